From an optimization exercise on the open Yosys and OpenROAD flow, aimed at small area, a short achievable clock period and few clock cycles; shortcuts taken in it are not production practice. In this exercise RTL edits were held to simulation tests only and were not proved equivalent to the original. Runs are listed by start time; runs that overlapped did not see each other's results, and the first one shown may already differ from the original design. Some runs may be left out. An edit can pass the tests and still lose a function that they never use. Power figures rest on the tool's default switching activity, not on a simulated workload.

==> flow/design.v <==
module mbcore (
    input  wire        clk,
    input  wire        rst,           
    input  wire        req_valid,
    input  wire        req_write,
    input  wire        req_wide,      
    input  wire [23:0] req_addr,
    input  wire [31:0] req_wdata,
    output reg         rsp_valid,
    output reg  [31:0] rsp_rdata,
    output reg         rsp_err
);
    localparam integer IN_MAX  = 128;
    localparam integer OUT_MAX = 128;
    localparam [7:0] ST_OK       = 8'h00;
    localparam [7:0] ST_MALFORM  = 8'h01;
    localparam [7:0] ST_ENC_OVF  = 8'h02;
    localparam [7:0] ST_SHORT    = 8'h03;
    localparam [7:0] ST_ILL_CMD  = 8'h04;
    localparam [7:0] ST_ILL_OPND = 8'h05;
    localparam [7:0] OP_WFB   = 8'h01;
    localparam [7:0] OP_BFW   = 8'h02;
    localparam [7:0] OP_PACK  = 8'h08;
    localparam [7:0] OP_UNPK  = 8'h09;
    localparam [7:0] OP_UNPKS = 8'h0A;
    localparam [7:0] OP_DEC   = 8'h10;
    localparam [7:0] OP_ENC   = 8'h11;
    localparam [7:0] OP_VAL   = 8'h18;
    localparam [7:0] OP_EXB   = 8'h19;
    localparam [31:0] ID_VALUE  = 32'h4D420001;
    localparam [31:0] CFG_VALUE = 32'h00000003;   
    reg [31:0] cw, a, b, hin0, hin1, in_len;
    reg [7:0]  st;
    reg [31:0] r, hout0, hout1, out_len;
    wire [8*IN_MAX-1:0]  in_mem;    
    wire [8*OUT_MAX-1:0] out_mem;   
    function [7:0] in_byte(input [8:0] i);
        in_byte = in_mem[8*i +: 8];
    endfunction
    function [7:0] out_byte(input [8:0] i);
        out_byte = out_mem[8*i +: 8];
    endfunction
    wire        is_reg   = (req_addr[23:6] == 18'd0) && (req_addr[5:0] < 6'h38);
    wire        in_win   = (req_addr[23:20] == 4'h1) && (req_addr[19:0] < IN_MAX);
    wire        out_win  = (req_addr[23:20] == 4'h2) && (req_addr[19:0] < OUT_MAX);
    wire [8:0]  win_idx  = req_addr[8:0];
    wire        reg_ok   = is_reg && req_wide && (req_addr[1:0] == 2'b00);
    wire        win_ok   = !req_wide || (req_addr[1:0] == 2'b00);
    wire        bus_ok   = reg_ok || (in_win && win_ok) || (out_win && win_ok && !req_write);
    reg [31:0] reg_rdata;
    always @(*) begin
        case (req_addr[5:2])
            4'h0: reg_rdata = cw;
            4'h1: reg_rdata = a;
            4'h2: reg_rdata = b;
            4'h3: reg_rdata = hin0;
            4'h4: reg_rdata = hin1;
            4'h5: reg_rdata = in_len;
            4'h6: reg_rdata = {24'd0, st};
            4'h7: reg_rdata = r;
            4'h8: reg_rdata = hout0;
            4'h9: reg_rdata = hout1;
            4'hA: reg_rdata = out_len;
            4'hB: reg_rdata = 32'd0;           
            4'hC: reg_rdata = ID_VALUE;
            4'hD: reg_rdata = CFG_VALUE;
            default: reg_rdata = 32'd0;
        endcase
    end
    wire [31:0] in_word   = in_mem[32*win_idx[8:2] +: 32];
    wire [31:0] out_word  = out_mem[32*win_idx[8:2] +: 32];
    wire [31:0] in_rdata  = req_wide ? {in_word[7:0], in_word[15:8], in_word[23:16], in_word[31:24]}
                                     : {24'd0, in_word[8*win_idx[1:0] +: 8]};
    wire [31:0] out_rdata = req_wide ? {out_word[7:0], out_word[15:8], out_word[23:16], out_word[31:24]}
                                     : {24'd0, out_word[8*win_idx[1:0] +: 8]};
    wire [7:0] c_x   = cw[31:24];
    wire [7:0] c_y   = cw[23:16];
    wire [3:0] c_rsv = cw[15:12];
    wire [3:0] c_w   = cw[11:8];
    wire [7:0] c_op  = cw[7:0];
    reg        dec_illegal;
    always @(*) begin
        dec_illegal = 1'b0;
        if (c_rsv != 4'd0)
            dec_illegal = 1'b1;
        else begin
            case (c_op)
                OP_WFB:   dec_illegal = (c_w != 4'd0);
                OP_BFW:   dec_illegal = (c_x != 8'd0) || (c_y != 8'd0) ||
                                        (c_w < 4'd1) || (c_w > 4'd4);
                OP_PACK, OP_UNPKS, OP_DEC, OP_ENC, OP_VAL:
                          dec_illegal = (c_x != 8'd0) || (c_y != 8'd0) || (c_w != 4'd0);
                OP_UNPK, OP_EXB:
                          dec_illegal = (c_y != 8'd0) || (c_w != 4'd0);
                default:  dec_illegal = 1'b1;
            endcase
        end
    end
    wire reads_in   = (c_op == OP_PACK) || (c_op == OP_UNPKS) || (c_op == OP_DEC) ||
                      (c_op == OP_ENC)  || (c_op == OP_VAL);
    wire in_len_big = (in_len > IN_MAX);
    wire [8:0] n9   = in_len[8:0];    
    wire [32:0] bfw_sum = {1'b0, a} + {1'b0, b};
    reg         bfw_ovf;
    always @(*) begin
        case (c_w)
            4'd1:    bfw_ovf = (bfw_sum[32:8]  != 25'd0);
            4'd2:    bfw_ovf = (bfw_sum[32:16] != 17'd0);
            4'd3:    bfw_ovf = (bfw_sum[32:24] != 9'd0);
            default: bfw_ovf = bfw_sum[32];
        endcase
    end
    wire [15:0] dec_l    = {in_byte(9'd4), in_byte(9'd5)};
    wire        dec_bad  = (in_len < 32'd8) || (in_len < 32'd6 + dec_l);
    wire [15:0] dec_d    = (dec_l >= 16'd2) ? dec_l - 16'd2 : 16'd0;
    wire        enc_big  = (in_len + 32'd8 > OUT_MAX);
    wire        unpks_big = ({in_len, 3'b000} > OUT_MAX);
    wire [7:0]  fc       = hin1[7:0];
    wire        exb_bad_code = (c_x < 8'd1) || (c_x > 8'd3);
    wire        exb_ovf  = fc[7];
    wire [15:0] v_wa     = {in_byte(9'd0), in_byte(9'd1)};
    wire [15:0] v_q      = {in_byte(9'd2), in_byte(9'd3)};
    wire [7:0]  v_bc     = in_byte(9'd4);
    wire [16:0] v_start  = {1'b0, v_wa} + 17'd1;                   
    wire [17:0] v_end    = {1'b0, v_start} + {2'b00, v_q} - 18'd1;  
    wire        v_multi  = (fc == 8'h0F) || (fc == 8'h10);
    wire        v_supported = (fc == 8'h01) || (fc == 8'h02) || (fc == 8'h03) || (fc == 8'h04) ||
                              (fc == 8'h05) || (fc == 8'h06) || v_multi;
    wire        v_short  = in_len < (v_multi ? 32'd5 : 32'd4);
    wire        v_start_ok = (v_start <= 17'd249);
    wire        v_range_ok = v_start_ok && (v_end >= 18'd1) && (v_end <= 18'd249);
    wire        v_single = (fc == 8'h05) || (fc == 8'h06);
    wire        v_addr_ok = v_single ? v_start_ok : v_range_ok;
    wire        v_payload = (in_len >= 32'd5 + v_bc);
    wire [15:0] v_bc_coils = (v_q + 16'd7) >> 3;
    reg         v_value_ok;
    always @(*) begin
        case (fc)
            8'h01, 8'h02: v_value_ok = (v_q >= 16'd1) && (v_q <= 16'd249);
            8'h03, 8'h04: v_value_ok = (v_q >= 16'd1) && (v_q <= 16'd125);
            8'h05:        v_value_ok = (v_q == 16'h0000) || (v_q == 16'hFF00);
            8'h06:        v_value_ok = 1'b1;
            8'h0F:        v_value_ok = (v_q >= 16'd1) && (v_q <= 16'd249) &&
                                       ({8'd0, v_bc} == v_bc_coils) && v_payload;
            8'h10:        v_value_ok = (v_q >= 16'd1) && (v_q <= 16'd123) &&
                                       ({9'd0, v_bc} == {1'b0, v_q[15:0]} << 1) && v_payload;
            default:      v_value_ok = 1'b0;
        endcase
    end
    wire [1:0]  v_verdict = !v_supported ? 2'd1 :
                            !v_addr_ok   ? 2'd2 :
                            !v_value_ok  ? 2'd3 : 2'd0;
    localparam [1:0] S_IDLE = 2'd0;
    localparam [1:0] S_CMD  = 2'd1;    
    localparam [1:0] S_LOOP = 2'd2;    
    localparam [1:0] S_FIN  = 2'd3;    
    reg [1:0]  state;
    reg [8:0]  idx;       
    reg [8:0]  cnt;       
    reg [7:0]  pack_acc;
    reg [8:0]  rd_idx;
    always @(*) begin
        case (c_op)
            OP_UNPKS: rd_idx = {3'd0, idx[8:3]};
            OP_DEC:   rd_idx = idx + 9'd8;
            OP_ENC:   rd_idx = idx - 9'd8;
            default:  rd_idx = idx;
        endcase
    end
    wire [7:0] rd_byte = in_byte(rd_idx);
    reg [7:0]  loop_byte;
    reg        loop_bad;    
    reg [7:0]  elem;
    always @(*) begin
        loop_byte = 8'd0;
        loop_bad  = 1'b0;
        elem      = 8'd0;
        case (c_op)
            OP_BFW: begin
                case (c_w - 4'd1 - idx[3:0])
                    4'd0:    loop_byte = bfw_sum[7:0];
                    4'd1:    loop_byte = bfw_sum[15:8];
                    4'd2:    loop_byte = bfw_sum[23:16];
                    default: loop_byte = bfw_sum[31:24];
                endcase
            end
            OP_PACK: begin
                elem      = rd_byte;
                loop_bad  = (elem > 8'd1);
                loop_byte = pack_acc | ({7'd0, elem[0]} << idx[2:0]);
            end
            OP_UNPK:  loop_byte = {7'd0, c_x[idx[2:0]]};
            OP_UNPKS: begin
                elem      = rd_byte;
                loop_byte = {7'd0, elem[idx[2:0]]};
            end
            OP_DEC:   loop_byte = rd_byte;
            OP_ENC: begin
                case (idx)
                    9'd0: loop_byte = hin0[31:24];
                    9'd1: loop_byte = hin0[23:16];
                    9'd2: loop_byte = hin0[15:8];
                    9'd3: loop_byte = hin0[7:0];
                    9'd4: loop_byte = 8'd0;                
                    9'd5: loop_byte = n9[7:0] + 8'd2;
                    9'd6: loop_byte = hin1[15:8];
                    9'd7: loop_byte = hin1[7:0];
                    default: loop_byte = rd_byte;
                endcase
            end
            OP_EXB:   loop_byte = c_x;
            default:  loop_byte = 8'd0;
        endcase
    end
    wire [8:0] loop_widx = (c_op == OP_PACK) ? {3'd0, idx[8:3]} : idx;
    task finish_err(input [7:0] code);
        begin
            st      <= code;
            r       <= 32'd0;
            hout0   <= 32'd0;
            hout1   <= 32'd0;
            out_len <= 32'd0;
            rsp_valid <= 1'b1;
            rsp_rdata <= 32'd0;
            rsp_err   <= 1'b0;
            state   <= S_IDLE;
        end
    endtask
    always @(posedge clk) begin
        if (rst) begin
            state     <= S_IDLE;
            cw        <= 32'd0;
            a         <= 32'd0;
            b         <= 32'd0;
            hin0      <= 32'd0;
            hin1      <= 32'd0;
            in_len    <= 32'd0;
            st        <= 8'd0;
            r         <= 32'd0;
            hout0     <= 32'd0;
            hout1     <= 32'd0;
            out_len   <= 32'd0;
            idx       <= 9'd0;
            cnt       <= 9'd0;
            pack_acc  <= 8'd0;
            rsp_valid <= 1'b0;
            rsp_rdata <= 32'd0;
            rsp_err   <= 1'b0;
        end else begin
            rsp_valid <= 1'b0;
            case (state)
                S_IDLE: begin
                    if (req_valid) begin
                        if (!bus_ok) begin
                            rsp_valid <= 1'b1;
                            rsp_rdata <= 32'd0;
                            rsp_err   <= 1'b1;
                        end else if (req_write) begin
                            rsp_rdata <= 32'd0;
                            rsp_err   <= 1'b0;
                            if (is_reg) begin
                                case (req_addr[5:2])
                                    4'h0: cw     <= req_wdata;
                                    4'h1: a      <= req_wdata;
                                    4'h2: b      <= req_wdata;
                                    4'h3: hin0   <= req_wdata;
                                    4'h4: hin1   <= req_wdata;
                                    4'h5: in_len <= req_wdata;
                                    default: ;
                                endcase
                                if (req_addr[5:2] == 4'h0)
                                    state <= S_CMD;
                                else
                                    rsp_valid <= 1'b1;
                            end else begin
                                rsp_valid <= 1'b1;    
                            end
                        end else begin
                            rsp_valid <= 1'b1;
                            rsp_err   <= 1'b0;
                            rsp_rdata <= is_reg ? reg_rdata : in_win ? in_rdata : out_rdata;
                        end
                    end
                end
                S_CMD: begin
                    idx      <= 9'd0;
                    pack_acc <= 8'd0;
                    if (dec_illegal)
                        finish_err(ST_ILL_CMD);
                    else if (reads_in && in_len_big)
                        finish_err(ST_ILL_OPND);
                    else begin
                        case (c_op)
                            OP_WFB: state <= S_FIN;
                            OP_VAL: begin
                                if (v_supported && v_short)
                                    finish_err(ST_SHORT);
                                else
                                    state <= S_FIN;
                            end
                            OP_BFW: begin
                                if (bfw_ovf)
                                    finish_err(ST_ENC_OVF);
                                else begin
                                    cnt   <= {5'd0, c_w};
                                    state <= S_LOOP;
                                end
                            end
                            OP_PACK: begin
                                cnt   <= n9;
                                state <= (n9 == 9'd0) ? S_FIN : S_LOOP;
                            end
                            OP_UNPK: begin
                                cnt   <= 9'd8;
                                state <= S_LOOP;
                            end
                            OP_UNPKS: begin
                                if (unpks_big)
                                    finish_err(ST_ILL_OPND);
                                else begin
                                    cnt   <= {n9[5:0], 3'b000};
                                    state <= (n9 == 9'd0) ? S_FIN : S_LOOP;
                                end
                            end
                            OP_DEC: begin
                                if (dec_bad)
                                    finish_err(ST_MALFORM);
                                else begin
                                    cnt   <= dec_d[8:0];
                                    state <= (dec_d == 16'd0) ? S_FIN : S_LOOP;
                                end
                            end
                            OP_ENC: begin
                                if (enc_big)
                                    finish_err(ST_ILL_OPND);
                                else begin
                                    cnt   <= n9 + 9'd8;
                                    state <= S_LOOP;
                                end
                            end
                            OP_EXB: begin
                                if (exb_bad_code)
                                    finish_err(ST_ILL_OPND);
                                else if (exb_ovf)
                                    finish_err(ST_ENC_OVF);
                                else begin
                                    cnt   <= 9'd1;
                                    state <= S_LOOP;
                                end
                            end
                            default: finish_err(ST_ILL_CMD);
                        endcase
                    end
                end
                S_LOOP: begin
                    if (loop_bad)
                        finish_err(ST_ILL_OPND);
                    else begin
                        if (c_op == OP_PACK)
                            pack_acc <= (idx[2:0] == 3'd7) ? 8'd0 : loop_byte;
                        idx <= idx + 9'd1;
                        if (idx + 9'd1 == cnt)
                            state <= S_FIN;
                    end
                end
                S_FIN: begin
                    st        <= ST_OK;
                    r         <= 32'd0;
                    hout0     <= 32'd0;
                    hout1     <= 32'd0;
                    out_len   <= 32'd0;
                    rsp_valid <= 1'b1;
                    rsp_rdata <= 32'd0;
                    rsp_err   <= 1'b0;
                    state     <= S_IDLE;
                    case (c_op)
                        OP_WFB: r <= {16'd0, c_x, c_y};
                        OP_BFW: begin
                            r       <= bfw_sum[31:0];
                            out_len <= {28'd0, c_w};
                        end
                        OP_PACK: begin
                            r       <= {26'd0, n9[8:3]} + (n9[2:0] != 3'd0 ? 32'd1 : 32'd0);
                            out_len <= {26'd0, n9[8:3]} + (n9[2:0] != 3'd0 ? 32'd1 : 32'd0);
                        end
                        OP_UNPK: begin
                            r       <= 32'd8;
                            out_len <= 32'd8;
                        end
                        OP_UNPKS: begin
                            r       <= {in_len[28:0], 3'b000};
                            out_len <= {in_len[28:0], 3'b000};
                        end
                        OP_DEC: begin
                            hout0   <= {in_byte(9'd0), in_byte(9'd1), in_byte(9'd2), in_byte(9'd3)};
                            hout1   <= {dec_l, in_byte(9'd6), in_byte(9'd7)};
                            out_len <= {16'd0, dec_d};
                            r       <= {16'd0, dec_d} + 32'd8;
                        end
                        OP_ENC: begin
                            hout0   <= hin0;
                            hout1   <= {in_len[15:0] + 16'd2, hin1[15:0]};
                            out_len <= in_len + 32'd8;
                            r       <= in_len + 32'd8;
                        end
                        OP_VAL: r <= {30'd0, v_verdict};
                        OP_EXB: begin
                            hout0   <= hin0;
                            hout1   <= {16'd3, hin1[15:8], fc + 8'h80};
                            out_len <= 32'd1;
                            r       <= {24'd0, c_x};
                        end
                        default: ;
                    endcase
                end
            endcase
        end
    end
    wire in_we = !rst && (state == S_IDLE) && req_valid && req_write && bus_ok && !is_reg;
    wire out_we = !rst && (state == S_LOOP) && !loop_bad;
    genvar g;
    generate
        for (g = 0; g < IN_MAX; g = g + 1) begin : g_in
            reg  [7:0] q;
            wire       sel = req_wide ? (win_idx[8:2] == g / 4) : (win_idx == g);
            always @(posedge clk)
                if (in_we && sel)
                    q <= req_wide ? req_wdata[31 - 8 * (g % 4) -: 8] : req_wdata[7:0];
            assign in_mem[8*g +: 8] = q;
        end
        for (g = 0; g < OUT_MAX; g = g + 1) begin : g_out
            reg  [7:0] q;
            always @(posedge clk)
                if (out_we && loop_widx == g)
                    q <= loop_byte;
            assign out_mem[8*g +: 8] = q;
        end
    endgenerate
endmodule
==> flow/run.sh <==
#!/bin/bash
# synth_recipe.tcl (not shown) runs the flow's synth.tcl, then flattens the netlist and writes it again
# the make line also repeats each setting of config.mk as NAME=value (left out here)
make -C /OpenROAD-flow-scripts/flow DESIGN_CONFIG=/design/flow/config.mk WORK_HOME=/design/flow/orfs CLKGATE_MAP_FILE= SYNTH_SCRIPT=/design/flow/synth_recipe.tcl finish
==> flow/config.mk <==
export PLATFORM = sky130hd
export DESIGN_NAME = mbcore
export DESIGN_NICKNAME = mbcore
export VERILOG_FILES = /design/flow/design.v
export SDC_FILE = /design/flow/constraint.sdc
export NUM_CORES = 8
export LEC_CHECK = 0
export CAP_MARGIN = 20
export CORE_MARGIN = 2
export CORE_UTILIZATION = 30
export SLEW_MARGIN = 20
==> flow/constraint.sdc <==
create_clock -name core_clock -period 10.0 [get_ports {clk}]
set_input_delay 2.0000 -clock core_clock [delete_from_list [all_inputs] [get_ports {clk}]]
set_output_delay 2.0000 -clock core_clock [all_outputs]
set_load 0.01 [all_outputs]
==> flow_summary.yaml, run 1 <==
outcome:
  status: "no timing/DRC/antenna violations"
die:
  core_area_um2: 399000
  num_io_pins: 95
  start_util_pct: 30.1
  fp.dieW_um: 637
  fp-row-count: 232
  dieArea_um2: 406000
  chipHeight_um: 637
routing:
  num_vias: 95000
  drc_errors: 0
  via_per_inst: 6.50
  wl_per_cell_um: 39.9
  dr.first_iter.drc_count: 19000
  wirelength_mm: 584
  dr.pass1.iters: 7
  ant_nets: 0
cells_and_area:
  n_fill_cell: 38100
  instances_no_fill: 14600
  fin_util_pct: 34.4
  multi_input_area_um2: 48300
  final_area_um2: 137000
  post_route_cells_drive_above_1_share_pct: 19.6
  nets: 9292
  syn2layout_area_growth_pct: 14.4
  regArea_um2: 69200
yosys:
  async_flop_share_pct: 0
  synth-seq-cells: 2433
  synth_area_um2: 120000
  ys_seq_area_share_pct: 57.6
  avgSynthCellArea_um2: 13.2
  synth-edff-count: 2048
  synth_flop_cell: "edfxtp_1"
  muxShareOfSynthArea_pct: 16.9
  synth.distinct_cells: 107
  synthAdderAreaFrac_pct: 1.13
  synthSimpleGateAreaFrac_pct: 9.67
  syn_nets: 9285
  yosysWarnings: 1
  synth-xor-area-share_pct: 1.25
  synth_compound_area_share_pct: 10.7
  syn-instance-count: 9117
  synth_comb_area_leader: "multiplexers"
timing:
  fin_worst_skew_ns: 0.0845
  setup_slack_ns: 1.29
  fin_setup_tns_ns: 0
  drv_slew: 0
  worst_pin_slew_ns: 1.34
  slew_headroom_pct: 10.6
  min_period_over_period_pct: 87.1
  rsz0062_at_grt: "false"
  finalHoldViolations: 0
  fmax_mhz: 115
  finalSetupViolations: 0
  fin_crit_ns: 8.71
setup_path:
  worst-path-buf-inv: 3
  crit_type: "flip-flop to flip-flop"
  worstPathArrival_ns: 9.23
  setup.worst_path.start_class: "flip-flop"
  crit_path_frequent_cell: "buf_4"
  cp_max_fo: 19
  max_stage_delay_ns: 0.83
  critPathRequiredTime_ns: 10.52
  path_cells: "nor4b_1 -> nand2_1 -> nor2_1 -> buf_4 -> xnor2_1 -> ha_1 -> or3b_2 -> a211o_1 -> a21oi_1 -> or2_0 -> nand3_1 -> nor4_1 -> nor4_1 -> buf_4 -> or3_4 -> o31ai_4 -> nand4_1 -> buf_4 -> nor2_1"
  end_kind: "flip-flop"
  cp_slowest_cell: "dfxtp_1"
  cp_top_family: "simple AND/OR/NAND/NOR gates"
placement:
  postPlaceCellArea_um2: 129000
  dp_slack_ns: 1.75
  portBuffers: 94
  gp_congestion: 1.11
  dp_cells: 14100
  place_hpwl_mm: 405
global_routing:
  grt_pass1_wl_mm: 778
  first_global_vias: 87700
  track_usage_pct: 27.7
  antenna_found_initial: 63
  grt_max_degree: 130
  grt_overflow_total: 0
clock_network:
  post_cts_buffers: 0
  clockBufferDepth: 4
  cts_resized: 0
  clockRootBuffer: "clkbuf_16"
  cts_buffers: 264
  ctsHoldBuffers: 0
  clock_latency_ns: 0.95
  cts_tree: "built"
  path_clk_slew_ns: 0.06
  numClockSinks: 2433
  htreeDepth: 5
power:
  p_int_mw: 17.0
  irDropWorstVdd_v: 0.000168
  pwr-share-seq_pct: 49.4
  p_per_area_nw_per_um2: 161
  p_leak_nw: 40.4
  p_switching_mw: 5.15
  clkPwrFrac_pct: 45.9
  switching_share_pct: 23.3
  combPwrFrac_pct: 4.7
worst_hold_path:
  hp-class: "flip-flop to flip-flop"
flow_run:
  drv_cap: 0
-- power groups by stage --
stage / clock network [mW] / logic (mW) / registers (mW)
3_5_place_dp: 0 / 0.976 / 11.1
3_3_place_gp: 0 / 0.970 / 11.1
6_report: 10.1 / 1.04 / 10.9
2_1_floorplan: 0 / 0.452 / 11.1
5_1_grt: 10.5 / 1.01 / 10.9
4_1_cts: 10.1 / 0.977 / 10.9
-- per-layer routing --
| layer | vias to the layer above | wire, um | track usage, % |
|---|---|---|---|
| li1 | 35900 | - | - |
| met1 | 47900 | 203000 | 34.4 |
| met2 | 9086 | 239000 | 39.1 |
| met3 | 2105 | 89400 | 10.9 |
| met4 | 30 | 52600 | 19.6 |
| met5 | - | 238 | 0.165 |
-- final timing paths --
check                         from                        to  slack, ns  depth (start not counted)
max             cw[4]$_SDFFE_PP0P_  g_out[83].q[6]$_DFFE_PP_       1.29                         19
min          hin1[25]$_SDFFE_PP0P_     hin1[25]$_SDFFE_PP0P_       0.46                          2
max reg2reg     cw[4]$_SDFFE_PP0P_  g_out[83].q[6]$_DFFE_PP_       1.29                         19
min reg2reg  hin1[25]$_SDFFE_PP0P_     hin1[25]$_SDFFE_PP0P_       0.46                          2
-- worst register-to-register path, cell delays in order (launching register included) --
cell and delay, ns:
dfxtp_1 0.83, nor4b_1 0.69, nand2_1 0.19, nor2_1 0.13
buf_4 0.33, xnor2_1 0.15, ha_1 0.25, or3b_2 0.49
a211o_1 0.28, a21oi_1 0.42, or2_0 0.67, nand3_1 0.39
nor4_1 0.71, nor4_1 0.14, buf_4 0.20, or3_4 0.42
o31ai_4 0.71, nand4_1 0.41, buf_4 0.32, nor2_1 0.57
-- cell families (layout without fill, tap and decap cells) --
| group | count (synthesis) | in the layout |
|---|---|---|
| AO/OA/AOI/OAI | 1898 | 1898 |
| XOR/XNOR | 171 | 171 |
| adder cells (fa/ha/maj) | 107 | 107 |
| buffers and inverters | 837 | 1051 |
| flip-flops | 2433 | 2433 |
| multiplexers | 1063 | 1063 |
| other | 0 | 33 |
| AND/OR/NAND/NOR | 2608 | 2608 |
-- cell usage after synthesis (all sizes together), types with 56 or more instances --
master / count / share of area, %
inv: 95 / 0.30
a221oi: 77 / 0.56
nor4: 58 / 0.34
xnor2: 87 / 0.63
mux2i: 254 / 2.1
nand4: 82 / 0.43
o22ai: 83 / 0.43
nand3: 188 / 0.78
mux4: 768 / 14
edfxtp: 2048 / 51
ha: 104 / 1.1
o21ai: 209 / 0.87
nor2: 520 / 1.6
clkbuf: 473 / 1.5
nand2: 1307 / 4.1
and3: 92 / 0.48
a21oi: 627 / 2.6
nor3: 123 / 0.52
a22oi: 167 / 1.1
a31o: 69 / 0.50
xor2: 84 / 0.61
a31oi: 56 / 0.29
a211oi: 120 / 0.75
buf: 266 / 1.0
dfxtp: 385 / 6.4
-- flip-flops by register name, indices dropped and copies added, names as in the netlist --
signal     cells
rsp_rdata     32
pack_acc       8
g_out.q     1024
cw            32
in_len        32
g_in.q      1024
st             3
hin0          32
idx            9
state          2
hin1          32
a             32
r             32
cnt            9
hout0         32
b             32
rsp_err        1
rsp_valid      1
hout1         32
out_len       32
-- stage by stage --
step / total power [mW] / hold slack (ns)
detailed placement: 12.1 / 0.448
finish: 22.1 / 0.457
global placement: 12.1 / 0.441
CTS: 22.1 / 0.456
global route: 22.4 / 0.468
floorplan: 11.6 / 0.430
-- cells in the final DEF, fill, tap and decap left out, types with 45 or more instances in the layout --
cell type / netlist / layout
xor2_1: 84 / 83
nand3_1: 188 / 185
mux2i_1: 254 / 254
a211oi_1: 120 / 118
edfxtp_1: 2048 / 2048
and3_1: 92 / 92
o22ai_1: 83 / 83
a21oi_1: 626 / 583
nand2_1: 1305 / 1298
nor2_1: 518 / 490
a22oi_1: 166 / 166
a31o_2: 68 / 68
o21ai_0: 205 / 199
buf_4: 12 / 359
a221oi_1: 77 / 77
mux4_2: 768 / 768
nand4_1: 82 / 82
a31oi_1: 56 / 55
inv_1: 95 / 92
o211ai_1: 45 / 45
clkdlybuf4s50_1: 0 / 81
ha_1: 104 / 104
clkbuf_1: 471 / 45
a22o_1: 50 / 49
nor4_1: 54 / 46
nor3_1: 122 / 109
dfxtp_1: 385 / 378
xnor2_1: 87 / 87
clkbuf_16: 0 / 270
clkinv_1: 3 / 46
-- cell type report --
cell class	instances	share of cell area, %
timing repair buffer	480	3.01
inverter	98	0.277
clock buffer	323	5.12
antenna	33	0.0601
multi-input combinational	5847	35.1
sequential	2433	50.4
clock inverter	150	1.21
tap	5265	4.79
Testbench counts, summed over its fixed seeds: cycles 44,811.
==> run 2: changes to the inputs <==
==> flow/design.v (replaced) <==
module mbcore (
    input  wire        clk,
    input  wire        rst,           
    input  wire        req_valid,
    input  wire        req_write,
    input  wire        req_wide,      
    input  wire [23:0] req_addr,
    input  wire [31:0] req_wdata,
    output wire        rsp_valid,
    output wire [31:0] rsp_rdata,
    output wire        rsp_err
);
    localparam [2:0] ST_OK       = 3'd0;
    localparam [2:0] ST_MALFORM  = 3'd1;
    localparam [2:0] ST_ENC_OVF  = 3'd2;
    localparam [2:0] ST_SHORT    = 3'd3;
    localparam [2:0] ST_ILL_CMD  = 3'd4;
    localparam [2:0] ST_ILL_OPND = 3'd5;
    localparam [7:0] OP_WFB   = 8'h01;
    localparam [7:0] OP_BFW   = 8'h02;
    localparam [7:0] OP_PACK  = 8'h08;
    localparam [7:0] OP_UNPK  = 8'h09;
    localparam [7:0] OP_UNPKS = 8'h0A;
    localparam [7:0] OP_DEC   = 8'h10;
    localparam [7:0] OP_ENC   = 8'h11;
    localparam [7:0] OP_VAL   = 8'h18;
    localparam [7:0] OP_EXB   = 8'h19;
    localparam [31:0] ID_VALUE  = 32'h4D420001;
    localparam [31:0] CFG_VALUE = 32'h00000003;
    localparam [1:0] RG_REG = 2'd0;
    localparam [1:0] RG_IN  = 2'd1;
    localparam [1:0] RG_OUT = 2'd2;
    reg [31:0] cw, a, b, hin0, hin1, in_len;
    reg [2:0]  st;
    reg [31:0] r, hout0, hout1;
    reg [7:0]  out_len;            
    wire [31:0] in_w  [0:31];
    wire [31:0] out_w [0:31];
    reg        pv;                 
    reg [1:0]  p_rgn;
    reg [4:0]  p_idx;
    reg [31:0] d;
    reg        s_ok;               
    reg [1:0]  s_rgn;
    reg [4:0]  s_idx;
    reg        sl_pend;            
    reg        sl_err, sl_wr, sl_wide;
    reg [1:0]  sl_bsel;
    reg        resp_q, err_q;
    reg        busy;
    reg [4:0]  cur, last;
    wire f_mid0  = (req_addr[19:7] == 13'd0);
    wire f_al    = (req_addr[1:0] == 2'b00);
    wire f_isreg = (req_addr[23:20] == 4'h0) && f_mid0 && !req_addr[6] && (req_addr[5:2] <= 4'd13);
    wire f_isin  = (req_addr[23:20] == 4'h1) && f_mid0;
    wire f_isout = (req_addr[23:20] == 4'h2) && f_mid0;
    wire f_ok    = (f_isreg && req_wide && f_al) ||
                   ((f_isin || (f_isout && !req_write)) && (!req_wide || f_al));
    wire idle_q  = !sl_pend && !resp_q;
    wire hit     = req_valid && !req_write && pv &&
                   (req_addr[23:22] == 2'b00) && (req_addr[21:20] == p_rgn) && f_mid0 &&
                   (req_addr[6:2] == p_idx) &&
                   ((p_rgn == RG_REG) ? (req_wide && f_al) : (!req_wide || f_al));
    wire fast_w  = req_valid && req_write && f_ok && !busy && idle_q;
    wire miss    = req_valid && !hit && !fast_w && idle_q;
    wire adv     = hit && (req_wide || (req_addr[1:0] == 2'b11));
    assign rsp_valid = hit || fast_w || resp_q;
    assign rsp_err   = err_q;
    wire   use_byte  = !req_wide && !resp_q;
    reg [7:0] d_byte;
    always @(*) begin
        case (req_addr[1:0])
            2'd0: d_byte = d[31:24];
            2'd1: d_byte = d[23:16];
            2'd2: d_byte = d[15:8];
            default: d_byte = d[7:0];
        endcase
    end
    assign rsp_rdata = use_byte ? {24'd0, d_byte} : d;
    wire        sl_go   = sl_pend && !resp_q && !sl_err && !busy;
    wire        sl_wx   = sl_go && sl_wr;
    wire        sl_rx   = sl_go && !sl_wr;
    wire        acc_en  = fast_w || sl_wx;
    wire [1:0]  acc_rgn = sl_wx ? s_rgn   : req_addr[21:20];
    wire [4:0]  acc_idx = sl_wx ? s_idx   : req_addr[6:2];
    wire [1:0]  acc_bs  = sl_wx ? sl_bsel : req_addr[1:0];
    wire        acc_wd  = sl_wx ? sl_wide : req_wide;
    wire [31:0] acc_dat = sl_wx ? d       : req_wdata;
    wire acc_reg = acc_en && (acc_rgn == RG_REG);
    wire acc_in  = acc_en && (acc_rgn == RG_IN);
    wire exec    = acc_reg && (acc_idx == 5'd0);
    wire [7:0] c_x   = acc_dat[31:24];
    wire [7:0] c_y   = acc_dat[23:16];
    wire [3:0] c_rsv = acc_dat[15:12];
    wire [3:0] c_w   = acc_dat[11:8];
    wire [7:0] c_op  = acc_dat[7:0];
    wire x0 = (c_x == 8'd0);
    wire y0 = (c_y == 8'd0);
    wire w0 = (c_w == 4'd0);
    wire is_wfb   = (c_op == OP_WFB);
    wire is_bfw   = (c_op == OP_BFW);
    wire is_pack  = (c_op == OP_PACK);
    wire is_unpk  = (c_op == OP_UNPK);
    wire is_unpks = (c_op == OP_UNPKS);
    wire is_dec   = (c_op == OP_DEC);
    wire is_enc   = (c_op == OP_ENC);
    wire is_val   = (c_op == OP_VAL);
    wire is_exb   = (c_op == OP_EXB);
    wire ill_cmd = (c_rsv != 4'd0) ||
                   !(is_wfb || is_bfw || is_pack || is_unpk || is_unpks || is_dec || is_enc || is_val || is_exb) ||
                   (is_wfb && !w0) ||
                   (is_bfw && (!x0 || !y0 || w0 || (c_w > 4'd4))) ||
                   ((is_pack || is_unpks || is_dec || is_enc || is_val) && (!x0 || !y0 || !w0)) ||
                   ((is_unpk || is_exb) && (!y0 || !w0));
    wire reads_in = is_pack || is_unpks || is_dec || is_enc || is_val;
    wire n_big    = (in_len[31:8] != 24'd0) || (in_len[7] && (in_len[6:0] != 7'd0));
    wire [7:0] n  = in_len[7:0];           
    wire [32:0] bfw_sum = {1'b0, a} + {1'b0, b};
    wire ovf1 = (bfw_sum[32:8]  != 25'd0);
    wire ovf2 = (bfw_sum[32:16] != 17'd0);
    wire ovf3 = (bfw_sum[32:24] != 9'd0);
    wire ovf4 = bfw_sum[32];
    wire bfw_ovf = (c_w == 4'd1) ? ovf1 : (c_w == 4'd2) ? ovf2 : (c_w == 4'd3) ? ovf3 : ovf4;
    reg pack_bad;
    integer k;
    always @(*) begin
        pack_bad = 1'b0;
        for (k = 0; k < 128; k = k + 1)
            if ((k < n) && (in_w[k / 4][31 - 8 * (k % 4) -: 7] != 7'd0))
                pack_bad = 1'b1;
    end
    wire [4:0] pack_m = n[7:3] + {4'd0, (n[2:0] != 3'd0)};
    wire [7:0]  in0 = in_w[0][31:24], in1 = in_w[0][23:16], in2 = in_w[0][15:8], in3 = in_w[0][7:0];
    wire [7:0]  in4 = in_w[1][31:24];
    wire [15:0] dec_l   = in_w[1][31:16];
    wire        dec_bad = (n < 8'd8) || ({9'd0, n} < {1'b0, dec_l} + 17'd6);
    wire [6:0]  dec_d   = (dec_l >= 16'd2) ? dec_l[6:0] - 7'd2 : 7'd0;    
    wire enc_big   = (n > 8'd120);
    wire unpks_big = (n > 8'd16);
    wire [7:0] fc          = hin1[7:0];
    wire       exb_badcode = (c_x < 8'd1) || (c_x > 8'd3);
    wire [15:0] v_wa     = {in0, in1};
    wire [15:0] v_q      = {in2, in3};
    wire [7:0]  v_bc     = in4;
    wire [16:0] v_start  = {1'b0, v_wa} + 17'd1;
    wire [17:0] v_end    = {1'b0, v_start} + {2'b00, v_q} - 18'd1;
    wire        v_multi  = (fc == 8'h0F) || (fc == 8'h10);
    wire        v_supported = (fc == 8'h01) || (fc == 8'h02) || (fc == 8'h03) || (fc == 8'h04) ||
                              (fc == 8'h05) || (fc == 8'h06) || v_multi;
    wire        v_short  = n < (v_multi ? 8'd5 : 8'd4);
    wire        v_start_ok = (v_start <= 17'd249);
    wire        v_range_ok = v_start_ok && (v_end >= 18'd1) && (v_end <= 18'd249);
    wire        v_single = (fc == 8'h05) || (fc == 8'h06);
    wire        v_addr_ok = v_single ? v_start_ok : v_range_ok;
    wire        v_payload = ({1'b0, n} >= 9'd5 + {1'b0, v_bc});
    wire [15:0] v_bc_coils = (v_q + 16'd7) >> 3;
    reg         v_value_ok;
    always @(*) begin
        case (fc)
            8'h01, 8'h02: v_value_ok = (v_q >= 16'd1) && (v_q <= 16'd249);
            8'h03, 8'h04: v_value_ok = (v_q >= 16'd1) && (v_q <= 16'd125);
            8'h05:        v_value_ok = (v_q == 16'h0000) || (v_q == 16'hFF00);
            8'h06:        v_value_ok = 1'b1;
            8'h0F:        v_value_ok = (v_q >= 16'd1) && (v_q <= 16'd249) &&
                                       ({8'd0, v_bc} == v_bc_coils) && v_payload;
            8'h10:        v_value_ok = (v_q >= 16'd1) && (v_q <= 16'd123) &&
                                       ({8'd0, v_bc} == {v_q[14:0], 1'b0}) && (v_q[15] == 1'b0) && v_payload;
            default:      v_value_ok = 1'b0;
        endcase
    end
    wire [1:0]  v_verdict = !v_supported ? 2'd1 :
                            !v_addr_ok   ? 2'd2 :
                            !v_value_ok  ? 2'd3 : 2'd0;
    reg [2:0] st_n;
    always @(*) begin
        if (ill_cmd)
            st_n = ST_ILL_CMD;
        else if (reads_in && n_big)
            st_n = ST_ILL_OPND;
        else if (is_bfw && bfw_ovf)
            st_n = ST_ENC_OVF;
        else if (is_pack && pack_bad)
            st_n = ST_ILL_OPND;
        else if (is_unpks && unpks_big)
            st_n = ST_ILL_OPND;
        else if (is_dec && dec_bad)
            st_n = ST_MALFORM;
        else if (is_enc && enc_big)
            st_n = ST_ILL_OPND;
        else if (is_val && v_supported && v_short)
            st_n = ST_SHORT;
        else if (is_exb && exb_badcode)
            st_n = ST_ILL_OPND;
        else if (is_exb && fc[7])
            st_n = ST_ENC_OVF;
        else
            st_n = ST_OK;
    end
    wire ok = (st_n == ST_OK);
    reg [31:0] r_n, hout0_n, hout1_n;
    reg [7:0]  olen_n;
    reg [5:0]  nwords;            
    always @(*) begin
        r_n = 32'd0; hout0_n = 32'd0; hout1_n = 32'd0; olen_n = 8'd0; nwords = 6'd0;
        if (is_wfb) begin
            r_n = {16'd0, c_x, c_y};
        end
        if (is_bfw) begin
            r_n = bfw_sum[31:0]; olen_n = {4'd0, c_w}; nwords = 6'd1;
        end
        if (is_pack) begin
            r_n = {27'd0, pack_m}; olen_n = {3'd0, pack_m};
            nwords = {3'd0, n[7:5]} + {5'd0, (n[4:0] != 5'd0)};
        end
        if (is_unpk) begin
            r_n = 32'd8; olen_n = 8'd8; nwords = 6'd2;
        end
        if (is_unpks) begin
            r_n = {24'd0, n[4:0], 3'd0}; olen_n = {n[4:0], 3'd0}; nwords = {n[4:0], 1'b0};
        end
        if (is_dec) begin
            hout0_n = in_w[0]; hout1_n = in_w[1];
            olen_n = {1'b0, dec_d}; r_n = {24'd0, {1'b0, dec_d} + 8'd8};
            nwords = {1'b0, dec_d[6:2]} + {5'd0, (dec_d[1:0] != 2'd0)};
        end
        if (is_enc) begin
            hout0_n = hin0; hout1_n = {8'd0, n + 8'd2, hin1[15:0]};
            olen_n = n + 8'd8; r_n = {24'd0, n + 8'd8};
            nwords = {1'b0, n[6:2]} + 6'd2 + {5'd0, (n[1:0] != 2'd0)};
        end
        if (is_val) begin
            r_n = {30'd0, v_verdict};
        end
        if (is_exb) begin
            hout0_n = hin0; hout1_n = {16'd3, hin1[15:8], fc + 8'h80};
            olen_n = 8'd1; r_n = {24'd0, c_x}; nwords = 6'd1;
        end
    end
    wire [7:0] e_op = cw[7:0];
    wire [7:0] e_x  = cw[31:24];
    wire [3:0] e_w  = cw[11:8];
    reg [4:0] in_ra;
    always @(*) begin
        if (busy) begin
            case (e_op)
                OP_DEC:   in_ra = cur + 5'd2;
                OP_ENC:   in_ra = cur - 5'd2;
                default:  in_ra = {3'd0, cur[4:3]};    
            endcase
        end else
            in_ra = s_idx;
    end
    wire [31:0] in_rd = in_w[in_ra];
    wire [127:0] pk;
    genvar g;
    generate
        for (g = 0; g < 128; g = g + 1) begin : g_pk
            assign pk[32 * (g / 32) + 31 - 8 * ((g / 8) % 4) - 7 + (g % 8)] = in_w[g / 4][24 - 8 * (g % 4)];
        end
    endgenerate
    wire [31:0] pk_word = pk[32 * cur[1:0] +: 32];
    reg  [31:0] pk_mask;
    integer m;
    always @(*) begin
        for (m = 0; m < 32; m = m + 1)
            pk_mask[m] = (n[7:5] != {1'b0, cur[1:0]}) || ((8 * (3 - m / 8) + m % 8) < n[4:0]);
    end
    wire [7:0] us_byte = in_rd[31 - 8 * cur[2:1] -: 8];
    wire [3:0] us_nib  = cur[0] ? us_byte[7:4] : us_byte[3:0];
    reg [31:0] wbus;
    always @(*) begin
        case (e_op)
            OP_BFW: begin
                case (e_w)
                    4'd1:    wbus = {r[7:0], 24'd0};
                    4'd2:    wbus = {r[15:0], 16'd0};
                    4'd3:    wbus = {r[23:0], 8'd0};
                    default: wbus = r;
                endcase
            end
            OP_PACK:  wbus = pk_word & pk_mask;
            OP_UNPK:  wbus = cur[0] ? {7'd0, e_x[4], 7'd0, e_x[5], 7'd0, e_x[6], 7'd0, e_x[7]}
                                    : {7'd0, e_x[0], 7'd0, e_x[1], 7'd0, e_x[2], 7'd0, e_x[3]};
            OP_UNPKS: wbus = {7'd0, us_nib[0], 7'd0, us_nib[1], 7'd0, us_nib[2], 7'd0, us_nib[3]};
            OP_DEC:   wbus = in_rd;
            OP_ENC:   wbus = (cur == 5'd0) ? hout0 : (cur == 5'd1) ? hout1 : in_rd;
            default:  wbus = {e_x, 24'd0};    
        endcase
    end
    reg [31:0] reg_rd;
    always @(*) begin
        case (s_idx[3:0])
            4'h0: reg_rd = cw;
            4'h1: reg_rd = a;
            4'h2: reg_rd = b;
            4'h3: reg_rd = hin0;
            4'h4: reg_rd = hin1;
            4'h5: reg_rd = in_len;
            4'h6: reg_rd = {29'd0, st};
            4'h7: reg_rd = r;
            4'h8: reg_rd = hout0;
            4'h9: reg_rd = hout1;
            4'hA: reg_rd = {24'd0, out_len};
            4'hC: reg_rd = ID_VALUE;
            4'hD: reg_rd = CFG_VALUE;
            default: reg_rd = 32'd0;
        endcase
    end
    wire [31:0] out_rd = out_w[s_idx];
    wire [31:0] s_val  = (s_rgn == RG_REG) ? reg_rd : (s_rgn == RG_IN) ? in_rd : out_rd;
    wire s_conflict = busy && ((s_rgn == RG_IN) || ((s_rgn == RG_OUT) && (s_idx >= cur)));
    reg [7:0] s_byte;
    always @(*) begin
        case (sl_bsel)
            2'd0: s_byte = s_val[31:24];
            2'd1: s_byte = s_val[23:16];
            2'd2: s_byte = s_val[15:8];
            default: s_byte = s_val[7:0];
        endcase
    end
    reg       sn_ok;
    reg [1:0] sn_rgn;
    reg [4:0] sn_idx;
    always @(*) begin
        sn_ok = 1'b1; sn_rgn = s_rgn; sn_idx = s_idx + 5'd1;
        if (s_rgn == RG_REG) begin
            if (s_idx == 5'd7)
                sn_idx = (st == ST_OK) ? 5'd8 : 5'd10;
            else if (s_idx == 5'd10) begin
                sn_rgn = RG_OUT; sn_idx = 5'd0;
            end else if (s_idx == 5'd13)
                sn_ok = 1'b0;
        end else if (s_idx == 5'd31)
            sn_ok = 1'b0;
    end
    always @(posedge clk) begin
        if (rst) begin
            cw <= 32'd0; a <= 32'd0; b <= 32'd0; hin0 <= 32'd0; hin1 <= 32'd0; in_len <= 32'd0;
            st <= 3'd0; r <= 32'd0; hout0 <= 32'd0; hout1 <= 32'd0; out_len <= 8'd0;
            busy <= 1'b0;
        end else begin
            if (acc_reg) begin
                case (acc_idx)
                    5'd0: cw     <= acc_dat;
                    5'd1: a      <= acc_dat;
                    5'd2: b      <= acc_dat;
                    5'd3: hin0   <= acc_dat;
                    5'd4: hin1   <= acc_dat;
                    5'd5: in_len <= acc_dat;
                    default: ;
                endcase
            end
            if (exec) begin
                st <= st_n;
                r       <= ok ? r_n     : 32'd0;
                hout0   <= ok ? hout0_n : 32'd0;
                hout1   <= ok ? hout1_n : 32'd0;
                out_len <= ok ? olen_n  : 8'd0;
                cur  <= 5'd0;
                last <= nwords[4:0] - 5'd1;
                busy <= ok && (nwords != 6'd0);
            end else if (busy) begin
                cur <= cur + 5'd1;
                if (cur == last)
                    busy <= 1'b0;
            end
        end
    end
    always @(posedge clk) begin
        if (rst) begin
            pv <= 1'b0; s_ok <= 1'b0;
            sl_pend <= 1'b0; resp_q <= 1'b0; err_q <= 1'b0;
        end else begin
            resp_q <= 1'b0;
            err_q  <= 1'b0;
            if (exec) begin
                pv <= 1'b1; p_rgn <= RG_REG; p_idx <= 5'd6;
                d  <= {29'd0, st_n};
                s_ok <= 1'b1; s_rgn <= RG_REG; s_idx <= 5'd7;
            end else if (acc_en) begin
                pv <= 1'b0;
            end
            if (sl_wx) begin
                sl_pend <= 1'b0;
                resp_q  <= 1'b1;
            end else if (miss) begin
                pv <= 1'b0;
                sl_pend <= 1'b1;
                sl_err  <= !f_ok;
                sl_wr   <= req_write;
                sl_wide <= req_wide;
                sl_bsel <= req_addr[1:0];
                s_rgn   <= req_addr[21:20];
                s_idx   <= req_addr[6:2];
                d       <= req_wdata;
            end else if (sl_pend && !resp_q && sl_err) begin
                sl_pend <= 1'b0;
                resp_q  <= 1'b1;
                err_q   <= 1'b1;
                d       <= 32'd0;
            end else if (sl_rx && !s_conflict) begin
                sl_pend <= 1'b0;
                resp_q  <= 1'b1;
                d       <= sl_wide ? s_val : {24'd0, s_byte};
                s_ok    <= 1'b0;
            end else if (adv) begin
                pv    <= s_ok && !s_conflict;
                p_rgn <= s_rgn; p_idx <= s_idx;
                d     <= s_val;
                s_ok  <= sn_ok; s_rgn <= sn_rgn; s_idx <= sn_idx;
            end
        end
    end
    generate
        for (g = 0; g < 32; g = g + 1) begin : g_in
            genvar h;
            for (h = 0; h < 4; h = h + 1) begin : g_b
                reg  [7:0] q;
                wire       we = acc_in && (acc_idx == g) && (acc_wd || (acc_bs == h));
                always @(posedge clk)
                    if (we)
                        q <= acc_wd ? acc_dat[31 - 8 * h -: 8] : acc_dat[7:0];
                assign in_w[g][31 - 8 * h -: 8] = q;
            end
        end
        for (g = 0; g < 32; g = g + 1) begin : g_out
            reg  [31:0] q;
            always @(posedge clk)
                if (busy && (cur == g))
                    q <= wbus;
            assign out_w[g] = q;
        end
    endgenerate
endmodule
==> run 2 against run 1 <==
- critical endpoint is now rsp_valid
- combinational power increased to 2.6 times the previous value
- highest routed layer unchanged
- global-route usage rose by 6.5 points
- register-to-register slack improved by 1.2 ns
==> flow_summary.yaml, run 2 <==
setup_path:
  crit_type: "primary input to output port"
  worstPathArrival_ns: 5.63
  end_kind: "output port"
  cp_max_fo: 16
  max_stage_delay_ns: 0.72
  cp_top_family: "buffers and inverters"
  setup.worst_path.start_class: "primary input"
  critPathRequiredTime_ns: 8.00
  path_cells: "clkdlybuf4s50_1 -> buf_4 -> o21ai_0 -> buf_4 -> nand4_1 -> nor2_1 -> nand2_1 -> a21oi_1 -> or2_2 -> clkdlybuf4s50_1"
  worst-path-buf-inv: 4
  cp_slowest_cell: "nor2_1"
global_routing:
  grt_max_degree: 75
  first_global_vias: 84500
  use_met1_pct: 42.2
  grt_overflow_total: 0
  use_met3_pct: 13.4
  grt_pass1_wl_mm: 835
  track_usage_pct: 34.1
  use_met2_pct: 48.6
  antenna_found_initial: 75
  grt-busiest-layer: "met2"
yosys:
  synth-xor-area-share_pct: 1.06
  synthSimpleGateAreaFrac_pct: 10.9
  synth_most_common_cell: "edfxtp_1"
  yosys.area.top_type: "edfxtp_1"
  avgSynthCellArea_um2: 12.6
  synthAdderAreaFrac_pct: 1.50
  synth_area_um2: 108000
  synthTopCellsByArea: "edfxtp_1, dfxtp_1, a22oi_1, nor2_1, nand2_1"
  synth-seq-cells: 2414
  yosysWarnings: 1
  ys_top_cells_by_count: "edfxtp_1, nor2_1, nand2_1"
  synth.distinct_cells: 110
  syn_nets: 8789
  yosysTopAreaCellShare_pct: 58.6
  synth-edff-count: 2109
  ys_seq_area_share_pct: 64.2
  synth_comb_area_leader: "compound AO/OA/AOI/OAI gates"
  muxShareOfSynthArea_pct: 2.17
  synth_flop_cell: "edfxtp_1"
  synth_compound_area_share_pct: 17.5
  async_flop_share_pct: 0
  syn-instance-count: 8601
die:
  dieArea_um2: 365000
  core_area_um2: 359000
  num_io_pins: 95
  start_util_pct: 30.1
  chipHeight_um: 604
  fp.dieW_um: 604
  fp-row-count: 220
routing:
  num_vias: 93300
  dr.first_iter.drc_count: 16800
  wirelength_mm: 645
  ant_nets: 0
  dr.pass1.iters: 9
  wl_per_cell_um: 46.5
  via_per_inst: 6.73
  drc_errors: 0
clock_network:
  clockBufferDepth: 4
  path_clk_slew_ns: 0.06
  numClockSinks: 2414
  htreeDepth: 5
  post_cts_buffers: 0
  cts_tree: "built"
  cts_buffers: 273
  clockRootBuffer: "clkbuf_16"
  clock_latency_ns: 0.95
  cts_resized: 0
  ctsHoldBuffers: 0
cells_and_area:
  nets: 9031
  most-common-layout-cells: "edfxtp_1, nor2_1, nand2_1"
  final_common_cell: "edfxtp_1"
  reg_top3: "g_in.g_b.q x1024, g_out.q x1024"
  n_fill_cell: 34900
  post_route_cells_drive_above_1_share_pct: 13.7
  syn2layout_area_growth_pct: 16.9
  fin_util_pct: 35.2
timing:
  fin_worst_skew_ns: 0.0959
  finalHoldViolations: 0
  slew_headroom_pct: 10.3
  rsz0062_at_grt: "false"
  whs_ns: 0.470
  min_period_over_period_pct: 76.3
  worst_pin_slew_ns: 1.33
  fmax_mhz: 131
  fin_setup_tns_ns: 0
  drv_slew: 0
  setup_slack_ns: 2.37
  finalSetupViolations: 0
  fin_crit_ns: 7.63
power:
  irDropWorstVdd_v: 0.000120
  p_per_area_nw_per_um2: 187
  p_leak_nw: 41.3
flow_run:
  drv_cap: 0
placement:
  dp_slack_ns: 2.27
  place_hpwl_mm: 452
  gp_congestion: 1.11
  portBuffers: 94
outcome:
  status: "no timing/DRC/antenna violations"
worst_hold_path:
  hp-class: "flip-flop to flip-flop"
-- run 2: stage by stage --
step | power [mW] | area (um^2) | std cells
6_report | 23.6 | 126000 | 13900
5_1_grt | 23.8 | 126000 | 13800
4_1_cts | 23.4 | 126000 | 13800
3_5_place_dp | 13.7 | 118000 | 13300
3_3_place_gp | 13.7 | 117000 | 13300
2_1_floorplan | 12.1 | 108000 | 8601
-- run 2: layout make-up --
cell class              count  area [um^2]  area share (%)
well taps                4773         5970            4.73
repair buffers            564         4600            3.64
inverters                 125          469           0.371
clock buffers             338         7320            5.79
flip-flops and latches   2414        69400            54.9
clock inverters           145         1270            1.00
multi-input cells        5465        37200            29.4
diodes                     48          120          0.0950
-- run 2: worst paths after layout --
| kind | from | depth (start not counted) | slack (ns) | endpoint |
|---|---|---|---|---|
| hold / removal | out_len[1]$_SDFFE_PP0P_ | 2 | 0.47 | out_len[1]$_SDFFE_PP0P_ |
| setup reg to reg | cw[2]$_SDFFE_PP0P_ | 14 | 2.53 | d[7]$_DFFE_PN_ |
| hold reg to reg | out_len[1]$_SDFFE_PP0P_ | 2 | 0.47 | out_len[1]$_SDFFE_PP0P_ |
| setup / recovery | req_addr[0] | 10 | 2.37 | rsp_valid |
-- run 2: kinds of logic after synthesis --
group / after synthesis
AOI/OAI and AO/OA: 2608
xor gates and xnor gates: 131
adders and majority gates: 129
buffers and inverters: 722
DFF: 2414
muxes: 188
and+or+nand+nor: 2409
-- run 2: metal layers --
layer / vias to the layer above / routed length (um) / share of wire [%]
li1: 35200 / - / -
met1: 47400 / 234000 / 36
met2: 8577 / 265000 / 41
met3: 2146 / 90100 / 14
met4: 50 / 55700 / 8.6
met5: - / 353 / 0.055
-- run 2: where the power goes --
part | internal (mW) | total [mW] | switching [mW]
clock | 5.59 | 9.91 | 4.32
sequential | 10.9 | 11.0 | 0.0518
combinational | 0.568 | 2.68 | 2.11
-- run 2: tightest hold or removal path: cells and delay by family (launching register included) --
kind             cells  cell delay [ns]
AND/OR/NAND/NOR      1             0.05
flip-flops           1             0.33
AO/OA/AOI/OAI        1             0.06
Testbench counts for the RTL of run 2, summed over its fixed seeds: cycles 16,227.
==> run 3: changes to the inputs <==
--- a/flow/config.mk
+++ b/flow/config.mk
@@ -9,3 +9,4 @@
 export CORE_MARGIN = 2
 export CORE_UTILIZATION = 30
+export SETUP_SLACK_MARGIN = 5.0
 export SLEW_MARGIN = 20
==> run 3 against run 2 <==
- largest power group unchanged
- synthesized area did not move
- sequential share of layout area fell by 3.4 points
- wire length rose by 8.0%
- combinational power rose by 24%
- clock skew rose by 0.0028 ns
- via count rose by 2.9%
- total power rose by 5.1%
- die area did not move
- critical endpoint unchanged
- setup slack improved by 2.0 ns
==> flow_summary.yaml, run 3 <==
outcome:
  status: "no timing/DRC/antenna violations"
worst_hold_path:
  hp-class: "flip-flop to flip-flop"
  worstHoldEndpoint: "out_len[3]$_SDFFE_PP0P_"
  whs_path_depth: 2
  min_from: "out_len[3]$_SDFFE_PP0P_"
clock_network:
  numClockSinks: 2414
  ctsHoldBuffers: 0
  clockRootBuffer: "clkbuf_16"
  htreeDepth: 5
  cts_buffers: 276
  path_clk_slew_ns: 0.06
  cts_tree: "built"
  clock_latency_ns: 0.96
  clockBufferDepth: 4
yosys:
  syn-instance-count: 8601
  avgSynthCellArea_um2: 12.6
  synth.distinct_cells: 110
  yosysWarnings: 1
  async_flop_share_pct: 0
  ys_seq_area_share_pct: 64.2
  ys_top_cells_by_count: "edfxtp_1, nor2_1, nand2_1"
  synthTopCellsByArea: "edfxtp_1, dfxtp_1, a22oi_1, nor2_1, nand2_1"
  synth_area_um2: 108000
  syn_nets: 8789
  yosysTopAreaCellShare_pct: 58.6
  synth_flop_cell: "edfxtp_1"
  synth_most_common_cell: "edfxtp_1"
  synth-seq-cells: 2414
  synth-edff-count: 2109
  yosys.area.top_type: "edfxtp_1"
cells_and_area:
  post_route_cells_drive_above_1_share_pct: 21.8
  reg_top3: "g_in.g_b.q x1024, g_out.q x1024"
  syn2layout_area_growth_pct: 24.7
  final_common_cell: "edfxtp_1"
  most-common-layout-cells: "edfxtp_1, buf_4, nor2_1"
  nets: 9438
  final_area_um2: 135000
setup_path:
  end_kind: "output port"
  crit_type: "primary input to output port"
  cp_max_fo: 2
  critPathRequiredTime_ns: 8.00
  r2r_slack_ns: 4.66
  worst-path-buf-inv: 4
  worstPathArrival_ns: 3.63
  reg2reg_to: "g_out[0].q[16]$_DFFE_PP_"
  r2r-start: "cw[5]$_SDFFE_PP0P_"
  max_stage_delay_ns: 0.30
  reg2reg_depth: 21
  setup.worst_path.start_class: "primary input"
  cp_top_family: "simple AND/OR/NAND/NOR gates"
  path_cells: "buf_6 -> buf_12 -> o21ai_4 -> nand4_1 -> nor2_4 -> buf_12 -> nand2_8 -> a21oi_4 -> or2_4 -> buf_6"
  cp_slowest_cell: "o21ai_4"
routing:
  ant_nets: 0
  num_vias: 96000
  dr.pass1.iters: 9
  via_per_inst: 6.73
  wirelength_mm: 697
  dr.first_iter.drc_count: 17400
  drc_errors: 0
  wl_per_cell_um: 48.8
die:
  start_util_pct: 30.1
  fp-row-count: 220
  core_area_um2: 359000
  dieArea_um2: 365000
  num_io_pins: 95
  fp.dieW_um: 604
  chipHeight_um: 604
placement:
  portBuffers: 94
  gp_congestion: 1.07
  place_hpwl_mm: 477
  dp_slack_ns: 2.42
  postPlaceCellArea_um2: 118000
timing:
  slew_headroom_pct: 14.5
  worst_pin_slew_ns: 1.28
  fin_setup_tns_ns: 0
  drv_slew: 0
  fmax_mhz: 178
  min_period_over_period_pct: 56.3
  finalHoldViolations: 0
  finalSetupViolations: 0
  fin_crit_ns: 5.63
  fin_worst_skew_ns: 0.0987
  setup_slack_ns: 4.37
  rsz0062_at_grt: "true"
power:
  fin_total_pwr_mw: 24.8
  pwr-share-seq_pct: 44.3
  combPwrFrac_pct: 13.4
  p_int_mw: 17.9
  clkPwrFrac_pct: 42.2
  p_leak_nw: 44.8
  p_switching_mw: 6.85
  p_per_area_nw_per_um2: 184
  switching_share_pct: 27.6
  irDropWorstVdd_v: 0.000151
global_routing:
  grt_overflow_total: 0
  antenna_found_initial: 82
  grt_pass1_wl_mm: 880
  track_usage_pct: 36.3
  grt_max_degree: 97
  first_global_vias: 85300
flow_run:
  drv_cap: 0
-- run 3: kinds of logic after synthesis --
| family | synth area share, % |
|---|---|
| simple gates | 10.9 |
| flops | 64.2 |
| mux | 2.17 |
| fa+ha+maj | 1.50 |
| xor+xnor | 1.06 |
| compound gates | 17.5 |
| buf+inv | 2.68 |
-- run 3: repair_timing --
action	4_1_cts	5_1_grt
resized for setup	520	419
setup endpoints to repair	2487	1435
setup buffers	139	203
pin swaps	79	139
gates cloned	21	19
-- run 3: how the worst max path moves through the flow --
stage	startpoint	to	cells past startpoint
after floorplan	req_write	rsp_valid	5
after global placement	req_addr[1]	d[1]$_DFFE_PN_	14
after detailed placement	req_addr[1]	rsp_valid	8
after CTS	req_addr[0]	rsp_valid	10
after global routing	req_addr[0]	rsp_valid	10
final	req_addr[0]	rsp_valid	10
-- run 3: power groups by stage --
stage | logic, mW | clock network, mW | registers [mW]
floorplan | 0.916 | 0 | 11.2
global placement | 2.49 | 0 | 11.2
detailed placement | 2.48 | 0 | 11.2
CTS | 2.83 | 10.5 | 11.0
global route | 3.22 | 10.9 | 11.0
finish | 3.33 | 10.5 | 11.0
-- run 3: through the flow --
stage,std cells,util [%],hold slack [ns]
3_5_place_dp,13400,32.8,0.455
6_report,14300,37.5,0.476
3_3_place_gp,13400,32.8,0.455
4_1_cts,14000,36.4,0.472
2_1_floorplan,8601,-,0.422
5_1_grt,14200,37.5,0.500
-- run 3: final cells by class --
cell class	count	area, um^2
well taps	4773	5970
inverters	125	515
multi-input cells	5477	40100
flip-flops and latches	2414	69500
diodes	42	105
repair buffers	956	9450
clock buffers	336	7430
clock inverters	156	1680
fillers	34300	224000
-- run 3: routing by layer --
metal | track usage (%) | up-vias | routed length (um)
met3 | 11.6 | 2009 | 90500
li1 | - | 36000 | -
met2 | 52.6 | 8835 | 288000
met4 | 25.4 | 50 | 63000
met1 | 45.8 | 49100 | 255000
met5 | 0.264 | - | 468
-- run 3: worst min-delay path, stage by stage, from the launching register on --
cell and delay, ns:
dfxtp_1 0.33, nand2_1 0.06, nand2_1 0.05
==> run 4: changes to the inputs <==
--- a/flow/design.v
+++ b/flow/design.v
@@ -33,6 +33,11 @@
     reg [31:0] cw, a, b, hin0, hin1, in_len;
     reg [2:0]  st;
-    reg [31:0] r, hout0, hout1;
     reg [7:0]  out_len;            
+    localparam [2:0] R_ZERO = 3'd0, R_WFB = 3'd1, R_BFW = 3'd2, R_LEN = 3'd3,
+                     R_LEN8 = 3'd4, R_VAL = 3'd5, R_EXB = 3'd6;
+    localparam [1:0] H_ZERO = 2'd0, H_LO = 2'd1, H_HI = 2'd2;
+    reg [2:0]  r_mode;
+    reg [1:0]  v_verd;
+    reg [1:0]  h_mode;
     wire [31:0] in_w  [0:31];
     wire [31:0] out_w [0:31];
@@ -40,5 +45,8 @@
     reg [1:0]  p_rgn;
     reg [4:0]  p_idx;
+    reg        p_win;              
+    reg [1:0]  p_boff;             
     reg [31:0] d;
+    reg [7:0]  db;                 
     reg        s_ok;               
     reg [1:0]  s_rgn;
@@ -58,24 +66,19 @@
                    ((f_isin || (f_isout && !req_write)) && (!req_wide || f_al));
     wire idle_q  = !sl_pend && !resp_q;
-    wire hit     = req_valid && !req_write && pv &&
-                   (req_addr[23:22] == 2'b00) && (req_addr[21:20] == p_rgn) && f_mid0 &&
-                   (req_addr[6:2] == p_idx) &&
-                   ((p_rgn == RG_REG) ? (req_wide && f_al) : (!req_wide || f_al));
-    wire fast_w  = req_valid && req_write && f_ok && !busy && idle_q;
+    wire f_z     = (req_addr[23:22] == 2'b00) && f_mid0;
+    wire p_match = (req_addr[21:20] == p_rgn) && (req_addr[6:2] == p_idx);
+    wire hit     = req_valid && !req_write && pv && f_z && p_match &&
+                   (req_wide ? f_al : (p_win && (req_addr[1:0] == p_boff)));
+    wire f_okw   = f_z && (((req_addr[21:20] == 2'd0) && !req_addr[6] && !(req_addr[5] && req_addr[4] && req_addr[3]) &&
+                            req_wide && f_al) ||
+                           ((req_addr[21:20] == 2'd1) && (!req_wide || f_al)));
+    wire fast_w  = req_valid && req_write && f_okw && !busy && idle_q;
     wire miss    = req_valid && !hit && !fast_w && idle_q;
-    wire adv     = hit && (req_wide || (req_addr[1:0] == 2'b11));
+    wire adv     = hit && (req_wide || (p_boff == 2'b11));
+    wire bstep   = hit && !adv;
     assign rsp_valid = hit || fast_w || resp_q;
     assign rsp_err   = err_q;
-    wire   use_byte  = !req_wide && !resp_q;
-    reg [7:0] d_byte;
-    always @(*) begin
-        case (req_addr[1:0])
-            2'd0: d_byte = d[31:24];
-            2'd1: d_byte = d[23:16];
-            2'd2: d_byte = d[15:8];
-            default: d_byte = d[7:0];
-        endcase
-    end
-    assign rsp_rdata = use_byte ? {24'd0, d_byte} : d;
+    wire   sel_w     = req_wide || resp_q;
+    assign rsp_rdata = sel_w ? d : {24'd0, db};
     wire        sl_go   = sl_pend && !resp_q && !sl_err && !busy;
     wire        sl_wx   = sl_go && sl_wr;
@@ -198,41 +201,39 @@
     end
     wire ok = (st_n == ST_OK);
-    reg [31:0] r_n, hout0_n, hout1_n;
+    reg [2:0]  rm_n;
+    reg [1:0]  hm_n;
     reg [7:0]  olen_n;
     reg [5:0]  nwords;            
     always @(*) begin
-        r_n = 32'd0; hout0_n = 32'd0; hout1_n = 32'd0; olen_n = 8'd0; nwords = 6'd0;
+        rm_n = R_ZERO; hm_n = H_ZERO; olen_n = 8'd0; nwords = 6'd0;
         if (is_wfb) begin
-            r_n = {16'd0, c_x, c_y};
+            rm_n = R_WFB;
         end
         if (is_bfw) begin
-            r_n = bfw_sum[31:0]; olen_n = {4'd0, c_w}; nwords = 6'd1;
+            rm_n = R_BFW; olen_n = {4'd0, c_w}; nwords = 6'd2;
         end
         if (is_pack) begin
-            r_n = {27'd0, pack_m}; olen_n = {3'd0, pack_m};
+            rm_n = R_LEN; olen_n = {3'd0, pack_m};
             nwords = {3'd0, n[7:5]} + {5'd0, (n[4:0] != 5'd0)};
         end
         if (is_unpk) begin
-            r_n = 32'd8; olen_n = 8'd8; nwords = 6'd2;
+            rm_n = R_LEN; olen_n = 8'd8; nwords = 6'd2;
         end
         if (is_unpks) begin
-            r_n = {24'd0, n[4:0], 3'd0}; olen_n = {n[4:0], 3'd0}; nwords = {n[4:0], 1'b0};
+            rm_n = R_LEN; olen_n = {n[4:0], 3'd0}; nwords = {n[4:0], 1'b0};
         end
         if (is_dec) begin
-            hout0_n = in_w[0]; hout1_n = in_w[1];
-            olen_n = {1'b0, dec_d}; r_n = {24'd0, {1'b0, dec_d} + 8'd8};
-            nwords = {1'b0, dec_d[6:2]} + {5'd0, (dec_d[1:0] != 2'd0)};
+            rm_n = R_LEN8; hm_n = H_HI; olen_n = {1'b0, dec_d};
+            nwords = {1'b0, dec_d[6:2]} + 6'd2 + {5'd0, (dec_d[1:0] != 2'd0)};
         end
         if (is_enc) begin
-            hout0_n = hin0; hout1_n = {8'd0, n + 8'd2, hin1[15:0]};
-            olen_n = n + 8'd8; r_n = {24'd0, n + 8'd8};
+            rm_n = R_LEN; hm_n = H_LO; olen_n = n + 8'd8;
             nwords = {1'b0, n[6:2]} + 6'd2 + {5'd0, (n[1:0] != 2'd0)};
         end
         if (is_val) begin
-            r_n = {30'd0, v_verdict};
+            rm_n = R_VAL;
         end
         if (is_exb) begin
-            hout0_n = hin0; hout1_n = {16'd3, hin1[15:8], fc + 8'h80};
-            olen_n = 8'd1; r_n = {24'd0, c_x}; nwords = 6'd1;
+            rm_n = R_EXB; hm_n = H_HI; olen_n = 8'd1; nwords = 6'd3;
         end
     end
@@ -244,5 +245,5 @@
         if (busy) begin
             case (e_op)
-                OP_DEC:   in_ra = cur + 5'd2;
+                OP_DEC:   in_ra = cur;
                 OP_ENC:   in_ra = cur - 5'd2;
                 default:  in_ra = {3'd0, cur[4:3]};    
@@ -268,14 +269,20 @@
     wire [7:0] us_byte = in_rd[31 - 8 * cur[2:1] -: 8];
     wire [3:0] us_nib  = cur[0] ? us_byte[7:4] : us_byte[3:0];
-    reg [31:0] wbus;
+    wire [7:0]  e_fc = hin1[7:0];
+    wire [31:0] e_sum = bfw_sum[31:0];    
+    reg  [31:0] wbus;
     always @(*) begin
         case (e_op)
             OP_BFW: begin
-                case (e_w)
-                    4'd1:    wbus = {r[7:0], 24'd0};
-                    4'd2:    wbus = {r[15:0], 16'd0};
-                    4'd3:    wbus = {r[23:0], 8'd0};
-                    default: wbus = r;
-                endcase
+                if (cur[0] == 1'b0)
+                    wbus = e_sum;                        
+                else begin
+                    case (e_w)
+                        4'd1:    wbus = {e_sum[7:0], 24'd0};
+                        4'd2:    wbus = {e_sum[15:0], 16'd0};
+                        4'd3:    wbus = {e_sum[23:0], 8'd0};
+                        default: wbus = e_sum;
+                    endcase
+                end
             end
             OP_PACK:  wbus = pk_word & pk_mask;
@@ -284,6 +291,50 @@
             OP_UNPKS: wbus = {7'd0, us_nib[0], 7'd0, us_nib[1], 7'd0, us_nib[2], 7'd0, us_nib[3]};
             OP_DEC:   wbus = in_rd;
-            OP_ENC:   wbus = (cur == 5'd0) ? hout0 : (cur == 5'd1) ? hout1 : in_rd;
-            default:  wbus = {e_x, 24'd0};    
+            default: begin                               
+                if (cur == 5'd0)
+                    wbus = hin0;
+                else if (cur == 5'd1)
+                    wbus = (e_op == OP_ENC) ? {8'd0, n + 8'd2, hin1[15:0]}
+                                            : {16'd3, hin1[15:8], e_fc + 8'h80};
+                else
+                    wbus = (e_op == OP_ENC) ? in_rd : {e_x, 24'd0};
+            end
+        endcase
+    end
+    wire e_hi = (e_op == OP_DEC) || (e_op == OP_EXB);    
+    wire e_bfw = (e_op == OP_BFW);
+    reg [4:0] e_wi;
+    always @(*) begin
+        if (e_hi)
+            e_wi = (cur == 5'd0) ? 5'd30 : (cur == 5'd1) ? 5'd31 : cur - 5'd2;
+        else if (e_bfw)
+            e_wi = cur[0] ? 5'd0 : 5'd31;
+        else
+            e_wi = cur;
+    end
+    function [4:0] e_pos(input [4:0] w);
+        begin
+            if (e_hi)
+                e_pos = (w >= 5'd30) ? w - 5'd30 : w + 5'd2;
+            else if (e_bfw)
+                e_pos = (w == 5'd31) ? 5'd0 : 5'd1;
+            else
+                e_pos = w;
+        end
+    endfunction
+    wire       s_h   = (s_rgn == RG_REG) && ((s_idx == 5'd8) || (s_idx == 5'd9));
+    wire [4:0] out_ra = (s_rgn == RG_OUT) ? s_idx :
+                        s_h ? {{4{h_mode == H_HI}}, (s_idx == 5'd9)} : 5'd31;
+    wire [31:0] out_rd = out_w[out_ra];
+    reg [31:0] r_val;
+    always @(*) begin
+        case (r_mode)
+            R_WFB:   r_val = {16'd0, cw[31:16]};
+            R_BFW:   r_val = busy ? e_sum : out_rd;
+            R_LEN:   r_val = {24'd0, out_len};
+            R_LEN8:  r_val = {24'd0, out_len + 8'd8};
+            R_VAL:   r_val = {30'd0, v_verd};
+            R_EXB:   r_val = {24'd0, cw[31:24]};
+            default: r_val = 32'd0;
         endcase
     end
@@ -298,7 +349,7 @@
             4'h5: reg_rd = in_len;
             4'h6: reg_rd = {29'd0, st};
-            4'h7: reg_rd = r;
-            4'h8: reg_rd = hout0;
-            4'h9: reg_rd = hout1;
+            4'h7: reg_rd = r_val;
+            4'h8: reg_rd = (h_mode == H_ZERO) ? 32'd0 : out_rd;
+            4'h9: reg_rd = (h_mode == H_ZERO) ? 32'd0 : out_rd;
             4'hA: reg_rd = {24'd0, out_len};
             4'hC: reg_rd = ID_VALUE;
@@ -307,7 +358,7 @@
         endcase
     end
-    wire [31:0] out_rd = out_w[s_idx];
     wire [31:0] s_val  = (s_rgn == RG_REG) ? reg_rd : (s_rgn == RG_IN) ? in_rd : out_rd;
-    wire s_conflict = busy && ((s_rgn == RG_IN) || ((s_rgn == RG_OUT) && (s_idx >= cur)));
+    wire s_outw     = (s_rgn == RG_OUT) || (s_h && (h_mode != H_ZERO));
+    wire s_conflict = busy && ((s_rgn == RG_IN) || (s_outw && (e_pos(out_ra) >= cur)));
     reg [7:0] s_byte;
     always @(*) begin
@@ -337,5 +388,5 @@
         if (rst) begin
             cw <= 32'd0; a <= 32'd0; b <= 32'd0; hin0 <= 32'd0; hin1 <= 32'd0; in_len <= 32'd0;
-            st <= 3'd0; r <= 32'd0; hout0 <= 32'd0; hout1 <= 32'd0; out_len <= 8'd0;
+            st <= 3'd0; r_mode <= R_ZERO; h_mode <= H_ZERO; out_len <= 8'd0;
             busy <= 1'b0;
         end else begin
@@ -353,7 +404,7 @@
             if (exec) begin
                 st <= st_n;
-                r       <= ok ? r_n     : 32'd0;
-                hout0   <= ok ? hout0_n : 32'd0;
-                hout1   <= ok ? hout1_n : 32'd0;
+                r_mode  <= ok ? rm_n : R_ZERO;
+                h_mode  <= ok ? hm_n : H_ZERO;
+                v_verd  <= v_verdict;
                 out_len <= ok ? olen_n  : 8'd0;
                 cur  <= 5'd0;
@@ -375,5 +426,5 @@
             err_q  <= 1'b0;
             if (exec) begin
-                pv <= 1'b1; p_rgn <= RG_REG; p_idx <= 5'd6;
+                pv <= 1'b1; p_rgn <= RG_REG; p_idx <= 5'd6; p_win <= 1'b0; p_boff <= 2'd0;
                 d  <= {29'd0, st_n};
                 s_ok <= 1'b1; s_rgn <= RG_REG; s_idx <= 5'd7;
@@ -404,8 +455,16 @@
                 d       <= sl_wide ? s_val : {24'd0, s_byte};
                 s_ok    <= 1'b0;
+            end else if (bstep) begin
+                p_boff <= p_boff + 2'd1;
+                case (p_boff)
+                    2'd0: db <= d[23:16];
+                    2'd1: db <= d[15:8];
+                    default: db <= d[7:0];
+                endcase
             end else if (adv) begin
                 pv    <= s_ok && !s_conflict;
-                p_rgn <= s_rgn; p_idx <= s_idx;
+                p_rgn <= s_rgn; p_idx <= s_idx; p_win <= (s_rgn != RG_REG); p_boff <= 2'd0;
                 d     <= s_val;
+                db    <= s_val[31:24];
                 s_ok  <= sn_ok; s_rgn <= sn_rgn; s_idx <= sn_idx;
             end
@@ -427,5 +486,5 @@
             reg  [31:0] q;
             always @(posedge clk)
-                if (busy && (cur == g))
+                if (busy && (e_wi == g))
                     q <= wbus;
             assign out_w[g] = q;
--- a/flow/config.mk
+++ b/flow/config.mk
@@ -8,5 +8,6 @@
 export CAP_MARGIN = 20
 export CORE_MARGIN = 2
-export CORE_UTILIZATION = 30
+export CORE_UTILIZATION = 60
+export CTS_BUF_LIST = sky130_fd_sc_hd__clkbuf_8
 export SETUP_SLACK_MARGIN = 5.0
 export SLEW_MARGIN = 20
==> run 4 against run 3 <==
- the flow now stops in global routing (5_1_grt)
- synthesized cell count is 2.9% higher
- synthesized area increased by 0.31%
==> flow_summary.yaml, run 4 <==
die:
  chipHeight_um: 429
  num_io_pins: 95
  fp.dieW_um: 429
  start_util_pct: 60.2
  fp-row-count: 156
yosys:
  muxShareOfSynthArea_pct: 2.82
  synth_most_common_cell: "edfxtp_1"
  synth-seq-cells: 2336
  syn-instance-count: 8847
  synthTopCellsByArea: "edfxtp_1, dfxtp_1, a22oi_1, nor2_1, a21oi_1"
  synth.distinct_cells: 121
  synth_compound_area_share_pct: 17.1
  syn_nets: 9034
  yosys.area.top_type: "edfxtp_1"
  synth-xor-area-share_pct: 1.07
  synthAdderAreaFrac_pct: 1.47
  yosysWarnings: 1
  synth-edff-count: 2122
  ys_seq_area_share_pct: 62.7
  avgSynthCellArea_um2: 12.3
  yosysTopAreaCellShare_pct: 58.8
  synth_flop_cell: "edfxtp_1"
  ys_top_cells_by_count: "edfxtp_1, nor2_1, nand2_1"
  synth_comb_area_leader: "compound AO/OA/AOI/OAI gates"
  async_flop_share_pct: 0
  synthSimpleGateAreaFrac_pct: 12.1
  synth_area_um2: 108000
clock_network:
  cts_buffers: 379
  ctsHoldBuffers: 0
  numClockSinks: 2336
  clockRootBuffer: "clkbuf_8"
  clockBufferDepth: 4
  htreeDepth: 5
outcome:
  status: "aborted with a tool error"
  firstError: "[ERROR GRT-0232] Routing congestion too high. Check the congestion heatmap in the GUI."
  haltStage: "global routing (5_1_grt)"
global_routing:
  grt_max_degree: 79
  track_usage_pct: 81.7
  grt_overflow_total: 150
placement:
  portBuffers: 94
  place_hpwl_mm: 428
  gp_congestion: 1.28
  dp_slack_ns: 2.49
run 4: cell count changes after synthesis, moves of 27 or more:
cell	previous run	this run
mux2i_1	126	170
a21oi_1	381	509
mux2_2	27	54
dfxtp_1	305	214
a221oi_1	249	143
nand3_1	248	277
a22o_1	215	120
nor2_1	663	734
a22oi_1	477	379
buf_2	77	107
nor3_1	207	255
nand2_1	595	634
clkbuf_1	451	390
run 4: power groups by stage:
stage / clock network (mW) / registers (mW) / logic, mW
after floorplan: 0 / 10.9 / 0.874
after global placement: 0 / 10.9 / 2.02
after detailed placement: 0 / 10.9 / 2.04
after CTS: 8.27 / 10.7 / 2.31
run 4: worst max path at each step:
stage,endpoint,start,depth (start not counted)
CTS,rsp_valid,req_addr[15],8
detailed placement,g_out[11].q[24]$_DFFE_PP_,cur[2]$_SDFFCE_PP0P_,15
global placement,g_out[6].q[24]$_DFFE_PP_,cur[2]$_SDFFCE_PP0P_,15
floorplan,rsp_valid,req_wide,8
run 4: kinds of logic after synthesis:
group	after synthesis
XOR/XNOR	133
adder cells (fa/ha/maj)	126
flip-flops	2336
buffers and inverters	714
AO/OA/AOI/OAI	2608
multiplexers	258
AND/OR/NAND/NOR	2672
run 4: stage by stage:
step / util (%) / hold WS (ns) / power [mW] / std cells / instance area, um^2
after CTS: 69.8 / 0.500 / 21.3 / 12000 / 126000
after detailed placement: 63.7 / 0.493 / 12.9 / 11200 / 115000
after global placement: 63.6 / 0.483 / 12.9 / 11200 / 115000
after floorplan: - / 0.439 / 11.8 / 8847 / 109000
run 4: what timing repair did:
action / 4_1_cts
resized for setup: 562
endpoints found under the setup margin: 2051
setup buffers: 155
gates cloned: 24
pin swaps: 98
run 4: routing by layer:
layer | GRT overflow | track usage [%]
met2 | 51 | 88.8
met5 | 1 | 60.6
met4 | 53 | 69.5
met1 | 25 | 85.6
met3 | 20 | 76.8
Testbench counts for the RTL of run 4, summed over its fixed seeds: cycles 16,227.
==> run 5: changes to the inputs <==
--- a/flow/config.mk
+++ b/flow/config.mk
@@ -8,5 +8,5 @@
 export CAP_MARGIN = 20
 export CORE_MARGIN = 2
-export CORE_UTILIZATION = 60
+export CORE_UTILIZATION = 40
 export CTS_BUF_LIST = sky130_fd_sc_hd__clkbuf_8
 export SETUP_SLACK_MARGIN = 5.0
==> run 5 against run 4 <==
- now fails the layout checks on max-capacitance violations, max-slew violations
- synthesized area unchanged
- synthesized cell count stayed put
==> flow_summary.yaml, run 5 <==
outcome:
  status: "finished with violations"
  so_faults: "max-capacitance violations, max-slew violations"
global_routing:
  grt_pass1_wl_mm: 938
  grt_overflow_total: 0
  grt_max_degree: 87
  antenna_found_initial: 96
  first_global_vias: 92500
  track_usage_pct: 51.8
routing:
  ant_nets: 0
  wirelength_mm: 740
  dr.first_iter.drc_count: 20200
  drc_errors: 0
  wl_per_cell_um: 53.8
  dr.pass1.iters: 12
  num_vias: 102000
  via_per_inst: 7.43
timing:
  drv_slew: 4
  slew_headroom_pct: -46.8
  fin_worst_skew_ns: 0.155
  whs_ns: 0.503
  rsz0062_at_grt: "true"
  setup_slack_ns: 4.55
  finalSetupViolations: 0
  fin_crit_ns: 5.45
  worst_pin_slew_ns: 2.18
  fin_setup_tns_ns: 0
  fmax_mhz: 183
  min_period_over_period_pct: 54.5
  finalHoldViolations: 0
yosys:
  synth_area_um2: 108000
  yosys.area.top_type: "edfxtp_1"
  avgSynthCellArea_um2: 12.3
  synthTopCellsByArea: "edfxtp_1, dfxtp_1, a22oi_1, nor2_1, a21oi_1"
  syn_nets: 9034
  syn-instance-count: 8847
  synth_most_common_cell: "edfxtp_1"
  synth-edff-count: 2122
  yosysTopAreaCellShare_pct: 58.8
  ys_top_cells_by_count: "edfxtp_1, nor2_1, nand2_1"
  synth-seq-cells: 2336
  synth_flop_cell: "edfxtp_1"
  ys_seq_area_share_pct: 62.7
  synth.distinct_cells: 121
  async_flop_share_pct: 0
  yosysWarnings: 1
setup_path:
  end_kind: "flip-flop"
  setup.worst_path.start_class: "flip-flop"
  crit_start: "cw[2]$_SDFFE_PP0P_"
  endpoint: "g_out[0].q[19]$_DFFE_PP_"
  cp_max_fo: 32
  reg2reg_depth: 12
  reg2reg_to: "g_out[0].q[19]$_DFFE_PP_"
  r2r_slack_ns: 4.55
  worstPathArrival_ns: 6.34
  critPathRequiredTime_ns: 10.89
  crit_type: "flip-flop to flip-flop"
  r2r-start: "cw[2]$_SDFFE_PP0P_"
cells_and_area:
  post_route_cells_drive_above_1_share_pct: 24.1
  most-common-layout-cells: "edfxtp_1, buf_4, nand2_1"
  syn2layout_area_growth_pct: 24.7
  final_common_cell: "edfxtp_1"
  reg_top3: "g_in.g_b.q x1024, g_out.q x1024"
  final_area_um2: 135000
  nets: 9972
die:
  core_area_um2: 270000
  fp-row-count: 191
  dieArea_um2: 275000
  num_io_pins: 95
  chipHeight_um: 525
  start_util_pct: 40.1
  fp.dieW_um: 525
power:
  p_leak_nw: 47.0
  irDropWorstVdd_v: 0.000108
  p_per_area_nw_per_um2: 168
  fin_total_pwr_mw: 22.7
placement:
  gp_congestion: 1.11
  portBuffers: 94
  place_hpwl_mm: 502
  postPlaceCellArea_um2: 118000
  dp_slack_ns: 2.73
clock_network:
  numClockSinks: 2336
  htreeDepth: 5
  cts_tree: "built"
  path_clk_slew_ns: 0.07
  clockBufferDepth: 4
  ctsHoldBuffers: 0
  clockRootBuffer: "clkbuf_8"
  cts_buffers: 397
  clock_latency_ns: 1.25
flow_run:
  drv_cap: 2
worst_hold_path:
  hp-class: "flip-flop to flip-flop"
[run 5: what timing repair did]
action / 4_1_cts / 5_1_grt
gates cloned: 37 / 10
setup endpoints to repair: 1771 / 1087
pin swaps: 141 / 174
setup buffers: 219 / 167
endpoints found under the hold margin: 0 / 0
gates resized for setup: 752 / 399
[run 5: critical path, stage by stage (launching register included)]
cell      delay (ns)
dfxtp_4         0.36
or4_4           0.63
buf_4           0.22
nor2_1          0.09
nand2_1         0.11
or3_1           0.56
nor2_2          1.21
buf_4           0.42
a21oi_1         0.20
a21oi_2         0.50
a21oi_2         0.25
a221oi_4        0.23
buf_4           0.39
[run 5: how the worst min path moves through the flow]
stage                               to                     from  cells past startpoint  slack (ns)
6_report         hin1[25]$_SDFFE_PP0P_    hin1[25]$_SDFFE_PP0P_                      2        0.50
5_1_grt          hin1[31]$_SDFFE_PP0P_    hin1[31]$_SDFFE_PP0P_                      2        0.52
4_1_cts             st[0]$_SDFFE_PP0P_       st[0]$_SDFFE_PP0P_                      2        0.50
3_5_place_dp     hin1[21]$_SDFFE_PP0P_    hin1[21]$_SDFFE_PP0P_                      2        0.50
3_3_place_gp     hin1[30]$_SDFFE_PP0P_    hin1[30]$_SDFFE_PP0P_                      2        0.49
2_1_floorplan  out_len[0]$_SDFFE_PP0P_  out_len[0]$_SDFFE_PP0P_                      2        0.44
[run 5: cells by family after synthesis]
family          count (synthesis)  share of synthesized area, %
xor+xnor                      133                          1.07
fa+ha+maj                     126                          1.47
flops                        2336                          62.7
compound gates               2608                          17.1
mux                           258                          2.82
buf+inv                       714                          2.72
simple gates                 2672                          12.1
[run 5: area by class of cell]
type / count / area [um^2]
Clock buffer: 406 / 5590
Tap cell: 3570 / 4470
Clock inverter: 311 / 2150
Sequential cell: 2336 / 68000
Multi-Input combinational cell: 5812 / 43000
Timing Repair Buffer: 1089 / 11200
Antenna cell: 80 / 200
Fill cell: 23600 / 135000
Inverter: 149 / 577
[run 5: routing by layer]
metal / global-route usage [%] / share of wire [%]
met5: 1.13 / 0.080
met3: 22.6 / 15
met2: 74.5 / 41
met4: 48.3 / 12
met1: 57.3 / 32
[run 5: stage by stage]
stage / util (%) / std cells
floorplan: - / 8847
global placement: 43.4 / 12500
detailed placement: 43.5 / 12500
CTS: 48.6 / 13500
global route: 50.0 / 13700
finish: 50.0 / 13800
[run 5: power breakdown]
| group | switching (mW) | internal, mW |
|---|---|---|
| Clock | 4.46 | 4.34 |
| Combinational | 2.34 | 0.886 |
| Sequential | 0.0498 | 10.7 |
==> run 6: changes to the inputs <==
--- a/flow/design.v
+++ b/flow/design.v
@@ -175,30 +175,31 @@
                             !v_addr_ok   ? 2'd2 :
                             !v_value_ok  ? 2'd3 : 2'd0;
-    reg [2:0] st_n;
+    wire [2:0] s_bfw   = bfw_ovf ? ST_ENC_OVF : ST_OK;
+    wire       ok_pack = !n_big && !pack_bad;
+    wire       ok_unpks = !n_big && !unpks_big;
+    wire       ok_dec  = !n_big && !dec_bad;
+    wire       ok_enc  = !n_big && !enc_big;
+    wire       ok_val  = !n_big && !(v_supported && v_short);
+    wire       ok_exb  = !exb_badcode && !fc[7];
+    wire [2:0] s_dec   = n_big ? ST_ILL_OPND : dec_bad ? ST_MALFORM : ST_OK;
+    wire [2:0] s_vl    = n_big ? ST_ILL_OPND : (v_supported && v_short) ? ST_SHORT : ST_OK;
+    wire [2:0] s_exb   = exb_badcode ? ST_ILL_OPND : fc[7] ? ST_ENC_OVF : ST_OK;
+    reg  [2:0] st_op;
     always @(*) begin
-        if (ill_cmd)
-            st_n = ST_ILL_CMD;
-        else if (reads_in && n_big)
-            st_n = ST_ILL_OPND;
-        else if (is_bfw && bfw_ovf)
-            st_n = ST_ENC_OVF;
-        else if (is_pack && pack_bad)
-            st_n = ST_ILL_OPND;
-        else if (is_unpks && unpks_big)
-            st_n = ST_ILL_OPND;
-        else if (is_dec && dec_bad)
-            st_n = ST_MALFORM;
-        else if (is_enc && enc_big)
-            st_n = ST_ILL_OPND;
-        else if (is_val && v_supported && v_short)
-            st_n = ST_SHORT;
-        else if (is_exb && exb_badcode)
-            st_n = ST_ILL_OPND;
-        else if (is_exb && fc[7])
-            st_n = ST_ENC_OVF;
-        else
-            st_n = ST_OK;
+        case (c_op)
+            OP_BFW:   st_op = s_bfw;
+            OP_PACK:  st_op = ok_pack  ? ST_OK : ST_ILL_OPND;
+            OP_UNPKS: st_op = ok_unpks ? ST_OK : ST_ILL_OPND;
+            OP_DEC:   st_op = s_dec;
+            OP_ENC:   st_op = ok_enc   ? ST_OK : ST_ILL_OPND;
+            OP_VAL:   st_op = s_vl;
+            OP_EXB:   st_op = s_exb;
+            default:  st_op = ST_OK;
+        endcase
     end
-    wire ok = (st_n == ST_OK);
+    wire [2:0] st_n = ill_cmd ? ST_ILL_CMD : st_op;
+    wire ok = !ill_cmd && (is_wfb || is_unpk || (is_bfw && !bfw_ovf) || (is_pack && ok_pack) ||
+                           (is_unpks && ok_unpks) || (is_dec && ok_dec) || (is_enc && ok_enc) ||
+                           (is_val && ok_val) || (is_exb && ok_exb));
     reg [2:0]  rm_n;
     reg [1:0]  hm_n;
@@ -241,16 +242,6 @@
     wire [7:0] e_x  = cw[31:24];
     wire [3:0] e_w  = cw[11:8];
-    reg [4:0] in_ra;
-    always @(*) begin
-        if (busy) begin
-            case (e_op)
-                OP_DEC:   in_ra = cur;
-                OP_ENC:   in_ra = cur - 5'd2;
-                default:  in_ra = {3'd0, cur[4:3]};    
-            endcase
-        end else
-            in_ra = s_idx;
-    end
-    wire [31:0] in_rd = in_w[in_ra];
+    reg  [4:0]  ra_q, wi_q;
+    wire [31:0] in_rd = in_w[ra_q];
     wire [127:0] pk;
     genvar g;
@@ -304,12 +295,25 @@
     wire e_hi = (e_op == OP_DEC) || (e_op == OP_EXB);    
     wire e_bfw = (e_op == OP_BFW);
-    reg [4:0] e_wi;
+    wire       busy_nx = exec ? (ok && (nwords != 6'd0)) : (busy && (cur != last));
+    wire [4:0] cur_nx  = exec ? 5'd0 : cur + 5'd1;
+    wire [7:0] op_nx   = exec ? c_op : e_op;
+    wire       hi_nx   = (op_nx == OP_DEC) || (op_nx == OP_EXB);
+    reg  [4:0] ra_nx, wi_nx;
     always @(*) begin
-        if (e_hi)
-            e_wi = (cur == 5'd0) ? 5'd30 : (cur == 5'd1) ? 5'd31 : cur - 5'd2;
-        else if (e_bfw)
-            e_wi = cur[0] ? 5'd0 : 5'd31;
+        case (op_nx)
+            OP_DEC:  ra_nx = cur_nx;
+            OP_ENC:  ra_nx = cur_nx - 5'd2;
+            default: ra_nx = {3'd0, cur_nx[4:3]};    
+        endcase
+        if (hi_nx)
+            wi_nx = (cur_nx == 5'd0) ? 5'd30 : (cur_nx == 5'd1) ? 5'd31 : cur_nx - 5'd2;
+        else if (op_nx == OP_BFW)
+            wi_nx = cur_nx[0] ? 5'd0 : 5'd31;
         else
-            e_wi = cur;
+            wi_nx = cur_nx;
+    end
+    always @(posedge clk) begin
+        ra_q <= busy_nx ? ra_nx : s_idx;
+        wi_q <= wi_nx;
     end
     function [4:0] e_pos(input [4:0] w);
@@ -360,5 +364,6 @@
     wire [31:0] s_val  = (s_rgn == RG_REG) ? reg_rd : (s_rgn == RG_IN) ? in_rd : out_rd;
     wire s_outw     = (s_rgn == RG_OUT) || (s_h && (h_mode != H_ZERO));
-    wire s_conflict = busy && ((s_rgn == RG_IN) || (s_outw && (e_pos(out_ra) >= cur)));
+    wire s_conflict = busy && s_outw && (e_pos(out_ra) >= cur);
+    wire s_inwait   = (s_rgn == RG_IN) && (ra_q != s_idx);
     reg [7:0] s_byte;
     always @(*) begin
@@ -450,5 +455,5 @@
                 err_q   <= 1'b1;
                 d       <= 32'd0;
-            end else if (sl_rx && !s_conflict) begin
+            end else if (sl_rx && !s_inwait) begin
                 sl_pend <= 1'b0;
                 resp_q  <= 1'b1;
@@ -463,5 +468,5 @@
                 endcase
             end else if (adv) begin
-                pv    <= s_ok && !s_conflict;
+                pv    <= s_ok && !s_conflict && (s_rgn != RG_IN);
                 p_rgn <= s_rgn; p_idx <= s_idx; p_win <= (s_rgn != RG_REG); p_boff <= 2'd0;
                 d     <= s_val;
@@ -486,5 +491,5 @@
             reg  [31:0] q;
             always @(posedge clk)
-                if (busy && (e_wi == g))
+                if (busy && (wi_q == g))
                     q <= wbus;
             assign out_w[g] = q;
--- a/flow/config.mk
+++ b/flow/config.mk
@@ -10,4 +10,7 @@
 export CORE_UTILIZATION = 40
 export CTS_BUF_LIST = sky130_fd_sc_hd__clkbuf_8
+export CTS_CLUSTER_DIAMETER = 60
+export CTS_CLUSTER_SIZE = 15
 export SETUP_SLACK_MARGIN = 5.0
 export SLEW_MARGIN = 20
+export TNS_END_PERCENT = 10
==> run 6 against run 5 <==
- the run now finishes clean
- synthesized area down 0.99%
- sequential cell count up 10
- count of clock-buffer cells in the layout down 189
- core utilization down 4.6 points
- total power down 14%
- largest cell class unchanged
- highest routed layer unchanged
==> flow_summary.yaml, run 6 <==
clock_network:
  ctsHoldBuffers: 0
  clockRootBuffer: "clkbuf_8"
  clock_latency_ns: 1.19
  clockBufferDepth: 4
  cts_buffers: 215
  path_clk_slew_ns: 0.10
  numClockSinks: 2346
  htreeDepth: 4
  cts_tree: "built"
timing:
  worst_pin_slew_ns: 1.40
  fmax_mhz: 176
  fin_worst_skew_ns: 0.125
  slew_headroom_pct: 6.06
  fin_crit_ns: 5.67
  drv_slew: 0
  min_period_over_period_pct: 56.7
  finalHoldViolations: 0
  rsz0062_at_grt: "true"
  fin_setup_tns_ns: 0
  finalSetupViolations: 0
setup_path:
  r2r-start: "ra_q[4]$_DFF_P_"
  crit_type: "flip-flop to flip-flop"
  end_kind: "flip-flop"
  setup.worst_path.start_class: "flip-flop"
  r2r_slack_ns: 4.33
  cp_max_fo: 33
  cp.depth: 15
  cp_top_family: "simple AND/OR/NAND/NOR gates"
  reg2reg_to: "g_out[27].q[16]$_DFFE_PP_"
  cp_slowest_cell: "or3b_2"
  critPathRequiredTime_ns: 10.83
  reg2reg_depth: 15
  worstPathArrival_ns: 6.50
  worst-path-buf-inv: 4
  crit_path_frequent_cell: "buf_4"
  path_cells: "buf_6 -> or3b_2 -> nor2_2 -> buf_4 -> a22oi_1 -> nand4_1 -> and4b_1 -> a31oi_1 -> buf_4 -> o22ai_1 -> o21a_1 -> o22ai_1 -> a31oi_1 -> a21oi_2 -> buf_4"
  max_stage_delay_ns: 0.58
worst_hold_path:
  min_from: "r_mode[1]$_SDFFE_PP0P_"
  worstHoldEndpoint: "r_mode[1]$_SDFFE_PP0P_"
  whs_path_depth: 2
  hp-class: "flip-flop to flip-flop"
global_routing:
  grt_pass1_wl_mm: 821
  antenna_found_initial: 65
  first_global_vias: 84500
  grt_overflow_total: 0
  grt_max_degree: 122
  track_usage_pct: 45.2
yosys:
  ys_seq_area_share_pct: 63.5
  avgSynthCellArea_um2: 12.3
  ys_top_cells_by_count: "edfxtp_1, nor2_1, nand2_1"
  async_flop_share_pct: 0
  synthTopCellsByArea: "edfxtp_1, dfxtp_1, a22oi_1, nor2_1, nand2_1"
  syn-instance-count: 8726
  synth-seq-cells: 2346
  synth.distinct_cells: 109
  synth_area_um2: 107000
  yosysTopAreaCellShare_pct: 59.4
  synth_flop_cell: "edfxtp_1"
  yosys.area.top_type: "edfxtp_1"
  synth-edff-count: 2122
  syn_nets: 8914
  synth_most_common_cell: "edfxtp_1"
  yosysWarnings: 1
die:
  start_util_pct: 40.1
  chipHeight_um: 522
  core_area_um2: 267000
  num_io_pins: 95
  fp.dieW_um: 522
  fp-row-count: 190
  dieArea_um2: 273000
cells_and_area:
  post_route_cells_drive_above_1_share_pct: 15.8
  syn2layout_area_growth_pct: 13.2
  n_fill_cell: 24300
  most-common-layout-cells: "edfxtp_1, nor2_1, nand2_1"
  reg_top3: "g_in.g_b.q x1024, g_out.q x1024"
  nets: 9155
  fin_util_pct: 45.4
  final_common_cell: "edfxtp_1"
routing:
  topRoutingLayerUsed: "met5"
  dr.first_iter.drc_count: 19900
  wirelength_mm: 630
  ant_nets: 0
  wl_met3_mm: 88.3
  drc_errors: 0
  wl_per_cell_um: 49.8
  num_vias: 93300
  dr.pass1.iters: 10
  via_per_inst: 7.36
  wl_met2_mm: 260
  wl_met1_mm: 219
outcome:
  status: "no timing/DRC/antenna violations"
power:
  p_leak_nw: 37.5
  p_per_area_nw_per_um2: 161
  irDropWorstVdd_v: 0.000123
placement:
  gp_congestion: 1.11
  portBuffers: 94
  place_hpwl_mm: 439
flow_run:
  drv_cap: 0
==> run 6: cell families (layout without fill, tap and decap cells) <==
group	count (synthesis)	in the layout	share of synthesized area (%)
AOI/OAI and AO/OA	2477	2479	16.6
xor gates and xnor gates	135	135	1.10
adders and majority gates	127	127	1.49
buffers and inverters	723	1060	2.64
DFF	2346	2346	63.5
muxes	191	191	2.21
other	0	45	0
and+or+nand+nor	2727	2728	12.4
==> run 6: worst max-delay path by stage <==
stage                     from                             end  slack (ns)
2_1_floorplan      req_addr[3]                       rsp_valid        4.98
3_3_place_gp       req_addr[0]  g_in[30].g_b[0].q[1]$_DFFE_PP_        2.73
3_5_place_dp       req_addr[0]  g_in[30].g_b[0].q[1]$_DFFE_PP_        2.66
4_1_cts           req_wdata[3]                 ra_q[0]$_DFF_P_        4.60
5_1_grt               req_wide                    rsp_rdata[2]        4.61
6_report       ra_q[4]$_DFF_P_       g_out[27].q[16]$_DFFE_PP_        4.33
==> run 6: worst register-to-register path, cell delays in order (launching register included) <==
cell	delay, ns
dfxtp_2	0.51
buf_6	0.41
or3b_2	0.65
nor2_2	0.58
buf_4	0.51
a22oi_1	0.30
nand4_1	0.23
and4b_1	0.33
a31oi_1	0.35
buf_4	0.24
o22ai_1	0.10
o21a_1	0.19
o22ai_1	0.18
a31oi_1	0.13
a21oi_2	0.18
buf_4	0.41
==> run 6: stage by stage <==
stage               cell area [um^2]  std cells  setup slack [ns]  hold WS (ns)  power, mW
floorplan                     107000       8726              4.98         0.448       11.9
global placement              115000      12200              2.73         0.460       13.4
detailed placement            115000      12200              2.66         0.484       13.4
CTS                           121000      12600              4.60         0.496       19.3
global route                  121000      12600              4.61         0.515       19.8
finish                        122000      12700              4.33         0.496       19.6
==> run 6: report_power, final <==
group          switching (mW)  internal (mW)  total, mW
Sequential             0.0580           10.7       10.7
Clock                    3.73           2.38       6.11
Combinational            2.09          0.660       2.75
Total                    5.88           13.7       19.6
==> run 6: timing repair <==
action | CTS | global route
pin swaps | 38 | 25
cloned | 8 | 0
setup buffers | 36 | 14
endpoints found under the setup margin | 2254 | 1905
gates resized for setup | 268 | 152
==> run 6: per-layer routing <==
layer | global-route usage [%] | vias to the layer above
li1 | - | 35200
met1 | 56.1 | 46400
met2 | 64.7 | 9244
met3 | 15.3 | 2336
met4 | 34.5 | 22
met5 | 0.579 | -
==> run 6: area by class of cell <==
class                   count  area [um^2]  share of cell area (%)
multi-input cells        5660        39100                    32.2
clock buffers             217         2990                    2.46
well taps                3552         4440                    3.66
repair buffers            599         5040                    4.15
flip-flops and latches   2346        68200                    56.1
inverters                 145          557                   0.458
diodes                     45          113                  0.0927
clock inverters            99         1080                   0.886
Testbench counts for the RTL of run 6, summed over its fixed seeds: cycles 16,227.
==> run 7: changes to the inputs <==
==> flow/flow/run.sh (new file) <==
#!/bin/bash
# The standard layout (bash standard.sh), with two changes to how it is made:
# - the port buffers are buf_4 (the default pick, clkdlybuf4s50_1, is a slow delay cell);
# - timing repair does not clone gates (clones have left max-slew violations).
set -euo pipefail
export BUFFER_PORTS_ARGS="-buffer_cell sky130_fd_sc_hd__buf_4"
export SKIP_GATE_CLONING=1
bash standard.sh > standard_flow.log 2>&1
==> flow/standard.sh (new file) <==
#!/bin/bash
# synth_recipe.tcl (not shown) runs the flow's synth.tcl, then flattens the netlist and writes it again
# the make line also repeats each setting of config.mk as NAME=value (left out here)
make -C /OpenROAD-flow-scripts/flow DESIGN_CONFIG=/design/flow/config.mk WORK_HOME=/design/flow/orfs CLKGATE_MAP_FILE= SYNTH_SCRIPT=/design/flow/synth_recipe.tcl "${@:-finish}"
removed: flow/run.sh
==> run 7 against run 6 <==
- via count shrank 0.32%
- clock power is essentially flat
- wire length decreased by 0.65%
- core utilization barely moved
- sequential power hardly changed
- synthesized area unchanged
- non-clock buffer count rose by 42
- still clean on timing, DRC and antenna
- register-to-register slack improved by 0.20 ns
- total power about the same
- sequential cell count is the same
- fmax up 3.7%
- critical endpoint is now g_out[14].q[3]$_DFFE_PP_
- cell count up 0.13%
==> flow_summary.yaml, run 7 <==
clock_network:
  cts_tree: "built"
  path_clk_slew_ns: 0.10
  cts_buffers: 219
  clockRootBuffer: "clkbuf_8"
  numClockSinks: 2346
  htreeDepth: 4
  clock_latency_ns: 1.13
  clockBufferDepth: 4
  ctsHoldBuffers: 0
routing:
  wl_met3_mm: 86.6
  via_per_inst: 7.33
  wirelength_mm: 626
  num_vias: 93000
  topRoutingLayerUsed: "met5"
  dr.first_iter.drc_count: 18600
  dr.pass1.iters: 10
  drc_errors: 0
  wl_met1_mm: 219
  ant_nets: 0
  wl_met2_mm: 256
  wl_per_cell_um: 49.4
power:
  p_leak_nw: 37.6
  p_int_mw: 13.8
  p_per_area_nw_per_um2: 161
  p_switching_mw: 5.82
  switching_share_pct: 29.7
  combPwrFrac_pct: 14.0
  clkPwrFrac_pct: 31.2
  irDropWorstVdd_v: 0.000127
  pwr-share-seq_pct: 54.8
yosys:
  synthTopCellsByArea: "edfxtp_1, dfxtp_1, a22oi_1, nor2_1, nand2_1"
  synth_area_um2: 107000
  yosysWarnings: 1
  yosys.area.top_type: "edfxtp_1"
  synth-seq-cells: 2346
  synth_flop_cell: "edfxtp_1"
  async_flop_share_pct: 0
  ys_top_cells_by_count: "edfxtp_1, nor2_1, nand2_1"
  syn_nets: 8914
  synth-edff-count: 2122
  synth.distinct_cells: 109
  synth_most_common_cell: "edfxtp_1"
  yosysTopAreaCellShare_pct: 59.4
  ys_seq_area_share_pct: 63.5
  avgSynthCellArea_um2: 12.3
  syn-instance-count: 8726
die:
  chipHeight_um: 522
  fp.dieW_um: 522
  dieArea_um2: 273000
  fp-row-count: 190
  start_util_pct: 40.1
  num_io_pins: 95
  core_area_um2: 267000
worst_hold_path:
  hp-class: "flip-flop to flip-flop"
  min_from: "pv$_SDFF_PP0_"
setup_path:
  cp_max_fo: 32
  crit_start: "ra_q[0]$_DFF_P_"
  r2r-start: "ra_q[0]$_DFF_P_"
  r2r_slack_ns: 4.53
  endpoint: "g_out[14].q[3]$_DFFE_PP_"
  reg2reg_to: "g_out[14].q[3]$_DFFE_PP_"
  critPathRequiredTime_ns: 10.67
  reg2reg_depth: 12
  crit_type: "flip-flop to flip-flop"
  setup.worst_path.start_class: "flip-flop"
  end_kind: "flip-flop"
  worstPathArrival_ns: 6.14
placement:
  portBuffers: 94
  gp_congestion: 1.11
  place_hpwl_mm: 442
  dp_slack_ns: 3.12
cells_and_area:
  post_route_cells_drive_above_1_share_pct: 16.3
  n_fill_cell: 24300
  fin_util_pct: 45.4
  syn2layout_area_growth_pct: 13.2
  reg_top3: "g_in.g_b.q x1024, g_out.q x1024"
  nets: 9198
  final_common_cell: "edfxtp_1"
  most-common-layout-cells: "edfxtp_1, nor2_1, buf_4"
timing:
  worst_pin_slew_ns: 1.36
  fmax_mhz: 183
  rsz0062_at_grt: "true"
  min_period_over_period_pct: 54.7
  fin_setup_tns_ns: 0
  drv_slew: 0
  slew_headroom_pct: 8.58
  fin_crit_ns: 5.47
  fin_worst_skew_ns: 0.150
  finalHoldViolations: 0
  finalSetupViolations: 0
  setup_slack_ns: 4.53
outcome:
  status: "no timing/DRC/antenna violations"
global_routing:
  grt_overflow_total: 0
  first_global_vias: 84500
  grt_pass1_wl_mm: 813
  track_usage_pct: 44.6
  antenna_found_initial: 52
  grt_max_degree: 99
flow_run:
  drv_cap: 0
## run 7: cell count changes in the layout (fill, tap and decap cells not counted), sizes merged, moves of 4 or more
cell           change
buf              +128
clkdlybuf4s50     -47
diode             -26
dlymetal6s2s      -19
bufbuf             -5
clkdlybuf4s15      -5
clkbuf             -4
## run 7: through the flow
stage / instance area (um^2) / power (mW) / instances / hold slack [ns]
3_3_place_gp: 115000 / 13.4 / 12300 / 0.488
6_report: 121000 / 19.6 / 12700 / 0.499
3_5_place_dp: 115000 / 13.4 / 12300 / 0.485
5_1_grt: 121000 / 19.8 / 12700 / 0.516
4_1_cts: 121000 / 19.3 / 12600 / 0.500
2_1_floorplan: 107000 / 11.9 / 8726 / 0.448
## run 7: per-layer routing
layer / vias up / track usage [%]
met2: 8686 / 63.7
li1: 35300 / -
met1: 46700 / 55.7
met5: - / 0
met4: 24 / 34.8
met3: 2249 / 14.7
## run 7: timing repair
action,in CTS,in global routing
hold endpoints to repair,0,0
setup buffers,43,26
resized for setup,209,66
pin swaps,43,22
endpoints found under the setup margin,2020,940
## run 7: critical path, stage by stage (launching register included)
cell and delay (ns):
dfxtp_2 0.46, buf_4 0.32, nand3_2 0.42, nor2_2 0.66, buf_4 0.62, a22oi_1 0.15, nand3_1 0.45, nor2_1 0.21
a31oi_1 0.25, buf_4 0.23, a221o_1 0.15, o21ai_0 0.14, o21ai_4 0.83
## run 7: worst min-delay path by stage
stage | endpoint | slack, ns | cells after the start
4_1_cts | pv$_SDFF_PP0_ | 0.50 | 2
6_report | pv$_SDFF_PP0_ | 0.50 | 2
2_1_floorplan | out_len[1]$_SDFFE_PP0P_ | 0.45 | 2
3_3_place_gp | hin1[31]$_SDFFE_PP0P_ | 0.49 | 2
5_1_grt | pv$_SDFF_PP0_ | 0.52 | 2
3_5_place_dp | pv$_SDFF_PP0_ | 0.49 | 2
## run 7: power by group through the flow
stage          clock network (mW)  registers (mW)  logic [mW]
2_1_floorplan                   0            10.9       0.982
3_3_place_gp                    0            11.0        2.42
3_5_place_dp                    0            11.0        2.42
4_1_cts                      6.09            10.7        2.51
5_1_grt                      6.43            10.7        2.66
6_report                     6.12            10.7        2.74
## run 7: cell families (layout without fill, tap and decap cells)
kind of cell	after synthesis	after routing	synth area share, %
xor gates and xnor gates	135	135	1.10
AOI/OAI and AO/OA	2477	2477	16.6
other	0	19	0
buffers and inverters	723	1106	2.64
DFF	2346	2346	63.5
adders and majority gates	127	127	1.49
and+or+nand+nor	2727	2727	12.4
muxes	191	191	2.21
## run 7: layout make-up
| type | instances | area, um^2 | share of cell area [%] |
|---|---|---|---|
| clock buffers | 221 | 3040 | 2.50 |
| well taps | 3552 | 4440 | 3.66 |
| repair buffers | 641 | 5190 | 4.27 |
| inverters | 145 | 552 | 0.454 |
| flip-flops and latches | 2346 | 68200 | 56.2 |
| multi-input cells | 5657 | 38900 | 32.0 |
| clock inverters | 99 | 1100 | 0.907 |
| diodes | 19 | 47.5 | 0.0391 |
==> run 8: changes to the inputs <==
--- a/flow/design.v
+++ b/flow/design.v
@@ -54,4 +54,5 @@
     reg        sl_pend;            
     reg        sl_err, sl_wr, sl_wide;
+    reg        sl_noresp;          
     reg [1:0]  sl_bsel;
     reg        resp_q, err_q;
@@ -66,4 +67,5 @@
                    ((f_isin || (f_isout && !req_write)) && (!req_wide || f_al));
     wire idle_q  = !sl_pend && !resp_q;
+    wire can_lat = !(sl_pend && !sl_noresp) && !resp_q;
     wire f_z     = (req_addr[23:22] == 2'b00) && f_mid0;
     wire p_match = (req_addr[21:20] == p_rgn) && (req_addr[6:2] == p_idx);
@@ -74,5 +76,5 @@
                            ((req_addr[21:20] == 2'd1) && (!req_wide || f_al)));
     wire fast_w  = req_valid && req_write && f_okw && !busy && idle_q;
-    wire miss    = req_valid && !hit && !fast_w && idle_q;
+    wire miss    = req_valid && !hit && !fast_w && can_lat;
     wire adv     = hit && (req_wide || (p_boff == 2'b11));
     wire bstep   = hit && !adv;
@@ -92,5 +94,8 @@
     wire acc_reg = acc_en && (acc_rgn == RG_REG);
     wire acc_in  = acc_en && (acc_rgn == RG_IN);
-    wire exec    = acc_reg && (acc_idx == 5'd0);
+    wire cw_wr   = acc_reg && (acc_idx == 5'd0);
+    reg  fresh_q;
+    wire defer   = cw_wr && fast_w && !fresh_q;
+    wire exec    = cw_wr && !defer;
     wire [7:0] c_x   = acc_dat[31:24];
     wire [7:0] c_y   = acc_dat[23:16];
@@ -116,29 +121,42 @@
                    ((is_pack || is_unpks || is_dec || is_enc || is_val) && (!x0 || !y0 || !w0)) ||
                    ((is_unpk || is_exb) && (!y0 || !w0));
-    wire reads_in = is_pack || is_unpks || is_dec || is_enc || is_val;
-    wire n_big    = (in_len[31:8] != 24'd0) || (in_len[7] && (in_len[6:0] != 7'd0));
     wire [7:0] n  = in_len[7:0];           
-    wire [32:0] bfw_sum = {1'b0, a} + {1'b0, b};
-    wire ovf1 = (bfw_sum[32:8]  != 25'd0);
-    wire ovf2 = (bfw_sum[32:16] != 17'd0);
-    wire ovf3 = (bfw_sum[32:24] != 9'd0);
-    wire ovf4 = bfw_sum[32];
-    wire bfw_ovf = (c_w == 4'd1) ? ovf1 : (c_w == 4'd2) ? ovf2 : (c_w == 4'd3) ? ovf3 : ovf4;
-    reg pack_bad;
+    wire [31:0] nx_len = (acc_reg && (acc_idx == 5'd5)) ? acc_dat : in_len;
+    wire [7:0]  nx_fc  = (acc_reg && (acc_idx == 5'd4)) ? acc_dat[7:0] : hin1[7:0];
+    wire [7:0]  nx_n   = nx_len[7:0];
+    wire        nx_big = (nx_len[31:8] != 24'd0) || (nx_len[7] && (nx_len[6:0] != 7'd0));
+    wire        nx_multi = (nx_fc == 8'h0F) || (nx_fc == 8'h10);
+    wire        nx_sup   = (nx_fc == 8'h01) || (nx_fc == 8'h02) || (nx_fc == 8'h03) || (nx_fc == 8'h04) ||
+                           (nx_fc == 8'h05) || (nx_fc == 8'h06) || nx_multi;
+    reg  pack_bad;
     integer k;
     always @(*) begin
         pack_bad = 1'b0;
         for (k = 0; k < 128; k = k + 1)
-            if ((k < n) && (in_w[k / 4][31 - 8 * (k % 4) -: 7] != 7'd0))
+            if ((k < nx_n) && (in_w[k / 4][31 - 8 * (k % 4) -: 7] != 7'd0))
                 pack_bad = 1'b1;
     end
+    reg q_big, q_pack_bad, q_dec_bad, q_unpks_big, q_enc_big, q_vshort, q_fc7;
+    always @(posedge clk) begin
+        fresh_q     <= !acc_in && !rst;
+        q_big       <= nx_big;
+        q_pack_bad  <= pack_bad;
+        q_dec_bad   <= (nx_n < 8'd8) || ({9'd0, nx_n} < {1'b0, in_w[1][31:16]} + 17'd6);
+        q_unpks_big <= (nx_n > 8'd16);
+        q_enc_big   <= (nx_n > 8'd120);
+        q_vshort    <= nx_sup && (nx_n < (nx_multi ? 8'd5 : 8'd4));
+        q_fc7       <= nx_fc[7];
+    end
+    wire [32:0] bfw_sum = {1'b0, a} + {1'b0, b};
+    wire ovf1 = (bfw_sum[32:8]  != 25'd0);
+    wire ovf2 = (bfw_sum[32:16] != 17'd0);
+    wire ovf3 = (bfw_sum[32:24] != 9'd0);
+    wire ovf4 = bfw_sum[32];
+    wire bfw_ovf = (c_w == 4'd1) ? ovf1 : (c_w == 4'd2) ? ovf2 : (c_w == 4'd3) ? ovf3 : ovf4;
     wire [4:0] pack_m = n[7:3] + {4'd0, (n[2:0] != 3'd0)};
     wire [7:0]  in0 = in_w[0][31:24], in1 = in_w[0][23:16], in2 = in_w[0][15:8], in3 = in_w[0][7:0];
     wire [7:0]  in4 = in_w[1][31:24];
     wire [15:0] dec_l   = in_w[1][31:16];
-    wire        dec_bad = (n < 8'd8) || ({9'd0, n} < {1'b0, dec_l} + 17'd6);
     wire [6:0]  dec_d   = (dec_l >= 16'd2) ? dec_l[6:0] - 7'd2 : 7'd0;    
-    wire enc_big   = (n > 8'd120);
-    wire unpks_big = (n > 8'd16);
     wire [7:0] fc          = hin1[7:0];
     wire       exb_badcode = (c_x < 8'd1) || (c_x > 8'd3);
@@ -151,5 +169,4 @@
     wire        v_supported = (fc == 8'h01) || (fc == 8'h02) || (fc == 8'h03) || (fc == 8'h04) ||
                               (fc == 8'h05) || (fc == 8'h06) || v_multi;
-    wire        v_short  = n < (v_multi ? 8'd5 : 8'd4);
     wire        v_start_ok = (v_start <= 17'd249);
     wire        v_range_ok = v_start_ok && (v_end >= 18'd1) && (v_end <= 18'd249);
@@ -175,14 +192,14 @@
                             !v_addr_ok   ? 2'd2 :
                             !v_value_ok  ? 2'd3 : 2'd0;
-    wire [2:0] s_bfw   = bfw_ovf ? ST_ENC_OVF : ST_OK;
-    wire       ok_pack = !n_big && !pack_bad;
-    wire       ok_unpks = !n_big && !unpks_big;
-    wire       ok_dec  = !n_big && !dec_bad;
-    wire       ok_enc  = !n_big && !enc_big;
-    wire       ok_val  = !n_big && !(v_supported && v_short);
-    wire       ok_exb  = !exb_badcode && !fc[7];
-    wire [2:0] s_dec   = n_big ? ST_ILL_OPND : dec_bad ? ST_MALFORM : ST_OK;
-    wire [2:0] s_vl    = n_big ? ST_ILL_OPND : (v_supported && v_short) ? ST_SHORT : ST_OK;
-    wire [2:0] s_exb   = exb_badcode ? ST_ILL_OPND : fc[7] ? ST_ENC_OVF : ST_OK;
+    wire [2:0] s_bfw    = bfw_ovf ? ST_ENC_OVF : ST_OK;
+    wire       ok_pack  = !q_big && !q_pack_bad;
+    wire       ok_unpks = !q_big && !q_unpks_big;
+    wire       ok_dec   = !q_big && !q_dec_bad;
+    wire       ok_enc   = !q_big && !q_enc_big;
+    wire       ok_val   = !q_big && !q_vshort;
+    wire       ok_exb   = !exb_badcode && !q_fc7;
+    wire [2:0] s_dec    = q_big ? ST_ILL_OPND : q_dec_bad ? ST_MALFORM : ST_OK;
+    wire [2:0] s_vl     = q_big ? ST_ILL_OPND : q_vshort ? ST_SHORT : ST_OK;
+    wire [2:0] s_exb    = exb_badcode ? ST_ILL_OPND : q_fc7 ? ST_ENC_OVF : ST_OK;
     reg  [2:0] st_op;
     always @(*) begin
@@ -243,4 +260,7 @@
     wire [3:0] e_w  = cw[11:8];
     reg  [4:0]  ra_q, wi_q;
+    reg         wv_q;
+    reg  [4:0]  wi_q2;
+    reg  [31:0] wbus_q;
     wire [31:0] in_rd = in_w[ra_q];
     wire [127:0] pk;
@@ -314,6 +334,9 @@
     end
     always @(posedge clk) begin
-        ra_q <= busy_nx ? ra_nx : s_idx;
-        wi_q <= wi_nx;
+        ra_q   <= busy_nx ? ra_nx : s_idx;
+        wi_q   <= wi_nx;
+        wv_q   <= busy && !rst;
+        wi_q2  <= wi_q;
+        wbus_q <= wbus;
     end
     function [4:0] e_pos(input [4:0] w);
@@ -330,5 +353,6 @@
     wire [4:0] out_ra = (s_rgn == RG_OUT) ? s_idx :
                         s_h ? {{4{h_mode == H_HI}}, (s_idx == 5'd9)} : 5'd31;
-    wire [31:0] out_rd = out_w[out_ra];
+    wire [31:0] out_rd_m = out_w[out_ra];
+    wire [31:0] out_rd = (wv_q && (wi_q2 == out_ra)) ? wbus_q : out_rd_m;
     reg [31:0] r_val;
     always @(*) begin
@@ -338,5 +362,5 @@
             R_LEN:   r_val = {24'd0, out_len};
             R_LEN8:  r_val = {24'd0, out_len + 8'd8};
-            R_VAL:   r_val = {30'd0, v_verd};
+            R_VAL:   r_val = {30'd0, exec_q ? v_verdict : v_verd};
             R_EXB:   r_val = {24'd0, cw[31:24]};
             default: r_val = 32'd0;
@@ -390,4 +414,10 @@
             sn_ok = 1'b0;
     end
+    reg exec_q;
+    always @(posedge clk) begin
+        exec_q <= exec && !rst;
+        if (exec_q)
+            v_verd <= v_verdict;        
+    end
     always @(posedge clk) begin
         if (rst) begin
@@ -411,5 +441,4 @@
                 r_mode  <= ok ? rm_n : R_ZERO;
                 h_mode  <= ok ? hm_n : H_ZERO;
-                v_verd  <= v_verdict;
                 out_len <= ok ? olen_n  : 8'd0;
                 cur  <= 5'd0;
@@ -426,5 +455,5 @@
         if (rst) begin
             pv <= 1'b0; s_ok <= 1'b0;
-            sl_pend <= 1'b0; resp_q <= 1'b0; err_q <= 1'b0;
+            sl_pend <= 1'b0; sl_noresp <= 1'b0; resp_q <= 1'b0; err_q <= 1'b0;
         end else begin
             resp_q <= 1'b0;
@@ -439,8 +468,21 @@
             if (sl_wx) begin
                 sl_pend <= 1'b0;
-                resp_q  <= 1'b1;
+                resp_q  <= !sl_noresp;
+            end
+            if (defer) begin
+                pv <= 1'b0;
+                sl_pend   <= 1'b1;
+                sl_noresp <= 1'b1;
+                sl_err    <= 1'b0;
+                sl_wr     <= 1'b1;
+                sl_wide   <= 1'b1;
+                sl_bsel   <= 2'd0;
+                s_rgn     <= RG_REG;
+                s_idx     <= 5'd0;
+                d         <= req_wdata;
             end else if (miss) begin
                 pv <= 1'b0;
                 sl_pend <= 1'b1;
+                sl_noresp <= 1'b0;
                 sl_err  <= !f_ok;
                 sl_wr   <= req_write;
@@ -491,6 +533,6 @@
             reg  [31:0] q;
             always @(posedge clk)
-                if (busy && (wi_q == g))
-                    q <= wbus;
+                if (wv_q && (wi_q2 == g))
+                    q <= wbus_q;
             assign out_w[g] = q;
         end
==> flow/run.sh (new file) <==
#!/bin/bash
# synth_recipe.tcl (not shown) runs the flow's synth.tcl, then flattens the netlist and writes it again
# the make line also repeats each setting of config.mk as NAME=value (left out here)
make -C /OpenROAD-flow-scripts/flow DESIGN_CONFIG=/design/flow/config.mk WORK_HOME=/design/flow/orfs CLKGATE_MAP_FILE= SYNTH_SCRIPT=/design/flow/synth_recipe.tcl finish
--- a/flow/config.mk
+++ b/flow/config.mk
@@ -10,6 +10,6 @@
 export CORE_UTILIZATION = 40
 export CTS_BUF_LIST = sky130_fd_sc_hd__clkbuf_8
-export CTS_CLUSTER_DIAMETER = 60
-export CTS_CLUSTER_SIZE = 15
+export CTS_CLUSTER_DIAMETER = 50
+export CTS_CLUSTER_SIZE = 12
 export SETUP_SLACK_MARGIN = 5.0
 export SLEW_MARGIN = 20
removed: flow/flow/run.sh
removed: flow/standard.sh
==> run 8 against run 7 <==
- total power is 9.8% higher
- first-iteration DRC count decreased by 6.8%
- setup slack worse by 0.035 ns
- largest power group unchanged
- combinational power shrank 2%
- non-clock buffer count increased by 44
- via count barely moved
- cell count is 2.8% higher
- still clean
- core utilization rose by 1.1 points
- fmax shrank 0.64%
==> flow_summary.yaml, run 8 <==
outcome:
  status: "no timing/DRC/antenna violations"
die:
  dieArea_um2: 276000
  num_io_pins: 95
  chipHeight_um: 525
  start_util_pct: 40.2
  fp.dieW_um: 525
  core_area_um2: 270000
  fp-row-count: 191
placement:
  portBuffers: 94
  place_hpwl_mm: 431
  gp_congestion: 1.06
  postPlaceCellArea_um2: 117000
clock_network:
  numClockSinks: 2394
  clockRootBuffer: "clkbuf_8"
  htreeDepth: 5
  cts_tree: "built"
  cts_buffers: 309
  clockBufferDepth: 4
  clock_latency_ns: 1.16
  path_clk_slew_ns: 0.09
timing:
  min_period_over_period_pct: 55.0
  worst_pin_slew_ns: 1.34
  rsz0062_at_grt: "true"
  finalHoldViolations: 0
  fin_setup_tns_ns: 0
  fin_worst_skew_ns: 0.0935
  fmax_mhz: 182
  fin_crit_ns: 5.50
  drv_slew: 0
  slew_headroom_pct: 9.88
  finalSetupViolations: 0
setup_path:
  max_stage_delay_ns: 0.80
  cp_slowest_cell: "dfxtp_1"
  path_cells: "nand2b_1 -> nor2_2 -> buf_4 -> a22o_1 -> a221oi_1 -> nand3_1 -> nor4_2 -> a21oi_1 -> buf_4 -> o22a_1 -> a221oi_1 -> nor2_1"
  cp_max_fo: 25
  reg2reg_to: "d[21]$_DFFE_PN_"
  setup.worst_path.start_class: "flip-flop"
  critPathRequiredTime_ns: 10.85
  reg2reg_depth: 12
  r2r_slack_ns: 4.50
  worstPathArrival_ns: 6.35
  crit_type: "flip-flop to flip-flop"
  r2r-start: "ra_q[0]$_DFF_P_"
  worst-path-buf-inv: 2
  end_kind: "flip-flop"
  cp_top_family: "simple AND/OR/NAND/NOR gates"
yosys:
  syn_nets: 8995
  async_flop_share_pct: 0
  synth_area_um2: 109000
  synth.distinct_cells: 107
  ys_top_cells_by_count: "edfxtp_1, nor2_1, nand2_1"
  yosysWarnings: 1
  synthTopCellsByArea: "edfxtp_1, dfxtp_1, a22oi_1, nor2_1, nand2_1"
  avgSynthCellArea_um2: 12.3
  synth_most_common_cell: "edfxtp_1"
  yosysTopAreaCellShare_pct: 58.6
  yosys.area.top_type: "edfxtp_1"
  ys_seq_area_share_pct: 63.7
  synth-edff-count: 2120
  synth-seq-cells: 2394
  synth_flop_cell: "edfxtp_1"
  syn-instance-count: 8812
power:
  clkPwrFrac_pct: 36.7
  combPwrFrac_pct: 12.4
  p_leak_nw: 39.0
  fin_total_pwr_mw: 21.5
  switching_share_pct: 29.1
  irDropWorstVdd_v: 0.000125
  pwr-share-seq_pct: 50.9
  p_per_area_nw_per_um2: 171
  p_switching_mw: 6.26
  p_int_mw: 15.3
global_routing:
  first_global_vias: 86200
  grt_overflow_total: 0
  grt_max_degree: 72
  track_usage_pct: 42.9
  grt_pass1_wl_mm: 799
  antenna_found_initial: 69
worst_hold_path:
  hp-class: "flip-flop to flip-flop"
  min_from: "wi_q[0]$_DFF_P_"
  whs_path_depth: 0
  worstHoldEndpoint: "wi_q2[0]$_DFF_P_"
routing:
  dr.first_iter.drc_count: 17300
  ant_nets: 0
  via_per_inst: 7.13
  drc_errors: 0
  wl_per_cell_um: 46.8
  num_vias: 92900
  dr.pass1.iters: 9
  wirelength_mm: 610
flow_run:
  drv_cap: 0
cells_and_area:
  regArea_um2: 69200
  most-common-layout-cells: "edfxtp_1, nor2_1, nand2_1"
  reg_top3: "g_in.g_b.q x1024, g_out.q x1024"
  final_common_cell: "edfxtp_1"
  post_route_cells_drive_above_1_share_pct: 17.2
  multi_input_area_um2: 39300
  syn2layout_area_growth_pct: 15.7
  final_area_um2: 126000
  n_fill_cell: 24400
  nets: 9398
==> run 8: what timing repair did <==
item / CTS / global route
gates cloned: 8 / 2
pin swaps: 33 / 25
gates resized for setup: 298 / 138
hold buffers: 0 / 0
setup buffers: 72 / 28
endpoints found under the setup margin: 282 / 211
==> run 8: how the worst max path moves through the flow <==
stage,from,end,slack (ns),depth (start not counted)
floorplan,req_addr[1],rsp_valid,4.88,6
global placement,req_wdata[23],d[2]$_DFFE_PN_,2.72,13
detailed placement,req_wdata[23],d[2]$_DFFE_PN_,2.58,13
CTS,req_addr[15],rsp_valid,4.66,7
global route,req_addr[14],rsp_valid,4.43,8
finish,ra_q[0]$_DFF_P_,d[21]$_DFFE_PN_,4.50,12
==> run 8: per-layer routing <==
| layer | wire length, um | global-route usage, % | up-vias |
|---|---|---|---|
| met1 | 214000 | 52.7 | 46700 |
| met5 | 321 | 0.173 | - |
| met2 | 265000 | 64.1 | 8017 |
| met4 | 56200 | 32.1 | 44 |
| li1 | - | - | 36100 |
| met3 | 74600 | 12.1 | 1991 |
==> run 8: stage by stage <==
| stage | util [%] | worst slack [ns] | hold WS [ns] | std cells |
|---|---|---|---|---|
| final | 46.5 | 4.50 | 0.332 | 13000 |
| after global routing | 46.4 | 4.43 | 0.334 | 13000 |
| after CTS | 46.1 | 4.66 | 0.328 | 13000 |
| after detailed placement | 43.3 | 2.58 | 0.313 | 12400 |
| after global placement | 43.2 | 2.72 | 0.315 | 12400 |
| after floorplan | - | 4.88 | 0.310 | 8812 |
==> run 8: final cells by class <==
type | count | area share (%)
Sequential cell | 2394 | 55.1
Multi-Input combinational cell | 5697 | 31.3
Timing Repair Buffer | 685 | 4.60
Tap cell | 3570 | 3.56
Clock buffer | 318 | 3.48
Clock inverter | 195 | 1.51
Inverter | 128 | 0.398
Antenna cell | 42 | 0.0837
==> run 8: logic make-up (layout without fill, tap and decap cells) <==
kind of cell	Yosys count	count (layout)	synth area share [%]
flops	2394	2394	63.7
xor+xnor	132	132	1.06
fa+ha+maj	122	122	1.42
mux	171	171	1.98
buf+inv	723	1326	2.61
simple gates	2698	2699	12.1
compound gates	2572	2573	17.1
other cells	0	42	0
==> run 8: power groups by stage <==
stage | registers, mW | logic (mW) | clock network [mW]
2_1_floorplan | 11.1 | 0.957 | 0
3_5_place_dp | 11.2 | 2.38 | 0
4_1_cts | 10.9 | 2.49 | 7.87
6_report | 11.0 | 2.68 | 7.89
5_1_grt | 10.9 | 2.63 | 8.25
3_3_place_gp | 11.2 | 2.37 | 0
Testbench counts for the RTL of run 8, summed over its fixed seeds: cycles 16,227.
==> run 9: changes to the inputs <==
==> flow/flow/run.sh (new file) <==
#!/bin/bash
# The standard layout (bash standard.sh), with two changes to how it is made:
# - the port buffers are buf_4 (the default pick, clkdlybuf4s50_1, is a slow delay cell);
# - timing repair does not clone gates (clones have left max-slew violations).
set -euo pipefail
export BUFFER_PORTS_ARGS="-buffer_cell sky130_fd_sc_hd__buf_4"
export SKIP_GATE_CLONING=1
bash standard.sh > standard_flow.log 2>&1
==> flow/standard.sh (new file) <==
#!/bin/bash
# synth_recipe.tcl (not shown) runs the flow's synth.tcl, then flattens the netlist and writes it again
# the make line also repeats each setting of config.mk as NAME=value (left out here)
make -C /OpenROAD-flow-scripts/flow DESIGN_CONFIG=/design/flow/config.mk WORK_HOME=/design/flow/orfs CLKGATE_MAP_FILE= SYNTH_SCRIPT=/design/flow/synth_recipe.tcl "${@:-finish}"
removed: flow/run.sh
==> run 9 against run 8 <==
- still clean
- global-route usage increased by 0.29 points
- fmax up 0.53%
- count of clock-buffer cells in the layout down 17
- synthesized cell count unchanged
- sequential share of layout area increased by 0.67 points
- combinational power decreased by 3%
- clock power down 3.7%
==> flow_summary.yaml, run 9 <==
yosys:
  synth.distinct_cells: 107
  async_flop_share_pct: 0
  yosysTopAreaCellShare_pct: 58.6
  avgSynthCellArea_um2: 12.3
  ys_seq_area_share_pct: 63.7
  syn_nets: 8995
  ys_top_cells_by_count: "edfxtp_1, nor2_1, nand2_1"
  synthTopCellsByArea: "edfxtp_1, dfxtp_1, a22oi_1, nor2_1, nand2_1"
  synth-edff-count: 2120
  synth_flop_cell: "edfxtp_1"
  synth_area_um2: 109000
  synth-seq-cells: 2394
  yosys.area.top_type: "edfxtp_1"
  syn-instance-count: 8812
  yosysWarnings: 1
  synth_most_common_cell: "edfxtp_1"
setup_path:
  critPathRequiredTime_ns: 10.94
  worstPathArrival_ns: 6.42
  reg2reg_depth: 14
  path_cells: "buf_4 -> nor3b_4 -> buf_4 -> and2_1 -> buf_4 -> a22oi_1 -> nand4_1 -> nor2_1 -> a31oi_2 -> mux2i_1 -> nor2_1 -> a21oi_1 -> a311o_1 -> a32oi_1"
  crit_path_frequent_cell: "buf_4"
  setup.worst_path.start_class: "flip-flop"
  r2r_slack_ns: 4.53
  end_kind: "flip-flop"
  crit_type: "flip-flop to flip-flop"
  cp_max_fo: 25
  max_stage_delay_ns: 0.99
  reg2reg_to: "wbus_q[8]$_DFF_P_"
  cp_slowest_cell: "a31oi_2"
  r2r-start: "ra_q[1]$_DFF_P_"
die:
  fp-row-count: 191
  start_util_pct: 40.2
  fp.dieW_um: 525
  chipHeight_um: 525
  core_area_um2: 270000
  num_io_pins: 95
  dieArea_um2: 276000
cells_and_area:
  final_area_um2: 124000
  most-common-layout-cells: "edfxtp_1, nor2_1, nand2_1"
  post_route_cells_drive_above_1_share_pct: 16.5
  nets: 9342
  n_fill_cell: 24400
  final_common_cell: "edfxtp_1"
  syn2layout_area_growth_pct: 14.3
  reg_top3: "g_in.g_b.q x1024, g_out.q x1024"
power:
  irDropWorstVdd_v: 0.000111
  p_leak_nw: 38.3
  fin_total_pwr_mw: 21.1
  p_per_area_nw_per_um2: 170
clock_network:
  htreeDepth: 5
  clock_latency_ns: 1.16
  numClockSinks: 2394
  cts_tree: "built"
  cts_buffers: 297
  clockBufferDepth: 4
  clockRootBuffer: "clkbuf_8"
  path_clk_slew_ns: 0.08
global_routing:
  use_met1_pct: 52.0
  track_usage_pct: 43.2
  antenna_found_initial: 51
  use_met3_pct: 13.1
  grt_overflow_total: 0
  use_met2_pct: 64.2
  first_global_vias: 86100
  grt-busiest-layer: "met2"
  grt_pass1_wl_mm: 803
  grt_max_degree: 87
routing:
  via_per_inst: 7.11
  drc_errors: 0
  wirelength_mm: 613
  num_vias: 92000
  dr.pass1.iters: 10
  dr.first_iter.drc_count: 16400
  wl_per_cell_um: 47.4
  ant_nets: 0
outcome:
  status: "no timing/DRC/antenna violations"
timing:
  finalHoldViolations: 0
  fin_worst_skew_ns: 0.103
  slew_headroom_pct: 12.4
  finalSetupViolations: 0
  fin_crit_ns: 5.47
  rsz0062_at_grt: "true"
  worst_pin_slew_ns: 1.30
  whs_ns: 0.326
  fin_setup_tns_ns: 0
  drv_slew: 0
  fmax_mhz: 183
  min_period_over_period_pct: 54.7
placement:
  gp_congestion: 1.07
  portBuffers: 94
  postPlaceCellArea_um2: 117000
  place_hpwl_mm: 434
worst_hold_path:
  hp-class: "flip-flop to flip-flop"
  whs_path_depth: 0
  min_from: "wi_q[1]$_DFF_P_"
  worstHoldEndpoint: "wi_q2[1]$_DFF_P_"
flow_run:
  drv_cap: 0
[run 9: cell counts after synthesis]
Identical to the previous run, type by type.
[run 9: kinds of logic (layout without fill, tap and decap cells)]
group / Yosys count / count (layout) / share of synthesized area [%]
and+or+nand+nor: 2698 / 2698 / 12.1
adders and majority gates: 122 / 122 / 1.42
xor gates and xnor gates: 132 / 132 / 1.06
buffers and inverters: 723 / 1253 / 2.61
AOI/OAI and AO/OA: 2572 / 2572 / 17.1
other: 0 / 23 / 0
muxes: 171 / 171 / 1.98
DFF: 2394 / 2394 / 63.7
[run 9: report_power, final]
group	total, mW	switching (mW)	internal, mW
logic	2.59	1.97	0.619
registers	10.9	0.0542	10.9
clock network	7.60	4.07	3.53
total	21.1	6.09	15.0
[run 9: area by class of cell]
| type | count | area, um^2 | share of cell area (%) |
|---|---|---|---|
| inverters | 128 | 497 | 0.400 |
| diodes | 23 | 57.6 | 0.0464 |
| clock inverters | 181 | 1820 | 1.47 |
| clock buffers | 301 | 4140 | 3.34 |
| multi-input cells | 5695 | 38700 | 31.2 |
| repair buffers | 643 | 5250 | 4.23 |
| flip-flops and latches | 2394 | 69200 | 55.7 |
| well taps | 3570 | 4470 | 3.60 |
[run 9: what timing repair did]
action	4_1_cts	5_1_grt
resized for setup	96	38
setup endpoints to repair	216	65
pin swaps	15	18
hold buffers	0	0
setup buffers	26	27
[run 9: worst max path at each step]
stage	from	to	depth (start not counted)
after floorplan	req_addr[1]	rsp_valid	6
after global placement	s_idx[1]$_SDFFCE_PP0N_	d[3]$_DFFE_PN_	16
after detailed placement	s_idx[1]$_SDFFCE_PP0N_	d[3]$_DFFE_PN_	16
after CTS	req_addr[11]	rsp_valid	7
after global routing	req_addr[1]	rsp_valid	7
final	ra_q[1]$_DFF_P_	wbus_q[8]$_DFF_P_	14
[run 9: layer usage]
metal	vias to the layer above	wire length, um	part of all wire, %
met4	34	62200	10
met1	46100	213000	35
met5	-	456	0.074
met3	2092	75700	12
li1	35900	-	-
met2	7762	262000	43
[run 9: per-stage QoR]
step | setup WS [ns] | util (%) | instances
2_1_floorplan | 4.88 | - | 8812
5_1_grt | 4.62 | 45.9 | 12900
4_1_cts | 4.66 | 45.7 | 12900
6_report | 4.53 | 45.9 | 12900
3_5_place_dp | 3.29 | 43.2 | 12400
3_3_place_gp | 3.38 | 43.1 | 12400
[run 9: worst max-delay path, delay by kind of cell (launching register included)]
| kind | cells | cell delay (ns) |
|---|---|---|
| AO/OA/AOI/OAI | 5 | 2.13 |
| AND/OR/NAND/NOR | 5 | 1.48 |
| buffers and inverters | 3 | 1.18 |
| flip-flops | 1 | 0.30 |
| multiplexers | 1 | 0.16 |
==> run 10: changes to the inputs <==
--- a/flow/design.v
+++ b/flow/design.v
@@ -52,4 +52,5 @@
     reg [1:0]  s_rgn;
     reg [4:0]  s_idx;
+    reg [4:0]  s_oidx;             
     reg        sl_pend;            
     reg        sl_err, sl_wr, sl_wide;
@@ -164,26 +165,32 @@
     wire [15:0] v_q      = {in2, in3};
     wire [7:0]  v_bc     = in4;
-    wire [16:0] v_start  = {1'b0, v_wa} + 17'd1;
-    wire [17:0] v_end    = {1'b0, v_start} + {2'b00, v_q} - 18'd1;
+    wire [16:0] v_end    = {1'b0, v_wa} + {1'b0, v_q};           
+    wire        v_payload = ({1'b0, n} >= 9'd5 + {1'b0, v_bc});
+    wire [15:0] v_bc_coils = (v_q + 16'd7) >> 3;
+    wire        v_q249   = (v_q >= 16'd1) && (v_q <= 16'd249);
+    reg vq_start, vq_range, vq_12, vq_34, vq_5, vq_f, vq_10;
+    always @(posedge clk) begin
+        vq_start <= (v_wa <= 16'd248);
+        vq_range <= (v_wa <= 16'd248) && (v_end >= 17'd1) && (v_end <= 17'd249);
+        vq_12    <= v_q249;
+        vq_34    <= (v_q >= 16'd1) && (v_q <= 16'd125);
+        vq_5     <= (v_q == 16'h0000) || (v_q == 16'hFF00);
+        vq_f     <= v_q249 && ({8'd0, v_bc} == v_bc_coils) && v_payload;
+        vq_10    <= (v_q >= 16'd1) && (v_q <= 16'd123) && ({8'd0, v_bc} == {v_q[14:0], 1'b0}) && v_payload;
+    end
     wire        v_multi  = (fc == 8'h0F) || (fc == 8'h10);
     wire        v_supported = (fc == 8'h01) || (fc == 8'h02) || (fc == 8'h03) || (fc == 8'h04) ||
                               (fc == 8'h05) || (fc == 8'h06) || v_multi;
-    wire        v_start_ok = (v_start <= 17'd249);
-    wire        v_range_ok = v_start_ok && (v_end >= 18'd1) && (v_end <= 18'd249);
     wire        v_single = (fc == 8'h05) || (fc == 8'h06);
-    wire        v_addr_ok = v_single ? v_start_ok : v_range_ok;
-    wire        v_payload = ({1'b0, n} >= 9'd5 + {1'b0, v_bc});
-    wire [15:0] v_bc_coils = (v_q + 16'd7) >> 3;
+    wire        v_addr_ok = v_single ? vq_start : vq_range;
     reg         v_value_ok;
     always @(*) begin
         case (fc)
-            8'h01, 8'h02: v_value_ok = (v_q >= 16'd1) && (v_q <= 16'd249);
-            8'h03, 8'h04: v_value_ok = (v_q >= 16'd1) && (v_q <= 16'd125);
-            8'h05:        v_value_ok = (v_q == 16'h0000) || (v_q == 16'hFF00);
+            8'h01, 8'h02: v_value_ok = vq_12;
+            8'h03, 8'h04: v_value_ok = vq_34;
+            8'h05:        v_value_ok = vq_5;
             8'h06:        v_value_ok = 1'b1;
-            8'h0F:        v_value_ok = (v_q >= 16'd1) && (v_q <= 16'd249) &&
-                                       ({8'd0, v_bc} == v_bc_coils) && v_payload;
-            8'h10:        v_value_ok = (v_q >= 16'd1) && (v_q <= 16'd123) &&
-                                       ({8'd0, v_bc} == {v_q[14:0], 1'b0}) && (v_q[15] == 1'b0) && v_payload;
+            8'h0F:        v_value_ok = vq_f;
+            8'h10:        v_value_ok = vq_10;
             default:      v_value_ok = 1'b0;
         endcase
@@ -351,6 +358,9 @@
     endfunction
     wire       s_h   = (s_rgn == RG_REG) && ((s_idx == 5'd8) || (s_idx == 5'd9));
-    wire [4:0] out_ra = (s_rgn == RG_OUT) ? s_idx :
-                        s_h ? {{4{h_mode == H_HI}}, (s_idx == 5'd9)} : 5'd31;
+    wire [4:0] out_ra = s_oidx;
+    function [4:0] oidx(input [1:0] rg, input [4:0] ix);
+        oidx = (rg == RG_OUT) ? ix :
+               ((ix == 5'd8) || (ix == 5'd9)) ? {{4{h_mode == H_HI}}, (ix == 5'd9)} : 5'd31;
+    endfunction
     wire [31:0] out_rd_m = out_w[out_ra];
     wire [31:0] out_rd = (wv_q && (wi_q2 == out_ra)) ? wbus_q : out_rd_m;
@@ -462,5 +472,5 @@
                 pv <= 1'b1; p_rgn <= RG_REG; p_idx <= 5'd6; p_win <= 1'b0; p_boff <= 2'd0;
                 d  <= {29'd0, st_n};
-                s_ok <= 1'b1; s_rgn <= RG_REG; s_idx <= 5'd7;
+                s_ok <= 1'b1; s_rgn <= RG_REG; s_idx <= 5'd7; s_oidx <= 5'd31;
             end else if (acc_en) begin
                 pv <= 1'b0;
@@ -491,4 +501,5 @@
                 s_rgn   <= req_addr[21:20];
                 s_idx   <= req_addr[6:2];
+                s_oidx  <= oidx(req_addr[21:20], req_addr[6:2]);
                 d       <= req_wdata;
             end else if (sl_pend && !resp_q && sl_err) begin
@@ -514,5 +525,5 @@
                 d     <= s_val;
                 db    <= s_val[31:24];
-                s_ok  <= sn_ok; s_rgn <= sn_rgn; s_idx <= sn_idx;
+                s_ok  <= sn_ok; s_rgn <= sn_rgn; s_idx <= sn_idx; s_oidx <= oidx(sn_rgn, sn_idx);
             end
         end
--- a/flow/config.mk
+++ b/flow/config.mk
@@ -10,6 +10,6 @@
 export CORE_UTILIZATION = 40
 export CTS_BUF_LIST = sky130_fd_sc_hd__clkbuf_8
-export CTS_CLUSTER_DIAMETER = 50
-export CTS_CLUSTER_SIZE = 12
+export CTS_CLUSTER_DIAMETER = 55
+export CTS_CLUSTER_SIZE = 14
 export SETUP_SLACK_MARGIN = 5.0
 export SLEW_MARGIN = 20
==> run 10 against run 9 <==
- hold slack better by 0.15 ns
- combinational power down 15%
- register-to-register slack about the same
- global-route usage down 2.6 points
- design area down 3.9%
- wire length down 7.5%
- critical path depth down 7
- sequential cell count up 12
==> flow_summary.yaml, run 10 <==
clock_network:
  cts_buffers: 242
  clockRootBuffer: "clkbuf_8"
  numClockSinks: 2406
  clockBufferDepth: 4
  clock_latency_ns: 1.15
  cts_tree: "built"
  htreeDepth: 4
  path_clk_slew_ns: 0.08
worst_hold_path:
  hp-class: "flip-flop to flip-flop"
routing:
  wl_met3_mm: 82.8
  num_vias: 88900
  dr.pass1.iters: 28
  dr.first_iter.drc_count: 17600
  drc_errors: 0
  wl_met2_mm: 231
  ant_nets: 0
  wl_per_cell_um: 45.4
  wl_met1_mm: 211
  wirelength_mm: 567
  topRoutingLayerUsed: "met5"
  via_per_inst: 7.12
timing:
  slew_headroom_pct: 14.0
  min_period_over_period_pct: 55.2
  fin_worst_skew_ns: 0.101
  rsz0062_at_grt: "true"
  fin_setup_tns_ns: 0
  fin_crit_ns: 5.52
  drv_slew: 0
  worst_pin_slew_ns: 1.28
  finalSetupViolations: 0
  finalHoldViolations: 0
  fmax_mhz: 181
cells_and_area:
  final_common_cell: "edfxtp_1"
  most-common-layout-cells: "edfxtp_1, a22oi_1, nor2_1"
  reg_top3: "g_in.g_b.q x1024, g_out.q x1024"
  syn2layout_area_growth_pct: 11.9
  nets: 8895
  post_route_cells_drive_above_1_share_pct: 13.9
  n_fill_cell: 24200
  instances_no_fill: 12500
yosys:
  syn-instance-count: 8557
  yosysWarnings: 1
  synth.distinct_cells: 101
  ys_top_cells_by_count: "edfxtp_1, a22oi_1, nor2_1"
  synthTopCellsByArea: "edfxtp_1, a22oi_1, dfxtp_1, nor2_1, nand2_1"
  synth_area_um2: 107000
  async_flop_share_pct: 0
  yosysTopAreaCellShare_pct: 59.9
  synth-edff-count: 2125
  synth_most_common_cell: "edfxtp_1"
  avgSynthCellArea_um2: 12.5
  ys_seq_area_share_pct: 65.2
  synth_flop_cell: "edfxtp_1"
  yosys.area.top_type: "edfxtp_1"
  syn_nets: 8727
  synth-seq-cells: 2406
placement:
  portBuffers: 94
  dp_cells: 12000
  gp_congestion: 1.06
  place_hpwl_mm: 394
power:
  clkPwrFrac_pct: 33.3
  p_per_area_nw_per_um2: 166
  fin_total_pwr_mw: 19.8
  combPwrFrac_pct: 11.1
  p_leak_nw: 39.9
  irDropWorstVdd_v: 0.000124
  switching_share_pct: 28.4
  pwr-share-seq_pct: 55.6
  p_switching_mw: 5.61
  p_int_mw: 14.2
global_routing:
  grt_pass1_wl_mm: 745
  track_usage_pct: 40.6
  grt_max_degree: 77
  antenna_found_initial: 67
  first_global_vias: 80600
  grt_overflow_total: 0
setup_path:
  end_kind: "output port"
  worstPathArrival_ns: 3.52
  crit_type: "primary input to output port"
  critPathRequiredTime_ns: 8.00
  cp_max_fo: 7
  setup.worst_path.start_class: "primary input"
die:
  dieArea_um2: 271000
  num_io_pins: 95
  start_util_pct: 40.2
  fp-row-count: 189
  chipHeight_um: 520
  fp.dieW_um: 520
  core_area_um2: 265000
flow_run:
  drv_cap: 0
outcome:
  status: "no timing/DRC/antenna violations"
-- run 10: cell types whose count changed after synthesis, sizes merged, moves of 49 or more --
cell	before	now
and3	53	183
a221oi	151	80
a22oi	568	764
o21ai	314	248
a31oi	111	46
buf	139	90
a222oi	112	42
-- run 10: timing repair --
action                                  in CTS  in global routing
hold buffers                                 0                  0
endpoints found under the setup margin     381                815
resized for setup                           68                 24
pin swaps                                   13                  2
setup buffers                               18                  0
-- run 10: logic make-up (layout without fill, tap and decap cells) --
| logic type | count (synthesis) | count (layout) | synth area share, % |
|---|---|---|---|
| AOI/OAI and AO/OA | 2288 | 2288 | 15.3 |
| buffers and inverters | 654 | 978 | 2.35 |
| and+or+nand+nor | 2840 | 2840 | 13.2 |
| DFF | 2406 | 2406 | 65.2 |
| other | 0 | 73 | 0 |
| xor gates and xnor gates | 114 | 114 | 0.937 |
| adders and majority gates | 109 | 109 | 1.29 |
| muxes | 146 | 146 | 1.78 |
-- run 10: path summary, 6_finish.rpt --
check / start / endpoint / slack (ns) / depth (start not counted)
setup / recovery: req_wide / rsp_valid / 4.48 / 7
hold / removal: v_verd[0]$_DFF_P_ / v_verd[0]$_DFF_P_ / 0.47 / 2
setup reg to reg: ra_q[3]$_DFF_P_ / d[18]$_DFFE_PN_ / 4.53 / 14
hold reg to reg: v_verd[0]$_DFF_P_ / v_verd[0]$_DFF_P_ / 0.47 / 2
-- run 10: stage by stage --
step / hold WS (ns) / worst slack, ns / cell area [um^2] / util, %
detailed placement: 0.451 / 3.55 / 114000 / 42.8
global route: 0.501 / 4.40 / 119000 / 45.0
global placement: 0.447 / 3.57 / 113000 / 42.8
CTS: 0.474 / 4.50 / 119000 / 44.9
floorplan: 0.310 / 4.78 / 107000 / -
finish: 0.473 / 4.48 / 119000 / 45.0
-- run 10: worst max-delay path, stage by stage --
cell and delay, ns:
buf_4 0.14, inv_1 0.13, a311oi_1 0.49, o21a_1 0.34
nand2_8 0.07, nand3b_1 0.20, buf_6 0.14
-- run 10: power groups by stage --
stage	Sequential, mW	Combinational, mW	Clock [mW]
after detailed placement	11.2	2.01	0
after CTS	11.0	2.05	6.60
after floorplan	11.2	0.764	0
final	11.0	2.19	6.58
after global routing	11.0	2.14	6.95
after global placement	11.2	2.01	0
-- run 10: area by class of cell --
class                           instances  area (um^2)  area share (%)
Sequential cell                      2406        69500            58.2
Multi-Input combinational cell       5497        36200            30.4
Tap cell                             3533         4420            3.71
Timing Repair Buffer                  494         3800            3.19
Clock buffer                          252         3470            2.91
Clock inverter                        148         1370            1.15
Inverter                               84          315           0.264
Antenna cell                           73          183           0.153
-- run 10: metal layers --
layer	vias to the layer above	track usage, %
met3	1679	13.9
met4	44	23.9
met5	-	0.123
met1	44900	54.2
met2	7971	57.0
li1	34300	-
Testbench counts for the RTL of run 10, summed over its fixed seeds: cycles 16,227.
==> run 11: changes to the inputs <==
==> flow/flow/run.sh (replaced) <==
#!/bin/bash
set -euo pipefail
export BUFFER_PORTS_ARGS="-buffer_cell sky130_fd_sc_hd__buf_4"
export SKIP_GATE_CLONING=1
export SETUP_SLACK_MARGIN=5.4
bash standard.sh > standard_flow.log 2>&1
--- a/flow/config.mk
+++ b/flow/config.mk
@@ -12,5 +12,4 @@
 export CTS_CLUSTER_DIAMETER = 55
 export CTS_CLUSTER_SIZE = 14
-export SETUP_SLACK_MARGIN = 5.0
 export SLEW_MARGIN = 20
 export TNS_END_PERCENT = 10
==> run 11 against run 10 <==
- critical path depth grew 1
- synthesized cell count is the same
- register-to-register slack gained 0.30 ns
- critical endpoint unchanged
- via count grew 0.50%
- clock skew grew 0.064 ns
- global-route usage shrank 1.1 points
- die area is the same
==> flow_summary.yaml, run 11 <==
outcome:
  status: "no timing/DRC/antenna violations"
clock_network:
  clock_latency_ns: 1.15
  clockRootBuffer: "clkbuf_8"
  clockBufferDepth: 4
  cts_buffers: 239
  cts_tree: "built"
  htreeDepth: 4
  numClockSinks: 2406
  path_clk_slew_ns: 0.08
setup_path:
  max_stage_delay_ns: 0.32
  cp_max_fo: 3
  path_cells: "buf_6 -> nor4_4 -> o211ai_1 -> nor4_4 -> buf_6 -> nand2_4 -> nand3b_1 -> buf_6"
  worstPathArrival_ns: 3.45
  reg2reg_depth: 13
  cp_top_family: "simple AND/OR/NAND/NOR gates"
  crit_type: "primary input to output port"
  end_kind: "output port"
  critPathRequiredTime_ns: 8.00
  crit_path_frequent_cell: "buf_6"
  cp.depth: 8
  setup.worst_path.start_class: "primary input"
  cp_slowest_cell: "nor4_4"
  worst-path-buf-inv: 3
yosys:
  synth_area_um2: 107000
  synth.distinct_cells: 101
  synth-seq-cells: 2406
  avgSynthCellArea_um2: 12.5
  synthTopCellsByArea: "edfxtp_1, a22oi_1, dfxtp_1, nor2_1, nand2_1"
  synth_flop_cell: "edfxtp_1"
  ys_seq_area_share_pct: 65.2
  synth-edff-count: 2125
  yosysWarnings: 1
  syn_nets: 8727
  async_flop_share_pct: 0
  yosysTopAreaCellShare_pct: 59.9
  syn-instance-count: 8557
  ys_top_cells_by_count: "edfxtp_1, a22oi_1, nor2_1"
  yosys.area.top_type: "edfxtp_1"
  synth_most_common_cell: "edfxtp_1"
die:
  num_io_pins: 95
  fp.dieW_um: 520
  dieArea_um2: 271000
  fp-row-count: 189
  start_util_pct: 40.2
  chipHeight_um: 520
  core_area_um2: 265000
placement:
  place_hpwl_mm: 382
  portBuffers: 94
  dp_slack_ns: 3.37
  postPlaceCellArea_um2: 114000
  dp_cells: 12000
  gp_congestion: 1.10
worst_hold_path:
  hp-class: "flip-flop to flip-flop"
  whs_path_depth: 2
global_routing:
  first_global_vias: 80400
  grt_overflow_total: 0
  grt_pass1_wl_mm: 728
  grt_max_degree: 83
  track_usage_pct: 39.5
  antenna_found_initial: 56
routing:
  wl_per_cell_um: 44.2
  num_vias: 89300
  wl_met3_mm: 85.5
  wl_met2_mm: 225
  via_per_inst: 7.12
  topRoutingLayerUsed: "met5"
  ant_nets: 0
  drc_errors: 0
  dr.first_iter.drc_count: 17900
  wl_met1_mm: 196
  wirelength_mm: 554
  dr.pass1.iters: 27
cells_and_area:
  reg_top3: "g_in.g_b.q x1024, g_out.q x1024"
  nets: 8947
  most-common-layout-cells: "edfxtp_1, a22oi_1, nor2_1"
  final_area_um2: 121000
  instances_no_fill: 12500
  syn2layout_area_growth_pct: 13.2
  final_common_cell: "edfxtp_1"
  post_route_cells_drive_above_1_share_pct: 15.3
timing:
  slew_headroom_pct: 12.1
  setup_slack_ns: 4.55
  finalHoldViolations: 0
  min_period_over_period_pct: 54.5
  fmax_mhz: 183
  finalSetupViolations: 0
  drv_slew: 0
  fin_crit_ns: 5.45
  rsz0062_at_grt: "true"
  fin_worst_skew_ns: 0.165
  worst_pin_slew_ns: 1.31
  fin_setup_tns_ns: 0
flow_run:
  drv_cap: 0
power:
  p_per_area_nw_per_um2: 165
  p_leak_nw: 40.6
  irDropWorstVdd_v: 0.000132
-- run 11: logic make-up after synthesis --
logic type      after synthesis  synth area share [%]
xor+xnor                    114                 0.937
simple gates               2840                  13.2
fa+ha+maj                   109                  1.29
buf+inv                     654                  2.35
mux                         146                  1.78
flops                      2406                  65.2
compound gates             2288                  15.3
-- run 11: report_power, final --
group | internal (mW) | switching [mW] | total, mW
Sequential | 10.9 | 0.0799 | 11.0
Clock | 2.81 | 3.81 | 6.62
Combinational | 0.519 | 1.70 | 2.22
Total | 14.2 | 5.60 | 19.8
-- run 11: cell type report --
class	count	area, um^2
inverters	84	318
well taps	3533	4420
fillers	24100	144000
multi-input cells	5497	36900
flip-flops and latches	2406	69500
repair buffers	549	4490
clock buffers	247	3400
clock inverters	167	1530
diodes	53	133
-- run 11: timing repair --
action                                  4_1_cts  5_1_grt
gates cloned                                  0        0
endpoints found under the setup margin     1703      855
setup buffers                                29       47
hold buffers                                  0        0
gates resized for setup                      89      185
pin swaps                                    12       31
-- run 11: stage by stage --
| stage | total power, mW | util [%] | hold slack (ns) |
|---|---|---|---|
| floorplan | 11.9 | - | 0.310 |
| global placement | 13.2 | 42.8 | 0.437 |
| detailed placement | 13.2 | 42.9 | 0.439 |
| CTS | 19.6 | 45.0 | 0.459 |
| global route | 20.1 | 45.5 | 0.500 |
| finish | 19.8 | 45.5 | 0.467 |
-- run 11: worst paths after layout --
check | start | slack, ns | to
max | req_addr[11] | 4.55 | rsp_valid
min | v_verd[0]$_DFF_P_ | 0.47 | v_verd[0]$_DFF_P_
max reg2reg | ra_q[4]$_DFF_P_ | 4.83 | wbus_q[2]$_DFF_P_
min reg2reg | v_verd[0]$_DFF_P_ | 0.47 | v_verd[0]$_DFF_P_
-- run 11: per-layer routing --
metal / up-vias / GRT usage [%]
met5: - / 0.790
li1: 34400 / -
met2: 8308 / 55.4
met3: 1918 / 15.4
met1: 44600 / 50.1
met4: 38 / 26.8
-- run 11: worst min-delay path, stage by stage, from the launching register on --
cell and delay [ns]:
dfxtp_1 0.32, nand2_1 0.06, nand2_1 0.06
==> run 12: changes to the inputs <==
==> flow/flow/run.sh (replaced) <==
#!/bin/bash
set -euo pipefail
export BUFFER_PORTS_ARGS="-buffer_cell sky130_fd_sc_hd__buf_4"
export SKIP_GATE_CLONING=1
export SETUP_SLACK_MARGIN=5.6
bash standard.sh > standard_flow.log 2>&1
--- a/flow/config.mk
+++ b/flow/config.mk
@@ -13,3 +13,3 @@
 export CTS_CLUSTER_SIZE = 14
 export SLEW_MARGIN = 20
-export TNS_END_PERCENT = 10
+export TNS_END_PERCENT = 5
==> run 12 against run 11 <==
- count of clock-buffer cells in the layout decreased by 8
- setup slack got worse by 0.062 ns
- sequential power about the same
- total power decreased by 0.99%
- critical path type unchanged
- via count decreased by 0.12%
- largest power group unchanged
- still clean on timing, DRC and antenna
- critical endpoint unchanged
- synthesized cell count unchanged
- clock power decreased by 3.5%
- sequential cell count unchanged
- core utilization about the same
- global-route usage decreased by 0.079 points
- highest routed layer unchanged
==> flow_summary.yaml, run 12 <==
yosys:
  synth_most_common_cell: "edfxtp_1"
  synth_area_um2: 107000
  syn_nets: 8727
  synth-edff-count: 2125
  async_flop_share_pct: 0
  synthTopCellsByArea: "edfxtp_1, a22oi_1, dfxtp_1, nor2_1, nand2_1"
  avgSynthCellArea_um2: 12.5
  yosysTopAreaCellShare_pct: 59.9
  synth-seq-cells: 2406
  synth_flop_cell: "edfxtp_1"
  yosys.area.top_type: "edfxtp_1"
  synth.distinct_cells: 101
  syn-instance-count: 8557
  ys_top_cells_by_count: "edfxtp_1, a22oi_1, nor2_1"
  ys_seq_area_share_pct: 65.2
  yosysWarnings: 1
power:
  switching_share_pct: 28.2
  clkPwrFrac_pct: 32.5
  p_leak_nw: 40.5
  pwr-share-seq_pct: 55.9
  p_per_area_nw_per_um2: 163
  irDropWorstVdd_v: 0.000161
  combPwrFrac_pct: 11.5
  p_switching_mw: 5.55
  p_int_mw: 14.1
global_routing:
  first_global_vias: 79800
  track_usage_pct: 39.4
  use_met3_pct: 13.5
  grt_pass1_wl_mm: 727
  grt_overflow_total: 0
  use_met1_pct: 51.9
  use_met2_pct: 55.7
  grt_max_degree: 86
  antenna_found_initial: 63
  grt-busiest-layer: "met2"
cells_and_area:
  post_route_cells_drive_above_1_share_pct: 15.2
  syn2layout_area_growth_pct: 13.1
  reg_top3: "g_in.g_b.q x1024, g_out.q x1024"
  nets: 8967
  final_common_cell: "edfxtp_1"
  n_fill_cell: 24100
  most-common-layout-cells: "edfxtp_1, a22oi_1, nor2_1"
  final_area_um2: 120000
setup_path:
  setup.worst_path.start_class: "primary input"
  end_kind: "output port"
  crit_type: "primary input to output port"
  critPathRequiredTime_ns: 8.00
  worstPathArrival_ns: 3.51
  cp_max_fo: 3
timing:
  finalHoldViolations: 0
  fmax_mhz: 181
  slew_headroom_pct: 6.98
  fin_worst_skew_ns: 0.139
  fin_crit_ns: 5.51
  setup_slack_ns: 4.49
  finalSetupViolations: 0
  drv_slew: 0
  fin_setup_tns_ns: 0
  rsz0062_at_grt: "true"
  worst_pin_slew_ns: 1.39
  min_period_over_period_pct: 55.1
outcome:
  status: "no timing/DRC/antenna violations"
clock_network:
  clockRootBuffer: "clkbuf_8"
  path_clk_slew_ns: 0.08
  cts_buffers: 234
  htreeDepth: 4
  cts_tree: "built"
  clockBufferDepth: 4
  numClockSinks: 2406
  clock_latency_ns: 1.14
  ctsHoldBuffers: 0
placement:
  place_hpwl_mm: 382
  postPlaceCellArea_um2: 114000
  dp_slack_ns: 2.99
  gp_congestion: 1.08
  portBuffers: 94
die:
  core_area_um2: 265000
  num_io_pins: 95
  start_util_pct: 40.2
  chipHeight_um: 520
  dieArea_um2: 271000
  fp-row-count: 189
  fp.dieW_um: 520
routing:
  dr.first_iter.drc_count: 17700
  ant_nets: 0
  num_vias: 89200
  dr.pass1.iters: 28
  via_per_inst: 7.11
  wirelength_mm: 554
  wl_per_cell_um: 44.2
  drc_errors: 0
flow_run:
  drv_cap: 0
worst_hold_path:
  hp-class: "flip-flop to flip-flop"
==> run 12: cell types whose count changed in the layout (fill, tap and decap cells not counted), sizes merged <==
cell	previous run	this run
clkinvlp	12	15
inv	163	166
clkinv	60	43
clkbuf	247	242
bufinv	16	13
buf	549	571
diode	53	51
==> run 12: cell families (layout without fill, tap and decap cells) <==
family / count (synthesis) / count (layout) / share of synthesized area (%)
and+or+nand+nor: 2840 / 2840 / 13.2
DFF: 2406 / 2406 / 65.2
AOI/OAI and AO/OA: 2288 / 2288 / 15.3
buffers and inverters: 654 / 1050 / 2.35
muxes: 146 / 146 / 1.78
xor gates and xnor gates: 114 / 114 / 0.937
adders and majority gates: 109 / 109 / 1.29
other: 0 / 51 / 0
==> run 12: worst paths after layout <==
check                                    startpoint           endpoint  slack, ns  depth (start not counted)
worst max-delay path                   req_addr[15]          rsp_valid       4.49                          8
worst min-delay path              v_verd[0]$_DFF_P_  v_verd[0]$_DFF_P_       0.46                          2
worst max register to register  sl_wr$_SDFFCE_PP1P_   q_vshort$_DFF_P_       4.87                         14
worst min register to register    v_verd[0]$_DFF_P_  v_verd[0]$_DFF_P_       0.46                          2
==> run 12: routing by layer <==
layer / wire, um / part of all wire (%)
met5: 401 / 0.072
met4: 44300 / 8.0
met3: 82300 / 15
met2: 226000 / 41
met1: 200000 / 36
==> run 12: final cells by class <==
cell class | count | area (um^2) | area share (%)
sequential | 2406 | 69500 | 57.6
multi-input combinational | 5497 | 36700 | 30.5
timing repair buffer | 574 | 4850 | 4.03
tap | 3533 | 4420 | 3.67
clock buffer | 239 | 3290 | 2.73
clock inverter | 153 | 1310 | 1.09
inverter | 84 | 315 | 0.262
antenna | 51 | 128 | 0.106
==> run 12: critical path, cell delays in order <==
cell	delay, ns
buf_6	0.09
or4_4	0.57
nor4_4	0.27
buf_6	0.18
nand2_4	0.05
nand3b_1	0.11
buf_6	0.14
buf_6	0.10
==> run 12: metrics by stage <==
stage                     std cells  util, %  total power [mW]  hold WS (ns)
after floorplan                8557        -              11.9         0.310
after global placement        12000     42.8              13.2         0.440
after detailed placement      12000     42.8              13.2         0.439
after CTS                     12400     44.8              19.4         0.461
after global routing          12500     45.4              19.9         0.495
final                         12500     45.4              19.6         0.464
==> run 12: power by group through the flow <==
stage	Clock, mW	Combinational (mW)	Sequential, mW
4_1_cts	6.40	1.99	11.0
3_5_place_dp	0	1.98	11.2
3_3_place_gp	0	1.98	11.2
2_1_floorplan	0	0.768	11.2
5_1_grt	6.74	2.21	11.0
6_report	6.39	2.26	11.0
==> run 12: timing repair <==
item	CTS	global route
setup endpoints to repair	1739	1353
pin swaps	12	50
setup buffers	25	80
resized for setup	63	234
==> run 13: changes to the inputs <==
--- a/flow/design.v
+++ b/flow/design.v
@@ -130,12 +130,26 @@
     wire        nx_sup   = (nx_fc == 8'h01) || (nx_fc == 8'h02) || (nx_fc == 8'h03) || (nx_fc == 8'h04) ||
                            (nx_fc == 8'h05) || (nx_fc == 8'h06) || nx_multi;
-    reg  pack_bad;
+    wire [127:0] pk_badb;                 
+    reg  [32:0]  pk_pre;                  
+    reg  [127:0] pk_tab;                  
+    genvar gb;
+    generate
+        for (gb = 0; gb < 128; gb = gb + 1) begin : g_badb
+            assign pk_badb[gb] = (in_w[gb / 4][31 - 8 * (gb % 4) -: 7] != 7'd0);
+        end
+    endgenerate
     integer k;
     always @(*) begin
-        pack_bad = 1'b0;
-        for (k = 0; k < 128; k = k + 1)
-            if ((k < nx_n) && (in_w[k / 4][31 - 8 * (k % 4) -: 7] != 7'd0))
-                pack_bad = 1'b1;
+        pk_pre[0] = 1'b0;
+        for (k = 0; k < 32; k = k + 1)
+            pk_pre[k + 1] = pk_pre[k] | (|pk_badb[4 * k +: 4]);
+        for (k = 0; k < 32; k = k + 1) begin
+            pk_tab[4 * k]     = pk_pre[k];
+            pk_tab[4 * k + 1] = pk_pre[k] | pk_badb[4 * k];
+            pk_tab[4 * k + 2] = pk_pre[k] | pk_badb[4 * k] | pk_badb[4 * k + 1];
+            pk_tab[4 * k + 3] = pk_pre[k] | pk_badb[4 * k] | pk_badb[4 * k + 1] | pk_badb[4 * k + 2];
+        end
     end
+    wire pack_bad = nx_n[7] ? pk_pre[32] : pk_tab[nx_n[6:0]];
     reg q_big, q_pack_bad, q_dec_bad, q_unpks_big, q_enc_big, q_vshort, q_fc7;
     always @(posedge clk) begin
==> flow/flow/run.sh (replaced) <==
#!/bin/bash
# The standard layout (bash standard.sh), with three changes to how it is made:
# - the port buffers are buf_4 (the default pick, clkdlybuf4s50_1, is a slow delay cell);
# - timing repair does not clone gates (clones have left max-slew violations);
# - after global routing, repair_design runs once more to fix any max-slew or
#   max-capacitance violation that timing repair left (flow/post_grt.tcl).
set -euo pipefail
export BUFFER_PORTS_ARGS="-buffer_cell sky130_fd_sc_hd__buf_4"
export SKIP_GATE_CLONING=1
export POST_GLOBAL_ROUTE_TCL="$PWD/flow/post_grt.tcl"
bash standard.sh > standard_flow.log 2>&1
==> flow/flow/post_grt.tcl (new file) <==
# After global routing's timing repair: fix any max-slew / max-capacitance
# violation that repair left, then legalise and reroute the nets it touched.
puts "post_grt: repair_design after timing repair"
estimate_parasitics -global_routing
repair_design -slew_margin 30 -cap_margin 30 -verbose
global_route -start_incremental
detailed_placement
global_route -end_incremental
estimate_parasitics -global_routing
report_check_types -max_slew -max_capacitance -violators
==> flow/config.mk (replaced) <==
export PLATFORM = sky130hd
export DESIGN_NAME = mbcore
export DESIGN_NICKNAME = mbcore
export VERILOG_FILES = /design/flow/design.v
export SDC_FILE = /design/flow/constraint.sdc
export NUM_CORES = 8
export LEC_CHECK = 0
export CAP_MARGIN = 30
export CORE_MARGIN = 2
export CORE_UTILIZATION = 40
export CTS_BUF_LIST = sky130_fd_sc_hd__clkbuf_8
export CTS_CLUSTER_DIAMETER = 60
export CTS_CLUSTER_SIZE = 15
export SETUP_SLACK_MARGIN = 4.8
export SLEW_MARGIN = 30
export TNS_END_PERCENT = 10
==> run 13 against run 12 <==
- via count shrank 0.63%
- non-clock buffer count shrank 82
- combinational power shrank 6%
- register-to-register slack lost 0.20 ns
- critical endpoint unchanged
==> flow_summary.yaml, run 13 <==
routing:
  dr.pass1.iters: 9
  dr.first_iter.drc_count: 18200
  wl_per_cell_um: 46.4
  ant_nets: 0
  via_per_inst: 7.18
  wirelength_mm: 572
  num_vias: 88600
  drc_errors: 0
power:
  irDropWorstVdd_v: 0.000155
  p_leak_nw: 37.8
  p_per_area_nw_per_um2: 163
  fin_total_pwr_mw: 19.4
die:
  start_util_pct: 40.2
  fp-row-count: 189
  core_area_um2: 265000
  fp.dieW_um: 520
  num_io_pins: 95
  dieArea_um2: 271000
  chipHeight_um: 520
global_routing:
  grt_max_degree: 116
  first_global_vias: 79400
  grt_pass1_wl_mm: 747
  antenna_found_initial: 70
  track_usage_pct: 41.0
  grt_overflow_total: 0
setup_path:
  path_cells: "buf_6 -> nor4_4 -> and3_4 -> and3_4 -> and3_4 -> nor2_4 -> nand2_4 -> buf_6"
  setup.worst_path.start_class: "primary input"
  end_kind: "output port"
  cp_slowest_cell: "and3_4"
  critPathRequiredTime_ns: 8.00
  cp_max_fo: 4
  max_stage_delay_ns: 0.27
  worstPathArrival_ns: 3.40
  crit_type: "primary input to output port"
  crit_path_frequent_cell: "and3_4"
cells_and_area:
  most-common-layout-cells: "edfxtp_1, a22oi_1, nor2_1"
  nets: 8812
  n_fill_cell: 24000
  syn2layout_area_growth_pct: 11.2
  reg_top3: "g_in.g_b.q x1024, g_out.q x1024"
  final_common_cell: "edfxtp_1"
  regArea_um2: 69500
  multi_input_area_um2: 36000
  post_route_cells_drive_above_1_share_pct: 13.3
timing:
  fin_worst_skew_ns: 0.104
  fin_setup_tns_ns: 0
  slew_headroom_pct: 20.5
  min_period_over_period_pct: 54.0
  finalSetupViolations: 0
  finalHoldViolations: 0
  drv_slew: 0
  fmax_mhz: 185
  fin_crit_ns: 5.40
  worst_pin_slew_ns: 1.19
clock_network:
  numClockSinks: 2406
  clockRootBuffer: "clkbuf_8"
  post_cts_buffers: 9
  cts_resized: 51
  htreeDepth: 4
  clock_latency_ns: 1.14
  cts_tree: "built"
  clockBufferDepth: 3
  ctsHoldBuffers: 0
  cts_buffers: 214
  path_clk_slew_ns: 0.10
yosys:
  synth_area_um2: 107000
  yosys.area.top_type: "edfxtp_1"
  synth_most_common_cell: "edfxtp_1"
  syn_nets: 8690
  synth-edff-count: 2125
  synthTopCellsByArea: "edfxtp_1, dfxtp_1, a22oi_1, nor2_1, nand2_1"
  yosysWarnings: 1
  avgSynthCellArea_um2: 12.5
  synth.distinct_cells: 106
  ys_top_cells_by_count: "edfxtp_1, a22oi_1, nor2_1"
  syn-instance-count: 8519
  ys_seq_area_share_pct: 65.1
  async_flop_share_pct: 0
  yosysTopAreaCellShare_pct: 59.9
  synth_flop_cell: "edfxtp_1"
  synth-seq-cells: 2406
flow_run:
  drv_cap: 0
placement:
  gp_congestion: 1.12
  place_hpwl_mm: 401
  portBuffers: 94
worst_hold_path:
  hp-class: "flip-flop to flip-flop"
outcome:
  status: "no timing/DRC/antenna violations"
run 13: cell count changes in the layout (fill, tap and decap cells not counted), moves of 37 or more:
cell | before | now
and3_1 | 180 | 257
buf_6 | 66 | 19
or4_1 | 77 | 40
a22oi_1 | 761 | 701
nor3_1 | 177 | 224
a2111oi_0 | 43 | 82
run 13: critical path, delay by kind of cell:
| kind | cells | cell delay, ns |
|---|---|---|
| simple gates | 6 | 1.16 |
| buf+inv | 2 | 0.24 |
run 13: path summary, 6_finish.rpt:
check,start,to,slack [ns],cells past startpoint
setup / recovery,req_addr[17],rsp_valid,4.60,8
hold / removal,wi_q[4]$_DFF_P_,wi_q2[4]$_DFF_P_,0.34,0
setup reg to reg,busy$_SDFF_PP0_,ra_q[1]$_DFF_P_,4.67,15
hold reg to reg,wi_q[4]$_DFF_P_,wi_q2[4]$_DFF_P_,0.34,0
run 13: cell type report:
| class | count | area share, % |
|---|---|---|
| Antenna cell | 41 | 0.0865 |
| Clock buffer | 219 | 2.54 |
| Clock inverter | 128 | 1.17 |
| Inverter | 82 | 0.265 |
| Multi-Input combinational cell | 5445 | 30.4 |
| Sequential cell | 2406 | 58.6 |
| Tap cell | 3533 | 3.73 |
| Timing Repair Buffer | 492 | 3.24 |
run 13: power by group:
group | internal, mW | total [mW] | leakage, nW | switching (mW)
combinational | 0.490 | 2.13 | 15.1 | 1.64
clock | 2.43 | 6.25 | 2.35 | 3.82
sequential | 10.9 | 11.0 | 20.4 | 0.0768
total | 13.8 | 19.4 | 37.8 | 5.53
run 13: through the flow:
step                instance area [um^2]  hold WS, ns  setup WS [ns]  cells  util (%)
CTS                               118000        0.336           4.63  12300      44.5
detailed placement                113000        0.315           3.57  11900      42.7
finish                            119000        0.341           4.60  12300      44.7
floorplan                         107000        0.310           4.83   8519         -
global placement                  113000        0.317           3.56  11900      42.7
run 13: logic make-up (layout without fill, tap and decap cells):
logic type	count (synthesis)	count (layout)	synth area share, %
AOI/OAI and AO/OA	2225	2225	15.2
xor gates and xnor gates	116	116	0.953
adders and majority gates	110	110	1.31
buffers and inverters	668	921	2.41
DFF	2406	2406	65.1
muxes	130	130	1.63
other	0	41	0
and+or+nand+nor	2864	2864	13.4
run 13: layer usage:
layer / track usage, % / routed length [um] / vias to the layer above
met1: 55.1 / 211000 / 44700
met3: 14.9 / 89300 / 1592
met2: 56.8 / 231000 / 8349
met4: 23.3 / 40900 / 44
met5: 0.0527 / 299 / -
li1: - / - / 34000
Testbench counts for the RTL of run 13, summed over its fixed seeds: cycles 16,227.
==> run 14: changes to the inputs <==
==> flow/flow/run.sh (replaced) <==
#!/bin/bash
set -euo pipefail
export BUFFER_PORTS_ARGS="-buffer_cell sky130_fd_sc_hd__buf_4"
export SKIP_GATE_CLONING=1
export POST_GLOBAL_ROUTE_TCL="$PWD/flow/post_grt.tcl"
export SETUP_SLACK_MARGIN=5.2
bash standard.sh > standard_flow.log 2>&1
--- a/flow/config.mk
+++ b/flow/config.mk
@@ -10,7 +10,6 @@
 export CORE_UTILIZATION = 40
 export CTS_BUF_LIST = sky130_fd_sc_hd__clkbuf_8
-export CTS_CLUSTER_DIAMETER = 60
-export CTS_CLUSTER_SIZE = 15
-export SETUP_SLACK_MARGIN = 4.8
+export CTS_CLUSTER_DIAMETER = 55
+export CTS_CLUSTER_SIZE = 14
 export SLEW_MARGIN = 30
 export TNS_END_PERCENT = 10
==> run 14 against run 13 <==
- wire length up 1.8%
- global-route usage up 0.71 points
- sequential power about the same
- setup slack worse by 0.098 ns
- synthesized cell count unchanged
- cell count up 0.90%
- clock skew up 0.032 ns
- clock power up 13%
- critical path type unchanged
- critical endpoint unchanged
==> flow_summary.yaml, run 14 <==
cells_and_area:
  reg_top3: "g_in.g_b.q x1024, g_out.q x1024"
  instances_no_fill: 12500
  nets: 8897
  final_area_um2: 121000
  most-common-layout-cells: "edfxtp_1, a22oi_1, nor2_1"
  syn2layout_area_growth_pct: 13.1
  final_common_cell: "edfxtp_1"
  fin_util_pct: 45.5
  post_route_cells_drive_above_1_share_pct: 15.7
worst_hold_path:
  hp-class: "flip-flop to flip-flop"
routing:
  topRoutingLayerUsed: "met5"
  wl_per_cell_um: 46.8
  wl_met1_mm: 221
  dr.first_iter.drc_count: 18500
  wl_met3_mm: 87.8
  num_vias: 88900
  drc_errors: 0
  wirelength_mm: 583
  ant_nets: 0
  dr.pass1.iters: 10
  wl_met2_mm: 235
  via_per_inst: 7.13
yosys:
  synth-seq-cells: 2406
  synth-edff-count: 2125
  syn-instance-count: 8519
  yosys.area.top_type: "edfxtp_1"
  synthTopCellsByArea: "edfxtp_1, dfxtp_1, a22oi_1, nor2_1, nand2_1"
  syn_nets: 8690
  synth.distinct_cells: 106
  yosysTopAreaCellShare_pct: 59.9
  ys_top_cells_by_count: "edfxtp_1, a22oi_1, nor2_1"
  synth_most_common_cell: "edfxtp_1"
  yosysWarnings: 1
  avgSynthCellArea_um2: 12.5
  ys_seq_area_share_pct: 65.1
  synth_area_um2: 107000
  async_flop_share_pct: 0
  synth_flop_cell: "edfxtp_1"
die:
  chipHeight_um: 520
  core_area_um2: 265000
  fp.dieW_um: 520
  num_io_pins: 95
  dieArea_um2: 271000
  start_util_pct: 40.2
  fp-row-count: 189
placement:
  gp_congestion: 1.08
  postPlaceCellArea_um2: 113000
  place_hpwl_mm: 409
  portBuffers: 94
  dp_cells: 11900
  dp_slack_ns: 2.97
timing:
  finalHoldViolations: 0
  whs_ns: 0.307
  setup_slack_ns: 4.50
  min_period_over_period_pct: 55.0
  slew_headroom_pct: 18.6
  fmax_mhz: 182
  fin_worst_skew_ns: 0.136
  fin_crit_ns: 5.50
  drv_slew: 0
  fin_setup_tns_ns: 0
  finalSetupViolations: 0
  worst_pin_slew_ns: 1.22
setup_path:
  end_kind: "output port"
  cp_max_fo: 7
  critPathRequiredTime_ns: 8.00
  max_stage_delay_ns: 0.38
  worst-path-buf-inv: 2
  cp_slowest_cell: "nor4_4"
  setup.worst_path.start_class: "primary input"
  worstPathArrival_ns: 3.50
  path_cells: "buf_8 -> xnor2_4 -> nand4_1 -> nor4_4 -> and3_4 -> nor2_4 -> nand2_4 -> buf_6"
  crit_type: "primary input to output port"
  cp_top_family: "simple AND/OR/NAND/NOR gates"
power:
  fin_total_pwr_mw: 20.3
  irDropWorstVdd_v: 0.000147
  p_leak_nw: 38.5
  switching_share_pct: 28.5
  p_int_mw: 14.5
  combPwrFrac_pct: 11.3
  p_per_area_nw_per_um2: 169
  clkPwrFrac_pct: 34.8
  pwr-share-seq_pct: 54.0
  p_switching_mw: 5.80
global_routing:
  grt_pass1_wl_mm: 759
  grt_overflow_total: 0
  grt_max_degree: 75
  first_global_vias: 80200
  track_usage_pct: 41.7
  antenna_found_initial: 65
clock_network:
  cts_buffers: 265
  cts_tree: "built"
  htreeDepth: 5
  cts_resized: 206
  ctsHoldBuffers: 0
  path_clk_slew_ns: 0.09
  clock_latency_ns: 1.13
  clockRootBuffer: "clkbuf_8"
  post_cts_buffers: 38
  numClockSinks: 2406
  clockBufferDepth: 4
outcome:
  status: "no timing/DRC/antenna violations"
flow_run:
  drv_cap: 0
run 14: cells by family (layout without fill, tap and decap cells):
kind of cell / Yosys count / after routing / share of synthesized area [%]
muxes: 130 / 130 / 1.63
xor gates and xnor gates: 116 / 116 / 0.953
buffers and inverters: 668 / 1042 / 2.41
and+or+nand+nor: 2864 / 2864 / 13.4
other: 0 / 31 / 0
AOI/OAI and AO/OA: 2225 / 2225 / 15.2
adders and majority gates: 110 / 110 / 1.31
DFF: 2406 / 2406 / 65.1
run 14: power groups by stage:
stage	Sequential [mW]	Clock (mW)	Combinational, mW
after floorplan	11.2	0	0.794
after global placement	11.2	0	2.03
after detailed placement	11.2	0	2.03
after CTS	11.0	7.06	2.14
final	11.0	7.07	2.29
run 14: layout make-up:
cell class                 count  area [um^2]
timing repair buffer         526         4260
fill                       24000       145000
antenna                       31         77.6
clock inverter               157         1450
tap                         3533         4420
clock buffer                 277         3810
multi-input combinational   5445        36800
sequential                  2406        69500
inverter                      82          315
run 14: path summary, 6_finish.rpt:
kind,slack (ns),start,cells after the start,end
max reg2reg,4.85,ra_q[4]$_DFF_P_,13,wbus_q[0]$_DFF_P_
min,0.31,wi_q[4]$_DFF_P_,0,wi_q2[4]$_DFF_P_
min reg2reg,0.31,wi_q[4]$_DFF_P_,0,wi_q2[4]$_DFF_P_
max,4.50,req_addr[6],8,rsp_valid
run 14: metal layers:
metal / vias up / global-route usage, %
met4: 30 / 22.4
met1: 45300 / 57.2
met3: 1488 / 14.2
met5: - / 0
li1: 34200 / -
met2: 7861 / 57.8
run 14: worst register-to-register path, cell delays in order, from the launching register on:
cell       delay [ns]
dfxtp_1          0.32
buf_4            0.23
nor2b_4          0.63
and2_1           0.65
buf_4            0.58
a22oi_1          0.37
nand2_1          0.18
or4_1            0.12
o32a_1           0.88
o22ai_1          0.16
o21ai_0          0.21
o2bb2ai_1        0.14
a31oi_1          0.09
a21oi_1          0.49
==> run 15: changes to the inputs <==
==> flow/flow/run.sh (replaced) <==
#!/bin/bash
# The standard layout (bash standard.sh), with three changes to how it is made:
# - the port buffers are buf_4 (the default pick, clkdlybuf4s50_1, is a slow delay cell);
# - timing repair does not clone gates (clones have left max-slew violations);
# - after global routing, repair_design runs once more to fix any max-slew or
#   max-capacitance violation that timing repair left (flow/post_grt.tcl).
set -euo pipefail
export BUFFER_PORTS_ARGS="-buffer_cell sky130_fd_sc_hd__buf_4"
export SKIP_GATE_CLONING=1
export POST_GLOBAL_ROUTE_TCL="$PWD/flow/post_grt.tcl"
bash standard.sh > standard_flow.log 2>&1
--- a/flow/config.mk
+++ b/flow/config.mk
@@ -8,8 +8,9 @@
 export CAP_MARGIN = 30
 export CORE_MARGIN = 2
-export CORE_UTILIZATION = 40
+export CORE_UTILIZATION = 45
 export CTS_BUF_LIST = sky130_fd_sc_hd__clkbuf_8
-export CTS_CLUSTER_DIAMETER = 55
-export CTS_CLUSTER_SIZE = 14
+export CTS_CLUSTER_DIAMETER = 60
+export CTS_CLUSTER_SIZE = 15
+export SETUP_SLACK_MARGIN = 4.8
 export SLEW_MARGIN = 30
 export TNS_END_PERCENT = 10
==> run 15 against run 14 <==
- register-to-register slack worse by 0.53 ns
- design area decreased by 2.3%
- fmax decreased by 3.2%
- combinational power is 6% lower
- non-clock buffer count decreased by 33
- count of clock-buffer cells in the layout fell by 68
- total power is 6.0% lower
==> flow_summary.yaml, run 15 <==
global_routing:
  grt_pass1_wl_mm: 729
  antenna_found_initial: 50
  first_global_vias: 78800
  track_usage_pct: 44.7
  grt_overflow_total: 0
  grt_max_degree: 81
yosys:
  syn_nets: 8690
  synth_area_um2: 107000
  avgSynthCellArea_um2: 12.5
  synth_flop_cell: "edfxtp_1"
  synth-edff-count: 2125
  synth-seq-cells: 2406
  async_flop_share_pct: 0
  ys_seq_area_share_pct: 65.1
  yosysTopAreaCellShare_pct: 59.9
  syn-instance-count: 8519
  yosys.area.top_type: "edfxtp_1"
  yosysWarnings: 1
  synthTopCellsByArea: "edfxtp_1, dfxtp_1, a22oi_1, nor2_1, nand2_1"
  synth_most_common_cell: "edfxtp_1"
  synth.distinct_cells: 106
  ys_top_cells_by_count: "edfxtp_1, a22oi_1, nor2_1"
die:
  fp.dieW_um: 491
  dieArea_um2: 241000
  core_area_um2: 235000
  num_io_pins: 95
  fp-row-count: 178
  start_util_pct: 45.3
  chipHeight_um: 491
placement:
  portBuffers: 94
  place_hpwl_mm: 387
  gp_congestion: 1.04
clock_network:
  numClockSinks: 2406
  clockBufferDepth: 3
  clock_latency_ns: 1.09
  cts_buffers: 206
  htreeDepth: 4
  path_clk_slew_ns: 0.09
  cts_resized: 74
  clockRootBuffer: "clkbuf_8"
  post_cts_buffers: 25
  ctsHoldBuffers: 0
  cts_tree: "built"
timing:
  fin_setup_tns_ns: 0
  drv_slew: 0
  finalHoldViolations: 0
  min_period_over_period_pct: 56.8
  finalSetupViolations: 0
  fin_crit_ns: 5.68
  fin_worst_skew_ns: 0.0966
  slew_headroom_pct: 24.1
  fmax_mhz: 176
  worst_pin_slew_ns: 1.13
setup_path:
  cp_max_fo: 21
  worstPathArrival_ns: 6.56
  crit_type: "flip-flop to flip-flop"
  crit_path_frequent_cell: "buf_4"
  end_kind: "flip-flop"
  cp_slowest_cell: "o21ai_0"
  max_stage_delay_ns: 0.83
  path_cells: "buf_4 -> nor2b_2 -> buf_4 -> and2_1 -> buf_4 -> a22oi_1 -> nand2_1 -> or4_1 -> o32a_1 -> a221o_1 -> o21ai_0 -> o21ai_0"
  setup.worst_path.start_class: "flip-flop"
  critPathRequiredTime_ns: 10.89
routing:
  wl_per_cell_um: 46.3
  dr.pass1.iters: 8
  num_vias: 86800
  drc_errors: 0
  wirelength_mm: 553
  dr.first_iter.drc_count: 16200
  via_per_inst: 7.26
  ant_nets: 0
cells_and_area:
  most-common-layout-cells: "edfxtp_1, a22oi_1, nor2_1"
  reg_top3: "g_in.g_b.q x1024, g_out.q x1024"
  fin_util_pct: 50.0
  final_common_cell: "edfxtp_1"
  post_route_cells_drive_above_1_share_pct: 13.2
  syn2layout_area_growth_pct: 10.5
  nets: 8805
flow_run:
  drv_cap: 0
power:
  p_leak_nw: 37.7
  p_per_area_nw_per_um2: 162
  irDropWorstVdd_v: 0.000148
outcome:
  status: "no timing/DRC/antenna violations"
worst_hold_path:
  hp-class: "flip-flop to flip-flop"
run 15: cell types whose count changed in the layout (fill, tap and decap cells not counted), moves of 15 or more:
cell	delta
clkbuf_8	-69
inv_1	+32
clkinv_2	-21
nor4_1	+20
nor2_1	+16
clkinvlp_4	-15
run 15: critical path, delay by kind of cell, from the launching register on:
family,cells,cell delay (ns)
AOI/OAI and AO/OA,5,2.32
and+or+nand+nor,4,1.57
buffers and inverters,3,1.23
DFF,1,0.33
run 15: logic make-up (layout without fill, tap and decap cells):
family          after synthesis  in the layout  synth area share, %
simple gates               2864           2864                 13.4
other cells                   0             33                    0
fa+ha+maj                   110            110                 1.31
mux                         130            130                 1.63
buf+inv                     668            916                 2.41
flops                      2406           2406                 65.1
compound gates             2225           2225                 15.2
xor+xnor                    116            116                0.953
run 15: final timing paths:
check	startpoint	end	slack (ns)	cells after the start
max	ra_q[0]$_DFF_P_	wbus_q[14]$_DFF_P_	4.32	12
min	wi_q[3]$_DFF_P_	wi_q2[3]$_DFF_P_	0.42	0
max reg2reg	ra_q[0]$_DFF_P_	wbus_q[14]$_DFF_P_	4.32	12
min reg2reg	wi_q[3]$_DFF_P_	wi_q2[3]$_DFF_P_	0.42	0
run 15: final cells by class:
class	count	area, um^2
diodes	33	82.6
clock buffers	209	2880
clock inverters	132	1250
fillers	20700	118000
inverters	82	319
multi-input cells	5445	36000
flip-flops and latches	2406	69500
well taps	3150	3940
repair buffers	493	3800
run 15: metrics by stage:
| step | total power, mW | hold slack (ns) | worst slack, ns | cell area [um^2] | cells |
|---|---|---|---|---|---|
| floorplan | 12.0 | 0.310 | 4.83 | 107000 | 8519 |
| finish | 19.1 | 0.418 | 4.32 | 118000 | 12000 |
| global placement | 13.2 | 0.430 | 3.62 | 113000 | 11500 |
| CTS | 19.0 | 0.424 | 4.64 | 117000 | 11900 |
| detailed placement | 13.2 | 0.422 | 3.49 | 113000 | 11500 |
run 15: power by group:
part           switching, mW  internal (mW)  leakage, nW
clock                   3.66           2.33         2.27
combinational           1.65          0.501         15.1
sequential            0.0518           10.9         20.4
run 15: routing by layer:
metal	up-vias	track usage, %	part of all wire (%)
met5	-	0	0.034
met4	28	30.7	8.9
met3	1591	12.1	13
met2	7394	65.4	42
met1	43800	57.8	36
li1	34000	-	-
==> run 16: changes to the inputs <==
--- a/flow/config.mk
+++ b/flow/config.mk
@@ -8,8 +8,9 @@
 export CAP_MARGIN = 30
 export CORE_MARGIN = 2
-export CORE_UTILIZATION = 45
+export CORE_UTILIZATION = 40
 export CTS_BUF_LIST = sky130_fd_sc_hd__clkbuf_8
 export CTS_CLUSTER_DIAMETER = 60
 export CTS_CLUSTER_SIZE = 15
+export PLACE_DENSITY = 0.7
 export SETUP_SLACK_MARGIN = 4.8
 export SLEW_MARGIN = 30
==> run 16 against run 15 <==
- still clean
- core utilization down 5.6 points
- clock power shrank 2%
- wire length fell by 1.3%
- sequential cell count unchanged
- hold slack improved by 0.071 ns
- total power decreased by 0.84%
- sequential share of layout area about the same
- design area about the same
- fmax rose by 2.1%
- critical endpoint is now g_in[31].g_b[0].q[0]$_DFFE_PP_
==> flow_summary.yaml, run 16 <==
routing:
  wirelength_mm: 546
  num_vias: 86600
  dr.first_iter.drc_count: 17200
  drc_errors: 0
  via_per_inst: 7.05
  wl_per_cell_um: 44.5
  dr.pass1.iters: 8
  ant_nets: 0
placement:
  gp_congestion: 1.03
  portBuffers: 94
  place_hpwl_mm: 382
timing:
  slew_headroom_pct: 17.3
  min_period_over_period_pct: 55.6
  drv_slew: 0
  fin_worst_skew_ns: 0.125
  finalHoldViolations: 0
  finalSetupViolations: 0
  fin_setup_tns_ns: 0
  worst_pin_slew_ns: 1.23
  fin_crit_ns: 5.56
  fmax_mhz: 180
die:
  start_util_pct: 40.2
  dieArea_um2: 271000
  num_io_pins: 95
  fp.dieW_um: 520
  fp-row-count: 189
  core_area_um2: 265000
  chipHeight_um: 520
yosys:
  ys_top_cells_by_count: "edfxtp_1, a22oi_1, nor2_1"
  async_flop_share_pct: 0
  yosys.area.top_type: "edfxtp_1"
  yosysWarnings: 1
  syn-instance-count: 8519
  synth_area_um2: 107000
  synth-xor-area-share_pct: 0.953
  synth.distinct_cells: 106
  avgSynthCellArea_um2: 12.5
  ys_seq_area_share_pct: 65.1
  muxShareOfSynthArea_pct: 1.63
  synth-edff-count: 2125
  synthAdderAreaFrac_pct: 1.31
  synthTopCellsByArea: "edfxtp_1, dfxtp_1, a22oi_1, nor2_1, nand2_1"
  synth_flop_cell: "edfxtp_1"
  yosysTopAreaCellShare_pct: 59.9
  synth_compound_area_share_pct: 15.2
  synthSimpleGateAreaFrac_pct: 13.4
  synth-seq-cells: 2406
  syn_nets: 8690
  synth_most_common_cell: "edfxtp_1"
  synth_comb_area_leader: "compound AO/OA/AOI/OAI gates"
clock_network:
  ctsHoldBuffers: 0
  clockRootBuffer: "clkbuf_8"
  clock_latency_ns: 1.13
  htreeDepth: 4
  clockBufferDepth: 3
  cts_tree: "built"
  cts_buffers: 207
  numClockSinks: 2406
  post_cts_buffers: 19
  cts_resized: 75
  path_clk_slew_ns: 0.09
cells_and_area:
  syn2layout_area_growth_pct: 10.5
  most-common-layout-cells: "edfxtp_1, a22oi_1, nor2_1"
  n_fill_cell: 23900
  fin_util_pct: 44.4
  post_route_cells_drive_above_1_share_pct: 12.8
  final_common_cell: "edfxtp_1"
  nets: 8789
  reg_top3: "g_in.g_b.q x1024, g_out.q x1024"
setup_path:
  worstPathArrival_ns: 6.23
  setup.worst_path.start_class: "primary input"
  reg2reg_depth: 10
  end_kind: "flip-flop"
  cp_max_fo: 8
  crit_type: "primary input to flip-flop"
  critPathRequiredTime_ns: 10.67
global_routing:
  track_usage_pct: 39.2
  grt_max_degree: 174
  first_global_vias: 78900
  grt_pass1_wl_mm: 721
  antenna_found_initial: 58
  grt_overflow_total: 0
power:
  p_int_mw: 13.6
  pwr-share-seq_pct: 57.9
  p_per_area_nw_per_um2: 161
  p_switching_mw: 5.35
  switching_share_pct: 28.3
  p_leak_nw: 37.3
  irDropWorstVdd_v: 0.000166
  combPwrFrac_pct: 11.1
  clkPwrFrac_pct: 31.0
outcome:
  status: "no timing/DRC/antenna violations"
worst_hold_path:
  whs_path_depth: 2
  hp-class: "flip-flop to flip-flop"
flow_run:
  drv_cap: 0
## run 16: changes by cell type in the layout (fill, tap and decap cells not counted), sizes merged
cell	previous run	this run
clkinvlp	10	8
inv	162	128
bufinv	11	5
diode	33	38
clkinv	31	37
buf	493	474
clkbuf	209	211
## run 16: final cells by class
| class | count | area, um^2 | share of cell area [%] |
|---|---|---|---|
| well taps | 3533 | 4420 | 3.75 |
| multi-input cells | 5445 | 35800 | 30.4 |
| clock inverters | 96 | 1070 | 0.912 |
| clock buffers | 209 | 2880 | 2.44 |
| flip-flops and latches | 2406 | 69500 | 59.0 |
| inverters | 82 | 314 | 0.267 |
| repair buffers | 476 | 3720 | 3.16 |
| diodes | 38 | 95.1 | 0.0807 |
## run 16: cells by family (layout without fill, tap and decap cells)
logic type / Yosys count / in the layout
xor+xnor: 116 / 116
buf+inv: 668 / 863
mux: 130 / 130
simple gates: 2864 / 2864
fa+ha+maj: 110 / 110
flops: 2406 / 2406
compound gates: 2225 / 2225
other cells: 0 / 38
## run 16: final timing paths
kind	startpoint	end	slack (ns)
worst max-delay path	req_addr[8]	g_in[31].g_b[0].q[0]$_DFFE_PP_	4.44
worst min-delay path	sl_noresp$_SDFFE_PP0N_	sl_noresp$_SDFFE_PP0N_	0.49
worst max register to register	busy$_SDFF_PP0_	g_in[22].g_b[0].q[6]$_DFFE_PP_	4.46
worst min register to register	sl_noresp$_SDFFE_PP0N_	sl_noresp$_SDFFE_PP0N_	0.49
## run 16: stage by stage
stage	setup slack [ns]	hold WS (ns)	instance area (um^2)	instances	power, mW
floorplan	4.83	0.310	107000	8519	12.0
finish	4.44	0.489	118000	12300	18.9
detailed placement	2.98	0.474	113000	11900	13.1
global placement	3.01	0.472	113000	11900	13.1
CTS	4.51	0.487	117000	12200	18.8
## run 16: per-layer routing
metal  global-route usage [%]  vias to the layer above  part of all wire (%)  wire [um]
li1                         -                    33900                     -          -
met1                     51.3                    43300                    36     198000
met2                     57.2                     7805                    42     230000
met3                     10.9                     1601                    14      73800
met4                     24.9                       26                   8.0      43800
met5                        0                        -                 0.039        214
## run 16: power groups by stage
stage                     sequential (mW)  clock, mW  combinational, mW
final                                11.0       5.88               2.09
after detailed placement             11.2          0               1.94
after floorplan                      11.2          0              0.792
after global placement               11.2          0               1.94
after CTS                            11.0       5.87               1.97
## run 16: critical path, cell delays in order
cell     delay [ns]
buf_4          0.12
nor4_4         0.53
and3_2         0.43
nand4_1        0.18
nand2_1        0.13
a32oi_1        0.15
buf_4          0.23
nor2_1         0.48
and2_1         0.29
nand2_1        0.67
nor2_1         0.97
==> run 17: changes to the inputs <==
--- a/flow/design.v
+++ b/flow/design.v
@@ -130,26 +130,12 @@
     wire        nx_sup   = (nx_fc == 8'h01) || (nx_fc == 8'h02) || (nx_fc == 8'h03) || (nx_fc == 8'h04) ||
                            (nx_fc == 8'h05) || (nx_fc == 8'h06) || nx_multi;
-    wire [127:0] pk_badb;                 
-    reg  [32:0]  pk_pre;                  
-    reg  [127:0] pk_tab;                  
-    genvar gb;
-    generate
-        for (gb = 0; gb < 128; gb = gb + 1) begin : g_badb
-            assign pk_badb[gb] = (in_w[gb / 4][31 - 8 * (gb % 4) -: 7] != 7'd0);
-        end
-    endgenerate
+    reg  pack_bad;
     integer k;
     always @(*) begin
-        pk_pre[0] = 1'b0;
-        for (k = 0; k < 32; k = k + 1)
-            pk_pre[k + 1] = pk_pre[k] | (|pk_badb[4 * k +: 4]);
-        for (k = 0; k < 32; k = k + 1) begin
-            pk_tab[4 * k]     = pk_pre[k];
-            pk_tab[4 * k + 1] = pk_pre[k] | pk_badb[4 * k];
-            pk_tab[4 * k + 2] = pk_pre[k] | pk_badb[4 * k] | pk_badb[4 * k + 1];
-            pk_tab[4 * k + 3] = pk_pre[k] | pk_badb[4 * k] | pk_badb[4 * k + 1] | pk_badb[4 * k + 2];
-        end
+        pack_bad = 1'b0;
+        for (k = 0; k < 128; k = k + 1)
+            if ((k < nx_n) && (in_w[k / 4][31 - 8 * (k % 4) -: 7] != 7'd0))
+                pack_bad = 1'b1;
     end
-    wire pack_bad = nx_n[7] ? pk_pre[32] : pk_tab[nx_n[6:0]];
     reg q_big, q_pack_bad, q_dec_bad, q_unpks_big, q_enc_big, q_vshort, q_fc7;
     always @(posedge clk) begin
--- a/flow/config.mk
+++ b/flow/config.mk
@@ -12,5 +12,4 @@
 export CTS_CLUSTER_DIAMETER = 60
 export CTS_CLUSTER_SIZE = 15
-export PLACE_DENSITY = 0.7
 export SETUP_SLACK_MARGIN = 4.8
 export SLEW_MARGIN = 30
==> run 17 against run 16 <==
- still clean on timing, DRC and antenna
- sequential power hardly changed
- synthesized area about the same
- fmax increased by 0.58%
- global-route usage is 2.0 points higher
- sequential cell count is the same
- via count rose by 2.6%
- largest power group unchanged
- highest routed layer unchanged
==> flow_summary.yaml, run 17 <==
global_routing:
  grt_overflow_total: 0
  grt_max_degree: 90
  grt_pass1_wl_mm: 753
  first_global_vias: 80400
  track_usage_pct: 41.2
  antenna_found_initial: 64
yosys:
  synth_flop_cell: "edfxtp_1"
  synthTopCellsByArea: "edfxtp_1, a22oi_1, dfxtp_1, nor2_1, nand2_1"
  ys_top_cells_by_count: "edfxtp_1, a22oi_1, nor2_1"
  yosysWarnings: 1
  synth-edff-count: 2125
  synth_most_common_cell: "edfxtp_1"
  async_flop_share_pct: 0
  avgSynthCellArea_um2: 12.5
  syn-instance-count: 8557
  synth.distinct_cells: 101
  yosysTopAreaCellShare_pct: 59.9
  synth_area_um2: 107000
  ys_seq_area_share_pct: 65.2
  synth-seq-cells: 2406
  syn_nets: 8727
  yosys.area.top_type: "edfxtp_1"
timing:
  finalHoldViolations: 0
  finalSetupViolations: 0
  fin_worst_skew_ns: 0.105
  fmax_mhz: 181
  min_period_over_period_pct: 55.3
  fin_crit_ns: 5.53
  worst_pin_slew_ns: 1.22
  fin_setup_tns_ns: 0
  slew_headroom_pct: 18.4
  drv_slew: 0
setup_path:
  crit_path_frequent_cell: "buf_4"
  end_kind: "flip-flop"
  critPathRequiredTime_ns: 10.91
  crit_type: "flip-flop to flip-flop"
  cp_slowest_cell: "and3b_1"
  reg2reg_depth: 13
  cp_max_fo: 20
  setup.worst_path.start_class: "flip-flop"
  path_cells: "buf_4 -> and3b_1 -> buf_4 -> and2_1 -> buf_4 -> a22o_1 -> nor3_1 -> and4b_1 -> a21oi_4 -> nor2_1 -> a2111o_1 -> a21oi_1 -> o221a_2"
  max_stage_delay_ns: 0.75
  reg2reg_to: "d[4]$_DFFE_PN_"
  r2r-start: "ra_q[2]$_DFF_P_"
  worstPathArrival_ns: 6.44
  r2r_slack_ns: 4.47
cells_and_area:
  fin_util_pct: 44.9
  post_route_cells_drive_above_1_share_pct: 13.9
  most-common-layout-cells: "edfxtp_1, a22oi_1, nor2_1"
  reg_top3: "g_in.g_b.q x1024, g_out.q x1024"
  final_common_cell: "edfxtp_1"
  syn2layout_area_growth_pct: 11.7
  nets: 8901
  final_area_um2: 119000
power:
  p_per_area_nw_per_um2: 163
  irDropWorstVdd_v: 0.000125
  clkPwrFrac_pct: 31.9
  pwr-share-seq_pct: 56.7
  p_leak_nw: 39.8
  fin_total_pwr_mw: 19.4
  switching_share_pct: 28.4
  p_switching_mw: 5.51
  combPwrFrac_pct: 11.4
  p_int_mw: 13.9
clock_network:
  htreeDepth: 4
  path_clk_slew_ns: 0.09
  clockRootBuffer: "clkbuf_8"
  post_cts_buffers: 12
  numClockSinks: 2406
  ctsHoldBuffers: 0
  clockBufferDepth: 4
  cts_buffers: 222
  cts_resized: 35
  cts_tree: "built"
  clock_latency_ns: 1.07
placement:
  place_hpwl_mm: 403
  portBuffers: 94
  gp_congestion: 1.05
  postPlaceCellArea_um2: 114000
die:
  core_area_um2: 265000
  num_io_pins: 95
  chipHeight_um: 520
  start_util_pct: 40.2
  fp-row-count: 189
  fp.dieW_um: 520
  dieArea_um2: 271000
routing:
  num_vias: 88900
  ant_nets: 0
  via_per_inst: 7.13
  dr.first_iter.drc_count: 17900
  drc_errors: 0
  wl_per_cell_um: 46.1
  wirelength_mm: 575
  dr.pass1.iters: 30
worst_hold_path:
  min_from: "v_verd[0]$_DFF_P_"
  hp-class: "flip-flop to flip-flop"
  whs_path_depth: 2
  worstHoldEndpoint: "v_verd[0]$_DFF_P_"
outcome:
  status: "no timing/DRC/antenna violations"
flow_run:
  drv_cap: 0
[run 17: cell count changes after synthesis, moves of 32 or more]
cell	change
nor3_1	-69
a211oi_1	-32
or4_1	+38
o21ai_0	+32
nor2_1	+66
a21oi_1	+49
a22oi_1	+62
and3_1	-79
[run 17: worst max path at each step]
stage / start / to / depth (start not counted)
global placement: req_addr[14] / q_pack_bad$_SDFF_PP1_ / 12
CTS: req_addr[10] / rsp_valid / 8
finish: ra_q[2]$_DFF_P_ / d[4]$_DFFE_PN_ / 13
floorplan: req_addr[14] / ra_q[2]$_DFF_P_ / 10
detailed placement: req_addr[14] / q_pack_bad$_SDFF_PP1_ / 12
[run 17: critical path: cells and delay by family, from the launching register on]
kind,cells,cell delay (ns)
AOI/OAI and AO/OA,5,1.98
and+or+nand+nor,5,1.63
DFF,1,0.32
buffers and inverters,3,1.35
[run 17: metal layers]
metal / global-route usage (%) / vias up / wire [um]
li1: - / 34300 / -
met2: 57.5 / 8036 / 234000
met5: 0 / - / 168
met4: 26.1 / 24 / 45500
met1: 54.6 / 44800 / 215000
met3: 13.9 / 1724 / 80700
[run 17: layout make-up]
| cell class | instances | area (um^2) |
|---|---|---|
| diodes | 79 | 198 |
| clock buffers | 224 | 3080 |
| clock inverters | 119 | 1120 |
| fillers | 24100 | 146000 |
| inverters | 84 | 320 |
| multi-input cells | 5497 | 36400 |
| flip-flops and latches | 2406 | 69500 |
| well taps | 3533 | 4420 |
| repair buffers | 520 | 4000 |
[run 17: through the flow]
| stage | instances | hold WS, ns | setup WS [ns] |
|---|---|---|---|
| 6_report | 12500 | 0.477 | 4.47 |
| 4_1_cts | 12400 | 0.477 | 4.65 |
| 3_5_place_dp | 12000 | 0.452 | 3.63 |
| 3_3_place_gp | 12000 | 0.445 | 3.64 |
| 2_1_floorplan | 8557 | 0.310 | 4.78 |
[run 17: kinds of logic (layout without fill, tap and decap cells)]
family | count (synthesis) | in the layout | share of synthesized area, %
AND/OR/NAND/NOR | 2840 | 2840 | 13.2
flip-flops | 2406 | 2406 | 65.2
AO/OA/AOI/OAI | 2288 | 2288 | 15.3
buffers and inverters | 654 | 947 | 2.35
multiplexers | 146 | 146 | 1.78
XOR/XNOR | 114 | 114 | 0.937
adder cells (fa/ha/maj) | 109 | 109 | 1.29
other | 0 | 79 | 0
[run 17: power by group through the flow]
stage          combinational [mW]  clock (mW)  sequential (mW)
2_1_floorplan               0.764           0             11.2
3_3_place_gp                 2.05           0             11.2
3_5_place_dp                 2.06           0             11.2
4_1_cts                      2.08        6.18             11.0
6_report                     2.21        6.17             11.0
Testbench counts for the RTL of run 17, summed over its fixed seeds: cycles 16,227.
==> run 18: changes to the inputs <==
--- a/flow/design.v
+++ b/flow/design.v
@@ -130,12 +130,26 @@
     wire        nx_sup   = (nx_fc == 8'h01) || (nx_fc == 8'h02) || (nx_fc == 8'h03) || (nx_fc == 8'h04) ||
                            (nx_fc == 8'h05) || (nx_fc == 8'h06) || nx_multi;
-    reg  pack_bad;
+    wire [127:0] pk_badb;                 
+    reg  [32:0]  pk_pre;                  
+    reg  [127:0] pk_tab;                  
+    genvar gb;
+    generate
+        for (gb = 0; gb < 128; gb = gb + 1) begin : g_badb
+            assign pk_badb[gb] = (in_w[gb / 4][31 - 8 * (gb % 4) -: 7] != 7'd0);
+        end
+    endgenerate
     integer k;
     always @(*) begin
-        pack_bad = 1'b0;
-        for (k = 0; k < 128; k = k + 1)
-            if ((k < nx_n) && (in_w[k / 4][31 - 8 * (k % 4) -: 7] != 7'd0))
-                pack_bad = 1'b1;
+        pk_pre[0] = 1'b0;
+        for (k = 0; k < 32; k = k + 1)
+            pk_pre[k + 1] = pk_pre[k] | (|pk_badb[4 * k +: 4]);
+        for (k = 0; k < 32; k = k + 1) begin
+            pk_tab[4 * k]     = pk_pre[k];
+            pk_tab[4 * k + 1] = pk_pre[k] | pk_badb[4 * k];
+            pk_tab[4 * k + 2] = pk_pre[k] | pk_badb[4 * k] | pk_badb[4 * k + 1];
+            pk_tab[4 * k + 3] = pk_pre[k] | pk_badb[4 * k] | pk_badb[4 * k + 1] | pk_badb[4 * k + 2];
+        end
     end
+    wire pack_bad = nx_n[7] ? pk_pre[32] : pk_tab[nx_n[6:0]];
     reg q_big, q_pack_bad, q_dec_bad, q_unpks_big, q_enc_big, q_vshort, q_fc7;
     always @(posedge clk) begin
--- a/flow/config.mk
+++ b/flow/config.mk
@@ -14,3 +14,3 @@
 export SETUP_SLACK_MARGIN = 4.8
 export SLEW_MARGIN = 30
-export TNS_END_PERCENT = 10
+export TNS_END_PERCENT = 25
==> run 18 against run 17 <==
- sequential power hardly changed
- core utilization is 0.15 points lower
- clock skew is 0.0033 ns lower
- total power hardly changed
- fmax is 1.9% higher
- clock power is 1% higher
- global-route usage is 0.18 points lower
- count of clock-buffer cells in the layout is 5 lower
- cell count is 0.97% lower
- critical path depth is 1 higher
- highest routed layer unchanged
==> flow_summary.yaml, run 18 <==
cells_and_area:
  most-common-layout-cells: "edfxtp_1, a22oi_1, nor2_1"
  reg_top3: "g_in.g_b.q x1024, g_out.q x1024"
  final_common_cell: "edfxtp_1"
  nets: 8812
  final_area_um2: 119000
  post_route_cells_drive_above_1_share_pct: 13.3
  fin_util_pct: 44.7
  instances_no_fill: 12300
  syn2layout_area_growth_pct: 11.2
clock_network:
  ctsHoldBuffers: 0
  path_clk_slew_ns: 0.10
  cts_buffers: 214
  clockRootBuffer: "clkbuf_8"
  cts_resized: 56
  post_cts_buffers: 9
  clockBufferDepth: 3
  htreeDepth: 4
  cts_tree: "built"
  numClockSinks: 2406
  clock_latency_ns: 1.14
routing:
  dr.first_iter.drc_count: 18100
  dr.pass1.iters: 11
  wl_per_cell_um: 46.4
  num_vias: 88300
  wl_met2_mm: 231
  ant_nets: 0
  wl_met1_mm: 210
  wl_met3_mm: 89.7
  via_per_inst: 7.16
  wirelength_mm: 572
  drc_errors: 0
  topRoutingLayerUsed: "met5"
setup_path:
  worst-path-buf-inv: 3
  end_kind: "flip-flop"
  cp_max_fo: 26
  r2r-start: "s_oidx[2]$_DFFE_PN_"
  crit_path_frequent_cell: "buf_4"
  cp_top_family: "compound AO/OA/AOI/OAI gates"
  critPathRequiredTime_ns: 10.98
  worstPathArrival_ns: 6.40
  crit_start: "s_oidx[2]$_DFFE_PN_"
  path_cells: "buf_4 -> and3b_4 -> buf_4 -> and2_1 -> buf_4 -> a22oi_1 -> nand2_1 -> nor3_1 -> a31oi_1 -> mux2i_1 -> a221oi_2 -> o2bb2ai_1 -> a22oi_1 -> o21ai_0"
  setup.worst_path.start_class: "flip-flop"
  max_stage_delay_ns: 0.73
  crit_type: "flip-flop to flip-flop"
  cp_slowest_cell: "a31oi_1"
die:
  start_util_pct: 40.2
  chipHeight_um: 520
  dieArea_um2: 271000
  fp.dieW_um: 520
  core_area_um2: 265000
  fp-row-count: 189
  num_io_pins: 95
timing:
  setup_slack_ns: 4.58
  whs_ns: 0.342
  fmax_mhz: 184
  fin_setup_tns_ns: 0
  worst_pin_slew_ns: 1.24
  min_period_over_period_pct: 54.2
  fin_worst_skew_ns: 0.102
  slew_headroom_pct: 17.2
  finalHoldViolations: 0
  fin_crit_ns: 5.42
  finalSetupViolations: 0
  drv_slew: 0
outcome:
  status: "no timing/DRC/antenna violations"
power:
  p_leak_nw: 37.8
  irDropWorstVdd_v: 0.000154
  fin_total_pwr_mw: 19.4
  p_per_area_nw_per_um2: 163
yosys:
  synth-seq-cells: 2406
  yosysWarnings: 1
  synth.distinct_cells: 106
  yosys.area.top_type: "edfxtp_1"
  avgSynthCellArea_um2: 12.5
  synth_area_um2: 107000
  yosysTopAreaCellShare_pct: 59.9
  syn-instance-count: 8519
  syn_nets: 8690
  ys_top_cells_by_count: "edfxtp_1, a22oi_1, nor2_1"
  synth_flop_cell: "edfxtp_1"
  synthTopCellsByArea: "edfxtp_1, dfxtp_1, a22oi_1, nor2_1, nand2_1"
  ys_seq_area_share_pct: 65.1
  async_flop_share_pct: 0
  synth-edff-count: 2125
  synth_most_common_cell: "edfxtp_1"
global_routing:
  grt_max_degree: 116
  grt_overflow_total: 0
  track_usage_pct: 41.0
  grt_pass1_wl_mm: 747
  first_global_vias: 79400
  antenna_found_initial: 70
worst_hold_path:
  hp-class: "flip-flop to flip-flop"
  min_from: "wi_q[4]$_DFF_P_"
placement:
  dp_slack_ns: 3.57
  dp_cells: 11900
  portBuffers: 94
  place_hpwl_mm: 401
  gp_congestion: 1.12
  postPlaceCellArea_um2: 113000
flow_run:
  drv_cap: 0
run 18: path summary, 6_finish.rpt:
path                      endpoint  cells after the start  slack [ns]
hold / removal    wi_q2[4]$_DFF_P_                      0        0.34
setup / recovery    d[6]$_DFFE_PN_                     14        4.58
setup reg to reg    d[6]$_DFFE_PN_                     14        4.58
hold reg to reg   wi_q2[4]$_DFF_P_                      0        0.34
run 18: metal layers:
metal  vias to the layer above  global-route usage (%)
li1                      34000                       -
met1                     44500                    55.1
met2                      8208                    56.8
met3                      1598                    14.9
met4                        40                    23.3
met5                         -                  0.0527
run 18: logic make-up after synthesis:
family | Yosys count | share of synthesized area (%)
AO/OA/AOI/OAI | 2225 | 15.2
adder cells (fa/ha/maj) | 110 | 1.31
AND/OR/NAND/NOR | 2864 | 13.4
XOR/XNOR | 116 | 0.953
buffers and inverters | 668 | 2.41
multiplexers | 130 | 1.63
flip-flops | 2406 | 65.1
run 18: worst register-to-register path, cell delays in order (launching register included):
cell,delay [ns]
edfxtp_1,0.33
buf_4,0.35
and3b_4,0.54
buf_4,0.35
and2_1,0.71
buf_4,0.49
a22oi_1,0.14
nand2_1,0.09
nor3_1,0.05
a31oi_1,0.73
mux2i_1,0.47
a221oi_2,0.58
o2bb2ai_1,0.28
a22oi_1,0.12
o21ai_0,0.10
run 18: layout make-up:
| cell class | instances | area, um^2 |
|---|---|---|
| diodes | 36 | 90.1 |
| repair buffers | 492 | 3860 |
| clock buffers | 219 | 3010 |
| clock inverters | 128 | 1380 |
| fillers | 24000 | 147000 |
| inverters | 82 | 314 |
| multi-input cells | 5445 | 36000 |
| flip-flops and latches | 2406 | 69500 |
| well taps | 3533 | 4420 |
run 18: power by group:
group          switching (mW)  internal [mW]
Combinational            1.64          0.490
Sequential             0.0762           10.9
Clock                    3.82           2.43
Testbench counts for the RTL of run 18, summed over its fixed seeds: cycles 16,227.

==> static timing again, ports no longer ideal <==
In the flow no input, the clock included, has a driving cell. The finished layouts below were timed again as built, in two steps.
Step 1 sets driving cells, clkbuf_16 on the clock port and buf_2 on the other inputs (assumed; they add their load-dependent delay and slew).
Step 2 also shifts input and output timing later by t, the mid clock arrival at the registers, as if the neighbouring blocks saw the same clock.
a / b / c = no drivers / after step 1 / after step 2; a / b = the first two.
| run | t (ns) | slack for setup (ns) | worst setup path at the end |
|---|---|---|---|
| run 1 | 1.020 | 1.287 / 1.287 / 1.287 | register to register |
| run 2 | 1.004 | 2.367 / 2.341 / 1.988 | input to register |
| run 3 | 1.012 | 4.370 / 4.205 / 3.855 | input to register |
| run 5 | 1.273 | 4.545 / 4.545 / 3.708 | input to register |
| run 6 | 1.227 | 4.331 / 4.331 / 3.789 | input to register |
| run 7 | 1.146 | 4.535 / 4.535 / 3.675 | input to register |
| run 8 | 1.194 | 4.499 / 4.474 / 3.366 | input to register |
| run 9 | 1.198 | 4.528 / 4.528 / 3.586 | input to register |
| run 10 | 1.197 | 4.477 / 4.416 / 3.620 | input to register |
| run 11 | 1.167 | 4.550 / 4.325 / 3.918 | input to register |
| run 12 | 1.177 | 4.488 / 4.452 / 3.813 | input to register |
| run 13 | 1.171 | 4.601 / 4.427 / 3.459 | input to register |
| run 14 | 1.153 | 4.503 / 4.294 / 3.861 | input to register |
| run 15 | 1.136 | 4.323 / 4.323 / 3.757 | input to register |
| run 16 | 1.163 | 4.442 / 4.456 / 3.339 | input to register |
| run 17 | 1.137 | 4.474 / 4.474 / 3.544 | input to register |
| run 18 | 1.164 | 4.578 / 4.389 / 3.583 | input to register |
The setup slack of run 13, which loses most, moves by -0.174 ns with the drivers and by -1.142 ns with both steps.
